This is an optimization exercise on Yosys and OpenROAD, whose aim is small area, not a production implementation.
Only simulation tests tie the RTL to the original design; equivalence was not proved.
Runs are listed by start time; runs that overlapped did not see each other's results, and the first one shown may already differ from the original design.
Not every run is shown, and edits may drop behaviour that the tests do not exercise.
Power and IR drop assume default switching activity.

==> flow/design.v <==
module updc_voice (
    input             clk,
    input             rst,
    input             load,       
    input      [1:0]  ld_div,     
    input      [31:0] ld_reps,    
    input      [15:0] ld_per,     
    input             step,       
    output reg        act,
    output            we,         
    output     [11:0] sample,     
    output            done        
);
    localparam TABLE_SIZE = 100;
    reg [1:0]  div;
    reg [31:0] reps;
    reg [6:0]  idx;
    reg [15:0] wait_cnt;
    reg [15:0] per;
    wire slot_start = step && (wait_cnt == 16'd0);
    assign we   = slot_start && (reps != 32'd0);
    assign done = slot_start && (reps == 32'd0);
    reg signed [11:0] lut;
    always @(*) begin
        case (idx)
      7'd0: lut = 12'sd0;
      7'd1: lut = 12'sd129;
      7'd2: lut = 12'sd257;
      7'd3: lut = 12'sd384;
      7'd4: lut = 12'sd509;
      7'd5: lut = 12'sd633;
      7'd6: lut = 12'sd754;
      7'd7: lut = 12'sd872;
      7'd8: lut = 12'sd986;
      7'd9: lut = 12'sd1097;
      7'd10: lut = 12'sd1203;
      7'd11: lut = 12'sd1305;
      7'd12: lut = 12'sd1401;
      7'd13: lut = 12'sd1492;
      7'd14: lut = 12'sd1577;
      7'd15: lut = 12'sd1656;
      7'd16: lut = 12'sd1728;
      7'd17: lut = 12'sd1794;
      7'd18: lut = 12'sd1852;
      7'd19: lut = 12'sd1903;
      7'd20: lut = 12'sd1947;
      7'd21: lut = 12'sd1983;
      7'd22: lut = 12'sd2011;
      7'd23: lut = 12'sd2031;
      7'd24: lut = 12'sd2043;
      7'd25: lut = 12'sd2047;
      7'd26: lut = 12'sd2043;
      7'd27: lut = 12'sd2031;
      7'd28: lut = 12'sd2011;
      7'd29: lut = 12'sd1983;
      7'd30: lut = 12'sd1947;
      7'd31: lut = 12'sd1903;
      7'd32: lut = 12'sd1852;
      7'd33: lut = 12'sd1794;
      7'd34: lut = 12'sd1728;
      7'd35: lut = 12'sd1656;
      7'd36: lut = 12'sd1577;
      7'd37: lut = 12'sd1492;
      7'd38: lut = 12'sd1401;
      7'd39: lut = 12'sd1305;
      7'd40: lut = 12'sd1203;
      7'd41: lut = 12'sd1097;
      7'd42: lut = 12'sd986;
      7'd43: lut = 12'sd872;
      7'd44: lut = 12'sd754;
      7'd45: lut = 12'sd633;
      7'd46: lut = 12'sd509;
      7'd47: lut = 12'sd384;
      7'd48: lut = 12'sd257;
      7'd49: lut = 12'sd129;
      7'd50: lut = 12'sd0;
      7'd51: lut = -12'sd129;
      7'd52: lut = -12'sd257;
      7'd53: lut = -12'sd384;
      7'd54: lut = -12'sd509;
      7'd55: lut = -12'sd633;
      7'd56: lut = -12'sd754;
      7'd57: lut = -12'sd872;
      7'd58: lut = -12'sd986;
      7'd59: lut = -12'sd1097;
      7'd60: lut = -12'sd1203;
      7'd61: lut = -12'sd1305;
      7'd62: lut = -12'sd1401;
      7'd63: lut = -12'sd1492;
      7'd64: lut = -12'sd1577;
      7'd65: lut = -12'sd1656;
      7'd66: lut = -12'sd1728;
      7'd67: lut = -12'sd1794;
      7'd68: lut = -12'sd1852;
      7'd69: lut = -12'sd1903;
      7'd70: lut = -12'sd1947;
      7'd71: lut = -12'sd1983;
      7'd72: lut = -12'sd2011;
      7'd73: lut = -12'sd2031;
      7'd74: lut = -12'sd2043;
      7'd75: lut = -12'sd2047;
      7'd76: lut = -12'sd2043;
      7'd77: lut = -12'sd2031;
      7'd78: lut = -12'sd2011;
      7'd79: lut = -12'sd1983;
      7'd80: lut = -12'sd1947;
      7'd81: lut = -12'sd1903;
      7'd82: lut = -12'sd1852;
      7'd83: lut = -12'sd1794;
      7'd84: lut = -12'sd1728;
      7'd85: lut = -12'sd1656;
      7'd86: lut = -12'sd1577;
      7'd87: lut = -12'sd1492;
      7'd88: lut = -12'sd1401;
      7'd89: lut = -12'sd1305;
      7'd90: lut = -12'sd1203;
      7'd91: lut = -12'sd1097;
      7'd92: lut = -12'sd986;
      7'd93: lut = -12'sd872;
      7'd94: lut = -12'sd754;
      7'd95: lut = -12'sd633;
      7'd96: lut = -12'sd509;
      7'd97: lut = -12'sd384;
      7'd98: lut = -12'sd257;
      7'd99: lut = -12'sd129;
      default: lut = 12'sd0;
        endcase
    end
    wire signed [11:0] scaled = (div == 2'd2) ? (lut / 12'sd2) : lut;
    wire signed [13:0] centered = 14'sd2048 + {{2{scaled[11]}}, scaled};
    assign sample = (centered < 0) ? 12'd0 :
                    (centered > 14'sd4095) ? 12'd4095 : centered[11:0];
    always @(posedge clk) begin
        if (rst) begin
            act      <= 1'b0;
            div      <= 2'd0;
            reps     <= 32'd0;
            idx      <= 7'd0;
            wait_cnt <= 16'd0;
            per      <= 16'd0;
        end else if (load) begin
            act      <= 1'b1;
            div      <= ld_div;
            reps     <= ld_reps;
            idx      <= 7'd0;
            wait_cnt <= 16'd0;
            per      <= ld_per;
        end else if (step) begin
            if (wait_cnt == 16'd0) begin
                if (reps == 32'd0) begin
                    act <= 1'b0;
                end else begin
                    if (idx == TABLE_SIZE - 1) begin
                        idx  <= 7'd0;
                        reps <= reps - 32'd1;
                    end else begin
                        idx <= idx + 7'd1;
                    end
                    wait_cnt <= per - 16'd1;
                end
            end else begin
                wait_cnt <= wait_cnt - 16'd1;
            end
        end
    end
endmodule
module updc (
    input             clk,
    input             rst,
    input             echo,
    input             btn1,
    input             btn2,
    input             adc_done,
    input      [11:0] adc_data,
    input             bus_en,
    input             bus_we,
    input      [7:0]  bus_addr,
    input      [31:0] bus_wdata,
    output            trig,
    output reg [11:0] dac_out,
    output reg        dac_we,
    output            led1,
    output            led2,
    output            irq,
    output reg [31:0] bus_rdata
);
    localparam [31:0] F_CLK_HZ        = 32'd16000000;
    localparam [31:0] TICK_SCALE_Q16  = 32'd4096;       
    localparam signed [31:0] TICK_OFFSET_Q16 = 32'sd0;
    localparam [15:0] SOS_Q16         = 16'd2248;       
    localparam [15:0] SETTLE_CYC      = 16'd32;         
    localparam [15:0] PULSE_CYC       = 16'd160;        
    localparam [31:0] BAND_MIN_Q16    = 32'd655360;     
    localparam [31:0] BAND_W_Q16      = 32'd327680;     
    localparam [31:0] BAND_MAX_Q16    = BAND_MIN_Q16 + 8 * BAND_W_Q16;
    localparam [15:0] DELAY_CORR      = 16'd0;
    localparam [11:0] DAC_CENTER      = 12'd2048;
    localparam [11:0] VOL_T1          = 12'd500;
    localparam [11:0] VOL_T2          = 12'd3500;
    localparam [31:0] IDLE_TICKS      = 32'd30000;
    localparam [1:0]  MEL_OCT         = 2'd1;
    localparam [15:0] MEL_DUR_MS      = 16'd4;
    localparam [31:0] REPS_K          = F_CLK_HZ / (1000 * 100);
    localparam [2:0] R_IDLE = 3'd0, R_TRIG_LOW = 3'd1, R_TRIG_HIGH = 3'd2,
                     R_WAIT_STALE = 3'd3, R_WAIT_RISE = 3'd4, R_COUNT = 3'd5,
                     R_CONVERT = 3'd6;
    localparam [3:0] SILENCE = 4'd8;
    reg        rng_done, rng_tmo, syn_done, seq_start, seq_done, vol_upd;
    reg        err_cmd, err_busy, err_lock;
    reg [8:0]  irq_en;
    reg [31:0] tmo;
    reg [31:0] dist_q;
    reg [31:0] pwcnt;
    reg [2:0]  rng_st;
    reg [15:0] rtim;
    reg [31:0] rcnt;
    reg        tmo_en;
    reg [31:0] tmo_left;
    reg        adc_pend;
    reg [11:0] adc_q;
    reg [11:0] adc_raw;
    reg [1:0]  vlevel;
    reg        firing;
    reg [31:0] idle_cnt;
    reg [3:0]  mel_idx;
    reg [3:0]  snap_note;
    reg [1:0]  snap_oct;
    reg [3:0]  cur_note;
    reg [1:0]  cur_oct;
    reg [1:0]  oct_sel;
    reg        btn1_q, btn2_q;
    wire [5:0] slot      = bus_addr[7:2];
    wire       wr        = bus_en && bus_we;
    wire       wr_cmd    = wr && (slot == 6'h00);
    wire       wr_status = wr && (slot == 6'h01);
    wire       wr_irq_en = wr && (slot == 6'h02);
    wire       wr_tmo    = wr && (slot == 6'h03);
    wire [3:0]  op      = bus_wdata[3:0];
    wire [3:0]  c_note  = bus_wdata[7:4];
    wire [1:0]  c_oct   = bus_wdata[9:8];
    wire [15:0] c_dur   = bus_wdata[31:16];
    reg illegal;
    always @(*) begin
        case (op)
            4'h0, 4'h1, 4'h3: illegal = (bus_wdata[31:4] != 28'd0);
            4'h2:             illegal = (bus_wdata[15:10] != 6'd0) ||
                                        (c_note > 4'd8) || (c_oct == 2'd3);
            default:          illegal = 1'b1;
        endcase
    end
    wire cmd_ok      = wr_cmd && !illegal;
    wire cmd_measure = cmd_ok && (op == 4'h1);
    wire cmd_play    = cmd_ok && (op == 4'h2);
    wire cmd_rearm   = cmd_ok && (op == 4'h3);
    wire fv_act, mv_act;
    wire measure_go  = cmd_measure && (rng_st == R_IDLE);
    wire play_go     = cmd_play && !firing && !fv_act;
    wire rearm_go    = cmd_rearm && !firing;
    wire set_err_cmd  = wr_cmd && illegal;
    wire set_err_lock = (cmd_play || cmd_rearm) && firing;
    wire set_err_busy = (cmd_measure && (rng_st != R_IDLE)) ||
                        (cmd_play && !firing && fv_act);
    reg [15:0] play_cyc;
    always @(*) begin
        case (c_note[2:0])
            3'd0: play_cyc = 16'd612;
            3'd1: play_cyc = 16'd545;
            3'd2: play_cyc = 16'd485;
            3'd3: play_cyc = 16'd458;
            3'd4: play_cyc = 16'd408;
            3'd5: play_cyc = 16'd364;
            3'd6: play_cyc = 16'd324;
            default: play_cyc = 16'd306;
        endcase
    end
    reg [15:0] mel_cyc;
    always @(*) begin
        case (mel_idx[2:0])
            3'd0: mel_cyc = 16'd612;
            3'd1: mel_cyc = 16'd545;
            3'd2: mel_cyc = 16'd485;
            3'd3: mel_cyc = 16'd458;
            3'd4: mel_cyc = 16'd408;
            3'd5: mel_cyc = 16'd364;
            3'd6: mel_cyc = 16'd324;
            default: mel_cyc = 16'd306;
        endcase
    end
    wire [15:0] play_q   = (c_oct == 2'd2) ? {1'b0, play_cyc[15:1]} : play_cyc;
    wire [15:0] play_per = (play_q > DELAY_CORR + 16'd1) ? play_q - DELAY_CORR : 16'd1;
    wire [15:0] mel_q    = (MEL_OCT == 2'd2) ? {1'b0, mel_cyc[15:1]} : mel_cyc;
    wire [15:0] mel_per  = (mel_q > DELAY_CORR + 16'd1) ? mel_q - DELAY_CORR : 16'd1;
    wire [25:0] play_num = c_dur * c_oct * REPS_K[7:0];
    reg  [25:0] play_reps;
    always @(*) begin
        case (c_note[2:0])
            3'd0: play_reps = play_num / 26'd612;
            3'd1: play_reps = play_num / 26'd545;
            3'd2: play_reps = play_num / 26'd485;
            3'd3: play_reps = play_num / 26'd458;
            3'd4: play_reps = play_num / 26'd408;
            3'd5: play_reps = play_num / 26'd364;
            3'd6: play_reps = play_num / 26'd324;
            default: play_reps = play_num / 26'd306;
        endcase
    end
    wire [25:0] mel_num  = MEL_DUR_MS * MEL_OCT * REPS_K[7:0];
    wire [25:0] mel_reps = mel_num / {10'd0, mel_cyc};
    wire play_silent = (c_note == SILENCE) || (c_oct == 2'd0) ||
                       (vlevel == 2'd0) || (play_reps == 26'd0);
    wire fv_load     = play_go && !play_silent;
    wire expire     = !firing && !rearm_go && (idle_cnt <= 32'd1);
    wire mel_next   = firing && !mv_act && (mel_idx < 4'd8);
    wire mel_exit   = firing && !mv_act && (mel_idx == 4'd8);
    wire mv_load    = mel_next && (vlevel != 2'd0) && (mel_reps != 26'd0);
    wire        fv_we, mv_we, fv_done, mv_done;
    wire [11:0] fv_sample, mv_sample;
    updc_voice u_fv (
        .clk(clk), .rst(rst),
        .load(fv_load), .ld_div(vlevel), .ld_reps({6'd0, play_reps}), .ld_per(play_per),
        .step(fv_act && !firing),
        .act(fv_act), .we(fv_we), .sample(fv_sample), .done(fv_done)
    );
    updc_voice u_mv (
        .clk(clk), .rst(rst),
        .load(mv_load), .ld_div(vlevel), .ld_reps({6'd0, mel_reps}), .ld_per(mel_per),
        .step(mv_act),
        .act(mv_act), .we(mv_we), .sample(mv_sample), .done(mv_done)
    );
    wire signed [45:0] dur_raw = $signed({14'd0, rcnt} * {14'd0, TICK_SCALE_Q16}) +
                                 $signed({{14{TICK_OFFSET_Q16[31]}}, TICK_OFFSET_Q16});
    wire [44:0] dur_q16 = dur_raw[45] ? 45'd0 : dur_raw[44:0];
    wire [60:0] d_prod  = dur_q16 * SOS_Q16;
    wire [43:0] d_q16   = d_prod[60:17];
    wire [44:0] dc_q16  = {1'b0, d_q16} + {1'b0, d_q16 / 44'd10};
    wire [31:0] dist_new = (dc_q16 > 45'hFFFFFFFF) ? 32'hFFFFFFFF : dc_q16[31:0];
    wire in_echo_phase = (rng_st == R_WAIT_STALE) || (rng_st == R_WAIT_RISE) ||
                         (rng_st == R_COUNT);
    wire tmo_active    = in_echo_phase && tmo_en && !((rng_st == R_COUNT) && !echo);
    wire tmo_fire      = tmo_active && (tmo_left == 32'd1);
    wire convert       = (rng_st == R_CONVERT);
    always @(posedge clk) begin
        if (rst) begin
            rng_done  <= 1'b0; rng_tmo  <= 1'b0; syn_done <= 1'b0;
            seq_start <= 1'b0; seq_done <= 1'b0; vol_upd  <= 1'b0;
            err_cmd   <= 1'b0; err_busy <= 1'b0; err_lock <= 1'b0;
            irq_en    <= 9'd0;
            tmo       <= 32'd0;
            dist_q      <= 32'd0;
            pwcnt     <= 32'd0;
            rng_st    <= R_IDLE;
            rtim      <= 16'd0;
            rcnt      <= 32'd0;
            tmo_en    <= 1'b0;
            tmo_left  <= 32'd0;
            adc_pend  <= 1'b0;
            adc_q     <= 12'd0;
            adc_raw   <= 12'd0;
            vlevel    <= 2'd0;
            firing    <= 1'b0;
            idle_cnt  <= IDLE_TICKS;
            mel_idx   <= 4'd0;
            snap_note <= SILENCE;
            snap_oct  <= 2'd0;
            cur_note  <= SILENCE;
            cur_oct   <= 2'd0;
            oct_sel   <= 2'd0;
            btn1_q    <= 1'b0;
            btn2_q    <= 1'b0;
            dac_out   <= DAC_CENTER;
            dac_we    <= 1'b0;
        end else begin
            rng_done  <= (convert || tmo_fire) || (rng_done  && !(wr_status && bus_wdata[4]));
            rng_tmo   <= tmo_fire              || (rng_tmo   && !(wr_status && bus_wdata[5]));
            syn_done  <= (play_go && play_silent) || fv_done ||
                                                  (syn_done  && !(wr_status && bus_wdata[6]));
            seq_start <= expire                || (seq_start && !(wr_status && bus_wdata[7]));
            seq_done  <= mel_exit              || (seq_done  && !(wr_status && bus_wdata[8]));
            vol_upd   <= adc_pend              || (vol_upd   && !(wr_status && bus_wdata[9]));
            err_cmd   <= set_err_cmd           || (err_cmd   && !(wr_status && bus_wdata[10]));
            err_busy  <= set_err_busy          || (err_busy  && !(wr_status && bus_wdata[11]));
            err_lock  <= set_err_lock          || (err_lock  && !(wr_status && bus_wdata[12]));
            if (wr_irq_en) irq_en <= bus_wdata[12:4];
            if (wr_tmo)    tmo    <= bus_wdata;
            case (rng_st)
                R_IDLE: begin
                    if (measure_go) begin
                        rng_st   <= R_TRIG_LOW;
                        rtim     <= SETTLE_CYC;
                        rcnt     <= 32'd0;
                        tmo_en   <= 1'b0;
                        tmo_left <= 32'd0;
                    end
                end
                R_TRIG_LOW: begin
                    if (rtim == 16'd1) begin
                        rng_st <= R_TRIG_HIGH;
                        rtim   <= PULSE_CYC;
                    end else begin
                        rtim <= rtim - 16'd1;
                    end
                end
                R_TRIG_HIGH: begin
                    if (rtim == 16'd1) begin
                        rng_st   <= R_WAIT_STALE;
                        rtim     <= 16'd0;
                        tmo_en   <= (tmo != 32'd0);
                        tmo_left <= tmo;
                    end else begin
                        rtim <= rtim - 16'd1;
                    end
                end
                R_WAIT_STALE, R_WAIT_RISE, R_COUNT: begin
                    if (tmo_fire) begin
                        rng_st <= R_IDLE;
                        tmo_en <= 1'b0;
                        dist_q   <= 32'hFFFFFFFF;
                        pwcnt  <= rcnt;
                    end else begin
                        if (tmo_active)
                            tmo_left <= tmo_left - 32'd1;
                        if (rng_st == R_WAIT_STALE) begin
                            if (!echo) rng_st <= R_WAIT_RISE;
                        end else if (rng_st == R_WAIT_RISE) begin
                            if (echo) begin
                                rng_st <= R_COUNT;
                                rcnt   <= 32'd1;
                            end
                        end else begin
                            if (echo) begin
                                if (rcnt != 32'hFFFFFFFF) rcnt <= rcnt + 32'd1;
                            end else begin
                                rng_st <= R_CONVERT;
                            end
                        end
                    end
                end
                R_CONVERT: begin
                    dist_q   <= dist_new;
                    pwcnt  <= rcnt;
                    rng_st <= R_IDLE;
                    tmo_en <= 1'b0;
                end
                default: rng_st <= R_IDLE;
            endcase
            if (adc_done) adc_q <= adc_data;
            adc_pend <= adc_done;
            if (adc_pend) begin
                adc_raw <= adc_q;
                if (adc_q < VOL_T1)       vlevel <= 2'd1;    
                else if (adc_q <= VOL_T2) vlevel <= 2'd2;    
                else                      vlevel <= 2'd0;    
            end
            btn1_q  <= btn1;
            btn2_q  <= btn2;
            oct_sel <= (btn1 && !btn2) ? 2'd1 : (!btn1 && btn2) ? 2'd2 : 2'd0;
            if (play_go) begin
                cur_note <= c_note;
                cur_oct  <= c_oct;
            end
            if (rearm_go) begin
                idle_cnt <= IDLE_TICKS;
            end else if (!firing) begin
                if (idle_cnt <= 32'd1) begin
                    firing   <= 1'b1;
                    idle_cnt <= 32'd0;
                    mel_idx  <= 4'd0;
                    if (play_go) begin
                        snap_note <= c_note;
                        snap_oct  <= c_oct;
                    end else begin
                        snap_note <= cur_note;
                        snap_oct  <= cur_oct;
                    end
                    cur_oct <= MEL_OCT;
                end else begin
                    idle_cnt <= idle_cnt - 32'd1;
                end
            end else if (mel_next) begin
                cur_note <= mel_idx;
                mel_idx  <= mel_idx + 4'd1;
            end else if (mel_exit) begin
                cur_note <= snap_note;
                cur_oct  <= snap_oct;
                firing   <= 1'b0;
                idle_cnt <= IDLE_TICKS;
                mel_idx  <= 4'd0;
            end
            if (fv_we)
                dac_out <= fv_sample;
            else if (mv_we)
                dac_out <= mv_sample;
            dac_we <= fv_we || mv_we;
        end
    end
    wire [8:0] sticky = {err_lock, err_busy, err_cmd, vol_upd, seq_done,
                         seq_start, syn_done, rng_tmo, rng_done};
    assign trig = (rng_st == R_TRIG_HIGH);
    assign led1 = (oct_sel == 2'd1);
    assign led2 = (oct_sel == 2'd2);
    assign irq  = |(sticky & irq_en);
    wire [31:0] band  = (dist_q - BAND_MIN_Q16) / BAND_W_Q16;
    wire [3:0]  mnote = ((dist_q < BAND_MIN_Q16) || (dist_q >= BAND_MAX_Q16)) ? SILENCE :
                        4'd7 - band[3:0];
    always @(*) begin
        bus_rdata = 32'd0;
        if (bus_en && !bus_we && !rst) begin
            case (slot)
                6'h01: bus_rdata = {19'd0, sticky, 1'b0, firing, fv_act, (rng_st != R_IDLE)};
                6'h02: bus_rdata = {19'd0, irq_en, 4'd0};
                6'h03: bus_rdata = tmo;
                6'h04: bus_rdata = dist_q;
                6'h05: bus_rdata = pwcnt;
                6'h06: bus_rdata = {28'd0, mnote};
                6'h07: bus_rdata = {13'd0, adc_pend, vlevel, 4'd0, adc_raw};
                6'h08: bus_rdata = {26'd0, cur_oct, cur_note};
                6'h09: bus_rdata = {28'd0, btn2_q, btn1_q, oct_sel};
                6'h0A: bus_rdata = idle_cnt;
                6'h0B: bus_rdata = {20'd0, mv_act, firing, snap_oct, snap_note, mel_idx};
                6'h0C: bus_rdata = {15'd0, dac_we, 4'd0, dac_out};
                default: bus_rdata = 32'd0;
            endcase
        end
    end
endmodule
==> flow/run.sh <==
#!/bin/bash
# synth_recipe.tcl (not shown) runs the flow's synth.tcl, then flattens the netlist and writes it again
# the make line also repeats each setting of config.mk as NAME=value (left out here)
make -C /OpenROAD-flow-scripts/flow DESIGN_CONFIG=/design/flow/config.mk WORK_HOME=/design/flow/orfs CLKGATE_MAP_FILE= SYNTH_SCRIPT=/design/flow/synth_recipe.tcl finish
==> flow/config.mk <==
export PLATFORM = sky130hd
export DESIGN_NAME = updc
export DESIGN_NICKNAME = updc
export VERILOG_FILES = /design/flow/design.v
export SDC_FILE = /design/flow/constraint.sdc
export NUM_CORES = 4
export LEC_CHECK = 0
export CAP_MARGIN = 20
export CORE_MARGIN = 2
export CORE_UTILIZATION = 40
export PLACE_DENSITY = 0.6
export SLEW_MARGIN = 20
==> flow/constraint.sdc <==
create_clock -name core_clock -period 100.0 [get_ports {clk}]
set_input_delay 20.0000 -clock core_clock [delete_from_list [all_inputs] [get_ports {clk}]]
set_output_delay 20.0000 -clock core_clock [all_outputs]
set_load 0.01 [all_outputs]
==> summary.md, run 1 <==
| Metric | Value |
|---|---|
| Status | no timing/DRC/antenna violations |
| Worst path required time | around 100 ns |
| Cell Area, Synth | 64900 um2 |
| Layout overhead on the synthesized area | 7.15% |
| RSZ-0062 raised after global routing | no |
| Detailed placement HPWL | approximately 170000 um |
| Main combinational cell family by area after synthesis | compound AO/OA/AOI/OAI gates |
| GR Overflow Total | 0 |
| Rel. slew slack | approximately a quarter |
| Core ar. | roughly 160000 um2 |
| Primary FF master, synth | dfxtp_1 |
| Vias | 69853 |
| Routed Antenna Nets | 0 |
| CTS clk-pin slew, worst paths | around 0.06 ns |
| Worst min-delay path category | register to register |
| Die height | a little over 400 um |
| Largest net degree at the start of global routing | approximately 150 |
| Met3 usage | around 3.3% |
| Row count | roughly 150 |
| Total GRT Usage | between 20 and 30% |
| Max Slew Vio Count | 0 |
| Reg-to-Reg Start | mel_idx[0] |
| CP max stage delay | 0.82 ns |
| Critical Path Source Type | input pin |
| CP Buf/Inv Count | 24 |
| Top delay family on crit path | compound AO/OA/AOI/OAI gates |
| First-pass GRT wire length | 349000 um |
| Gpl congestion | slightly below 1 |
| Drt drc | 0 |
| Fin crit period | 90.86 ns |
| Root Buffer | clkbuf_16 |
| Most frequent cells in the layout | nor2_1 (994), nand2_1 (952), a21oi_1 (750) |
| Multiplexer share of the synthesized area | 3.94% |
| Xor/xnor share of the synthesized area | between 6 and 7% |
| Die Wd | 407 um |
| Vias per inst | about 6.2 |
| Post-CTS Setup Bufs | 0 |
| Seq/Total Area, Yosys | ~14% |
| Adder-cell area share of the yosys netlist | 13.5% |
| Synth async-reset ratio | 0% |
| Synth unique cells | between 100 and 150 |
| Post-synth EDFFs | 0 |
| Final Hold Violating Endpoints | 0 |
| CTS tree | done |
| # nets final | 9755 |
| GRT Max-Usage Layer | met2 |
| Seq cells post-synth | roughly 450 |
| Final setup viols | 0 |
| Worst slew pin tran | about 1.1 ns |
| Worst Path Arrival | about 91 ns |
| Starting Density | 40.4% |
| PortBufs | around 110 |
| Num CTS Buffers | between 40 and 50 |
| Compound-Gate Fraction of Synth Area | between 30 and 40% |
| Total negative setup slack | 0 ns |
| Cts hold-fix bufs | 0 |
| Crit Path Category | input pin to register |
| Final worst path period share | approximately nine tenths |
| Max stage delay cell, worst path | or4_1 |
| R2R setup slack | between 30 and 40 ns |
| Vias in the first global route | roughly 64000 |
| Count of cells resized by post-cts repair | 0 |
| Simple-gate area share of the yosys netlist | a little over a quarter |
| DR WL/cell | just under 20 um |
| Crit-path max FO | 72 |
| YS warnings | 2 |
| Die area | 165000 um2 |
| Skew-Pair Late Insertion Delay | ~0.6 ns |
| Starting DRC count in detailed routing | 6366 |
| H-tree levels | 2 |
| First-pass DRT Iterations | 8 |
| Most frequent CP cell | o21a_1 |
| Top Ports | roughly 110 |
| Worst Clk Skew | between 0.03 and 0.04 ns |
| Cell count after synthesis | between 9000 and 10000 |
| Clock Tree Buf Depth | 3 |
| CP Launch Point | bus_wdata[16] |
| Highest Clock Rate | between 10 and 15 MHz |
| Met2 usage | 41.7% |
| Initial antenna violation count | 12 |
| CP Capture Type | register |
| Share of post-route cells with drive strength above 1 | roughly 5.6% |
| Routed WL | about 220000 um |
| Synth Area per Inst | 7.06 um2 |
| Met1 Track Usage GR | 34.9% |
| Max-cap violation count | 0 |
| Most common library cell in the layout ignoring fill and taps | nor2_1 |
| Hold path startpoint | pwcnt[13] |
| Num Clock Sinks | approximately 450 |
state kept, by name, indices dropped and copies added, names as in the netlist, 16 cells and up:
signal	count
rtim	16
u_fv.reps	32
u_fv.wait_cnt	16
u_mv.reps	32
rcnt	32
dist_q	32
pwcnt	32
u_mv.wait_cnt	16
tmo	32
idle_cnt	32
tmo_left	32
per-stage QoR:
step                cell area [um2]  hold slack, ns  worst slack, ns  utilization (%)  cells
finish                        69500           0.450             9.14             43.2  11226
global route                  69500           0.468             2.78             43.2  11225
CTS                           69400           0.454             9.81             43.2  11219
detailed placement            67900           0.445             9.60             42.2  11136
global placement              67900           0.442            10.30             42.2  11135
floorplan                     64900           0.429            18.10                -   9202
cells in the mapped netlist (102+ instances only):
cell	instances	area, um2
nor2_1	1000	3750
nand2_1	953	3580
a21oi_1	755	3780
ha_1	604	7560
o21ai_0	501	2510
dfxtp_1	451	9030
nor3_1	386	1930
inv_1	352	1320
clkbuf_1	347	1300
xnor2_1	320	2800
nand3_1	258	1290
a21o_1	190	1430
o21a_1	185	1390
xor2_1	169	1480
a211oi_1	159	1190
mux2i_1	130	1300
a31oi_1	127	795
o31ai_1	125	938
nand2b_1	123	769
nor4_1	113	707
nor2b_1	106	663
and2_1	105	657
nand4_1	102	638
cells by family after synthesis:
logic type                 Yosys count
and+or+nand+nor                   3543
AOI/OAI and AO/OA                 2986
buffers and inverters              822
adders and majority gates          668
xor gates and xnor gates           489
DFF                                451
muxes                              235
other                                1
worst min-delay path: stages (launching register included):
cell and delay [ns]:
dfxtp_1 0.31, nand2_1 0.05, a21oi_1 0.05
metal layers:
metal | routed length, um | vias to the layer above
met5 | 62 | -
met4 | 5930 | 10
met3 | 15600 | 349
met2 | 99000 | 2413
met1 | 100000 | 33279
li1 | - | 33802
path summary, 6_finish.rpt:
kind                            cells past startpoint     endpoint
worst min-delay path                                2    pwcnt[13]
worst max register to register                    258  u_mv.lut[5]
worst min register to register                      2    pwcnt[13]
worst max-delay path                              323  u_fv.lut[4]
final cells by class:
| class | instances | area, um2 |
|---|---|---|
| clock inverters | 11 | 115 |
| fillers | 16634 | 91200 |
| multi-input cells | 7929 | 52900 |
| flip-flops and latches | 451 | 9030 |
| well taps | 2160 | 2700 |
| clock buffers | 72 | 1430 |
| diodes | 2 | 5.00 |
| inverters | 384 | 1440 |
| repair buffers | 217 | 1930 |
Power of run 1 is left out: the tool's default activity adds up to more than one toggle a clock period on the data nets, which glitch-free logic cannot reach.
==> inputs of run 2 (changes only) <==
==> flow/design.v (replaced) <==
module updc_voice (
    input      [6:0]  nidx,       
    input      [1:0]  mode,
    output     [11:0] sample
);
    reg [10:0] mag;
    reg        neg;
    always @(*) begin
        neg = 1'b0;
        case (nidx)
      7'd1: mag = 11'd0;
      7'd2: mag = 11'd129;
      7'd3: mag = 11'd257;
      7'd4: mag = 11'd384;
      7'd5: mag = 11'd509;
      7'd6: mag = 11'd633;
      7'd7: mag = 11'd754;
      7'd8: mag = 11'd872;
      7'd9: mag = 11'd986;
      7'd10: mag = 11'd1097;
      7'd11: mag = 11'd1203;
      7'd12: mag = 11'd1305;
      7'd13: mag = 11'd1401;
      7'd14: mag = 11'd1492;
      7'd15: mag = 11'd1577;
      7'd16: mag = 11'd1656;
      7'd17: mag = 11'd1728;
      7'd18: mag = 11'd1794;
      7'd19: mag = 11'd1852;
      7'd20: mag = 11'd1903;
      7'd21: mag = 11'd1947;
      7'd22: mag = 11'd1983;
      7'd23: mag = 11'd2011;
      7'd24: mag = 11'd2031;
      7'd25: mag = 11'd2043;
      7'd26: mag = 11'd2047;
      7'd27: mag = 11'd2043;
      7'd28: mag = 11'd2031;
      7'd29: mag = 11'd2011;
      7'd30: mag = 11'd1983;
      7'd31: mag = 11'd1947;
      7'd32: mag = 11'd1903;
      7'd33: mag = 11'd1852;
      7'd34: mag = 11'd1794;
      7'd35: mag = 11'd1728;
      7'd36: mag = 11'd1656;
      7'd37: mag = 11'd1577;
      7'd38: mag = 11'd1492;
      7'd39: mag = 11'd1401;
      7'd40: mag = 11'd1305;
      7'd41: mag = 11'd1203;
      7'd42: mag = 11'd1097;
      7'd43: mag = 11'd986;
      7'd44: mag = 11'd872;
      7'd45: mag = 11'd754;
      7'd46: mag = 11'd633;
      7'd47: mag = 11'd509;
      7'd48: mag = 11'd384;
      7'd49: mag = 11'd257;
      7'd50: mag = 11'd129;
      7'd51: mag = 11'd0;
      7'd52: begin mag = 11'd129;  neg = 1'b1; end
      7'd53: begin mag = 11'd257;  neg = 1'b1; end
      7'd54: begin mag = 11'd384;  neg = 1'b1; end
      7'd55: begin mag = 11'd509;  neg = 1'b1; end
      7'd56: begin mag = 11'd633;  neg = 1'b1; end
      7'd57: begin mag = 11'd754;  neg = 1'b1; end
      7'd58: begin mag = 11'd872;  neg = 1'b1; end
      7'd59: begin mag = 11'd986;  neg = 1'b1; end
      7'd60: begin mag = 11'd1097; neg = 1'b1; end
      7'd61: begin mag = 11'd1203; neg = 1'b1; end
      7'd62: begin mag = 11'd1305; neg = 1'b1; end
      7'd63: begin mag = 11'd1401; neg = 1'b1; end
      7'd64: begin mag = 11'd1492; neg = 1'b1; end
      7'd65: begin mag = 11'd1577; neg = 1'b1; end
      7'd66: begin mag = 11'd1656; neg = 1'b1; end
      7'd67: begin mag = 11'd1728; neg = 1'b1; end
      7'd68: begin mag = 11'd1794; neg = 1'b1; end
      7'd69: begin mag = 11'd1852; neg = 1'b1; end
      7'd70: begin mag = 11'd1903; neg = 1'b1; end
      7'd71: begin mag = 11'd1947; neg = 1'b1; end
      7'd72: begin mag = 11'd1983; neg = 1'b1; end
      7'd73: begin mag = 11'd2011; neg = 1'b1; end
      7'd74: begin mag = 11'd2031; neg = 1'b1; end
      7'd75: begin mag = 11'd2043; neg = 1'b1; end
      7'd76: begin mag = 11'd2047; neg = 1'b1; end
      7'd77: begin mag = 11'd2043; neg = 1'b1; end
      7'd78: begin mag = 11'd2031; neg = 1'b1; end
      7'd79: begin mag = 11'd2011; neg = 1'b1; end
      7'd80: begin mag = 11'd1983; neg = 1'b1; end
      7'd81: begin mag = 11'd1947; neg = 1'b1; end
      7'd82: begin mag = 11'd1903; neg = 1'b1; end
      7'd83: begin mag = 11'd1852; neg = 1'b1; end
      7'd84: begin mag = 11'd1794; neg = 1'b1; end
      7'd85: begin mag = 11'd1728; neg = 1'b1; end
      7'd86: begin mag = 11'd1656; neg = 1'b1; end
      7'd87: begin mag = 11'd1577; neg = 1'b1; end
      7'd88: begin mag = 11'd1492; neg = 1'b1; end
      7'd89: begin mag = 11'd1401; neg = 1'b1; end
      7'd90: begin mag = 11'd1305; neg = 1'b1; end
      7'd91: begin mag = 11'd1203; neg = 1'b1; end
      7'd92: begin mag = 11'd1097; neg = 1'b1; end
      7'd93: begin mag = 11'd986;  neg = 1'b1; end
      7'd94: begin mag = 11'd872;  neg = 1'b1; end
      7'd95: begin mag = 11'd754;  neg = 1'b1; end
      7'd96: begin mag = 11'd633;  neg = 1'b1; end
      7'd97: begin mag = 11'd509;  neg = 1'b1; end
      7'd98: begin mag = 11'd384;  neg = 1'b1; end
      7'd99: begin mag = 11'd257;  neg = 1'b1; end
      default: begin mag = 11'd129; neg = 1'b1; end    
        endcase
    end
    wire [10:0] m   = mode[1] ? {1'b0, mag[10:1]} : mag;
    wire [11:0] off = neg ? (12'd0 - {1'b0, m}) : {1'b0, m};
    assign sample = (mode == 2'd0) ? 12'd2048 : {~off[11], off[10:0]};
endmodule
module updc (
    input             clk,
    input             rst,
    input             echo,
    input             btn1,
    input             btn2,
    input             adc_done,
    input      [11:0] adc_data,
    input             bus_en,
    input             bus_we,
    input      [7:0]  bus_addr,
    input      [31:0] bus_wdata,
    output            trig,
    output     [11:0] dac_out,
    output reg        dac_we,
    output            led1,
    output            led2,
    output            irq,
    output reg [31:0] bus_rdata
);
    localparam [14:0] IDLE_TICKS = 15'd30000;
    localparam [2:0] R_IDLE = 3'd0, R_TRIG_LOW = 3'd1, R_TRIG_HIGH = 3'd2,
                     R_WAIT_STALE = 3'd3, R_WAIT_RISE = 3'd4, R_COUNT = 3'd5,
                     R_CONVERT = 3'd6;
    localparam [3:0] SILENCE = 4'd8;
    reg        rng_done, rng_tmo, syn_done, seq_start, seq_done, vol_upd;
    reg        err_cmd, err_busy, err_lock;
    reg [8:0]  irq_en;
    reg [31:0] tmo;
    reg [31:0] dist_q;
    reg [31:0] pwcnt;
    reg [2:0]  rng_st;
    reg [31:0] rcnt;         
    reg [31:0] dacc;         
    reg [3:0]  drem;         
    reg        tmo_en;
    reg [31:0] tmo_left;
    reg        adc_pend;
    reg [11:0] adc_q;
    reg [11:0] adc_raw;
    reg        vol_ok;
    reg        firing;
    reg [14:0] idle_cnt;
    reg [3:0]  mel_idx;
    reg [3:0]  snap_note;
    reg [1:0]  snap_oct;
    reg [3:0]  cur_note;
    reg [1:0]  cur_oct;
    reg        btn1_q, btn2_q;
    reg        fa, fdiv;
    reg [16:0] fx;           
    reg [7:0]  frem;         
    reg [6:0]  fidx;
    reg [9:0]  fw;
    reg        ma, mdiv;
    reg [1:0]  mrep;
    reg [6:0]  midx;
    reg [9:0]  mw;
    reg        lw;           
    reg [1:0]  dmode;        
    wire [5:0] slot      = bus_addr[7:2];
    wire       wr        = bus_en && bus_we;
    wire       wr_cmd    = wr && (slot == 6'h00);
    wire       wr_status = wr && (slot == 6'h01);
    wire       wr_irq_en = wr && (slot == 6'h02);
    wire       wr_tmo    = wr && (slot == 6'h03);
    wire [3:0]  op      = bus_wdata[3:0];
    wire [3:0]  c_note  = bus_wdata[7:4];
    wire [1:0]  c_oct   = bus_wdata[9:8];
    wire [15:0] c_dur   = bus_wdata[31:16];
    wire hi_zero = (bus_wdata[31:4] == 28'd0);
    wire illegal = (op == 4'h2) ? ((bus_wdata[15:10] != 6'd0) || (c_note > 4'd8) || (c_oct == 2'd3))
                 : !(((op == 4'h0) || (op == 4'h1) || (op == 4'h3)) && hi_zero);
    wire cmd_ok      = wr_cmd && !illegal;
    wire cmd_measure = cmd_ok && (op == 4'h1);
    wire cmd_play    = cmd_ok && (op == 4'h2);
    wire cmd_rearm   = cmd_ok && (op == 4'h3);
    wire rng_idle    = (rng_st == R_IDLE);
    wire measure_go  = cmd_measure && rng_idle;
    wire play_go     = cmd_play && !firing && !fa;
    wire rearm_go    = cmd_rearm && !firing;
    wire set_err_cmd  = wr_cmd && illegal;
    wire set_err_lock = (cmd_play || cmd_rearm) && firing;
    wire set_err_busy = (cmd_measure && !rng_idle) || (cmd_play && !firing && fa);
    wire [1:0] vlevel = !vol_ok ? 2'd0 : (adc_raw < 12'd500) ? 2'd1 :
                        (adc_raw <= 12'd3500) ? 2'd2 : 2'd0;
    wire [16:0] play_x = c_oct[1] ? {c_dur, 1'b0} : {1'b0, c_dur};
    wire        x_le3  = (play_x[16:2] == 15'd0);
    wire        x_le2  = x_le3 && !(play_x[1] && play_x[0]);
    wire        x_le1  = (play_x[16:1] == 16'd0);
    wire        reps0  = (c_note[2:0] <= 3'd2) ? x_le3 :
                         (c_note[2:0] == 3'd7) ? x_le1 : x_le2;
    wire play_silent = (c_note == SILENCE) || (c_oct == 2'd0) ||
                       (vlevel == 2'd0) || reps0;
    wire fv_load     = play_go && !play_silent;
    wire expire     = !firing && !rearm_go && (idle_cnt[14:1] == 14'd0);
    wire mel_next   = firing && !ma && !mel_idx[3];
    wire mel_exit   = firing && !ma && mel_idx[3];
    wire mv_load    = mel_next && (vlevel != 2'd0);
    reg [9:0] per_m1;
    always @(*) begin
        case ({cur_oct[1], cur_note[2:0]})
            4'd0: per_m1 = 10'd611;
            4'd1: per_m1 = 10'd544;
            4'd2: per_m1 = 10'd484;
            4'd3: per_m1 = 10'd457;
            4'd4: per_m1 = 10'd407;
            4'd5: per_m1 = 10'd363;
            4'd6: per_m1 = 10'd323;
            4'd7: per_m1 = 10'd305;
            4'd8: per_m1 = 10'd305;
            4'd9: per_m1 = 10'd271;
            4'd10: per_m1 = 10'd241;
            4'd11: per_m1 = 10'd228;
            4'd12: per_m1 = 10'd203;
            4'd13: per_m1 = 10'd181;
            4'd14: per_m1 = 10'd161;
            default: per_m1 = 10'd152;
        endcase
    end
    reg [1:0] c1;
    reg [7:0] c0;
    always @(*) begin
        case (cur_note[2:0])
            3'd0: begin c1 = 2'd3; c0 = 8'd132; end
            3'd1: begin c1 = 2'd3; c0 = 8'd65;  end
            3'd2: begin c1 = 2'd3; c0 = 8'd5;   end
            3'd3: begin c1 = 2'd2; c0 = 8'd138; end
            3'd4: begin c1 = 2'd2; c0 = 8'd88;  end
            3'd5: begin c1 = 2'd2; c0 = 8'd44;  end
            3'd6: begin c1 = 2'd2; c0 = 8'd4;   end
            default: begin c1 = 2'd1; c0 = 8'd146; end
        endcase
    end
    wire       f_step  = fa && !firing;
    wire       f_slot  = f_step && (fw == 10'd0);
    wire [8:0] rem_d   = {1'b0, frem} - {1'b0, c0};
    wire       rem_b   = rem_d[8];
    wire [17:0] fx_d   = {1'b0, fx} - {16'd0, c1} - {17'd0, rem_b};
    wire       f_nz    = !fx_d[17];           
    wire       fv_we   = f_slot && f_nz;
    wire       fv_done = f_slot && !f_nz;
    wire       f_wrap  = (fidx == 7'd99);
    wire       m_slot  = ma && (mw == 10'd0);
    wire       mv_we   = m_slot && (mrep != 2'd0);
    wire       m_wrap  = (midx == 7'd99);
    wire in_echo_phase = (rng_st == R_WAIT_STALE) || (rng_st == R_WAIT_RISE) ||
                         (rng_st == R_COUNT);
    wire tmo_active    = in_echo_phase && tmo_en && !((rng_st == R_COUNT) && !echo);
    wire tmo_fire      = tmo_active && (tmo_left == 32'd1);
    wire convert       = (rng_st == R_CONVERT);
    wire [31:0] rcnt_inc = rcnt + 32'd1;
    wire        q_step   = (rcnt[1:0] == 2'd3);       
    wire        r9       = (drem == 4'd9);
    wire [6:0]  d_inc    = q_step ? (r9 ? 7'd79 : 7'd78) : 7'd77;
    wire [32:0] dacc_sum = {1'b0, dacc} + {26'd0, d_inc};
    always @(posedge clk) begin
        if (rst) begin
            rng_done  <= 1'b0; rng_tmo  <= 1'b0; syn_done <= 1'b0;
            seq_start <= 1'b0; seq_done <= 1'b0; vol_upd  <= 1'b0;
            err_cmd   <= 1'b0; err_busy <= 1'b0; err_lock <= 1'b0;
            irq_en    <= 9'd0;
            tmo       <= 32'd0;
            dist_q    <= 32'd0;
            pwcnt     <= 32'd0;
            rng_st    <= R_IDLE;
            tmo_en    <= 1'b0;
            adc_pend  <= 1'b0;
            adc_raw   <= 12'd0;
            vol_ok    <= 1'b0;
            firing    <= 1'b0;
            idle_cnt  <= IDLE_TICKS;
            mel_idx   <= 4'd0;
            snap_note <= SILENCE;
            snap_oct  <= 2'd0;
            cur_note  <= SILENCE;
            cur_oct   <= 2'd0;
            btn1_q    <= 1'b0;
            btn2_q    <= 1'b0;
            fa        <= 1'b0;
            fidx      <= 7'd0;
            ma        <= 1'b0;
            midx      <= 7'd0;
            dmode     <= 2'd0;
            dac_we    <= 1'b0;
        end else begin
            rng_done  <= (convert || tmo_fire) || (rng_done  && !(wr_status && bus_wdata[4]));
            rng_tmo   <= tmo_fire              || (rng_tmo   && !(wr_status && bus_wdata[5]));
            syn_done  <= (play_go && play_silent) || fv_done ||
                                                  (syn_done  && !(wr_status && bus_wdata[6]));
            seq_start <= expire                || (seq_start && !(wr_status && bus_wdata[7]));
            seq_done  <= mel_exit              || (seq_done  && !(wr_status && bus_wdata[8]));
            vol_upd   <= adc_pend              || (vol_upd   && !(wr_status && bus_wdata[9]));
            err_cmd   <= set_err_cmd           || (err_cmd   && !(wr_status && bus_wdata[10]));
            err_busy  <= set_err_busy          || (err_busy  && !(wr_status && bus_wdata[11]));
            err_lock  <= set_err_lock          || (err_lock  && !(wr_status && bus_wdata[12]));
            if (wr_irq_en) irq_en <= bus_wdata[12:4];
            if (wr_tmo)    tmo    <= bus_wdata;
            case (rng_st)
                R_IDLE: begin
                    if (measure_go) begin
                        rng_st <= R_TRIG_LOW;
                        rcnt   <= 32'd0;
                    end
                end
                R_TRIG_LOW: begin
                    rcnt <= rcnt_inc;
                    if (rcnt[4:0] == 5'd31) rng_st <= R_TRIG_HIGH;
                end
                R_TRIG_HIGH: begin
                    rcnt <= rcnt_inc;
                    if (rcnt[7:0] == 8'd191) begin
                        rng_st   <= R_WAIT_STALE;
                        rcnt     <= 32'd0;
                        tmo_en   <= (tmo != 32'd0);
                        tmo_left <= tmo;
                    end
                end
                R_WAIT_STALE, R_WAIT_RISE, R_COUNT: begin
                    if (tmo_fire) begin
                        rng_st <= R_IDLE;
                        tmo_en <= 1'b0;
                        dist_q <= 32'hFFFFFFFF;
                        pwcnt  <= rcnt;
                    end else begin
                        if (tmo_active)
                            tmo_left <= tmo_left - 32'd1;
                        if (rng_st == R_WAIT_STALE) begin
                            if (!echo) rng_st <= R_WAIT_RISE;
                        end else if (rng_st == R_WAIT_RISE) begin
                            if (echo) begin
                                rng_st <= R_COUNT;
                                rcnt   <= 32'd1;
                                dacc   <= 32'd77;
                                drem   <= 4'd0;
                            end
                        end else begin
                            if (echo) begin
                                if (rcnt != 32'hFFFFFFFF) begin
                                    rcnt <= rcnt_inc;
                                    dacc <= dacc_sum[32] ? 32'hFFFFFFFF : dacc_sum[31:0];
                                    if (q_step) drem <= r9 ? 4'd0 : drem + 4'd1;
                                end
                            end else begin
                                rng_st <= R_CONVERT;
                            end
                        end
                    end
                end
                R_CONVERT: begin
                    dist_q <= dacc;
                    pwcnt  <= rcnt;
                    rng_st <= R_IDLE;
                    tmo_en <= 1'b0;
                end
                default: rng_st <= R_IDLE;
            endcase
            if (adc_done) adc_q <= adc_data;
            adc_pend <= adc_done;
            if (adc_pend) begin
                adc_raw <= adc_q;
                vol_ok  <= 1'b1;
            end
            btn1_q  <= btn1;
            btn2_q  <= btn2;
            if (play_go) begin
                cur_note <= c_note;
                cur_oct  <= c_oct;
            end
            if (rearm_go) begin
                idle_cnt <= IDLE_TICKS;
            end else if (!firing) begin
                if (idle_cnt[14:1] == 14'd0) begin
                    firing   <= 1'b1;
                    idle_cnt <= 15'd0;
                    mel_idx  <= 4'd0;
                    if (play_go) begin
                        snap_note <= c_note;
                        snap_oct  <= c_oct;
                    end else begin
                        snap_note <= cur_note;
                        snap_oct  <= cur_oct;
                    end
                    cur_oct <= 2'd1;
                end else begin
                    idle_cnt <= idle_cnt - 15'd1;
                end
            end else if (mel_next) begin
                cur_note <= mel_idx;
                mel_idx  <= mel_idx + 4'd1;
            end else if (mel_exit) begin
                cur_note <= snap_note;
                cur_oct  <= snap_oct;
                firing   <= 1'b0;
                idle_cnt <= IDLE_TICKS;
                mel_idx  <= 4'd0;
            end
            if (fv_load) begin
                fa   <= 1'b1;
                fdiv <= (vlevel == 2'd2);
                fx   <= play_x;
                frem <= 8'd0;
                fw   <= 10'd0;
            end else if (f_step) begin
                if (fw == 10'd0) begin
                    if (!f_nz) begin
                        fa <= 1'b0;
                    end else begin
                        if (f_wrap) begin
                            fidx <= 7'd0;
                            fx   <= fx_d[16:0];
                            frem <= rem_b ? rem_d[7:0] + 8'd160 : rem_d[7:0];
                        end else begin
                            fidx <= fidx + 7'd1;
                        end
                        fw <= per_m1;
                    end
                end else begin
                    fw <= fw - 10'd1;
                end
            end
            if (mv_load) begin
                ma   <= 1'b1;
                mdiv <= (vlevel == 2'd2);
                mrep <= (mel_idx[2:0] == 3'd7) ? 2'd2 : 2'd1;
                mw   <= 10'd0;
            end else if (ma) begin
                if (mw == 10'd0) begin
                    if (mrep == 2'd0) begin
                        ma <= 1'b0;
                    end else begin
                        if (m_wrap) begin
                            midx <= 7'd0;
                            mrep <= mrep - 2'd1;
                        end else begin
                            midx <= midx + 7'd1;
                        end
                        mw <= per_m1;
                    end
                end else begin
                    mw <= mw - 10'd1;
                end
            end
            if (fv_we) begin
                lw    <= 1'b0;
                dmode <= {fdiv, !fdiv};
            end else if (mv_we) begin
                lw    <= 1'b1;
                dmode <= {mdiv, !mdiv};
            end
            dac_we <= fv_we || mv_we;
        end
    end
    updc_voice u_dac (
        .nidx(lw ? midx : fidx), .mode(dmode), .sample(dac_out)
    );
    wire [8:0] sticky = {err_lock, err_busy, err_cmd, vol_upd, seq_done,
                         seq_start, syn_done, rng_tmo, rng_done};
    wire [1:0] oct_sel = (btn1_q && !btn2_q) ? 2'd1 : (!btn1_q && btn2_q) ? 2'd2 : 2'd0;
    assign trig = (rng_st == R_TRIG_HIGH);
    assign led1 = btn1_q && !btn2_q;
    assign led2 = !btn1_q && btn2_q;
    assign irq  = |(sticky & irq_en);
    wire [15:0] dcm = dist_q[31:16];
    reg  [3:0]  mnote;
    always @(*) begin
        if (dcm < 16'd10 || dcm >= 16'd50) mnote = SILENCE;
        else if (dcm < 16'd15) mnote = 4'd7;
        else if (dcm < 16'd20) mnote = 4'd6;
        else if (dcm < 16'd25) mnote = 4'd5;
        else if (dcm < 16'd30) mnote = 4'd4;
        else if (dcm < 16'd35) mnote = 4'd3;
        else if (dcm < 16'd40) mnote = 4'd2;
        else if (dcm < 16'd45) mnote = 4'd1;
        else mnote = 4'd0;
    end
    always @(*) begin
        bus_rdata = 32'd0;
        if (bus_en && !bus_we && !rst) begin
            case (slot)
                6'h01: bus_rdata = {19'd0, sticky, 1'b0, firing, fa, !rng_idle};
                6'h02: bus_rdata = {19'd0, irq_en, 4'd0};
                6'h03: bus_rdata = tmo;
                6'h04: bus_rdata = dist_q;
                6'h05: bus_rdata = pwcnt;
                6'h06: bus_rdata = {28'd0, mnote};
                6'h07: bus_rdata = {13'd0, adc_pend, vlevel, 4'd0, adc_raw};
                6'h08: bus_rdata = {26'd0, cur_oct, cur_note};
                6'h09: bus_rdata = {28'd0, btn2_q, btn1_q, oct_sel};
                6'h0A: bus_rdata = {17'd0, idle_cnt};
                6'h0B: bus_rdata = {20'd0, ma, firing, snap_oct, snap_note, mel_idx};
                6'h0C: bus_rdata = {15'd0, dac_we, 4'd0, dac_out};
                default: bus_rdata = 32'd0;
            endcase
        end
    end
endmodule
==> run 2 against run 1 <==
  * Sequential share of layout area is 23 points higher
  * Count of clock-buffer cells in the layout down 15
  * First-iteration DRC count down 65%
==> summary.md, run 2 <==
| Metric | Value |
|---|---|
| Die height | 236 um (-42%) |
| CTS clk-pin slew, worst paths | 0.06 ns (about the same) |
| Total GRT Usage | 25.2% (-0.21 points) |
| Core ar. | 52800 um2 (-67%) |
| Root Buffer | clkbuf_16 |
| Worst slew pin tran | 1.21 ns (+0.0589 ns) |
| CP Capture Type | primary output |
| Fin crit period | 43.70 ns (-47.16 ns) |
| Most common library cell in the layout ignoring fill and taps | nand2_1 |
| Skew-Pair Late Insertion Delay | 0.58 ns (-0.03 ns) |
| DR WL/cell | 21.9 um (+11%) |
| Primary FF master, synth | dfxtp_1 |
| Final Util | 46.2% (+3.0 points) |
| Row count | 84 (-43%) |
| Seq/Total Area, Yosys | 40.9% (+27 points) |
| Synth unique cells | 83 (-40%) |
| Max Slew Vio Count | 0 (unchanged) |
| Post-synth EDFFs | 162 (+162) |
| Highest Clock Rate | 22.9 MHz (+110%) |
| Final Hold Violating Endpoints | 0 (unchanged) |
| CTS tree | done |
| Routed Antenna Nets | 0 (unchanged) |
| Die Wd | 236 um (-42%) |
| Worst Clk Skew | 0.0185 ns (-0.0156 ns) |
| Num CTS Buffers | 42 (-14%) |
| Hold path startpoint | pwcnt[9] |
| Max-cap violation count | 0 (unchanged) |
| CP Launch Point | bus_addr[5] |
| Detailed placement HPWL | 51500 um (-70%) |
| Routed WL | 72100 um (-67%) |
| # nets final | 2686 (-72%) |
| Cts hold-fix bufs | 0 (unchanged) |
| Post-CTS Setup Bufs | 0 (unchanged) |
| YS warnings | 2 (unchanged) |
| Peak supply drop | approximately 0.000012 V |
| Vias per inst | 6.01 (-3.4%) |
| Most used standard cell by instance count after synthesis | nand2_1 |
| Final setup viols | 0 (unchanged) |
| Layout overhead on the synthesized area | 13.7% |
| Synth Area per Inst | 8.40 um2 (+19%) |
| Top cells by count, synth | nand2_1 (351), nor2_1 (270), a21oi_1 (200), dfxtp_1 (195), edfxtp_1 (162) |
| Largest net degree at the start of global routing | 79 (-48%) |
| GR Overflow Total | 0 (unchanged) |
| Total power | around 0.00033 W |
| Crit Path Category | input pin to primary output |
| Cell count after synthesis | 2552 (-72%) |
| Starting DRC count in detailed routing | 2235 (-65%) |
| Share of the synthesized area in the top cell type | 22.7% (+8.8 points) |
| Die area | 55500 um2 (-66%) |
| Worst min-delay path category | register to register |
| Gpl congestion | 0.940 (-2.5%) |
| Status | no timing/DRC/antenna violations |
| Total negative setup slack | 0 ns (unchanged) |
| Static Leak | 8.16 nW |
| Count of cells resized by post-cts repair | 0 (unchanged) |
| Vias in the first global route | 18425 (-71%) |
| Critical Path Source Type | input pin |
| Worst path required time | 80.00 ns (-20.51 ns) |
| Crit-path max FO | 12 (-83%) |
| Final worst path period share | 43.7% (-47 points) |
| Synth area leader | edfxtp_1 |
| Antenna diodes | 0 (-2) |
| Vias | 19792 (-72%) |
| Cell Area, Synth | 21400 um2 (-67%) |
| Top Ports | 109 (unchanged) |
| Reg-to-Reg Start | cur_note[0] |
| Seq cells post-synth | 357 (-21%) |
| First-pass DRT Iterations | 6 (-2) |
| H-tree levels | 2 (unchanged) |
| Share of post-route cells with drive strength above 1 | 5.95% (+0.31 points) |
| Synth async-reset ratio | 0% (unchanged) |
| Num Clock Sinks | 357 (-21%) |
| PortBufs | 106 (unchanged) |
| Pwr/cell area | ~14 nW/um2 |
| Initial antenna violation count | 0 (-12) |
| Synth area leaders | edfxtp_1 (23%), dfxtp_1 (18%), nand2_1 (6.1%), nor2_1 (4.7%), a21oi_1 (4.7%) |
| Starting Density | 40.6% (+0.29 points) |
| Worst Path Arrival | 23.70 ns (-67.68 ns) |
| Clock Tree Buf Depth | 3 (unchanged) |
| Rel. slew slack | 19.5% (-4.1 points) |
| Hold Slack | 0.451 ns (+0.000382 ns) |
| RSZ-0062 raised after global routing | no |
| Most frequent cells in the layout | nand2_1 (351), nor2_1 (264), a21oi_1 (198) |
| Drt drc | 0 (unchanged) |
| First-pass GRT wire length | 111000 um (-68%) |
run 2: changes by cell type in the layout (fill, tap and decap cells not counted), sizes merged, moves of 256 or more:
| cell | previous run | this run |
|---|---|---|
| nor2 | 1009 | 271 |
| nand2 | 960 | 351 |
| a21oi | 764 | 200 |
| ha | 604 | 50 |
| o21ai | 550 | 110 |
| inv | 366 | 63 |
| nor3 | 395 | 131 |
| dfxtp | 451 | 195 |
run 2: through the flow:
stage	instances	setup slack [ns]	area, um2
after floorplan	2552	57.83	21400
after global placement	3215	56.11	23000
after detailed placement	3215	56.45	23000
after CTS	3293	56.45	24400
after global routing	3294	56.16	24400
final	3294	56.30	24400
run 2: final timing paths:
kind,end,slack [ns],depth (start not counted)
setup / recovery,bus_rdata[9],56.30,9
setup reg to reg,fx[6],93.80,23
hold / removal,pwcnt[9],0.45,2
hold reg to reg,pwcnt[9],0.45,2
run 2: routing by layer:
metal  up-vias  GRT usage [%]  wire, um
met5         -              0         0
met4         0           9.01      2530
met3       134           3.38      4460
met2       733           39.5     32400
met1      9600           35.6     32700
li1       9325              -         -
run 2: kinds of logic after synthesis:
family,count (synthesis),share of synthesized area [%]
mux,73,3.48
xor+xnor,134,5.54
buf+inv,224,4.15
compound gates,624,19.0
flops,357,40.9
simple gates,1086,23.7
fa+ha+maj,54,3.29
run 2: layout make-up:
cell class                 count  area [um2]
fill                        5191       28400
multi-input combinational   1971       11900
sequential                   357        8770
timing repair buffer         142        1340
clock buffer                  57        1160
tap                          688         861
inverter                      58         218
clock inverter                21         165
run 2: worst max-delay path, stage by stage:
cell and delay, ns:
clkdlybuf4s50_1 0.55, or4_1 0.75, nor2_1 0.81, a22o_1 0.23, a221oi_1 0.07, o311ai_0 0.22, a31oi_1 0.08, a21oi_1 0.36
clkdlybuf4s50_1 0.61
run 2: report_power, final:
| group | leakage, nW | switching, W | internal, W | total (W) |
|---|---|---|---|---|
| logic | 4.43 | 0.0000129 | 0.00000758 | 0.0000205 |
| registers | 3.06 | 0.00000420 | 0.000157 | 0.000161 |
| clock network | 0.661 | 0.0000655 | 0.0000852 | 0.000151 |
==> inputs of run 3 (changes only) <==
==> flow/design.v (replaced) <==
module updc_voice (
    input      [4:0]  q,
    input             s,
    input      [1:0]  mode,
    output     [11:0] sample
);
    reg [10:0] mag;
    always @(*) begin
        case (q)
            5'd0: mag = 11'd0;
            5'd1: mag = 11'd129;
            5'd2: mag = 11'd257;
            5'd3: mag = 11'd384;
            5'd4: mag = 11'd509;
            5'd5: mag = 11'd633;
            5'd6: mag = 11'd754;
            5'd7: mag = 11'd872;
            5'd8: mag = 11'd986;
            5'd9: mag = 11'd1097;
            5'd10: mag = 11'd1203;
            5'd11: mag = 11'd1305;
            5'd12: mag = 11'd1401;
            5'd13: mag = 11'd1492;
            5'd14: mag = 11'd1577;
            5'd15: mag = 11'd1656;
            5'd16: mag = 11'd1728;
            5'd17: mag = 11'd1794;
            5'd18: mag = 11'd1852;
            5'd19: mag = 11'd1903;
            5'd20: mag = 11'd1947;
            5'd21: mag = 11'd1983;
            5'd22: mag = 11'd2011;
            5'd23: mag = 11'd2031;
            5'd24: mag = 11'd2043;
            5'd25: mag = 11'd2047;
            default: mag = 11'd0;
        endcase
    end
    wire [10:0] m = mode[1] ? {1'b0, mag[10:1]} : mag;
    reg [11:0] off;
    reg        seen;
    integer    i;
    always @(*) begin
        seen = 1'b0;
        for (i = 0; i < 12; i = i + 1) begin
            off[i] = (i < 11 ? m[i] : 1'b0) ^ (s & seen);
            seen   = seen | (i < 11 ? m[i] : 1'b0);
        end
    end
    assign sample = (mode == 2'd0) ? 12'd2048 : {~off[11], off[10:0]};
endmodule
module updc (
    input             clk,
    input             rst,
    input             echo,
    input             btn1,
    input             btn2,
    input             adc_done,
    input      [11:0] adc_data,
    input             bus_en,
    input             bus_we,
    input      [7:0]  bus_addr,
    input      [31:0] bus_wdata,
    output            trig,
    output     [11:0] dac_out,
    output reg        dac_we,
    output            led1,
    output            led2,
    output            irq,
    output reg [31:0] bus_rdata
);
    localparam [14:0] IDLE_TICKS = 15'd30000;
    localparam [2:0] R_IDLE = 3'd0, R_TRIG_LOW = 3'd1, R_TRIG_HIGH = 3'd2,
                     R_WAIT_STALE = 3'd3, R_WAIT_RISE = 3'd4, R_COUNT = 3'd5,
                     R_CONVERT = 3'd6;
    localparam [3:0] SILENCE = 4'd8;
    reg        rng_done, rng_tmo, syn_done, seq_start, seq_done, vol_upd;
    reg        err_cmd, err_busy, err_lock;
    reg [8:0]  irq_en;
    reg [31:0] tmo;
    reg [31:0] dist_q;
    reg [31:0] pwcnt;
    reg [2:0]  rng_st;
    reg [31:0] rcnt;         
    reg [31:0] dacc;         
    reg [3:0]  drem;         
    reg        tmo_en;
    reg [31:0] tmo_left;
    reg        adc_pend;
    reg [11:0] adc_q;
    reg [11:0] adc_raw;
    reg        vol_ok;
    reg        firing;
    reg        mel_on;       
    reg [14:0] idle_cnt;
    reg [3:0]  snap_note;
    reg [1:0]  snap_oct;
    reg [3:0]  cur_note;
    reg [1:0]  cur_oct;
    reg        btn1_q, btn2_q;
    reg        fa, fdiv;
    reg [16:0] fx;           
    reg [7:0]  frem;         
    reg        fs, fup;      
    reg [4:0]  fq;
    reg [9:0]  fw;
    reg        ma, mdiv;
    reg [1:0]  mrep;
    reg        ms, mup;
    reg [4:0]  mq;
    reg [9:0]  mw;
    reg        lw;           
    reg [1:0]  dmode;        
    function [31:0] inc32(input [31:0] a, input cin);
        integer i; reg c;
        begin c = cin; for (i = 0; i < 32; i = i + 1) begin inc32[i] = a[i] ^ c; c = c & a[i]; end end
    endfunction
    function [31:0] dec32(input [31:0] a);
        integer i; reg b;
        begin b = 1'b1; for (i = 0; i < 32; i = i + 1) begin dec32[i] = a[i] ^ b; b = b & ~a[i]; end end
    endfunction
    function [14:0] dec15(input [14:0] a, input bin);
        integer i; reg b;
        begin b = bin; for (i = 0; i < 15; i = i + 1) begin dec15[i] = a[i] ^ b; b = b & ~a[i]; end end
    endfunction
    function [9:0] dec10(input [9:0] a, input bin);
        integer i; reg b;
        begin b = bin; for (i = 0; i < 10; i = i + 1) begin dec10[i] = a[i] ^ b; b = b & ~a[i]; end end
    endfunction
    function [3:0] inc4(input [3:0] a);
        integer i; reg c;
        begin c = 1'b1; for (i = 0; i < 4; i = i + 1) begin inc4[i] = a[i] ^ c; c = c & a[i]; end end
    endfunction
    function [6:0] step_pos(input s, input up, input [4:0] q);
        integer i; reg c;
        reg [4:0] qn;
        begin
            c = 1'b1;
            for (i = 0; i < 5; i = i + 1) begin qn[i] = q[i] ^ c; c = c & (q[i] ^ ~up); end
            if (up)
                step_pos = {s, !(q == 5'd24), qn};
            else if (q == 5'd0)
                step_pos = {1'b1, 1'b1, 5'd1};
            else if (s && (q == 5'd1))
                step_pos = {1'b0, 1'b1, 5'd0};
            else
                step_pos = {s, 1'b0, qn};
        end
    endfunction
    function [32:0] add32s(input [31:0] a, input [6:0] b);
        integer i; reg c, bi;
        begin
            c = 1'b0;
            for (i = 0; i < 32; i = i + 1) begin
                bi = (i < 7) ? b[i] : 1'b0;
                add32s[i] = a[i] ^ bi ^ c;
                c = (a[i] & bi) | (c & (a[i] ^ bi));
            end
            add32s[32] = c;
        end
    endfunction
    function [8:0] sub8(input [7:0] a, input [7:0] b, input bin);
        integer i; reg w;
        begin
            w = bin;
            for (i = 0; i < 8; i = i + 1) begin
                sub8[i] = a[i] ^ b[i] ^ w;
                w = (~a[i] & b[i]) | (w & ~(a[i] ^ b[i]));
            end
            sub8[8] = w;
        end
    endfunction
    function [17:0] sub17(input [16:0] a, input [1:0] b, input bin);
        integer i; reg w, bi;
        begin
            w = bin;
            for (i = 0; i < 17; i = i + 1) begin
                bi = (i < 2) ? b[i] : 1'b0;
                sub17[i] = a[i] ^ bi ^ w;
                w = (~a[i] & bi) | (w & ~(a[i] ^ bi));
            end
            sub17[17] = w;
        end
    endfunction
    function lt16(input [15:0] a, input [15:0] b);
        integer i; reg l;
        begin
            l = 1'b0;
            for (i = 0; i < 16; i = i + 1) l = (~a[i] & b[i]) | (~(a[i] ^ b[i]) & l);
            lt16 = l;
        end
    endfunction
    wire [5:0] slot      = bus_addr[7:2];
    wire       wr        = bus_en && bus_we;
    wire       wr_cmd    = wr && (slot == 6'h00);
    wire       wr_status = wr && (slot == 6'h01);
    wire       wr_irq_en = wr && (slot == 6'h02);
    wire       wr_tmo    = wr && (slot == 6'h03);
    wire [3:0]  op      = bus_wdata[3:0];
    wire [3:0]  c_note  = bus_wdata[7:4];
    wire [1:0]  c_oct   = bus_wdata[9:8];
    wire [15:0] c_dur   = bus_wdata[31:16];
    wire hi_zero = (bus_wdata[31:4] == 28'd0);
    wire illegal = (op == 4'h2) ? ((bus_wdata[15:10] != 6'd0) || (c_note > 4'd8) || (c_oct == 2'd3))
                 : !(((op == 4'h0) || (op == 4'h1) || (op == 4'h3)) && hi_zero);
    wire cmd_ok      = wr_cmd && !illegal;
    wire cmd_measure = cmd_ok && (op == 4'h1);
    wire cmd_play    = cmd_ok && (op == 4'h2);
    wire cmd_rearm   = cmd_ok && (op == 4'h3);
    wire rng_idle    = (rng_st == R_IDLE);
    wire measure_go  = cmd_measure && rng_idle;
    wire play_go     = cmd_play && !firing && !fa;
    wire rearm_go    = cmd_rearm && !firing;
    wire set_err_cmd  = wr_cmd && illegal;
    wire set_err_lock = (cmd_play || cmd_rearm) && firing;
    wire set_err_busy = (cmd_measure && !rng_idle) || (cmd_play && !firing && fa);
    wire [1:0] vlevel = !vol_ok ? 2'd0 : lt16({4'd0, adc_raw}, 16'd500) ? 2'd1 :
                        lt16({4'd0, adc_raw}, 16'd3501) ? 2'd2 : 2'd0;
    wire [16:0] play_x = c_oct[1] ? {c_dur, 1'b0} : {1'b0, c_dur};
    wire        x_le3  = (play_x[16:2] == 15'd0);
    wire        x_le2  = x_le3 && !(play_x[1] && play_x[0]);
    wire        x_le1  = (play_x[16:1] == 16'd0);
    wire        reps0  = (c_note[2:0] <= 3'd2) ? x_le3 :
                         (c_note[2:0] == 3'd7) ? x_le1 : x_le2;
    wire play_silent = (c_note == SILENCE) || (c_oct == 2'd0) ||
                       (vlevel == 2'd0) || reps0;
    wire fv_load     = play_go && !play_silent;
    wire       mel_last = mel_on && (cur_note == 4'd7);      
    wire [3:0] mel_idx  = mel_on ? inc4(cur_note) : 4'd0;
    wire expire     = !firing && !rearm_go && (idle_cnt[14:1] == 14'd0);
    wire mel_next   = firing && !ma && !mel_last;
    wire mel_exit   = firing && !ma && mel_last;
    wire mv_load    = mel_next && (vlevel != 2'd0);
    reg [9:0] per_m1;
    always @(*) begin
        case ({cur_oct[1], cur_note[2:0]})
            4'd0: per_m1 = 10'd611;
            4'd1: per_m1 = 10'd544;
            4'd2: per_m1 = 10'd484;
            4'd3: per_m1 = 10'd457;
            4'd4: per_m1 = 10'd407;
            4'd5: per_m1 = 10'd363;
            4'd6: per_m1 = 10'd323;
            4'd7: per_m1 = 10'd305;
            4'd8: per_m1 = 10'd305;
            4'd9: per_m1 = 10'd271;
            4'd10: per_m1 = 10'd241;
            4'd11: per_m1 = 10'd228;
            4'd12: per_m1 = 10'd203;
            4'd13: per_m1 = 10'd181;
            4'd14: per_m1 = 10'd161;
            default: per_m1 = 10'd152;
        endcase
    end
    reg [1:0] c1;
    reg [7:0] c0;
    always @(*) begin
        case (cur_note[2:0])
            3'd0: begin c1 = 2'd3; c0 = 8'd132; end
            3'd1: begin c1 = 2'd3; c0 = 8'd65;  end
            3'd2: begin c1 = 2'd3; c0 = 8'd5;   end
            3'd3: begin c1 = 2'd2; c0 = 8'd138; end
            3'd4: begin c1 = 2'd2; c0 = 8'd88;  end
            3'd5: begin c1 = 2'd2; c0 = 8'd44;  end
            3'd6: begin c1 = 2'd2; c0 = 8'd4;   end
            default: begin c1 = 2'd1; c0 = 8'd146; end
        endcase
    end
    wire       f_step  = fa && !firing;
    wire       fw_zero = (fw == 10'd0);
    wire       f_slot  = f_step && fw_zero;
    wire [8:0] rem_d   = sub8(frem, c0, 1'b0);
    wire       rem_b   = rem_d[8];
    wire [17:0] fx_d   = sub17(fx, c1, rem_b);
    wire       f_nz    = !fx_d[17];           
    wire       fv_we   = f_slot && f_nz;
    wire       fv_done = f_slot && !f_nz;
    wire       f_wrap  = fs && !fup && (fq == 5'd2);    
    wire       mw_zero = (mw == 10'd0);
    wire       m_slot  = ma && mw_zero;
    wire       mv_we   = m_slot && (mrep != 2'd0);
    wire       m_done  = m_slot && (mrep == 2'd0);
    wire       m_wrap  = ms && !mup && (mq == 5'd2);
    wire st_trig_hi  = (rng_st == R_TRIG_HIGH);
    wire st_wait_st  = (rng_st == R_WAIT_STALE);
    wire st_wait_ri  = (rng_st == R_WAIT_RISE);
    wire st_count    = (rng_st == R_COUNT);
    wire convert     = (rng_st == R_CONVERT);
    wire in_trig     = (rng_st == R_TRIG_LOW) || st_trig_hi;
    wire in_echo_phase = st_wait_st || st_wait_ri || st_count;
    wire trig_end    = st_trig_hi && (rcnt[7:0] == 8'd191);
    wire tmo_fire    = in_echo_phase && tmo_en && !(st_count && !echo) &&
                       (tmo_left == 32'd1);
    wire rcnt_max    = &rcnt;
    wire cnt_step    = (st_wait_ri || st_count) && echo && !rcnt_max;
    wire rcnt_clr    = rng_idle || st_wait_st || trig_end;
    wire dacc_clr    = !(st_wait_ri || st_count || convert);
    wire        q_step   = (rcnt[1:0] == 2'd3);       
    wire        r9       = (drem == 4'd9);
    wire [6:0]  d_inc    = !cnt_step ? 7'd0 : q_step ? (r9 ? 7'd79 : 7'd78) : 7'd77;
    wire [32:0] dacc_sum = add32s(dacc, d_inc);
    always @(posedge clk) begin
        adc_q    <= adc_data;
        tmo_left <= trig_end ? tmo : dec32(tmo_left);
        if (trig_end) tmo_en <= (tmo != 32'd0);
        rcnt <= rcnt_clr ? 32'd0 : inc32(rcnt, in_trig || cnt_step);
        dacc <= dacc_clr ? 32'd0 : (dacc_sum[31:0] | {32{dacc_sum[32]}});
        if (dacc_clr)
            drem <= 4'd0;
        else if (cnt_step && q_step)
            drem <= r9 ? 4'd0 : inc4(drem);
        if (fv_load) begin
            fdiv <= (vlevel == 2'd2);
            fx   <= play_x;
            frem <= 8'd0;
        end else if (fv_we && f_wrap) begin
            fx   <= fx_d[16:0];
            frem <= rem_b ? sub8(rem_d[7:0], 8'd96, 1'b0) : rem_d[7:0];
        end
        if (mv_load) begin
            mdiv <= (vlevel == 2'd2);
            mrep <= (mel_on && (cur_note == 4'd6)) ? 2'd2 : 2'd1;    
        end else if (mv_we && m_wrap) begin
            mrep <= {mrep[1] & mrep[0], ~mrep[0]};
        end
        if (fv_we)
            lw <= 1'b0;
        else if (mv_we)
            lw <= 1'b1;
    end
    always @(posedge clk) begin
        if (rst) begin
            rng_done  <= 1'b0; rng_tmo  <= 1'b0; syn_done <= 1'b0;
            seq_start <= 1'b0; seq_done <= 1'b0; vol_upd  <= 1'b0;
            err_cmd   <= 1'b0; err_busy <= 1'b0; err_lock <= 1'b0;
            irq_en    <= 9'd0;
            tmo       <= 32'd0;
            dist_q    <= 32'd0;
            pwcnt     <= 32'd0;
            rng_st    <= R_IDLE;
            adc_pend  <= 1'b0;
            adc_raw   <= 12'd0;
            vol_ok    <= 1'b0;
            firing    <= 1'b0;
            mel_on    <= 1'b0;
            idle_cnt  <= IDLE_TICKS;
            snap_note <= SILENCE;
            snap_oct  <= 2'd0;
            cur_note  <= SILENCE;
            cur_oct   <= 2'd0;
            btn1_q    <= 1'b0;
            btn2_q    <= 1'b0;
            fa        <= 1'b0;
            fs        <= 1'b1; fup <= 1'b0; fq <= 5'd1;
            fw        <= 10'd0;
            ma        <= 1'b0;
            ms        <= 1'b1; mup <= 1'b0; mq <= 5'd1;
            mw        <= 10'd0;
            dmode     <= 2'd0;
            dac_we    <= 1'b0;
        end else begin
            rng_done  <= (convert || tmo_fire) || (rng_done  && !(wr_status && bus_wdata[4]));
            rng_tmo   <= tmo_fire              || (rng_tmo   && !(wr_status && bus_wdata[5]));
            syn_done  <= (play_go && play_silent) || fv_done ||
                                                  (syn_done  && !(wr_status && bus_wdata[6]));
            seq_start <= expire                || (seq_start && !(wr_status && bus_wdata[7]));
            seq_done  <= mel_exit              || (seq_done  && !(wr_status && bus_wdata[8]));
            vol_upd   <= adc_pend              || (vol_upd   && !(wr_status && bus_wdata[9]));
            err_cmd   <= set_err_cmd           || (err_cmd   && !(wr_status && bus_wdata[10]));
            err_busy  <= set_err_busy          || (err_busy  && !(wr_status && bus_wdata[11]));
            err_lock  <= set_err_lock          || (err_lock  && !(wr_status && bus_wdata[12]));
            if (wr_irq_en) irq_en <= bus_wdata[12:4];
            if (wr_tmo)    tmo    <= bus_wdata;
            case (rng_st)
                R_IDLE:       if (measure_go) rng_st <= R_TRIG_LOW;
                R_TRIG_LOW:   if (rcnt[4:0] == 5'd31) rng_st <= R_TRIG_HIGH;
                R_TRIG_HIGH:  if (trig_end) rng_st <= R_WAIT_STALE;
                R_WAIT_STALE, R_WAIT_RISE, R_COUNT: begin
                    if (tmo_fire) begin
                        rng_st <= R_IDLE;
                        dist_q <= 32'hFFFFFFFF;
                        pwcnt  <= rcnt;
                    end else if (st_wait_st) begin
                        if (!echo) rng_st <= R_WAIT_RISE;
                    end else if (st_wait_ri) begin
                        if (echo) rng_st <= R_COUNT;
                    end else begin
                        if (!echo) rng_st <= R_CONVERT;
                    end
                end
                R_CONVERT: begin
                    dist_q <= dacc;
                    pwcnt  <= rcnt;
                    rng_st <= R_IDLE;
                end
                default: rng_st <= R_IDLE;
            endcase
            adc_pend <= adc_done;
            if (adc_pend) begin
                adc_raw <= adc_q;
                vol_ok  <= 1'b1;
            end
            btn1_q  <= btn1;
            btn2_q  <= btn2;
            if (play_go) begin
                cur_note <= c_note;
                cur_oct  <= c_oct;
            end
            idle_cnt <= (rearm_go || mel_exit) ? IDLE_TICKS : dec15(idle_cnt, !firing);
            if (expire) begin
                firing  <= 1'b1;
                if (play_go) begin
                    snap_note <= c_note;
                    snap_oct  <= c_oct;
                end else begin
                    snap_note <= cur_note;
                    snap_oct  <= cur_oct;
                end
                cur_oct <= 2'd1;
            end else if (mel_next) begin
                cur_note <= mel_idx;
                mel_on   <= 1'b1;
            end else if (mel_exit) begin
                cur_note <= snap_note;
                cur_oct  <= snap_oct;
                firing   <= 1'b0;
                mel_on   <= 1'b0;
            end
            if (fv_load)      fa <= 1'b1;
            else if (fv_done) fa <= 1'b0;
            if (fv_we) {fs, fup, fq} <= step_pos(fs, fup, fq);
            fw <= fv_we ? per_m1 : dec10(fw, f_step && !fw_zero);
            if (mv_load)     ma <= 1'b1;
            else if (m_done) ma <= 1'b0;
            if (mv_we) {ms, mup, mq} <= step_pos(ms, mup, mq);
            mw <= mv_we ? per_m1 : dec10(mw, ma && !mw_zero);
            if (fv_we)
                dmode <= {fdiv, !fdiv};
            else if (mv_we)
                dmode <= {mdiv, !mdiv};
            dac_we <= fv_we || mv_we;
        end
    end
    updc_voice u_dac (
        .q(lw ? mq : fq), .s(lw ? ms : fs), .mode(dmode), .sample(dac_out)
    );
    wire [8:0] sticky = {err_lock, err_busy, err_cmd, vol_upd, seq_done,
                         seq_start, syn_done, rng_tmo, rng_done};
    wire [1:0] oct_sel = {!btn1_q && btn2_q, btn1_q && !btn2_q};
    assign trig = st_trig_hi;
    assign led1 = oct_sel[0];
    assign led2 = oct_sel[1];
    assign irq  = |(sticky & irq_en);
    wire [15:0] dcm = dist_q[31:16];
    reg  [3:0]  mnote;
    always @(*) begin
        if (lt16(dcm, 16'd10) || !lt16(dcm, 16'd50)) mnote = SILENCE;
        else if (lt16(dcm, 16'd15)) mnote = 4'd7;
        else if (lt16(dcm, 16'd20)) mnote = 4'd6;
        else if (lt16(dcm, 16'd25)) mnote = 4'd5;
        else if (lt16(dcm, 16'd30)) mnote = 4'd4;
        else if (lt16(dcm, 16'd35)) mnote = 4'd3;
        else if (lt16(dcm, 16'd40)) mnote = 4'd2;
        else if (lt16(dcm, 16'd45)) mnote = 4'd1;
        else mnote = 4'd0;
    end
    wire rd = bus_en && !bus_we && !rst;
    wire [15:0] sel;
    genvar gi;
    generate
        for (gi = 0; gi < 16; gi = gi + 1) begin : g_sel
            assign sel[gi] = rd && (bus_addr[7:6] == 2'd0) && (bus_addr[5:2] == gi);
        end
    endgenerate
    always @(*) begin
        bus_rdata = ({32{sel[1]}}  & {19'd0, sticky, 1'b0, firing, fa, !rng_idle}) |
                    ({32{sel[2]}}  & {19'd0, irq_en, 4'd0}) |
                    ({32{sel[3]}}  & tmo) |
                    ({32{sel[4]}}  & dist_q) |
                    ({32{sel[5]}}  & pwcnt) |
                    ({32{sel[6]}}  & {28'd0, mnote}) |
                    ({32{sel[7]}}  & {13'd0, adc_pend, vlevel, 4'd0, adc_raw}) |
                    ({32{sel[8]}}  & {26'd0, cur_oct, cur_note}) |
                    ({32{sel[9]}}  & {28'd0, btn2_q, btn1_q, oct_sel}) |
                    ({32{sel[10]}} & {17'd0, idle_cnt}) |
                    ({32{sel[11]}} & {20'd0, ma, firing, snap_oct, snap_note, mel_idx}) |
                    ({32{sel[12]}} & {15'd0, dac_we, 4'd0, dac_out});
    end
endmodule
--- a/flow/config.mk
+++ b/flow/config.mk
@@ -8,5 +8,8 @@
 export CAP_MARGIN = 20
 export CORE_MARGIN = 2
 export CORE_UTILIZATION = 40
+export CTS_BUF_LIST = sky130_fd_sc_hd__clkbuf_16
+export CTS_CLUSTER_DIAMETER = 60
+export CTS_CLUSTER_SIZE = 20
 export PLACE_DENSITY = 0.6
 export SLEW_MARGIN = 20
==> run 3 against run 2 <==
  * Still clean
  * Sequential share of layout area decreased by 1.2 points
  * Core utilization about the same
  * Sequential power decreased by 11%
  * Setup slack got worse by 0.11 ns
  * Largest cell class unchanged
==> summary.md, run 3 <==
| Metric | Value |
|---|---|
| Status | no timing/DRC/antenna violations |
| First-pass DRT Iterations | 8 (+2) |
| Largest net degree at the start of global routing | 82 (+3.8%) |
| Seq cells post-synth | 344 (-3.6%) |
| CTS clk-pin slew, worst paths | 0.08 ns (+0.02 ns) |
| Core ar. | 44200 um2 (-16%) |
| Starting Density | 40.6% (-0.054 points) |
| Worst Path Arrival | 23.81 ns (+0.11 ns) |
| Synth area leader | dfxtp_1 |
| # nets final | 2370 (-12%) |
| Die Wd | 216 um (-8.4%) |
| Top Ports | 109 (unchanged) |
| Cts hold-fix bufs | 0 (unchanged) |
| Count of cells resized by post-cts repair | 0 (unchanged) |
| Starting DRC count in detailed routing | 1328 (-41%) |
| Share of the synthesized area in the top cell type | 35.9% (+13 points) |
| YS warnings | 2 (unchanged) |
| Primary FF master, synth | dfxtp_1 |
| Static Leak | 8.56 nW (+5.0%) |
| Cells on Worst Hold Path | 2 (unchanged) |
| DR WL/cell | 19.6 um (-10%) |
| Simple-gate area share of the yosys netlist | 20.7% (-3.0 points) |
| Synth area leaders | dfxtp_1 (36%), ha_1 (10%), nor2_1 (6.1%), nand2_1 (4.7%), a21oi_1 (4.4%) |
| Pwr/cell area | 14.6 nW/um2 (+7.0%) |
| Peak supply drop | 0.0000121 V (-0.81%) |
| Synth async-reset ratio | 0% (unchanged) |
| Row count | 77 (-8.3%) |
| Routed WL | 54200 um (-25%) |
| Main combinational cell family by area after synthesis | simple AND/OR/NAND/NOR gates |
| Share of post-route cells with drive strength above 1 | 5.58% (-0.37 points) |
| Synth unique cells | 87 (+4.8%) |
| RSZ-0062 raised after global routing | no |
| PortBufs | 106 (unchanged) |
| Num CTS Buffers | 30 (-29%) |
| Worst slew pin tran | 1.27 ns (+0.0648 ns) |
| Vias in the first global route | 14436 (-22%) |
| Cell count after synthesis | 2122 (-17%) |
| Worst min-delay path category | register to register |
| Most used standard cell by instance count after synthesis | dfxtp_1 |
| Fillers | 4355 (-16%) |
| Post-synth EDFFs | 22 (-86%) |
| Hold Crit Endpoint | pwcnt[13] |
| Hold path startpoint | pwcnt[13] |
| Clock Tree Buf Depth | 3 (unchanged) |
| H-tree levels | 1 (-1) |
| CP Capture Type | primary output |
| Highest Clock Rate | 22.8 MHz (-0.26%) |
| Multiplexer share of the synthesized area | 4.83% (+1.3 points) |
| Total power | 0.000298 W (-10%) |
| Adder-cell area share of the yosys netlist | 12.0% (+8.7 points) |
| Critical R2R Capture | fx[10] |
| Reg-to-Reg Start | cur_note[0] |
| Fin crit period | 43.81 ns (+0.113 ns) |
| CTS tree | done |
| Die height | 216 um (-8.4%) |
| Max Slew Vio Count | 0 (unchanged) |
| Layout overhead on the synthesized area | 13.9% |
| Xor/xnor share of the synthesized area | 1.51% (-4.0 points) |
| R2R setup slack | 90.73 ns (-3.07 ns) |
| Initial antenna violation count | 0 (unchanged) |
| Crit Path Category | input pin to primary output |
| Detailed placement HPWL | 40200 um (-22%) |
| Root Buffer | clkbuf_16 |
| Total GRT Usage | 22.9% (-2.3 points) |
| Worst path required time | 80.00 ns (about the same) |
| Most frequent cells in the layout | dfxtp_1 (322), nor2_1 (285), nand2_1 (224) |
| Final setup viols | 0 (unchanged) |
| Compound-Gate Fraction of Synth Area | 15.4% (-3.6 points) |
| Routed Antenna Nets | 0 (unchanged) |
| Num Clock Sinks | 344 (-3.6%) |
| GR Overflow Total | 0 (unchanged) |
| Synth Area per Inst | 8.46 um2 (+0.67%) |
| Drt drc | 0 (unchanged) |
| First-pass GRT wire length | 84000 um (-24%) |
| Top cells by count, synth | dfxtp_1 (322), nor2_1 (290), nand2_1 (225), a21oi_1 (157), ha_1 (150) |
| Max-cap violation count | 0 (unchanged) |
| Skew-Pair Late Insertion Delay | 0.60 ns (+0.02 ns) |
| CP Launch Point | bus_addr[2] |
| Rel. slew slack | 15.0% (-4.5 points) |
| Seq/Total Area, Yosys | 39.6% (-1.3 points) |
| Worst Clk Skew | 0.0481 ns (+0.0296 ns) |
| Vias per inst | 5.55 (-7.6%) |
| Crit-path max FO | 17 (+5) |
| Cell Area, Synth | 17900 um2 (-16%) |
| Vias | 15338 (-23%) |
| Final worst path period share | 43.8% (+0.11 points) |
| Most common library cell in the layout ignoring fill and taps | dfxtp_1 |
| Gpl congestion | 0.980 (+4.3%) |
| Die area | 46600 um2 (-16%) |
| Total negative setup slack | 0 ns (unchanged) |
| Reg2reg path depth | 40 (+74%) |
| Critical Path Source Type | input pin |
| Post-CTS Setup Bufs | 0 (unchanged) |
| Final Hold Violating Endpoints | 0 (unchanged) |
run 3: how the worst max path moves through the flow:
stage | end | cells after the start
after floorplan | bus_rdata[11] | 8
after CTS | bus_rdata[2] | 10
after detailed placement | bus_rdata[2] | 10
final | bus_rdata[2] | 8
after global routing | bus_rdata[2] | 10
after global placement | bus_rdata[2] | 8
run 3: critical path, stage by stage:
cell	delay, ns
clkdlybuf4s50_1	1.04
nand2_1	0.36
nor2_1	0.96
a22oi_1	0.38
nand4_1	0.22
a21oi_1	0.10
o21ai_0	0.14
clkdlybuf4s50_1	0.59
run 3: final cells by class:
type	count	area (um2)	area share, %
Multi-Input combinational cell	1501	9810	48.0
Tap cell	592	741	3.62
Clock buffer	30	751	3.67
Sequential cell	344	7110	34.8
Inverter	142	533	2.61
Antenna cell	1	2.50	0.0122
Clock inverter	25	279	1.36
Timing Repair Buffer	128	1230	6.00
run 3: report_power, final:
group          internal (W)  total (W)  switching [W]
Sequential         0.000140   0.000144     0.00000399
Combinational     0.0000116  0.0000308      0.0000193
Clock             0.0000628   0.000123      0.0000597
Total              0.000215   0.000298      0.0000830
run 3: stage by stage:
step / hold WS (ns) / std cells / worst slack (ns) / utilization [%] / area (um2)
after floorplan: 0.431 / 2122 / 58.12 / - / 17900
after global placement: 0.448 / 2707 / 56.37 / 43.9 / 19400
after detailed placement: 0.452 / 2707 / 56.37 / 43.9 / 19400
after CTS: 0.463 / 2762 / 56.36 / 46.2 / 20400
after global routing: 0.485 / 2762 / 56.13 / 46.2 / 20400
final: 0.462 / 2763 / 56.19 / 46.2 / 20400
run 3: per-layer routing:
metal	share of wire (%)	vias up	GRT usage, %
met1	45	7278	31.0
met2	45	488	37.2
met3	6.4	95	3.35
met5	0	-	0
li1	-	7477	-
met4	3.4	0	7.91
run 3: cells by family (layout without fill, tap and decap cells):
logic type | Yosys count | after routing
multiplexers | 81 | 81
adder cells (fa/ha/maj) | 164 | 164
XOR/XNOR | 31 | 31
flip-flops | 344 | 344
buffers and inverters | 277 | 325
other | 0 | 1
AND/OR/NAND/NOR | 808 | 808
AO/OA/AOI/OAI | 417 | 417
==> inputs of run 4 (changes only) <==
==> flow/flow/run.sh (new file) <==
#!/bin/bash
# Standard layout with two changes: ports are buffered with the smallest
# buffer, and clock tree synthesis uses small buffers without dummy loads.
set -euo pipefail
export BUFFER_PORTS_ARGS="-buffer_cell sky130_fd_sc_hd__buf_1"
export CTS_ARGS="-sink_clustering_enable -repair_clock_nets -dont_use_dummy_load -buf_list sky130_fd_sc_hd__clkbuf_16 -sink_clustering_size 20 -sink_clustering_max_diameter 60"
bash standard.sh > run_standard.log 2>&1
==> flow/standard.sh (new file) <==
#!/bin/bash
# synth_recipe.tcl (not shown) runs the flow's synth.tcl, then flattens the netlist and writes it again
# the make line also repeats each setting of config.mk as NAME=value (left out here)
make -C /OpenROAD-flow-scripts/flow DESIGN_CONFIG=/design/flow/config.mk WORK_HOME=/design/flow/orfs CLKGATE_MAP_FILE= SYNTH_SCRIPT=/design/flow/synth_recipe.tcl "${@:-finish}"
--- a/flow/config.mk
+++ b/flow/config.mk
@@ -8,8 +8,5 @@
 export CAP_MARGIN = 20
 export CORE_MARGIN = 2
 export CORE_UTILIZATION = 40
-export CTS_BUF_LIST = sky130_fd_sc_hd__clkbuf_16
-export CTS_CLUSTER_DIAMETER = 60
-export CTS_CLUSTER_SIZE = 20
 export PLACE_DENSITY = 0.6
 export SLEW_MARGIN = 20
removed: flow/run.sh
==> run 4 against run 3 <==
  * Still clean on timing, DRC and antenna
  * Synthesized cell count unchanged
  * Via count shrank 0.33%
  * Combinational power decreased by 6%
  * Final area is 4.6% lower
  * First-iteration DRC count is 3.2% higher
  * Wire length fell by 1.4%
  * Largest power group unchanged
==> summary.md, run 4 <==
| Metric | Value |
|---|---|
| Status | no timing/DRC/antenna violations |
| Most used standard cell by instance count after synthesis | dfxtp_1 |
| CTS clk-pin slew, worst paths | 0.08 ns (about the same) |
| DP Area | 18700 um2 (-3.4%) |
| YS warnings | 2 (unchanged) |
| Pwr/cell area | 14.1 nW/um2 (-3.2%) |
| Die height | 216 um (unchanged) |
| Skew-Pair Late Insertion Delay | 0.61 ns (about the same) |
| Top cells by count, synth | dfxtp_1 (322), nor2_1 (290), nand2_1 (225), a21oi_1 (157), ha_1 (150) |
| Static Leak | 8.16 nW (-4.7%) |
| Initial antenna violation count | 0 (unchanged) |
| Detailed placement HPWL | 40100 um (-0.47%) |
| Starting DRC count in detailed routing | 1371 (+3.2%) |
| Total negative setup slack | 0 ns (unchanged) |
| Total power | 0.000275 W (-7.7%) |
| Cells on Worst Hold Path | 2 (unchanged) |
| Met1 Track Usage GR | 30.5% (-0.48 points) |
| Share of the synthesized area in the top cell type | 35.9% (unchanged) |
| Synth area leader | dfxtp_1 |
| Worst Path Arrival | 22.88 ns (-0.93 ns) |
| CTS tree | done |
| Starting Density | 40.6% (unchanged) |
| Layout overhead on the synthesized area | 8.66% |
| Cell count after synthesis | 2122 (unchanged) |
| Highest Clock Rate | 23.3 MHz (+2.2%) |
| Die Wd | 216 um (unchanged) |
| Crit-path max FO | 45 (+28) |
| Seq cells post-synth | 344 (unchanged) |
| Gpl congestion | 0.979 (about the same) |
| Core ar. | 44200 um2 (unchanged) |
| RSZ-0062 raised after global routing | no |
| Routed WL | 53400 um (-1.4%) |
| Primary FF master, synth | dfxtp_1 |
| Total GRT Usage | 22.6% (-0.34 points) |
| Post-route cell area | 19500 um2 (-4.6%) |
| Routed Antenna Nets | 0 (unchanged) |
| Final setup viols | 0 (unchanged) |
| Post-synth EDFFs | 22 (unchanged) |
| Worst Clk Skew | 0.0795 ns (+0.0314 ns) |
| Die area | 46600 um2 (unchanged) |
| Critical Path Source Type | input pin |
| Worst slew pin tran | 1.16 ns (-0.105 ns) |
| Root Buffer | clkbuf_16 |
| First-pass GRT wire length | 83200 um (-0.92%) |
| # nets final | 2369 (-0.042%) |
| Final Hold Violating Endpoints | 0 (unchanged) |
| Seq/Total Area, Yosys | 39.6% (unchanged) |
| Met3 usage | 3.37% (+0.014 points) |
| Vias per inst | 5.59 (+0.61%) |
| Cell Area, Synth | 17900 um2 (unchanged) |
| DR WL/cell | 19.5 um (-0.48%) |
| Cts hold-fix bufs | 0 (unchanged) |
| Crit Path Category | input pin to primary output |
| GRT Max-Usage Layer | met2 |
| Final worst path period share | 42.9% (-0.93 points) |
| Synth Area per Inst | 8.46 um2 (unchanged) |
| Max Slew Vio Count | 0 (unchanged) |
| Synth area leaders | dfxtp_1 (36%), ha_1 (10%), nor2_1 (6.1%), nand2_1 (4.7%), a21oi_1 (4.4%) |
| GR Overflow Total | 0 (unchanged) |
| Max-cap violation count | 0 (unchanged) |
| Num Clock Sinks | 344 (unchanged) |
| Num CTS Buffers | 30 (unchanged) |
| Synth unique cells | 87 (unchanged) |
| Synth async-reset ratio | 0% (unchanged) |
| Met2 usage | 37.5% (+0.30 points) |
| CP Capture Type | primary output |
| Drt drc | 0 (unchanged) |
| Reg2reg path depth | 35 (-13%) |
| Clock Tree Buf Depth | 3 (unchanged) |
| Top Ports | 109 (unchanged) |
| Most common library cell in the layout ignoring fill and taps | dfxtp_1 |
| Peak supply drop | 0.0000155 V (+28%) |
| H-tree levels | 1 (unchanged) |
| Row count | 77 (unchanged) |
| Rel. slew slack | 22.1% (+7.1 points) |
| Largest net degree at the start of global routing | 80 (-2.4%) |
| Vias | 15287 (-0.33%) |
| Worst path required time | 80.00 ns (about the same) |
| Worst min-delay path category | register to register |
| Most frequent cells in the layout | dfxtp_1 (322), nor2_1 (285), nand2_1 (224) |
| Fin crit period | 42.88 ns (-0.927 ns) |
| First-pass DRT Iterations | 7 (-1) |
| Vias in the first global route | 14406 (-0.21%) |
| Post-CTS Setup Bufs | 0 (unchanged) |
| PortBufs | 106 (unchanged) |
| Share of post-route cells with drive strength above 1 | 4.62% (-0.96 points) |
| Count of cells resized by post-cts repair | 0 (unchanged) |
[run 4: cell counts after synthesis]
No cell type changed its count.
[run 4: through the flow]
stage                     hold slack, ns  cells  util (%)  setup slack, ns
after floorplan                    0.431   2122         -            58.12
after global placement             0.442   2706      42.4            57.25
after detailed placement           0.447   2706      42.4            57.28
after CTS                          0.426   2736      44.1            57.27
after global routing               0.474   2736      44.1            57.01
final                              0.430   2737      44.1            57.12
[run 4: kinds of logic after synthesis]
logic type,Yosys count,share of synthesized area (%)
simple gates,808,20.7
compound gates,417,15.4
flops,344,39.6
buf+inv,277,6.02
fa+ha+maj,164,12.0
mux,81,4.83
xor+xnor,31,1.51
[run 4: layer usage]
layer	wire length [um]	vias up
met5	0	-
met3	3100	92
met1	24100	7292
li1	-	7450
met2	24700	453
met4	1510	0
[run 4: layout make-up]
cell class	instances	area, um2
antenna	1	2.50
sequential	344	7110
fill	4441	24700
timing repair buffer	127	561
inverter	142	533
tap	592	741
clock buffer	30	751
multi-input combinational	1501	9810
[run 4: report_power, final]
part           switching (W)  internal (W)
Sequential        0.00000397      0.000141
Combinational      0.0000190    0.00000997
Clock              0.0000492     0.0000522
Total              0.0000722      0.000203
[run 4: worst paths after layout]
path               start  slack, ns      endpoint
max                  rst      57.12  bus_rdata[0]
min              rcnt[1]       0.43      pwcnt[1]
max reg2reg  cur_note[1]      90.10        fx[10]
min reg2reg      rcnt[1]       0.43      pwcnt[1]
[run 4: critical path, stage by stage]
cell and delay [ns]:
clkbuf_4 0.36, nor2_1 0.24, and3b_1 0.26, nand2_1 0.22, nor2_1 0.94, a32oi_1 0.21, nand3_1 0.21, a21oi_1 0.08
o31ai_1 0.13, buf_1 0.20
==> inputs of run 5 (changes only) <==
--- a/flow/design.v
+++ b/flow/design.v
@@ -84,6 +84,7 @@
     reg [31:0] rcnt;         
     reg [31:0] dacc;         
     reg [3:0]  drem;         
+    reg        dsat;         
     reg        tmo_en;
     reg [31:0] tmo_left;
     reg        adc_pend;
@@ -304,7 +305,8 @@
         tmo_left <= trig_end ? tmo : dec32(tmo_left);
         if (trig_end) tmo_en <= (tmo != 32'd0);
         rcnt <= rcnt_clr ? 32'd0 : inc32(rcnt, in_trig || cnt_step);
-        dacc <= dacc_clr ? 32'd0 : (dacc_sum[31:0] | {32{dacc_sum[32]}});
+        dacc <= dacc_clr ? 32'd0 : dacc_sum[31:0];
+        dsat <= !dacc_clr && (dsat || dacc_sum[32]);
         if (dacc_clr)
             drem <= 4'd0;
         else if (cnt_step && q_step)
@@ -389,7 +391,7 @@
                     end
                 end
                 R_CONVERT: begin
-                    dist_q <= dacc;
+                    dist_q <= dacc | {32{dsat}};
                     pwcnt  <= rcnt;
                     rng_st <= R_IDLE;
                 end
==> flow/flow/run.sh (replaced) <==
#!/bin/bash
# Standard layout with two changes: ports are buffered with the smallest
# buffer, and clock tree synthesis uses small buffers without dummy loads.
set -euo pipefail
export BUFFER_PORTS_ARGS="-buffer_cell sky130_fd_sc_hd__buf_1"
export CTS_ARGS="-sink_clustering_enable -repair_clock_nets -dont_use_dummy_load -buf_list sky130_fd_sc_hd__clkbuf_16 -sink_clustering_size 25 -sink_clustering_max_diameter 80"
bash standard.sh > run_standard.log 2>&1
==> run 5 against run 4 <==
  * Critical path depth unchanged
  * Synthesized area up 0.51%
  * Power down 8.3%
  * Sequential power about the same
  * Setup slack worse by 0.12 ns
  * Die area up 0.50%
  * Maximum frequency down 0.27%
  * Wire length up 1.3%
  * Global-route usage up 0.11 points
==> summary.md, run 5 <==
| Metric | Value |
|---|---|
| PortBufs | 106 (unchanged) |
| Hold Slack | 0.459 ns (+0.0282 ns) |
| Net Sw Power | 0.0000630 W (-13%) |
| Total GRT Usage | 22.7% (+0.11 points) |
| Fillers | 4414 (-0.61%) |
| Gpl congestion | 0.930 (-5.0%) |
| Seq cells post-synth | 345 (+0.29%) |
| Clock Tree Buf Depth | 3 (unchanged) |
| Gate power share | 9.3% (-1.3 points) |
| Most used standard cell by instance count after synthesis | dfxtp_1 |
| Rel. slew slack | 31.0% (+8.9 points) |
| R2R setup slack | 90.30 ns (+0.20 ns) |
| Synth Area per Inst | 8.77 um2 (+3.7%) |
| Adder-cell area share of the yosys netlist | 12.1% (+0.092 points) |
| Crit-path max FO | 70 (+56%) |
| Setup Slack @ Placement | 56.81 ns (-0.476 ns) |
| Worst min-delay path category | register to register |
| CP Capture Type | primary output |
| Starting DRC count in detailed routing | 1428 (+4.2%) |
| Share of post-route cells with drive strength above 1 | 6.50% (+1.9 points) |
| Worst Path Arrival | 23.00 ns (+0.12 ns) |
| Vias in the first global route | 14019 (-2.7%) |
| Status | no timing/DRC/antenna violations |
| Detailed placement HPWL | 40100 um (+0.21%) |
| Initial antenna violation count | 1 (+1) |
| Synth area leader | dfxtp_1 |
| Root Buffer | clkbuf_16 |
| Multiplexer share of the synthesized area | 4.79% (-0.045 points) |
| First-pass DRT Iterations | 6 (-1) |
| Num CTS Buffers | 23 (-23%) |
| Antenna diodes | 0 (-1) |
| Cell count after synthesis | 2057 (-3.1%) |
| Routed WL | 54100 um (+1.3%) |
| CP max stage delay | 0.70 ns (-0.24 ns) |
| Worst path required time | 80.00 ns (about the same) |
| Max stage delay cell, worst path | clkbuf_4 |
| First-pass GRT wire length | 83600 um (+0.47%) |
| Die area | 46800 um2 (+0.50%) |
| Final worst path period share | 43.0% (+0.12 points) |
| Fin crit period | 43.00 ns (+0.117 ns) |
| Synth async-reset ratio | 0% (unchanged) |
| Num Clock Sinks | 345 (+0.29%) |
| Setup WS post-layout | 57.00 ns (-0.117 ns) |
| Static Leak | 8.16 nW (about the same) |
| Vias | 15191 (-0.63%) |
| Skew-Pair Late Insertion Delay | 0.57 ns (-0.04 ns) |
| CP cell instances | clkbuf_4, nor2_1, nand4b_1, nor2_2, buf_4, a222oi_1, nand2_1, a21oi_1, o21ai_0, buf_1 |
| Top Ports | 109 (unchanged) |
| CP Buf/Inv Count | 3 (+1) |
| CTS tree | done |
| Crit Path Category | input pin to primary output |
| Row count | 77 (unchanged) |
| Final Hold Violating Endpoints | 0 (unchanged) |
| Simple-gate area share of the yosys netlist | 18.8% (-1.8 points) |
| H-tree levels | 1 (unchanged) |
| Top delay family on crit path | buffers and inverters |
| DR WL/cell | 20.3 um (+3.9%) |
| GR Overflow Total | 0 (unchanged) |
| Core ar. | 44400 um2 (+0.44%) |
| Max Slew Vio Count | 0 (unchanged) |
| Multi-input gate area | 9910 um2 (+1.0%) |
| Pwr/cell area | 13.0 nW/um2 (-7.9%) |
| Seq/Total Area, Yosys | 39.5% (-0.089 points) |
| Critical Path Source Type | input pin |
| Internal power | 0.000189 W (-6.7%) |
| Cts hold-fix bufs | 0 (unchanged) |
| Starting Density | 40.6% (about the same) |
| RSZ-0062 raised after global routing | no |
| Top cells by count, synth | dfxtp_1 (323), nand2_1 (250), nor2_1 (191), a21oi_1 (162), ha_1 (153) |
| Primary FF master, synth | dfxtp_1 |
| Worst Clk Skew | 0.0494 ns (-0.0300 ns) |
| Layout overhead on the synthesized area | 7.67% |
| Largest net degree at the start of global routing | 74 (-7.5%) |
| Synth unique cells | 92 (+5.7%) |
| Cell Area, Synth | 18000 um2 (+0.51%) |
| Count of cells resized by post-cts repair | 0 (unchanged) |
| Die Wd | 216 um (+0.25%) |
| YS warnings | 2 (unchanged) |
| Seq pwr share | 56.1% (+3.5 points) |
| Peak supply drop | 0.0000113 V (-27%) |
| Post-synth EDFFs | 22 (unchanged) |
| Share of the synthesized area in the top cell type | 35.8% (-0.071 points) |
| Routed Antenna Nets | 0 (unchanged) |
| Highest Clock Rate | 23.3 MHz (-0.27%) |
| Die height | 216 um (+0.25%) |
| # nets final | 2304 (-2.7%) |
| Post-CTS Setup Bufs | 0 (unchanged) |
| Register Area | 7130 um2 (+0.28%) |
| Vias per inst | 5.69 (+1.9%) |
| Switching Fraction | 25.0% (-1.3 points) |
| Compound-Gate Fraction of Synth Area | 17.5% (+2.1 points) |
| Total power | 0.000252 W (-8.3%) |
| Max-cap violation count | 0 (unchanged) |
| Worst slew pin tran | 1.03 ns (-0.132 ns) |
| Main combinational cell family by area after synthesis | simple AND/OR/NAND/NOR gates |
| Synth area leaders | dfxtp_1 (36%), ha_1 (11%), nand2_1 (5.2%), a21oi_1 (4.5%), nor2_1 (4.0%) |
| Clock power frac | 34.5% (-2.4 points) |
| Total negative setup slack | 0 ns (unchanged) |
| Drt drc | 0 (unchanged) |
| Xor/xnor share of the synthesized area | 1.50% (-0.0077 points) |
| Most common library cell in the layout ignoring fill and taps | dfxtp_1 |
| Final setup viols | 0 (unchanged) |
| CTS clk-pin slew, worst paths | 0.08 ns (about the same) |
| Most frequent cells in the layout | dfxtp_1 (323), nand2_1 (248), nor2_1 (188) |
==> run 5: per-stage QoR <==
step           instances  util [%]  cell area, um2
4_1_cts             2668      43.7           19400
6_report            2668      43.7           19400
5_1_grt             2668      43.7           19400
3_3_place_gp        2645      42.4           18800
3_5_place_dp        2645      42.4           18800
2_1_floorplan       2057         -           18000
==> run 5: worst register-to-register path, delay by kind of cell, from the launching register on <==
| kind | cells | cell delay, ns |
|---|---|---|
| AND/OR/NAND/NOR | 5 | 1.92 |
| flip-flops | 1 | 0.34 |
| buffers and inverters | 7 | 1.01 |
| adder cells (fa/ha/maj) | 24 | 5.80 |
| AO/OA/AOI/OAI | 3 | 0.58 |
==> run 5: cell families (layout without fill, tap and decap cells) <==
group,count (synthesis),in the layout
simple gates,718,718
compound gates,450,450
flops,345,345
buf+inv,269,288
fa+ha+maj,166,166
mux,78,78
xor+xnor,31,31
==> run 5: cell type report <==
cell class,count,share of cell area (%)
repair buffers,125,2.81
multi-input cells,1443,51.0
inverters,140,2.71
well taps,592,3.81
flip-flops and latches,345,36.7
clock buffers,23,2.96
==> run 5: final timing paths <==
check,startpoint,end,depth (start not counted)
worst min-delay path,pwcnt[1],pwcnt[1],2
worst min register to register,pwcnt[1],pwcnt[1],2
worst max-delay path,rst,bus_rdata[0],10
worst max register to register,cur_note[2],frem[6],39
==> run 5: power by group through the flow <==
stage | registers (W) | clock network (W) | logic [W]
floorplan | 0.000144 | 0 | 0.0000175
global placement | 0.000145 | 0 | 0.0000228
detailed placement | 0.000145 | 0 | 0.0000231
CTS | 0.000142 | 0.0000899 | 0.0000232
global route | 0.000142 | 0.0000947 | 0.0000256
finish | 0.000142 | 0.0000871 | 0.0000235
==> run 5: routing by layer <==
layer  routed length, um  global-route usage (%)  share of wire (%)
met1               24100                    30.9                 45
met2               25600                    38.0                 47
met3                3050                    2.60                5.6
met4                1350                    6.05                2.5
met5                  13                       0              0.024
==> inputs of run 6 (changes only) <==
--- a/flow/design.v
+++ b/flow/design.v
@@ -93,7 +93,7 @@
     reg        vol_ok;
     reg        firing;
     reg        mel_on;       
-    reg [14:0] idle_cnt;
+    reg [14:0] idle_cnt;     
     reg [3:0]  snap_note;
     reg [1:0]  snap_oct;
     reg [3:0]  cur_note;
@@ -109,7 +109,6 @@
     reg [1:0]  mrep;
     reg        ms, mup;
     reg [4:0]  mq;
-    reg [9:0]  mw;
     reg        lw;           
     reg [1:0]  dmode;        
     function [31:0] inc32(input [31:0] a, input cin);
@@ -277,7 +276,7 @@
     wire       fv_we   = f_slot && f_nz;
     wire       fv_done = f_slot && !f_nz;
     wire       f_wrap  = fs && !fup && (fq == 5'd2);    
-    wire       mw_zero = (mw == 10'd0);
+    wire       mw_zero = (idle_cnt[9:0] == 10'd0);
     wire       m_slot  = ma && mw_zero;
     wire       mv_we   = m_slot && (mrep != 2'd0);
     wire       m_done  = m_slot && (mrep == 2'd0);
@@ -357,7 +356,6 @@
             fw        <= 10'd0;
             ma        <= 1'b0;
             ms        <= 1'b1; mup <= 1'b0; mq <= 5'd1;
-            mw        <= 10'd0;
             dmode     <= 2'd0;
             dac_we    <= 1'b0;
         end else begin
@@ -408,7 +406,9 @@
                 cur_note <= c_note;
                 cur_oct  <= c_oct;
             end
-            idle_cnt <= (rearm_go || mel_exit) ? IDLE_TICKS : dec15(idle_cnt, !firing);
+            idle_cnt <= (rearm_go || mel_exit) ? IDLE_TICKS :
+                        mv_we ? {5'd0, per_m1} :
+                        dec15(idle_cnt, !firing || (ma && !mw_zero));
             if (expire) begin
                 firing  <= 1'b1;
                 if (play_go) begin
@@ -435,7 +435,6 @@
             if (mv_load)     ma <= 1'b1;
             else if (m_done) ma <= 1'b0;
             if (mv_we) {ms, mup, mq} <= step_pos(ms, mup, mq);
-            mw <= mv_we ? per_m1 : dec10(mw, ma && !mw_zero);
             if (fv_we)
                 dmode <= {fdiv, !fdiv};
             else if (mv_we)
@@ -484,7 +483,7 @@
                     ({32{sel[7]}}  & {13'd0, adc_pend, vlevel, 4'd0, adc_raw}) |
                     ({32{sel[8]}}  & {26'd0, cur_oct, cur_note}) |
                     ({32{sel[9]}}  & {28'd0, btn2_q, btn1_q, oct_sel}) |
-                    ({32{sel[10]}} & {17'd0, idle_cnt}) |
+                    ({32{sel[10] && !firing}} & {17'd0, idle_cnt}) |
                     ({32{sel[11]}} & {20'd0, ma, firing, snap_oct, snap_note, mel_idx}) |
                     ({32{sel[12]}} & {15'd0, dac_we, 4'd0, dac_out});
     end
--- a/flow/config.mk
+++ b/flow/config.mk
@@ -5,6 +5,7 @@
 export SDC_FILE = /design/flow/constraint.sdc
 export NUM_CORES = 4
 export LEC_CHECK = 0
+export ABC_AREA = 1
 export CAP_MARGIN = 20
 export CORE_MARGIN = 2
 export CORE_UTILIZATION = 40
==> run 6 against run 5 <==
  * Core utilization barely moved
  * Synthesized cell count grew 14%
  * Highest routed layer unchanged
  * Still clean
  * Register-to-register slack better by 0.33 ns
==> summary.md, run 6 <==
| Metric | Value |
|---|---|
| Status | no timing/DRC/antenna violations |
| Num CTS Buffers | 20 (-13%) |
| RSZ-0062 raised after global routing | no |
| Setup WS post-layout | 55.55 ns (-1.45 ns) |
| Synth area leader | dfxtp_1 |
| Total GRT Usage | 24.1% (+1.4 points) |
| Post-route cell area | 18900 um2 (-2.9%) |
| DR WL/cell | 18.4 um (-9.3%) |
| Most used standard cell by instance count after synthesis | nand2_1 |
| Starting DRC count in detailed routing | 1402 (-1.8%) |
| Detailed placement HPWL | 42200 um (+5.0%) |
| Seq/Total Area, Yosys | 39.7% (+0.22 points) |
| Die height | 213 um (-1.7%) |
| Cells on Worst Hold Path | 2 (unchanged) |
| Total negative setup slack | 0 ns (unchanged) |
| Skew-Pair Late Insertion Delay | 0.53 ns (-0.04 ns) |
| DP Area | 18300 um2 (-2.7%) |
| Synth unique cells | 57 (-38%) |
| Top cells by count, synth | nand2_1 (408), inv_1 (370), dfxtp_1 (313), nor2_1 (269), o21ai_0 (221) |
| H-tree levels | 1 (unchanged) |
| CTS clk-pin slew, worst paths | 0.10 ns (+0.02 ns) |
| CP cell instances | buf_1, buf_4, clkinv_2, nand3_1, inv_1, nand3_1, inv_1, a32o_1, a2111oi_1, nand2_1, buf_1 |
| Fin crit period | 44.45 ns (+1.45 ns) |
| Hold Slack | 0.459 ns (+0.000195 ns) |
| CTS tree | done |
| Vias | 15827 (+4.2%) |
| Antenna diodes | 0 (unchanged) |
| Cts hold-fix bufs | 0 (unchanged) |
| Final worst path period share | 44.5% (+1.5 points) |
| Worst path required time | 80.00 ns (about the same) |
| Share of post-route cells with drive strength above 1 | 3.57% (-2.9 points) |
| Worst Path Arrival | 24.45 ns (+1.45 ns) |
| Top Ports | 109 (unchanged) |
| Peak supply drop | 0.0000102 V (-9.5%) |
| Reg2reg path depth | 38 (-2.6%) |
| Worst slew pin tran | 1.01 ns (-0.0174 ns) |
| Final Non-Filler Cells | 2969 (+11%) |
| Pwr/cell area | 13.4 nW/um2 (+3.6%) |
| Cell count after synthesis | 2335 (+14%) |
| Core ar. | 43100 um2 (-3.0%) |
| YS warnings | 2 (unchanged) |
| Post-CTS Setup Bufs | 0 (unchanged) |
| Die area | 45300 um2 (-3.3%) |
| Synth Area per Inst | 7.47 um2 (-15%) |
| Largest net degree at the start of global routing | 99 (+34%) |
| First-pass GRT wire length | 83800 um (+0.24%) |
| Synth area leaders | dfxtp_1 (36%), ha_1 (10%), nand2_1 (8.8%), inv_1 (8.0%), o21ai_0 (6.3%) |
| Num Clock Sinks | 335 (-2.9%) |
| Crit Path Category | input pin to primary output |
| CP Capture Type | primary output |
| GR Overflow Total | 0 (unchanged) |
| Vias in the first global route | 14626 (+4.3%) |
| Die Wd | 213 um (-1.7%) |
| Most common library cell in the layout ignoring fill and taps | nand2_1 |
| Routed WL | 54600 um (+0.99%) |
| Most frequent cells in the layout | nand2_1 (407), inv_1 (369), dfxtp_1 (313) |
| Placed cells | 2948 (+11%) |
| CP max stage delay | 0.80 ns (+0.10 ns) |
| Static Leak | 9.01 nW (+10%) |
| # nets final | 2602 (+13%) |
| Final setup viols | 0 (unchanged) |
| Rel. slew slack | 30.6% (-0.42 points) |
| CP Buf/Inv Count | 6 (+3) |
| Highest Clock Rate | 22.5 MHz (-3.3%) |
| Final Hold Violating Endpoints | 0 (unchanged) |
| Max Slew Vio Count | 0 (unchanged) |
| Max-cap violation count | 0 (unchanged) |
| Gpl congestion | 0.986 (+6.0%) |
| Top delay family on crit path | buffers and inverters |
| First-pass DRT Iterations | 5 (-1) |
| Seq cells post-synth | 335 (-2.9%) |
| Primary FF master, synth | dfxtp_1 |
| Root Buffer | clkbuf_16 |
| Post-synth EDFFs | 22 (unchanged) |
| Max stage delay cell, worst path | a2111oi_1 |
| Row count | 76 (-1.3%) |
| Worst min-delay path category | register to register |
| Starting Density | 40.5% (-0.14 points) |
| Cell Area, Synth | 17400 um2 (-3.3%) |
| Initial antenna violation count | 3 (+2) |
| Worst Clk Skew | 0.0503 ns (+0.000840 ns) |
| Share of the synthesized area in the top cell type | 35.9% (+0.089 points) |
| Drt drc | 0 (unchanged) |
| Crit-path max FO | 46 (-34%) |
| PortBufs | 106 (unchanged) |
| Synth async-reset ratio | 0% (unchanged) |
| WP depth | 11 (+1) |
| Vias per inst | 5.33 (-6.4%) |
| Setup Slack @ Placement | 55.67 ns (-1.13 ns) |
| Routed Antenna Nets | 0 (unchanged) |
| Clock Tree Buf Depth | 3 (unchanged) |
| Count of cells resized by post-cts repair | 0 (unchanged) |
| Critical Path Source Type | input pin |
| Layout overhead on the synthesized area | 8.14% |
-- run 6: cell count changes after synthesis, moves of 39 or more --
cell and change:
inv_1 +233, o21ai_0 +171, nand2_1 +158, nor2_1 +78, mux2i_1 -59, a21oi_1 -55, nand3_1 +48, o221ai_1 +40
and2_1 -39, and3_1 -39
-- run 6: final timing paths --
path / startpoint / to / slack (ns)
worst max-delay path: rst / bus_rdata[9] / 55.55
worst min-delay path: adc_q[6] / adc_raw[6] / 0.46
worst max register to register: cur_note[2] / fx[10] / 90.63
worst min register to register: adc_q[6] / adc_raw[6] / 0.46
-- run 6: metrics by stage --
| stage | total power, W | util (%) |
|---|---|---|
| 4_1_cts | 0.000255 | 43.7 |
| 5_1_grt | 0.000264 | 43.8 |
| 3_5_place_dp | 0.000176 | 42.6 |
| 3_3_place_gp | 0.000175 | 42.5 |
| 2_1_floorplan | 0.000165 | - |
| 6_report | 0.000254 | 43.8 |
-- run 6: kinds of logic (layout without fill, tap and decap cells) --
family | count (synthesis) | in the layout | synth area share [%]
AOI/OAI and AO/OA | 469 | 469 | 15.8
buffers and inverters | 473 | 522 | 10.4
muxes | 3 | 3 | 0.187
adders and majority gates | 156 | 156 | 11.8
xor gates and xnor gates | 14 | 14 | 0.703
DFF | 335 | 335 | 39.7
and+or+nand+nor | 885 | 885 | 21.5
-- run 6: layer usage --
metal | track usage (%) | up-vias | routed length, um
li1 | - | 7750 | -
met1 | 33.3 | 7416 | 24400
met2 | 38.5 | 563 | 24200
met3 | 3.84 | 92 | 4200
met4 | 7.48 | 6 | 1780
met5 | 0 | - | 43
-- run 6: report_power, final --
group	switching [W]	internal (W)
logic	0.0000220	0.00000820
clock network	0.0000447	0.0000357
registers	0.00000373	0.000139
-- run 6: layout make-up --
class,instances,area [um2]
fill,4391,24200
multi-input combinational,1527,8740
sequential,335,6930
inverter,383,1440
tap,585,732
timing repair buffer,119,517
clock buffer,20,500
-- run 6: tightest hold or removal path, stage by stage, from the launching register on --
cell and delay [ns]:
dfxtp_1 0.32, nor2_1 0.04, nor2_1 0.08
==> inputs of run 7 (changes only) <==
==> flow/flow/run.sh (replaced) <==
#!/bin/bash
# Standard layout with two changes: ports are buffered with the smallest
# buffer, and clock tree synthesis uses small buffers without dummy loads.
set -euo pipefail
export BUFFER_PORTS_ARGS="-buffer_cell sky130_fd_sc_hd__buf_1"
export CTS_ARGS="-sink_clustering_enable -repair_clock_nets -dont_use_dummy_load -buf_list sky130_fd_sc_hd__clkbuf_16 -sink_clustering_size 30 -sink_clustering_max_diameter 80"
bash standard.sh > run_standard.log 2>&1
--- a/flow/config.mk
+++ b/flow/config.mk
@@ -8,6 +8,6 @@
 export ABC_AREA = 1
 export CAP_MARGIN = 20
 export CORE_MARGIN = 2
-export CORE_UTILIZATION = 40
-export PLACE_DENSITY = 0.6
+export CORE_UTILIZATION = 65
+export PLACE_DENSITY = 0.8
 export SLEW_MARGIN = 20
==> run 7 against run 6 <==
  * First-iteration DRC count increased by 25%
  * Die area decreased by 38%
  * Sequential cell count unchanged
  * Final area down 2.4%
  * Setup slack lost 0.39 ns
  * Critical path type unchanged
  * Wire length is 8.4% lower
  * Still clean
  * Sequential power hardly changed
  * Worst hold slack better by 0.0067 ns
  * Power is 3.8% lower
==> summary.md, run 7 <==
| Metric | Value |
|---|---|
| Status | no timing/DRC/antenna violations |
| Initial antenna violation count | 2 (-1) |
| Top Ports | 109 (unchanged) |
| Num CTS Buffers | 16 (-20%) |
| Vias per inst | 5.94 (+11%) |
| Synth area leaders | dfxtp_1 (36%), ha_1 (10%), nand2_1 (8.8%), inv_1 (8.0%), o21ai_0 (6.3%) |
| Starting Density | 66.5% (+26 points) |
| Critical Path Source Type | input pin |
| Synth async-reset ratio | 0% (unchanged) |
| Die Wd | 168 um (-21%) |
| Routed WL | 50000 um (-8.4%) |
| Pwr/cell area | 13.2 nW/um2 (-1.5%) |
| Crit-path max FO | 58 (+26%) |
| Detailed placement HPWL | 37900 um (-10%) |
| Layout overhead on the synthesized area | 5.59% |
| Cell Area, Synth | 17400 um2 (unchanged) |
| Row count | 59 (-22%) |
| Setup WS post-layout | 55.15 ns (-0.392 ns) |
| Crit Path Category | input pin to primary output |
| Final worst path period share | 44.8% (+0.39 points) |
| Reg2reg path depth | 38 (unchanged) |
| Share of post-route cells with drive strength above 1 | 3.32% (-0.24 points) |
| Worst Path Arrival | 24.85 ns (+0.40 ns) |
| Share of the synthesized area in the top cell type | 35.9% (unchanged) |
| Final Hold Violating Endpoints | 0 (unchanged) |
| Hold path startpoint | adc_q[4] |
| Fin crit period | 44.85 ns (+0.392 ns) |
| Primary FF master, synth | dfxtp_1 |
| Cts hold-fix bufs | 0 (unchanged) |
| Crit path to | bus_rdata[4] |
| CTS tree | done |
| Post-synth EDFFs | 22 (unchanged) |
| Max Slew Vio Count | 0 (unchanged) |
| Synth Area per Inst | 7.47 um2 (unchanged) |
| Drt drc | 0 (unchanged) |
| Cell count after synthesis | 2335 (unchanged) |
| Hold Slack | 0.466 ns (+0.00668 ns) |
| Multi-input gate area | 8740 um2 (about the same) |
| Final setup viols | 0 (unchanged) |
| Post-CTS Setup Bufs | 0 (unchanged) |
| Synth area leader | dfxtp_1 |
| Top cells by count, synth | nand2_1 (408), inv_1 (370), dfxtp_1 (313), nor2_1 (269), o21ai_0 (221) |
| PortBufs | 106 (unchanged) |
| Peak supply drop | 0.0000163 V (+60%) |
| Highest Clock Rate | 22.3 MHz (-0.87%) |
| Placed cells | 2698 (-8.5%) |
| Synth unique cells | 57 (unchanged) |
| Num Clock Sinks | 335 (unchanged) |
| Gpl congestion | 1.05 (+6.5%) |
| DR WL/cell | 18.4 um (about the same) |
| First-pass DRT Iterations | 8 (+3) |
| Seq cells post-synth | 335 (unchanged) |
| Static Leak | 8.94 nW (-0.77%) |
| Total negative setup slack | 0 ns (unchanged) |
| Clock Tree Buf Depth | 3 (unchanged) |
| First-pass GRT wire length | 79000 um (-5.8%) |
| GR Overflow Total | 0 (unchanged) |
| Root Buffer | clkbuf_16 |
| Fillers | 2323 (-47%) |
| Core ar. | 26200 um2 (-39%) |
| R2R setup slack | 90.66 ns (+0.03 ns) |
| Register Area | 6930 um2 (unchanged) |
| # nets final | 2597 (-0.19%) |
| Most common library cell in the layout ignoring fill and taps | nand2_1 |
| Final Non-Filler Cells | 2716 (-8.5%) |
| Seq/Total Area, Yosys | 39.7% (unchanged) |
| Total GRT Usage | 35.4% (+11 points) |
| Setup Slack @ Placement | 55.34 ns (-0.335 ns) |
| Worst min-delay path category | register to register |
| Largest net degree at the start of global routing | 87 (-12%) |
| Worst path required time | 80.00 ns (about the same) |
| CP Capture Type | primary output |
| Die height | 168 um (-21%) |
| Reg-to-Reg Start | cur_note[2] |
| Critical R2R Capture | fx[0] |
| Skew-Pair Late Insertion Delay | 0.52 ns (about the same) |
| Vias in the first global route | 15038 (+2.8%) |
| Worst slew pin tran | 1.10 ns (+0.0831 ns) |
| YS warnings | 2 (unchanged) |
| Starting DRC count in detailed routing | 1754 (+25%) |
| CTS clk-pin slew, worst paths | 0.11 ns (about the same) |
| Routed Antenna Nets | 0 (unchanged) |
| Rel. slew slack | 26.7% (-3.9 points) |
| RSZ-0062 raised after global routing | no |
| Vias | 16141 (+2.0%) |
| CP Launch Point | rst |
| Max-cap violation count | 0 (unchanged) |
| Most used standard cell by instance count after synthesis | nand2_1 |
| Worst Clk Skew | 0.0412 ns (-0.00910 ns) |
| Die area | 28200 um2 (-38%) |
| H-tree levels | 1 (unchanged) |
| Most frequent cells in the layout | nand2_1 (407), inv_1 (368), dfxtp_1 (313) |
| Count of cells resized by post-cts repair | 0 (unchanged) |
==> run 7: cell counts after synthesis <==
No cell type changed its count.
==> run 7: critical path, stage by stage <==
cell and delay, ns:
buf_1 0.06, buf_4 0.35, clkinv_2 0.74, nand3_1 0.60
inv_1 0.24, nand3_1 0.51, inv_1 0.64, nand2_1 0.19
o211ai_1 0.14, a2111oi_1 0.89, o21ai_0 0.24, buf_1 0.19
==> run 7: per-stage QoR <==
step	utilization (%)	power (W)	instance area, um2
2_1_floorplan	-	0.000165	17400
3_3_place_gp	68.7	0.000174	18000
3_5_place_dp	68.7	0.000175	18000
4_1_cts	70.2	0.000243	18400
5_1_grt	70.3	0.000253	18400
6_report	70.3	0.000244	18400
==> run 7: worst min path at each step <==
stage,end,cells past startpoint
final,adc_raw[4],2
after global routing,adc_raw[4],2
after CTS,adc_raw[4],2
after detailed placement,adc_raw[10],2
after global placement,adc_raw[8],2
after floorplan,tmo_left[24],2
==> run 7: where the power goes <==
group / switching (W) / internal [W]
clock: 0.0000421 / 0.0000290
combinational: 0.0000219 / 0.00000814
sequential: 0.00000352 / 0.000139
==> run 7: per-layer routing <==
layer  GRT usage, %  share of wire, %  up-vias  wire length (um)
met2           54.2                43      774             21400
met5              0                 0        -                 0
met1           49.6                43     7519             21500
li1               -                 -     7745                 -
met3           8.02                11      103              5270
met4           12.2               3.6        0              1800
==> run 7: cell type report <==
type	instances	share of cell area, %
Sequential cell	335	37.6
Inverter	383	7.81
Tap cell	335	2.28
Antenna cell	2	0.0272
Multi-Input combinational cell	1527	47.4
Clock buffer	16	2.17
Timing Repair Buffer	118	2.65
==> run 7: cells by family after synthesis <==
kind of cell / synth area share, %
fa+ha+maj: 11.8
mux: 0.187
simple gates: 21.5
xor+xnor: 0.703
compound gates: 15.8
buf+inv: 10.4
flops: 39.7
==> inputs of run 8 (changes only) <==
==> flow/flow/run.sh (replaced) <==
#!/bin/bash
# Standard layout with two changes: ports are buffered with the smallest
# buffer, and clock tree synthesis uses small buffers without dummy loads.
set -euo pipefail
export BUFFER_PORTS_ARGS="-buffer_cell sky130_fd_sc_hd__buf_1"
export CTS_ARGS="-sink_clustering_enable -repair_clock_nets -dont_use_dummy_load -buf_list sky130_fd_sc_hd__clkbuf_16 -sink_clustering_size 28 -sink_clustering_max_diameter 80"
bash standard.sh > run_standard.log 2>&1
==> run 8 against run 7 <==
  * Final area about the same
  * Critical path type unchanged
  * Via count shrank 0.65%
  * Still clean on timing, DRC and antenna
  * Synthesized area did not move
  * Highest routed layer unchanged
  * Sequential share of layout area about the same
  * Die area unchanged
  * Worst hold slack improved by 0.0082 ns
  * Maximum frequency grew 0.26%
  * Global-route usage shrank 0.11 points
  * Core utilization hardly changed
  * Final cell count about the same
  * Largest power group unchanged
  * First-iteration DRC count shrank 0.68%
==> summary.md, run 8 <==
| Metric | Value |
|---|---|
| Status | no timing/DRC/antenna violations |
| Final Hold Violating Endpoints | 0 (unchanged) |
| Routed WL | 49900 um (-0.16%) |
| Fillers | 2317 (-0.26%) |
| Skew-Pair Late Insertion Delay | 0.52 ns (about the same) |
| Starting DRC count in detailed routing | 1742 (-0.68%) |
| Crit Path Category | input pin to primary output |
| Die area | 28200 um2 (unchanged) |
| Die Wd | 168 um (unchanged) |
| Seq/Total Area, Yosys | 39.7% (unchanged) |
| Internal power | 0.000176 W (about the same) |
| Primary FF master, synth | dfxtp_1 |
| Top cells by count, synth | nand2_1 (408), inv_1 (370), dfxtp_1 (313), nor2_1 (269), o21ai_0 (221) |
| Drt drc | 0 (unchanged) |
| GR Overflow Total | 0 (unchanged) |
| CP cell instances | buf_1, buf_4, clkinv_2, nand3_1, inv_1, nand3_1, inv_1, nand2_1, o211ai_1, a2111oi_1, o21ai_0, buf_1 |
| Core ar. | 26200 um2 (unchanged) |
| PortBufs | 106 (unchanged) |
| Total GRT Usage | 35.3% (-0.11 points) |
| Highest Clock Rate | 22.4 MHz (+0.26%) |
| Top delay family on crit path | buffers and inverters |
| Share of the synthesized area in the top cell type | 35.9% (unchanged) |
| Cell Area, Synth | 17400 um2 (unchanged) |
| Root Buffer | clkbuf_16 |
| Register Area | 6930 um2 (unchanged) |
| Die height | 168 um (unchanged) |
| Max Slew Vio Count | 0 (unchanged) |
| Worst path required time | 80.00 ns (about the same) |
| Cts hold-fix bufs | 0 (unchanged) |
| Clock Tree Buf Depth | 3 (unchanged) |
| Most common library cell in the layout ignoring fill and taps | nand2_1 |
| Final Util | 70.3% (about the same) |
| Gate power share | 12.3% (about the same) |
| RSZ-0062 raised after global routing | no |
| First-pass DRT Iterations | 8 (unchanged) |
| Hold Slack | 0.474 ns (+0.00820 ns) |
| Top Ports | 109 (unchanged) |
| Vias | 16036 (-0.65%) |
| DR WL/cell | 18.4 um (-0.12%) |
| Clock power frac | 29.1% (about the same) |
| Final worst path period share | 44.7% (-0.12 points) |
| Seq cells post-synth | 335 (unchanged) |
| Share of post-route cells with drive strength above 1 | 3.32% (unchanged) |
| Net Sw Power | 0.0000673 W (-0.27%) |
| Worst min-delay path category | register to register |
| Row count | 59 (unchanged) |
| Layout overhead on the synthesized area | 5.57% (about the same) |
| Final setup viols | 0 (unchanged) |
| Starting Density | 66.5% (unchanged) |
| # nets final | 2597 (unchanged) |
| Pwr/cell area | 13.2 nW/um2 (about the same) |
| Max-cap violation count | 0 (unchanged) |
| CTS tree | done |
| Multi-input gate area | 8740 um2 (unchanged) |
| Synth area leaders | dfxtp_1 (36%), ha_1 (10%), nand2_1 (8.8%), inv_1 (8.0%), o21ai_0 (6.3%) |
| Seq pwr share | 58.6% (about the same) |
| Routed Antenna Nets | 0 (unchanged) |
| YS warnings | 2 (unchanged) |
| Most used standard cell by instance count after synthesis | nand2_1 |
| Synth Area per Inst | 7.47 um2 (unchanged) |
| Critical Path Source Type | input pin |
| Initial antenna violation count | 2 (unchanged) |
| Most frequent cells in the layout | nand2_1 (407), inv_1 (368), dfxtp_1 (313) |
| Vias per inst | 5.91 (-0.61%) |
| Switching Fraction | 27.6% (-0.051 points) |
| Post-CTS Setup Bufs | 0 (unchanged) |
| Count of cells resized by post-cts repair | 0 (unchanged) |
| Fin crit period | 44.73 ns (-0.117 ns) |
| Synth async-reset ratio | 0% (unchanged) |
| CP max stage delay | 0.80 ns (-0.09 ns) |
| Cell count after synthesis | 2335 (unchanged) |
| Worst slew pin tran | 1.08 ns (-0.0168 ns) |
| Num Clock Sinks | 335 (unchanged) |
| H-tree levels | 1 (unchanged) |
| Peak supply drop | 0.0000141 V (-13%) |
| First-pass GRT wire length | 78700 um (-0.39%) |
| Gpl congestion | 1.05 (unchanged) |
| Crit-path max FO | 58 (unchanged) |
| Synth area leader | dfxtp_1 |
| Worst Clk Skew | 0.0320 ns (-0.00913 ns) |
| Total power | 0.000244 W (about the same) |
| Worst Path Arrival | 24.73 ns (-0.12 ns) |
| Post-synth EDFFs | 22 (unchanged) |
| CP Capture Type | primary output |
| Detailed placement HPWL | 37900 um (unchanged) |
| Largest net degree at the start of global routing | 87 (unchanged) |
| Static Leak | 8.94 nW (about the same) |
| Rel. slew slack | 27.9% (+1.1 points) |
| Num CTS Buffers | 16 (unchanged) |
| Total negative setup slack | 0 ns (unchanged) |
| Vias in the first global route | 15011 (-0.18%) |
| Max stage delay cell, worst path | a2111oi_1 |
| Synth unique cells | 57 (unchanged) |
| CP Buf/Inv Count | 6 (unchanged) |
| CTS clk-pin slew, worst paths | 0.08 ns (-0.03 ns) |
## run 8: cell count changes in the layout (fill, tap and decap cells not counted), sizes merged
cell,change
diode,-1
## run 8: final timing paths
check	from	end	slack [ns]	cells after the start
setup / recovery	rst	bus_rdata[4]	55.27	12
hold / removal	irq_en[5]	irq_en[5]	0.47	2
setup reg to reg	cur_note[2]	fx[0]	90.65	38
hold reg to reg	irq_en[5]	irq_en[5]	0.47	2
## run 8: metrics by stage
stage / area [um2] / setup WS, ns / cells
after floorplan: 17400 / 58.28 / 2335
after global placement: 18000 / 55.34 / 2698
after detailed placement: 18000 / 55.34 / 2698
after CTS: 18400 / 55.33 / 2714
after global routing: 18400 / 55.09 / 2715
final: 18400 / 55.27 / 2715
## run 8: metal layers
metal	vias to the layer above	part of all wire [%]	global-route usage [%]
li1	7737	-	-
met1	7423	43	49.3
met2	763	43	54.2
met3	113	10	7.76
met4	0	3.9	12.4
met5	-	0	0
## run 8: cells by family after synthesis
kind of cell | share of synthesized area, %
and+or+nand+nor | 21.5
muxes | 0.187
buffers and inverters | 10.4
AOI/OAI and AO/OA | 15.8
adders and majority gates | 11.8
xor gates and xnor gates | 0.703
DFF | 39.7
## run 8: area by class of cell
class	count	share of cell area (%)
multi-input combinational	1527	47.4
timing repair buffer	118	2.65
inverter	383	7.82
tap	335	2.28
antenna	1	0.0136
sequential	335	37.6
clock buffer	16	2.17
## run 8: power by group through the flow
stage	Sequential, W	Combinational (W)	Clock, W
3_5_place_dp	0.000146	0.0000290	0
2_1_floorplan	0.000144	0.0000204	0
6_report	0.000143	0.0000299	0.0000710
5_1_grt	0.000143	0.0000336	0.0000758
4_1_cts	0.000143	0.0000292	0.0000714
3_3_place_gp	0.000145	0.0000281	0
## run 8: worst register-to-register path, delay by kind of cell (launching register included)
kind / cells / cell delay, ns
buf+inv: 8 / 1.75
compound gates: 1 / 0.28
flops: 1 / 0.63
simple gates: 4 / 0.92
fa+ha+maj: 25 / 5.42
==> inputs of run 9 (changes only) <==
--- a/flow/design.v
+++ b/flow/design.v
@@ -100,8 +100,8 @@
     reg [1:0]  cur_oct;
     reg        btn1_q, btn2_q;
     reg        fa, fdiv;
-    reg [16:0] fx;           
-    reg [7:0]  frem;         
+    reg [16:0] fxn;          
+    reg [7:0]  fremn;        
     reg        fs, fup;      
     reg [4:0]  fq;
     reg [9:0]  fw;
@@ -159,6 +159,29 @@
             add32s[32] = c;
         end
     endfunction
+    function [8:0] add8(input [7:0] a, input [7:0] b, input cin);
+        integer i; reg c;
+        begin
+            c = cin;
+            for (i = 0; i < 8; i = i + 1) begin
+                add8[i] = a[i] ^ b[i] ^ c;
+                c = (a[i] & b[i]) | (c & (a[i] ^ b[i]));
+            end
+            add8[8] = c;
+        end
+    endfunction
+    function [17:0] add17(input [16:0] a, input [1:0] b, input cin);
+        integer i; reg c, bi;
+        begin
+            c = cin;
+            for (i = 0; i < 17; i = i + 1) begin
+                bi = (i < 2) ? b[i] : 1'b0;
+                add17[i] = a[i] ^ bi ^ c;
+                c = (a[i] & bi) | (c & (a[i] ^ bi));
+            end
+            add17[17] = c;
+        end
+    endfunction
     function [8:0] sub8(input [7:0] a, input [7:0] b, input bin);
         integer i; reg w;
         begin
@@ -269,9 +292,9 @@
     wire       f_step  = fa && !firing;
     wire       fw_zero = (fw == 10'd0);
     wire       f_slot  = f_step && fw_zero;
-    wire [8:0] rem_d   = sub8(frem, c0, 1'b0);
+    wire [8:0] rem_d   = add8(fremn, c0, 1'b0);
     wire       rem_b   = rem_d[8];
-    wire [17:0] fx_d   = sub17(fx, c1, rem_b);
+    wire [17:0] fx_d   = add17(fxn, c1, rem_b);
     wire       f_nz    = !fx_d[17];           
     wire       fv_we   = f_slot && f_nz;
     wire       fv_done = f_slot && !f_nz;
@@ -312,11 +335,11 @@
             drem <= r9 ? 4'd0 : inc4(drem);
         if (fv_load) begin
             fdiv <= (vlevel == 2'd2);
-            fx   <= play_x;
-            frem <= 8'd0;
+            fxn   <= ~play_x;
+            fremn <= 8'hFF;
         end else if (fv_we && f_wrap) begin
-            fx   <= fx_d[16:0];
-            frem <= rem_b ? sub8(rem_d[7:0], 8'd96, 1'b0) : rem_d[7:0];
+            fxn   <= fx_d[16:0];
+            fremn <= rem_b ? add8(rem_d[7:0], 8'd96, 1'b0) : rem_d[7:0];
         end
         if (mv_load) begin
             mdiv <= (vlevel == 2'd2);
==> flow/flow/run.sh (replaced) <==
#!/bin/bash
# The standard layout (standard.sh, unchanged synthesis) with two changes:
# ports are buffered with the smallest buffer (buf_1), and clock tree synthesis
# clusters more flip-flops per clkbuf_16 and inserts no dummy loads.
set -euo pipefail
export BUFFER_PORTS_ARGS="-buffer_cell sky130_fd_sc_hd__buf_1"
export CTS_ARGS="-sink_clustering_enable -repair_clock_nets -dont_use_dummy_load -buf_list sky130_fd_sc_hd__clkbuf_16 -sink_clustering_size 28 -sink_clustering_max_diameter 80"
bash standard.sh > run_standard.log 2>&1
==> run 9 against run 8 <==
  * Critical path depth stayed put
  * Final area about the same
  * Core utilization hardly changed
==> summary.md, run 9 <==
| Metric | Value |
|---|---|
| Layout overhead on the synthesized area | 5.71% |
| Most frequent CP cell | nand2_1 |
| Highest Clock Rate | 22.7 MHz (+1.7%) |
| R2R setup slack | 90.77 ns (+0.12 ns) |
| Most common library cell in the layout ignoring fill and taps | nand2_1 |
| Drt drc | 0 (unchanged) |
| Static Leak | 8.88 nW (-0.62%) |
| Vias per inst | 5.92 (+0.29%) |
| Share of the synthesized area in the top cell type | 36.0% (+0.039 points) |
| Primary FF master, synth | dfxtp_1 |
| Internal power | 0.000178 W (+1.0%) |
| Seq pwr share | 58.2% (-0.4 points) |
| Clock Tree Buf Depth | 3 (unchanged) |
| Worst Clk Skew | 0.0401 ns (+0.00803 ns) |
| CP Capture Type | primary output |
| Count of cells resized by post-cts repair | 0 (unchanged) |
| Rel. slew slack | 23.8% (-4.0 points) |
| Status | no timing/DRC/antenna violations |
| PortBufs | 106 (unchanged) |
| Fin crit period | 43.99 ns (-0.740 ns) |
| Worst slew pin tran | 1.14 ns (+0.0575 ns) |
| Die area | 28100 um2 (-0.10%) |
| Gate power share | 11.9% (-0.4 points) |
| Share of post-route cells with drive strength above 1 | 3.43% (+0.11 points) |
| Hold Crit Endpoint | adc_raw[4] |
| Reg-to-Reg Start | cur_note[2] |
| Final Hold Violating Endpoints | 0 (unchanged) |
| Final worst path period share | 44.0% (-0.74 points) |
| Root Buffer | clkbuf_16 |
| Antenna diodes | 0 (-1) |
| Initial antenna violation count | 2 (unchanged) |
| Core ar. | 26200 um2 (unchanged) |
| GR Overflow Total | 0 (unchanged) |
| Max-cap violation count | 0 (unchanged) |
| CTS tree | done |
| Final setup viols | 0 (unchanged) |
| Routed Antenna Nets | 0 (unchanged) |
| RSZ-0062 raised after global routing | no |
| Row count | 59 (unchanged) |
| Die height | 168 um (about the same) |
| Total negative setup slack | 0 ns (unchanged) |
| H-tree levels | 1 (unchanged) |
| Starting DRC count in detailed routing | 1458 (-16%) |
| Critical R2R Capture | fxn[0] |
| Crit Path Category | input pin to primary output |
| Post-synth EDFFs | 22 (unchanged) |
| Synth async-reset ratio | 0% (unchanged) |
| Num CTS Buffers | 17 (+1) |
| Pwr/cell area | 13.3 nW/um2 (+0.80%) |
| Cell count after synthesis | 2288 (-2.0%) |
| Net Sw Power | 0.0000676 W (+0.33%) |
| Top cells by count, synth | nand2_1 (402), inv_1 (357), dfxtp_1 (313), nor2_1 (252), o21ai_0 (205) |
| Gpl congestion | 0.991 (-5.6%) |
| Most frequent cells in the layout | nand2_1 (401), inv_1 (357), dfxtp_1 (313) |
| Worst path required time | 80.00 ns (about the same) |
| Seq cells post-synth | 335 (unchanged) |
| Num Clock Sinks | 335 (unchanged) |
| # nets final | 2554 (-1.7%) |
| Routed length on met2 | 22500 um (+5.5%) |
| YS warnings | 2 (unchanged) |
| DR WL/cell | 18.2 um (-1.2%) |
| Die Wd | 168 um (about the same) |
| Reg2reg path depth | 36 (-5.3%) |
| First-pass DRT Iterations | 5 (-3) |
| Synth area leader | dfxtp_1 |
| Top Ports | 109 (unchanged) |
| Setup WS post-layout | 56.01 ns (+0.740 ns) |
| DR top layer | met5 |
| Worst Path Arrival | 23.99 ns (-0.74 ns) |
| Cell Area, Synth | 17400 um2 (-0.11%) |
| Vias | 15816 (-1.4%) |
| Vias in the first global route | 14913 (-0.65%) |
| Detailed placement HPWL | 36200 um (-4.4%) |
| CP cell instances | clkbuf_2, buf_4, inv_2, nand3_1, nor2_1, nand2_1, inv_1, nand2_1, nand4_1, a2111oi_0, nand2_1, buf_1 |
| Worst min-delay path category | register to register |
| Most used standard cell by instance count after synthesis | nand2_1 |
| Max Slew Vio Count | 0 (unchanged) |
| Post-CTS Setup Bufs | 0 (unchanged) |
| Largest net degree at the start of global routing | 103 (+18%) |
| First-pass GRT wire length | 77400 um (-1.6%) |
| CP max stage delay | 0.87 ns (+0.07 ns) |
| CTS clk-pin slew, worst paths | 0.10 ns (+0.02 ns) |
| Synth area leaders | dfxtp_1 (36%), ha_1 (10%), nand2_1 (8.7%), inv_1 (7.7%), o21ai_0 (5.9%) |
| Synth Area per Inst | 7.61 um2 (+1.9%) |
| Total GRT Usage | 34.3% (-1.0 points) |
| Clock power frac | 29.9% (+0.8 points) |
| Synth unique cells | 66 (+16%) |
| Seq/Total Area, Yosys | 39.8% (+0.043 points) |
| Routed WL | 48500 um (-2.9%) |
| Max stage delay cell, worst path | a2111oi_0 |
| Skew-Pair Late Insertion Delay | 0.53 ns (about the same) |
| Peak supply drop | 0.0000157 V (+11%) |
| Critical Path Source Type | input pin |
| Crit-path max FO | 60 (+3.4%) |
| Setup Slack @ Placement | 56.15 ns (+0.812 ns) |
| Met3 routed WL | 3570 um (-31%) |
| Cts hold-fix bufs | 0 (unchanged) |
| Hold path startpoint | adc_q[4] |
| Cells on Worst Hold Path | 2 (unchanged) |
| Wire length on met1 | 20200 um (-6.1%) |
| Starting Density | 66.5% (-0.072 points) |
| Switching Fraction | 27.5% (-0.14 points) |
[run 9: logic make-up (layout without fill, tap and decap cells)]
group           Yosys count  in the layout  share of synthesized area, %
buf+inv                 453            500                          10.1
compound gates          447            447                          15.7
simple gates            879            879                          21.8
flops                   335            335                          39.8
mux                       2              2                         0.115
fa+ha+maj               157            157                          11.8
xor+xnor                 15             15                         0.754
[run 9: stage by stage]
stage	instances	cell area, um2	power [W]	util [%]	hold WS, ns
after floorplan	2288	17400	0.000164	-	0.431
after global placement	2652	18000	0.000173	68.5	0.450
after detailed placement	2652	18000	0.000174	68.5	0.447
after CTS	2669	18400	0.000245	70.1	0.473
after global routing	2670	18400	0.000254	70.3	0.501
final	2670	18400	0.000246	70.3	0.471
[run 9: critical path, delay by kind of cell]
family,cells,cell delay [ns]
buffers and inverters,5,1.52
AOI/OAI and AO/OA,1,0.87
and+or+nand+nor,6,1.55
[run 9: how the worst max path moves through the flow]
stage | from | cells after the start | slack (ns) | end
3_5_place_dp | rst | 12 | 56.15 | bus_rdata[8]
2_1_floorplan | rst | 9 | 58.41 | bus_rdata[3]
4_1_cts | rst | 12 | 56.14 | bus_rdata[8]
3_3_place_gp | rst | 12 | 56.14 | bus_rdata[8]
5_1_grt | rst | 12 | 55.83 | bus_rdata[8]
6_report | rst | 12 | 56.01 | bus_rdata[8]
[run 9: metal layers]
metal / global-route usage, % / vias up
li1: - / 7658
met1: 45.0 / 7382
met2: 57.5 / 644
met3: 4.16 / 128
met4: 14.7 / 4
met5: 0 / -
[run 9: layout make-up]
type | instances | area [um2]
multi-input cells | 1500 | 8770
clock buffers | 17 | 425
repair buffers | 117 | 502
well taps | 335 | 419
flip-flops and latches | 335 | 6930
inverters | 366 | 1380
fillers | 2199 | 7790
[run 9: power by group through the flow]
stage	combinational, W	sequential (W)	clock (W)
global route	0.0000326	0.000143	0.0000778
floorplan	0.0000198	0.000144	0
detailed placement	0.0000283	0.000146	0
CTS	0.0000285	0.000143	0.0000738
finish	0.0000293	0.000143	0.0000734
global placement	0.0000275	0.000146	0
==> inputs of run 10 (changes only) <==
==> flow/flow/run.sh (replaced) <==
#!/bin/bash
# The standard layout (standard.sh, unchanged synthesis) with two changes:
# ports are buffered with the smallest buffer (buf_1), and clock tree synthesis
# clusters more flip-flops per clkbuf_16 and inserts no dummy loads.
set -euo pipefail
export BUFFER_PORTS_ARGS="-buffer_cell sky130_fd_sc_hd__buf_1"
export CTS_ARGS="-sink_clustering_enable -repair_clock_nets -dont_use_dummy_load -buf_list sky130_fd_sc_hd__clkbuf_16 -sink_clustering_size 32 -sink_clustering_max_diameter 100"
bash standard.sh > run_standard.log 2>&1
==> run 10 against run 9 <==
  * Via count shrank 0.23%
  * Final cell count shrank 0.11%
  * Largest cell class unchanged
  * Register-to-register slack gained 0.07 ns
  * First-iteration DRC count grew 12%
  * Sequential share of layout area grew 0.15 points
  * Global-route usage shrank 0.42 points
  * Still clean
  * Die area is the same
  * Core utilization shrank 0.29 points
  * Clock skew shrank 0.015 ns
==> summary.md, run 10 <==
| Metric | Value |
|---|---|
| Num CTS Buffers | 14 (-3) |
| Most frequent cells in the layout | nand2_1 (401), inv_1 (357), dfxtp_1 (313) |
| Worst Path Arrival | 23.96 ns (-0.03 ns) |
| DP Area | 18000 um2 (unchanged) |
| Initial antenna violation count | 2 (unchanged) |
| # nets final | 2551 (-0.12%) |
| Most common library cell in the layout ignoring fill and taps | nand2_1 |
| Die area | 28100 um2 (unchanged) |
| CTS tree | done |
| Synth unique cells | 66 (unchanged) |
| Vias | 15779 (-0.23%) |
| Worst slew pin tran | 1.15 ns (+0.0124 ns) |
| CP Buf/Inv Count | 5 (unchanged) |
| Peak supply drop | 0.0000157 V (+0.23%) |
| Worst Clk Skew | 0.0246 ns (-0.0155 ns) |
| Post-synth EDFFs | 22 (unchanged) |
| Vias in the first global route | 14752 (-1.1%) |
| Synth area leader | dfxtp_1 |
| Skew-Pair Late Insertion Delay | 0.52 ns (about the same) |
| Largest net degree at the start of global routing | 103 (unchanged) |
| Synth area leaders | dfxtp_1 (36%), ha_1 (10%), nand2_1 (8.7%), inv_1 (7.7%), o21ai_0 (5.9%) |
| Clock Tree Buf Depth | 3 (unchanged) |
| Cts hold-fix bufs | 0 (unchanged) |
| Core ar. | 26200 um2 (unchanged) |
| Critical R2R Capture | fxn[15] |
| Gpl congestion | 0.991 (unchanged) |
| Detailed placement HPWL | 36200 um (unchanged) |
| YS warnings | 2 (unchanged) |
| First-pass GRT wire length | 76500 um (-1.2%) |
| Max stage delay cell, worst path | a2111oi_0 |
| Top delay family on crit path | simple AND/OR/NAND/NOR gates |
| Routed WL | 47900 um (-1.2%) |
| Num Clock Sinks | 335 (unchanged) |
| Top Ports | 109 (unchanged) |
| CP max stage delay | 0.82 ns (-0.05 ns) |
| Crit path to | bus_rdata[8] |
| Status | no timing/DRC/antenna violations |
| First-pass DRT Iterations | 6 (+1) |
| R2R setup slack | 90.84 ns (+0.07 ns) |
| Max-cap violation count | 0 (unchanged) |
| Final setup viols | 0 (unchanged) |
| CP cell instances | clkbuf_2, buf_4, inv_2, nand3_1, nor2_1, nand2_1, inv_1, nand2_1, nand4_1, a2111oi_0, nand2_1, buf_1 |
| CP Capture Type | primary output |
| Total negative setup slack | 0 ns (unchanged) |
| DR WL/cell | 18.0 um (-1.1%) |
| Root Buffer | clkbuf_16 |
| Row count | 59 (unchanged) |
| Share of the synthesized area in the top cell type | 36.0% (unchanged) |
| Synth async-reset ratio | 0% (unchanged) |
| CP Launch Point | rst |
| Static Leak | 8.85 nW (-0.42%) |
| Share of post-route cells with drive strength above 1 | 3.30% (-0.12 points) |
| Layout overhead on the synthesized area | 5.28% |
| Total power | 0.000238 W (-3.1%) |
| PortBufs | 106 (unchanged) |
| Highest Clock Rate | 22.7 MHz (about the same) |
| Reg-to-Reg Start | cur_note[2] |
| Most used standard cell by instance count after synthesis | nand2_1 |
| Most frequent CP cell | nand2_1 |
| Cell count after synthesis | 2288 (unchanged) |
| Top cells by count, synth | nand2_1 (402), inv_1 (357), dfxtp_1 (313), nor2_1 (252), o21ai_0 (205) |
| Final worst path period share | 44.0% (about the same) |
| Routed Antenna Nets | 0 (unchanged) |
| Worst path required time | 80.00 ns (about the same) |
| Pwr/cell area | 13.0 nW/um2 (-2.7%) |
| Worst min-delay path category | register to register |
| H-tree levels | 1 (unchanged) |
| Primary FF master, synth | dfxtp_1 |
| Post-CTS Setup Bufs | 0 (unchanged) |
| Reg2reg path depth | 36 (unchanged) |
| RSZ-0062 raised after global routing | no |
| GR Overflow Total | 0 (unchanged) |
| Crit-path max FO | 60 (unchanged) |
| Vias per inst | 5.92 (-0.12%) |
| Max Slew Vio Count | 0 (unchanged) |
| Critical Path Source Type | input pin |
| CTS clk-pin slew, worst paths | 0.12 ns (+0.02 ns) |
| Seq cells post-synth | 335 (unchanged) |
| Fillers | 2213 (+0.64%) |
| Starting DRC count in detailed routing | 1635 (+12%) |
| Synth Area per Inst | 7.61 um2 (unchanged) |
| WP depth | 12 (unchanged) |
| Seq/Total Area, Yosys | 39.8% (unchanged) |
| Final Hold Violating Endpoints | 0 (unchanged) |
| Crit Path Category | input pin to primary output |
| Count of cells resized by post-cts repair | 0 (unchanged) |
| Die height | 168 um (unchanged) |
| Fin crit period | 43.96 ns (-0.0317 ns) |
| Antenna diodes | 0 (unchanged) |
| Rel. slew slack | 23.0% (-0.83 points) |
| Starting Density | 66.5% (unchanged) |
| Drt drc | 0 (unchanged) |
| Cell Area, Synth | 17400 um2 (unchanged) |
| Post-route cell area | 18300 um2 (-0.41%) |
| Die Wd | 168 um (unchanged) |
| Total GRT Usage | 33.9% (-0.42 points) |
-- run 10: cell families after synthesis --
group	count (synthesis)	synth area share (%)
buf+inv	453	10.1
fa+ha+maj	157	11.8
xor+xnor	15	0.754
simple gates	879	21.8
flops	335	39.8
mux	2	0.115
compound gates	447	15.7
-- run 10: worst min-delay path by stage --
stage	from	to	slack (ns)	cells after the start
2_1_floorplan	adc_q[4]	adc_raw[4]	0.43	2
5_1_grt	adc_q[4]	adc_raw[4]	0.50	2
3_5_place_dp	adc_q[1]	adc_raw[1]	0.45	2
6_report	adc_q[4]	adc_raw[4]	0.47	2
3_3_place_gp	adc_q[0]	adc_raw[0]	0.45	2
4_1_cts	adc_q[4]	adc_raw[4]	0.47	2
-- run 10: layout make-up --
type	instances	area (um2)	area share, %
Clock buffer	14	350	1.91
Inverter	366	1380	7.50
Multi-Input combinational cell	1500	8770	47.8
Sequential cell	335	6930	37.8
Tap cell	335	419	2.29
Timing Repair Buffer	117	502	2.74
-- run 10: worst min-delay path, cell delays in order (launching register included) --
cell	delay [ns]
dfxtp_1	0.32
nor2_1	0.04
nor2_1	0.08
-- run 10: report_power, final --
part	switching (W)	internal (W)	total, W
clock network	0.0000405	0.0000256	0.0000660
logic	0.0000210	0.00000811	0.0000291
registers	0.00000362	0.000139	0.000143
total	0.0000651	0.000173	0.000238
-- run 10: layer usage --
metal / global-route usage [%] / vias to the layer above / wire length, um
met5: 0 / - / 25
met4: 13.9 / 4 / 2160
met3: 3.57 / 133 / 3500
met2: 56.8 / 642 / 22200
met1: 45.0 / 7343 / 20100
li1: - / 7657 / -
-- run 10: per-stage QoR --
step                      utilization (%)  std cells  hold slack [ns]  worst slack [ns]
after floorplan                         -       2288            0.431             58.41
after global placement               68.5       2652            0.450             56.14
after detailed placement             68.5       2652            0.447             56.15
after CTS                            69.8       2666            0.474             56.13
after global routing                 70.0       2667            0.500             55.83
final                                70.0       2667            0.468             56.04
==> inputs of run 11 (changes only) <==
==> flow/flow/run.sh (replaced) <==
#!/bin/bash
# The standard layout (standard.sh, unchanged synthesis) with two changes:
# ports are buffered with the smallest buffer (buf_1), and clock tree synthesis
# clusters more flip-flops per clkbuf_16 and inserts no dummy loads.
set -euo pipefail
export BUFFER_PORTS_ARGS="-buffer_cell sky130_fd_sc_hd__buf_1"
export CTS_ARGS="-sink_clustering_enable -repair_clock_nets -dont_use_dummy_load -buf_list sky130_fd_sc_hd__clkbuf_16 -sink_clustering_size 28 -sink_clustering_max_diameter 80"
bash standard.sh > run_standard.log 2>&1
--- a/flow/config.mk
+++ b/flow/config.mk
@@ -8,6 +8,6 @@
 export ABC_AREA = 1
 export CAP_MARGIN = 20
 export CORE_MARGIN = 2
-export CORE_UTILIZATION = 65
-export PLACE_DENSITY = 0.8
+export CORE_UTILIZATION = 75
+export PLACE_DENSITY = 0.9
 export SLEW_MARGIN = 20
==> run 11 against run 10 <==
  * First-iteration DRC count is 2.5% lower
  * Critical endpoint unchanged
  * Final area shrank 0.16%
  * Via count increased by 2.6%
==> summary.md, run 11 <==
| Metric | Value |
|---|---|
| Status | no timing/DRC/antenna violations |
| Root Buffer | clkbuf_16 |
| Worst Clk Skew | 0.0838 ns (+0.0592 ns) |
| Critical R2R Capture | fxn[8] |
| Gpl congestion | 1.02 (+3.2%) |
| Peak supply drop | 0.0000206 V (+31%) |
| Worst path required time | 80.00 ns (about the same) |
| Share of the synthesized area in the top cell type | 36.0% (unchanged) |
| Highest Clock Rate | 22.9 MHz (+0.79%) |
| Fin crit period | 43.61 ns (-0.346 ns) |
| Worst min-delay path category | register to register |
| Worst slew pin tran | 1.17 ns (+0.0183 ns) |
| First-pass GRT wire length | 77300 um (+1.0%) |
| YS warnings | 2 (unchanged) |
| Num CTS Buffers | 16 (+2) |
| Drt drc | 0 (unchanged) |
| Rel. slew slack | 21.3% (-1.7 points) |
| Core ar. | 22700 um2 (-13%) |
| Skew-Pair Late Insertion Delay | 0.54 ns (+0.02 ns) |
| CTS clk-pin slew, worst paths | 0.07 ns (-0.05 ns) |
| Crit Path Category | input pin to primary output |
| First-pass DRT Iterations | 6 (unchanged) |
| Final Hold Violating Endpoints | 0 (unchanged) |
| Hold Crit Endpoint | adc_raw[0] |
| Detailed placement HPWL | 36100 um (-0.24%) |
| Max-cap violation count | 0 (unchanged) |
| Cts hold-fix bufs | 0 (unchanged) |
| Static Leak | 8.86 nW (+0.14%) |
| Initial antenna violation count | 0 (-2) |
| Most frequent cells in the layout | nand2_1 (401), inv_1 (356), dfxtp_1 (313) |
| Antenna diodes | 0 (unchanged) |
| RSZ-0062 raised after global routing | no |
| H-tree levels | 1 (unchanged) |
| Cell count after synthesis | 2288 (unchanged) |
| Die height | 156 um (-6.7%) |
| Seq cells post-synth | 335 (unchanged) |
| # nets final | 2550 (-0.039%) |
| Largest net degree at the start of global routing | 105 (+1.9%) |
| Total GRT Usage | 39.8% (+5.9 points) |
| Reg2reg path depth | 36 (unchanged) |
| GR Overflow Total | 0 (unchanged) |
| Max Slew Vio Count | 0 (unchanged) |
| Primary FF master, synth | dfxtp_1 |
| Vias in the first global route | 15546 (+5.4%) |
| Pwr/cell area | 13.3 nW/um2 (+2.4%) |
| Setup Slack @ Placement | 56.53 ns (+0.382 ns) |
| Starting DRC count in detailed routing | 1594 (-2.5%) |
| Crit-path max FO | 60 (unchanged) |
| Layout overhead on the synthesized area | 5.11% |
| Share of post-route cells with drive strength above 1 | 3.30% (about the same) |
| PortBufs | 106 (unchanged) |
| Post-CTS Setup Bufs | 0 (unchanged) |
| Starting Density | 76.7% (+10 points) |
| Num Clock Sinks | 335 (unchanged) |
| Worst Path Arrival | 23.61 ns (-0.35 ns) |
| Critical Path Source Type | input pin |
| Final setup viols | 0 (unchanged) |
| CP Capture Type | primary output |
| Routed Antenna Nets | 0 (unchanged) |
| Seq/Total Area, Yosys | 39.8% (unchanged) |
| Total negative setup slack | 0 ns (unchanged) |
| Synth async-reset ratio | 0% (unchanged) |
| Hold Slack | 0.470 ns (+0.00221 ns) |
| Most common library cell in the layout ignoring fill and taps | nand2_1 |
| Most used standard cell by instance count after synthesis | nand2_1 |
| Top Ports | 109 (unchanged) |
| Final worst path period share | 43.6% (-0.35 points) |
| Synth Area per Inst | 7.61 um2 (unchanged) |
| R2R setup slack | 90.03 ns (-0.81 ns) |
| Count of cells resized by post-cts repair | 0 (unchanged) |
| Clock Tree Buf Depth | 3 (unchanged) |
| Vias per inst | 6.19 (+4.6%) |
| Hold path startpoint | adc_q[0] |
| Post-synth EDFFs | 22 (unchanged) |
| Synth area leaders | dfxtp_1 (36%), ha_1 (10%), nand2_1 (8.7%), inv_1 (7.7%), o21ai_0 (5.9%) |
| Synth unique cells | 66 (unchanged) |
| Top cells by count, synth | nand2_1 (402), inv_1 (357), dfxtp_1 (313), nor2_1 (252), o21ai_0 (205) |
| Vias | 16196 (+2.6%) |
| DR WL/cell | 18.6 um (+3.7%) |
| Routed WL | 48800 um (+1.8%) |
| Row count | 55 (-6.8%) |
| Setup WS post-layout | 56.39 ns (+0.346 ns) |
| Reg-to-Reg Start | cur_note[0] |
| Synth area leader | dfxtp_1 |
| Cells on Worst Hold Path | 2 (unchanged) |
| Total power | 0.000243 W (+2.2%) |
| CTS tree | done |
| Die Wd | 156 um (-6.7%) |
| Die area | 24500 um2 (-13%) |
| Cell Area, Synth | 17400 um2 (unchanged) |
run 11: cell counts after synthesis:
No cell type changed its count.
run 11: cells by family (layout without fill, tap and decap cells):
group	Yosys count	after routing	share of synthesized area (%)
and+or+nand+nor	879	879	21.8
buffers and inverters	453	496	10.1
AOI/OAI and AO/OA	447	447	15.7
DFF	335	335	39.8
adders and majority gates	157	157	11.8
xor gates and xnor gates	15	15	0.754
muxes	2	2	0.115
run 11: how the worst max path moves through the flow:
stage,startpoint,slack [ns],end
2_1_floorplan,rst,58.41,bus_rdata[3]
3_3_place_gp,rst,56.51,bus_rdata[8]
3_5_place_dp,rst,56.53,bus_rdata[8]
4_1_cts,rst,56.51,bus_rdata[8]
5_1_grt,rst,56.14,bus_rdata[8]
6_report,rst,56.39,bus_rdata[8]
run 11: area by class of cell:
cell class | instances | area [um2]
clock buffers | 16 | 400
fillers | 1660 | 4400
inverters | 366 | 1380
multi-input cells | 1500 | 8770
flip-flops and latches | 335 | 6930
well taps | 285 | 357
repair buffers | 114 | 480
run 11: through the flow:
step / area, um2 / util [%] / cells
after floorplan: 17400 / - / 2288
after global placement: 17900 / 78.7 / 2599
after detailed placement: 17900 / 78.7 / 2599
after CTS: 18300 / 80.5 / 2615
after global routing: 18300 / 80.6 / 2616
final: 18300 / 80.6 / 2616
run 11: metal layers:
layer	track usage [%]	share of wire [%]	up-vias
met5	0.621	0	-
met4	22.8	6.0	0
met3	5.79	8.9	192
met2	66.0	46	848
met1	49.8	39	7490
li1	-	-	7666
run 11: where the power goes:
group / internal [W] / leakage [nW] / switching [W]
clock network: 0.0000289 / 0.197 / 0.0000419
registers: 0.000139 / 2.73 / 0.00000368
logic: 0.00000805 / 5.93 / 0.0000216
run 11: worst max-delay path, stage by stage:
cell and delay [ns]:
clkbuf_2 0.08, buf_4 0.55, inv_2 0.17, nand3_1 0.34, nor2_1 0.21, nand2_1 0.48, inv_1 0.50, nand2_1 0.17
nand4_1 0.08, a2111oi_0 0.69, nand2_1 0.12, buf_1 0.15

[separate check: timing with driven ports]
The results above use ideal ports. As a check the final layouts listed here were re-extracted and re-timed, cells and wires unchanged. Step 1: set_driving_cell puts a clkbuf_16 on clk and a buf_2 on each other input, an assumption about the parent block. Step 2 times the ports against the registers' clock, not the clock port: input delays grow and output delays shrink by t, the midpoint of the rising clock arrivals with the driver on. Three values: ideal ports, drivers, drivers and shift; two values: the first two.
run	t (ns)	slack for setup (ns)	clock arrival spread, ns
run 1	0.672	9.136 / 9.187 / 8.515	0.034 / 0.034
run 2	0.625	56.301 / 56.274 / 56.274	0.021 / 0.020
run 3	0.639	56.188 / 56.141 / 56.141	0.051 / 0.051
run 4	0.626	57.116 / 57.096 / 57.096	0.089 / 0.090
run 5	0.593	56.999 / 56.976 / 56.976	0.053 / 0.053
run 6	0.568	55.546 / 55.515 / 55.515	0.061 / 0.061
run 7	0.553	55.154 / 55.130 / 55.130	0.043 / 0.044
run 8	0.552	55.271 / 55.247 / 55.247	0.038 / 0.038
run 9	0.562	56.011 / 55.988 / 55.988	0.052 / 0.052
run 10	0.554	56.043 / 56.019 / 56.019	0.028 / 0.027
run 11	0.549	56.389 / 56.364 / 56.364	0.090 / 0.090
After both steps every run listed still meets setup and hold. The setup slack of run 1, which loses most, moves by +0.051 ns with the drivers and by -0.621 ns with both steps.
